Source: an optimization exercise on an open RTL-to-GDS flow (aim: small area and few clock cycles). Production flows keep margins and buffers that such runs may drop. RTL that was checked went through simulation tests only; none was proved equivalent to the original. Runs are listed by start time; runs that overlapped did not see each other's results, and the first one shown may already differ from the original design. Not every run is shown, and edits may drop behaviour that the tests do not exercise. The RTL of runs 3, 8 and 9 was laid out without a check of its function.

## design/flow/design.v

```verilog
module gbac_crc8_table (
    input  wire [7:0] idx,
    output wire [7:0] val
);
    assign val[0] = idx[0] ^ idx[1] ^ idx[2] ^ idx[3] ^ idx[4] ^ idx[5] ^ idx[7];
    assign val[1] = idx[1] ^ idx[2] ^ idx[3] ^ idx[4] ^ idx[5] ^ idx[6];
    assign val[2] = idx[0] ^ idx[1] ^ idx[6];
    assign val[3] = idx[1] ^ idx[2] ^ idx[7];
    assign val[4] = idx[2] ^ idx[3];
    assign val[5] = idx[3] ^ idx[4];
    assign val[6] = idx[4] ^ idx[5];
    assign val[7] = idx[0] ^ idx[1] ^ idx[2] ^ idx[3] ^ idx[4] ^ idx[6] ^ idx[7];
endmodule
module gbac_dispatch (
    input  wire       clk,
    input  wire       rst,         
    input  wire       rx_valid,
    output wire       rx_ready,
    input  wire [7:0] rx_data,
    input  wire       rx_last,
    input  wire [2:0] rx_nbits,    
    output reg        tx_valid,
    input  wire       tx_ready,
    output reg  [7:0] tx_data,
    output reg        tx_last
);
    localparam QD = 4;                       
    localparam QW = 2;                       
    localparam [7:0] K_S = 8'h08;            
    localparam [7:0] K_P = 8'h48;            
    localparam [1:0] OPC_NONE = 2'd0, OPC_ID = 2'd1, OPC_RD = 2'd2, OPC_WR = 2'd3;
    localparam [2:0] C_ID   = 3'd0,
                     C_RDS  = 3'd1,
                     C_RDP  = 3'd2,
                     C_WR   = 3'd4,          
                     C_WR80 = 3'd5,
                     C_WRC0 = 3'd6,
                     C_WRE0 = 3'd7;
    localparam [1:0] SL_Z = 2'd0,            
                     SL_ZA = 2'd1,           
                     SL_R = 2'd2,            
                     SL_RA = 2'd3;           
    localparam [1:0] ROT_C0 = 2'd0, ROT_E0 = 2'd1, ROT_MAT = 2'd2;
    reg  [5:0]   ph;
    reg  [263:0] ring_s;
    reg  [263:0] ring_p;
    wire [7:0]   head_s = ring_s[263:256];
    wire [7:0]   head_p = ring_p[263:256];
    reg  [7:0]   in_s;
    reg  [7:0]   in_p;
    always @(posedge clk) begin
        if (rst) ph <= 6'd0;
        else     ph <= (ph == 6'd32) ? 6'd0 : ph + 6'd1;
    end
    always @(posedge clk) begin
        ring_s <= {ring_s[255:0], in_s};
        ring_p <= {ring_p[255:0], in_p};
    end
    reg  [1:0]  st_s;
    reg  [1:0]  st_p;
    wire [7:0]  pat_s_ph = (st_s == SL_ZA && ph == 6'd0)  ? 8'h02 :
                           (st_s == SL_ZA && ph == 6'd32) ? K_S : 8'h00;
    wire [7:0]  pat_p_ph = (st_p == SL_ZA && ph == 6'd8)  ? 8'h81 :
                           (st_p == SL_ZA && ph == 6'd32) ? K_P : 8'h00;
    reg  [6:0]  idx;          
    reg  [1:0]  opc;
    reg  [1:0]  subc;
    reg  [7:0]  crc_rx;
    wire [7:0]  crc_rx_step;
    gbac_crc8_table u_rx_tab (
        .idx ((idx == 7'd3 ? 8'h00 : crc_rx) ^ rx_data),
        .val (crc_rx_step)
    );
    wire        nb1 = (rx_nbits == 3'd1);
    wire        push_id = (idx == 7'd1)  && nb1 && (opc == OPC_ID);
    wire        push_rd = (idx == 7'd3)  && nb1 && (opc == OPC_RD) && (subc != 2'd0);
    wire        push_wr = (idx == 7'd35) && nb1 && (opc == OPC_WR);
    wire        push_any = rx_last && (push_id || push_rd || push_wr);
    wire [2:0]  push_cmd = push_wr ? {1'b1, subc} :
                           push_rd ? {1'b0, subc} : C_ID;
    wire        in_slot_s = (idx >= 7'h30) && (idx <= 7'h50);
    wire        in_slot_p = (idx >= 7'h51) && (idx <= 7'h71);
    wire [5:0]  slot_tgt  = in_slot_s ? (idx - 7'h30) : (idx - 7'h51);
    reg  [2:0]  q_cmd [0:QD-1];
    reg  [7:0]  q_crc [0:QD-1];
    reg  [QW-1:0] q_rp;
    reg  [QW-1:0] q_wp;
    reg  [QW:0]   q_n;
    wire        q_empty = (q_n == 0);
    wire        q_full  = (q_n == QD);
    reg         rot;           
    reg  [1:0]  rot_kind;
    reg         rot_run;       
    wire        rot_act = rot && (ph == 6'd0 || rot_run);
    wire        slots_in_ring = st_s[1] && st_p[1];
    wire        slot_ok = q_empty && !rot && slots_in_ring && (ph == slot_tgt);
    assign rx_ready = ((in_slot_s || in_slot_p) ? slot_ok : 1'b1) &&
                      !(q_full && push_any);
    wire        rx_fire = rx_valid && rx_ready;
    always @(posedge clk) begin
        if (rst) begin
            idx <= 7'd0;
        end else if (rx_fire) begin
            idx <= rx_last ? 7'd0 : idx + 7'd1;
            if (idx == 7'd0)
                opc <= (rx_data == 8'h00 || rx_data == 8'hFF) ? OPC_ID :
                       (rx_data == 8'h13) ? OPC_RD :
                       (rx_data == 8'h14) ? OPC_WR : OPC_NONE;
            if (idx == 7'd1) begin
                if (opc == OPC_RD)
                    subc <= (rx_data == 8'hC0) ? 2'd1 :
                            (rx_data == 8'hF0) ? 2'd2 : 2'd0;
                else
                    subc <= (rx_data == 8'h80) ? 2'd1 :
                            (rx_data == 8'hC0) ? 2'd2 :
                            (rx_data == 8'hE0) ? 2'd3 : 2'd0;
            end
            if (idx >= 7'd3 && idx <= 7'd34)
                crc_rx <= crc_rx_step;
        end
    end
    wire [2:0]  h_cmd = q_cmd[q_rp];
    wire [7:0]  h_crc = q_crc[q_rp];
    reg  [5:0]  cnt;           
    reg  [7:0]  b_data;
    reg         b_last;
    reg         b_avail;
    always @(*) begin
        b_data  = 8'h00;
        b_last  = 1'b1;
        b_avail = !q_empty && !rot;
        case (h_cmd)
        C_ID: begin
            b_data = (cnt == 6'd1) ? 8'h03 : 8'h00;
            b_last = (cnt == 6'd2);
        end
        C_RDS: begin
            b_last = (cnt == 6'd32);
            if (st_s[1]) begin
                b_data = head_s;
                b_avail = b_avail && (ph == cnt);
            end else begin
                b_data = (st_s == SL_ZA && cnt == 6'd0)  ? 8'h02 :
                         (st_s == SL_ZA && cnt == 6'd32) ? K_S : 8'h00;
            end
        end
        C_RDP: begin
            b_last = (cnt == 6'd32);
            if (st_p[1]) begin
                b_data = head_p;
                b_avail = b_avail && (ph == cnt);
            end else begin
                b_data = (st_p == SL_ZA && cnt == 6'd8)  ? 8'h81 :
                         (st_p == SL_ZA && cnt == 6'd32) ? K_P : 8'h00;
            end
        end
        default: begin
            b_data = h_crc;
        end
        endcase
    end
    wire        load = b_avail && (!tx_valid || tx_ready);
    wire        pop  = load && b_last;
    wire [7:0]  crc_rot_step;
    reg  [7:0]  crc_rot;
    gbac_crc8_table u_rot_tab (
        .idx (((ph == 6'd0) ? 8'h00 : crc_rot) ^ ((rot_kind == ROT_C0) ? in_s : in_p)),
        .val (crc_rot_step)
    );
    always @(*) begin
        in_s = head_s;
        in_p = head_p;
        if (rx_fire && in_slot_s) in_s = rx_data;
        if (rx_fire && in_slot_p) in_p = rx_data;
        if (rot_act) begin
            case (rot_kind)
            ROT_C0:
                if (ph == 6'd0)       in_s = 8'h02;
                else if (ph == 6'd32) in_s = crc_rot;
            ROT_E0:
                if (ph == 6'd8)       in_p = 8'h81;
                else if (ph == 6'd32) in_p = crc_rot;
            default: begin
                if (!st_s[1]) in_s = pat_s_ph;
                if (!st_p[1]) in_p = pat_p_ph;
            end
            endcase
        end
    end
    always @(posedge clk) begin
        if (rot_act) crc_rot <= crc_rot_step;
    end
    always @(posedge clk) begin
        if (rst) begin
            q_rp     <= 0;
            q_wp     <= 0;
            q_n      <= 0;
            cnt      <= 6'd0;
            tx_valid <= 1'b0;
            rot      <= 1'b0;
            rot_run  <= 1'b0;
            st_s     <= SL_Z;
            st_p     <= SL_Z;
        end else begin
            if (rx_fire && push_any) begin
                q_cmd[q_wp] <= push_cmd;
                q_crc[q_wp] <= crc_rx;
                q_wp        <= q_wp + 1'b1;
            end
            q_n <= q_n + (rx_fire && push_any) - pop;
            if (load) begin
                tx_data  <= b_data;
                tx_last  <= b_last;
                tx_valid <= 1'b1;
                cnt      <= b_last ? 6'd0 : cnt + 6'd1;
            end else if (tx_ready) begin
                tx_valid <= 1'b0;
            end
            if (pop) begin
                q_rp <= q_rp + 1'b1;
                case (h_cmd)
                C_WR80: begin
                    st_s <= SL_Z;
                    st_p <= SL_Z;
                end
                C_WRC0: begin
                    if (st_s == SL_R) begin
                        rot      <= 1'b1;
                        rot_kind <= ROT_C0;
                    end else if (st_s == SL_Z) begin
                        st_s <= SL_ZA;
                    end
                end
                C_WRE0: begin
                    if (st_p == SL_R) begin
                        rot      <= 1'b1;
                        rot_kind <= ROT_E0;
                    end else if (st_p == SL_Z) begin
                        st_p <= SL_ZA;
                    end
                end
                default: ;
                endcase
            end
            if ((in_slot_s || in_slot_p) && !slots_in_ring && q_empty && !rot) begin
                rot      <= 1'b1;
                rot_kind <= ROT_MAT;
            end
            if (rot_act) begin
                rot_run <= 1'b1;
                if (ph == 6'd32) begin
                    rot     <= 1'b0;
                    rot_run <= 1'b0;
                    case (rot_kind)
                    ROT_C0: st_s <= SL_RA;
                    ROT_E0: st_p <= SL_RA;
                    default: begin
                        st_s <= {1'b1, st_s[0]};
                        st_p <= {1'b1, st_p[0]};
                    end
                    endcase
                end
            end
            if (rx_fire && in_slot_s) st_s <= SL_R;
            if (rx_fire && in_slot_p) st_p <= SL_R;
        end
    end
endmodule
```

## design/flow/run.sh

```bash
#!/bin/bash
# synth_recipe.tcl (not shown) runs the flow's synth.tcl, then flattens the netlist and writes it again
# the make line also repeats each setting of config.mk as NAME=value (left out here)
make -C /OpenROAD-flow-scripts/flow DESIGN_CONFIG=/design/flow/config.mk WORK_HOME=/design/flow/orfs CLKGATE_MAP_FILE= SYNTH_SCRIPT=/design/flow/synth_recipe.tcl finish
```

## design/flow/config.mk

```make
export PLATFORM = sky130hd
export DESIGN_NAME = gbac_dispatch
export DESIGN_NICKNAME = gbac_dispatch
export VERILOG_FILES = /design/flow/design.v
export SDC_FILE = /design/flow/constraint.sdc
export NUM_CORES = 4
export LEC_CHECK = 0
export CAP_MARGIN = 20
export CORE_MARGIN = 2
export CORE_UTILIZATION = 35
export PLACE_DENSITY = 0.55
export SLEW_MARGIN = 20
```

## design/flow/constraint.sdc

```tcl
create_clock -name core_clock -period 11.0 [get_ports {clk}]
set_input_delay 2.2000 -clock core_clock [delete_from_list [all_inputs] [get_ports {clk}]]
set_output_delay 2.2000 -clock core_clock [all_outputs]
set_load 0.01 [all_outputs]
```

==> reports/qor.txt, run 1 <==
First-pass GRT wire length - 48,100 µm
CP Data Arrival Time - 4.22 ns
Synth Flop Type - dfxtp_1
Total Routing Usage GR - 11.7%
YS warnings - 1
H-tree lvl count - 2
Min cycle time layout - 6.42 ns
DRC - 0
Net count, final - 1,345
WL/cell - 14.9 µm
Tcrit/Tclk final - 58.4%
Slew margin rel. - 32.3%
Placed Instances - 1,919
Clk root buf - clkbuf_16
Final Setup Violations - 0
CP cell instances - ha_1, nand3b_1, o22ai_1, nor2_1, a211oi_1, o21ai_0, or4_2, a21oi_1, clkdlybuf4s50_1
Die H - 229 µm
Longest Clk Path Bufs - 3
Core area - 50,100 µm²
Area of the multi-input gates - 3840 µm²
Critical path fanouts, max - 11
Seq/Total Area, Yosys - 76.4%
Post-Syn Instances - 1,257
Hold_buf cts - 0
Critical Path Max Stage Delay - 0.75 ns
Setup TNS - 0 ns
Critical path class - register to primary output
HPWL Detailed - 19,700 µm
Register bit total from synthesis - 638
Most frequent cells in the layout - dfxtp_1 (563), nand2_1 (78), nor2_1 (76)
Filler Cells Inserted - 4,721
TritonCTS clock tree - done
Drt total wl - 30,200 µm
Sequential cell area - 13,500 µm²
Post-CTS setup buffers - 0
Antenna Nets Post-Route - 0
Gpl congestion - 0.822
Async set-reset flop share out of synthesis - 0%
Mapped cell area - 17,700 µm²
Die extent in x - 229 µm
Final count of hold timing violations - 0
Worst Setup End Kind - primary output
Share of cells above drive strength 1 - 11.0%
RSZ-0062 raised after global routing - false
Worst slew pin tran - 1.01 ns
Post-DR vias/cell - 4.38
Clk sink count - 638
Initial core utilization - 35.4%
Initial DRC Count - 472
Count of cell types in the netlist - 78
Critical-path top delay cell - or4_2
Run status - finished clean
CTS clk-pin slew, worst paths - 0.06 ns
FMAX - 156 MHz
Grt ovf - 0
Via count - 8,877
Post-CTS Resized - 0
Cts bufs inserted - 59
Mean Syn Cell Area - 14.1 µm²
Max-slew violation count - 0
I/O Pins - 27
PortBufs - 26
DR pass1 iterations - 7
MaxCap Viol Count - 0
EDFF count, synth - 75
Pin count of the biggest net entering global routing - 32
Initial antenna violation count - 1
Worst Path Required - 8.80 ns
Skew final - 0.0363 ns
Worst Hold Class - register to register
Number of global-route vias before repair - 8,764
Clock latency (worst-skew pair) - 0.62 ns
DIE AREA - 52,400 µm²
Post-Syn Nets - 1,294
Non-filler instance count after layout - 2,029
Crit path launch type - register
Layout area overhead - 16.4%
Row cnt - 82
Most common cell after layout, fill and taps aside - dfxtp_1
sequential cells by signal, summed over array words and instances (netlist names), 3 cells and up, named ones only:
| signal | count |
|---|---|
| q_cmd | 12 |
| crc_rx | 8 |
| crc_rot | 8 |
| q_crc | 32 |
| tx_data | 8 |
| ph | 6 |
| ring_p | 264 |
| idx | 7 |
| q_n | 3 |
| cnt | 6 |
| ring_s | 264 |
cell type report:
type,count,area share (%)
Sequential cell,638,65.6
Multi-Input combinational cell,550,18.6
Clock buffer,79,8.11
Tap cell,672,4.08
Clock inverter,30,1.64
Timing Repair Buffer,31,1.44
Inverter,28,0.510
Antenna cell,1,0.0121
through the flow:
stage	area, µm²	worst slack [ns]	util, %	hold WS [ns]
2_1_floorplan	17700	5.90	-	0.310
3_3_place_gp	18600	4.69	37.2	0.310
3_5_place_dp	18600	4.70	37.2	0.312
4_1_cts	20600	4.48	41.2	0.278
5_1_grt	20600	4.23	41.2	0.284
6_report	20600	4.58	41.2	0.290
metal layers:
| metal | part of all wire, % | global-route usage (%) | vias up |
|---|---|---|---|
| met4 | 3.0 | 4.87 | 2 |
| met1 | 48 | 16.2 | 4261 |
| met3 | 5.9 | 2.76 | 73 |
| li1 | - | - | 4352 |
| met5 | 0.030 | 0 | - |
| met2 | 43 | 17.6 | 189 |
cells in the mapped netlist (all sizes together) (6+ instances only):
| cell | n | area [µm²] |
|---|---|---|
| a211oi | 7 | 57.6 |
| a21oi | 59 | 295 |
| a22oi | 7 | 52.6 |
| and2 | 15 | 93.8 |
| and3 | 9 | 60.1 |
| clkbuf | 37 | 219 |
| dfxtp | 563 | 11300 |
| edfxtp | 75 | 2250 |
| ha | 20 | 250 |
| inv | 28 | 105 |
| mux2 | 7 | 86.3 |
| mux2i | 12 | 145 |
| mux4 | 11 | 248 |
| nand2 | 79 | 299 |
| nand2b | 8 | 50.1 |
| nand3 | 9 | 45.0 |
| nand4 | 9 | 56.3 |
| nor2 | 76 | 285 |
| nor2b | 9 | 56.3 |
| nor3 | 22 | 115 |
| nor3b | 7 | 52.6 |
| o21a | 6 | 45.0 |
| o21ai | 26 | 130 |
| xnor2 | 47 | 434 |
| xor2 | 31 | 298 |
path summary, 6_finish.rpt:
kind | startpoint | end | slack [ns] | depth (start not counted)
setup reg to reg | register | q_n[2] | 6.00 | 16
setup / recovery | idx[4] | rx_ready | 4.58 | 9
hold / removal | ring_s[112] | ring_s[120] | 0.29 | 0
hold reg to reg | ring_s[112] | ring_s[120] | 0.29 | 0
cells by family (layout without fill, tap and decap cells):
logic type / count (synthesis) / count (layout) / synth area share (%)
flops: 638 / 638 / 76.4
fa+ha+maj: 21 / 21 / 1.53
xor+xnor: 79 / 79 / 4.26
simple gates: 271 / 271 / 7.53
mux: 30 / 30 / 2.71
buf+inv: 69 / 168 / 2.00
compound gates: 149 / 149 / 5.61
other cells: 0 / 1 / 0
worst max-delay path, delay by kind of cell, from the launching register on:
kind,cells,cell delay [ns]
compound gates,4,1.11
fa+ha+maj,1,0.28
buf+inv,1,0.58
flops,1,0.62
simple gates,3,1.01
Testbench counts, summed over its fixed seeds: cycles 47,863.
Power of run 1 is not shown: the default activity estimate is doubtful for this run.
==> run 2, diff against run 1 <==
--- a/design/flow/design.v
+++ b/design/flow/design.v
@@ -26,4 +26,4 @@
 );
-    localparam QD = 4;                       
-    localparam QW = 2;                       
+    localparam CQD = 6;                      
+    localparam WQD = 2;                      
     localparam [7:0] K_S = 8'h08;            
@@ -31,9 +31,4 @@
     localparam [1:0] OPC_NONE = 2'd0, OPC_ID = 2'd1, OPC_RD = 2'd2, OPC_WR = 2'd3;
-    localparam [2:0] C_ID   = 3'd0,
-                     C_RDS  = 3'd1,
-                     C_RDP  = 3'd2,
-                     C_WR   = 3'd4,          
-                     C_WR80 = 3'd5,
-                     C_WRC0 = 3'd6,
-                     C_WRE0 = 3'd7;
+    localparam [1:0] C_ID = 2'd0, C_RDS = 2'd1, C_RDP = 2'd2, C_WR = 2'd3;
+    localparam [1:0] W_NONE = 2'd0, W_80 = 2'd1, W_C0 = 2'd2, W_E0 = 2'd3;
     localparam [1:0] SL_Z = 2'd0,            
@@ -78,4 +73,3 @@
     wire        push_any = rx_last && (push_id || push_rd || push_wr);
-    wire [2:0]  push_cmd = push_wr ? {1'b1, subc} :
-                           push_rd ? {1'b0, subc} : C_ID;
+    wire [1:0]  push_cmd = push_wr ? C_WR : push_rd ? subc : C_ID;
     wire        in_slot_s = (idx >= 7'h30) && (idx <= 7'h50);
@@ -83,9 +77,8 @@
     wire [5:0]  slot_tgt  = in_slot_s ? (idx - 7'h30) : (idx - 7'h51);
-    reg  [2:0]  q_cmd [0:QD-1];
-    reg  [7:0]  q_crc [0:QD-1];
-    reg  [QW-1:0] q_rp;
-    reg  [QW-1:0] q_wp;
-    reg  [QW:0]   q_n;
-    wire        q_empty = (q_n == 0);
-    wire        q_full  = (q_n == QD);
+    reg  [1:0]  cq [0:CQD-1];
+    reg  [2:0]  cn;
+    reg  [9:0]  wq [0:WQD-1];
+    reg  [1:0]  wn;
+    wire        q_empty = (cn == 3'd0);
+    wire        q_full  = (cn == CQD) || (push_wr && wn == WQD);
     reg         rot;           
@@ -121,4 +114,5 @@
     end
-    wire [2:0]  h_cmd = q_cmd[q_rp];
-    wire [7:0]  h_crc = q_crc[q_rp];
+    wire [1:0]  h_cmd = cq[cn - 3'd1];
+    wire [9:0]  h_wr  = wq[wn - 2'd1];
+    wire [7:0]  h_crc = h_wr[7:0];
     reg  [5:0]  cnt;           
@@ -192,7 +186,7 @@
     end
+    integer i;
     always @(posedge clk) begin
         if (rst) begin
-            q_rp     <= 0;
-            q_wp     <= 0;
-            q_n      <= 0;
+            cn       <= 3'd0;
+            wn       <= 2'd0;
             cnt      <= 6'd0;
@@ -205,7 +199,13 @@
             if (rx_fire && push_any) begin
-                q_cmd[q_wp] <= push_cmd;
-                q_crc[q_wp] <= crc_rx;
-                q_wp        <= q_wp + 1'b1;
-            end
-            q_n <= q_n + (rx_fire && push_any) - pop;
+                for (i = CQD - 1; i > 0; i = i - 1)
+                    cq[i] <= cq[i - 1];
+                cq[0] <= push_cmd;
+            end
+            if (rx_fire && push_any && push_wr) begin
+                for (i = WQD - 1; i > 0; i = i - 1)
+                    wq[i] <= wq[i - 1];
+                wq[0] <= {subc, crc_rx};
+            end
+            cn <= cn + (rx_fire && push_any) - pop;
+            wn <= wn + (rx_fire && push_any && push_wr) - (pop && h_cmd == C_WR);
             if (load) begin
@@ -218,6 +218,5 @@
             end
-            if (pop) begin
-                q_rp <= q_rp + 1'b1;
-                case (h_cmd)
-                C_WR80: begin
+            if (pop && h_cmd == C_WR) begin
+                case (h_wr[9:8])
+                W_80: begin
                     st_s <= SL_Z;
@@ -225,3 +224,3 @@
                 end
-                C_WRC0: begin
+                W_C0: begin
                     if (st_s == SL_R) begin
@@ -233,3 +232,3 @@
                 end
-                C_WRE0: begin
+                W_E0: begin
                     if (st_p == SL_R) begin
==> reports/qor.txt, run 2 <==
Register bit total from synthesis - 622 (was 638)
Area of the multi-input gates - 4040 µm² (was 3840 µm²)
Most common cell after layout, fill and taps aside - dfxtp_1 (unchanged)
Worst Hold Margin - 0.293 ns (was 0.290 ns)
GR Util met2 - 17.5% (was 17.6%)
Tcrit/Tclk final - 57.4% (was 58.4%)
Critical path fanouts, max - 4 (was 11)
Most frequent cells in the layout - dfxtp_1 (559), nand2_1 (64), edfxtp_1 (63) (was dfxtp_1 (563), nand2_1 (78), nor2_1 (76))
Cell family with most CP delay - buffers and inverters (was compound AO/OA/AOI/OAI gates)
Met1 global-route usage - 15.8% (was 16.2%)
Mapped cell area - 17,500 µm² (was 17,700 µm²)
Clock latency (worst-skew pair) - 0.61 ns (was 0.62 ns)
Die H - 228 µm (was 229 µm)
Share of cells above drive strength 1 - 11.5% (was 11.0%)
Slew margin rel. - 28.6% (was 32.3%)
YS warnings - 3 (was 1)
Crit path launch type - input port (was register)
Reg2reg start - cn[1]
Row cnt - 81 (was 82)
EDFF count, synth - 63 (was 75)
Critical path origin - rx_nbits[0] (was idx[4])
Final count of hold timing violations - 0 (unchanged)
Synth cell count leaders - dfxtp_1 (559), nand2_1 (64), edfxtp_1 (63) (was dfxtp_1 (563), nand2_1 (78), nor2_1 (76))
H-tree lvl count - 2 (unchanged)
Top post-synthesis cells by area - dfxtp_1 (64%), edfxtp_1 (11%), xnor2_1 (2.8%) (was dfxtp_1 (64%), edfxtp_1 (13%), xnor2_1 (2.2%))
Core area - 49,200 µm² (was 50,100 µm²)
Final Setup Violations - 0 (unchanged)
Clk root buf - clkbuf_16 (unchanged)
I/O Pins - 27 (unchanged)
Crit-path most repeated cell - clkdlybuf4s50_1
Antenna Nets Post-Route - 0 (unchanged)
Post-Syn Instances - 1,263 (was 1,257)
Sequential cell area - 13,100 µm² (was 13,500 µm²)
PortBufs - 26 (unchanged)
Most Crowded Layer GR - met2 (unchanged)
RSZ-0062 raised after global routing - false (unchanged)
Min setup slack post-route - 4.68 ns (was 4.58 ns)
CTS clk-pin slew, worst paths - 0.06 ns (about the same)
Async set-reset flop share out of synthesis - 0% (unchanged)
Largest regs - ring_p: 264 flops, ring_s: 264 flops, wq: 20 flops (was ring_p: 264 flops, ring_s: 264 flops, q_crc: 32 flops)
Pin count of the biggest net entering global routing - 28 (was 32)
Worst Path Required - 8.80 ns (about the same)
Worst slew pin tran - 1.07 ns (was 1.01 ns)
CP Data Arrival Time - 4.12 ns (was 4.22 ns)
Net count, final - 1,350 (was 1,345)
Initial core utilization - 35.6% (was 35.4%)
Initial DRC Count - 639 (was 472)
Setup WS pre-CTS - 4.69 ns (was 4.70 ns)
Post-Syn Nets - 1,305 (was 1,294)
Synth area leader - dfxtp_1 (unchanged)
Post-CTS setup buffers - 0 (unchanged)
Max-slew violation count - 0 (unchanged)
DIE AREA - 51,900 µm² (was 52,400 µm²)
DR pass1 iterations - 5 (was 7)
Critical-path top delay cell - clkdlybuf4s50_1 (was or4_2)
Die extent in x - 228 µm (was 229 µm)
Worst Path Buf+Inv - 2 (was 1)
Count of cell types in the netlist - 90 (was 78)
Critical path class - input port to primary output (was register to primary output)
Seq/Total Area, Yosys - 74.7% (was 76.4%)
Worst r2r dst - wn[1] (was q_n[2])
Critical Path Max Stage Delay - 0.49 ns (was 0.75 ns)
MaxCap Viol Count - 0 (unchanged)
Worst Hold Class - register to register (unchanged)
TritonCTS clock tree - done (unchanged)
Crit path to - rx_ready (unchanged)
Post-DR vias/cell - 4.43 (was 4.38)
Post-synth top area share - 63.9% (was 63.6%)
Total Routing Usage GR - 11.5% (was 11.7%)
Antenna diodes - 0 (was 1)
Grt ovf - 0 (unchanged)
Clk sink count - 622 (was 638)
Hold_buf cts - 0 (unchanged)
Number of global-route vias before repair - 8,727 (was 8,764)
Count leader, synth - dfxtp_1 (unchanged)
Longest Clk Path Bufs - 3 (unchanged)
Worst Setup End Kind - primary output (unchanged)
Gpl congestion - 0.849 (was 0.822)
Mean Syn Cell Area - 13.9 µm² (was 14.1 µm²)
HPWL Detailed - 19,800 µm (was 19,700 µm)
Post-CTS Resized - 0 (unchanged)
Run status - finished clean (unchanged)
Initial antenna violation count - 1 (unchanged)
R2r setup slk - 6.55 ns (was 6.00 ns)
Drt total wl - 29,900 µm (was 30,200 µm)
Via count - 8,955 (was 8,877)
Skew final - 0.0364 ns (was 0.0363 ns)
FMAX - 158 MHz (was 156 MHz)
Cts bufs inserted - 57 (was 59)
DRC - 0 (unchanged)
Met3 Track Usage GR - 2.63% (was 2.76%)
Filler Cells Inserted - 4,515 (was 4,721)
Synth Flop Type - dfxtp_1 (unchanged)
Setup TNS - 0 ns (unchanged)
Min cycle time layout - 6.32 ns (was 6.42 ns)
Crit. path cell count - 6 (was 9)
CP cell instances - clkdlybuf4s50_1, nor3b_1, nand4_1, a221oi_2, nor2_1, clkdlybuf4s50_1 (was ha_1, nand3b_1, o22ai_1, nor2_1, a211oi_1, o21ai_0, or4_2, a21oi_1, clkdlybuf4s50_1)
Layout area overhead - 16.6% (was 16.4%)
WL/cell - 14.8 µm (was 14.9 µm)
First-pass GRT wire length - 47,700 µm (was 48,100 µm)
Worst r2r path cells - 18 (was 16)
-- run 2: cell types whose count changed in the layout (fill, tap and decap cells not counted), sizes merged, moves of 12 or more --
| cell | change |
|---|---|
| edfxtp | -12 |
| inv | +13 |
| xnor2 | +13 |
| nand2 | -15 |
| nand3 | +12 |
| nor2 | -25 |
-- run 2: how the worst min path moves through the flow --
| stage | start | endpoint | slack, ns | cells after the start |
|---|---|---|---|---|
| final | ring_p[194] | ring_p[202] | 0.29 | 0 |
| after global routing | ring_s[150] | ring_s[158] | 0.31 | 0 |
| after CTS | ring_p[194] | ring_p[202] | 0.31 | 0 |
| after detailed placement | ring_s[31] | ring_s[39] | 0.31 | 0 |
| after global placement | ring_s[190] | ring_s[198] | 0.31 | 0 |
| after floorplan | ring_p[92] | ring_p[100] | 0.31 | 0 |
-- run 2: routing by layer --
| layer | up-vias | share of wire, % |
|---|---|---|
| met3 | 71 | 5.4 |
| met4 | 0 | 3.1 |
| li1 | 4381 | - |
| met2 | 211 | 43 |
| met1 | 4292 | 48 |
| met5 | - | 0 |
-- run 2: logic make-up (layout without fill, tap and decap cells) --
| group | after synthesis | count (layout) | share of synthesized area (%) |
|---|---|---|---|
| DFF | 622 | 622 | 74.7 |
| AOI/OAI and AO/OA | 163 | 163 | 6.93 |
| and+or+nand+nor | 243 | 243 | 7.28 |
| buffers and inverters | 86 | 179 | 2.27 |
| adders and majority gates | 26 | 26 | 1.90 |
| xor gates and xnor gates | 96 | 96 | 5.20 |
| muxes | 27 | 27 | 1.74 |
-- run 2: through the flow --
stage               cell area, µm²  instances  utilization, %
detailed placement           18400       1912            37.4
finish                       20400       2020            41.6
CTS                          20400       2019            41.6
global placement             18400       1912            37.4
floorplan                    17500       1263               -
global route                 20400       2020            41.6
-- run 2: layout make-up --
class                           count  share of cell area [%]
Inverter                           39                   0.716
Multi-Input combinational cell    555                    19.8
Tap cell                          664                    4.07
Clock inverter                     29                    1.69
Timing Repair Buffer               33                    1.53
Sequential cell                   622                    64.0
Clock buffer                       78                    8.20
Testbench counts for the RTL of run 2, summed over its fixed seeds: cycles 47,107.
Power of run 2 is not shown: the default activity estimate is doubtful for this run.
==> run 3, diff against run 2 <==
--- a/design/flow/design.v
+++ b/design/flow/design.v
@@ -21,6 +21,6 @@
     input  wire [2:0] rx_nbits,    
-    output reg        tx_valid,
+    output wire       tx_valid,
     input  wire       tx_ready,
-    output reg  [7:0] tx_data,
-    output reg        tx_last
+    output wire [7:0] tx_data,
+    output wire       tx_last
 );
@@ -120,3 +120,2 @@
     reg         b_last;
-    reg         b_avail;
     always @(*) begin
@@ -124,3 +123,2 @@
         b_last  = 1'b1;
-        b_avail = !q_empty && !rot;
         case (h_cmd)
@@ -132,9 +130,4 @@
             b_last = (cnt == 6'd32);
-            if (st_s[1]) begin
-                b_data = head_s;
-                b_avail = b_avail && (ph == cnt);
-            end else begin
-                b_data = (st_s == SL_ZA && cnt == 6'd0)  ? 8'h02 :
-                         (st_s == SL_ZA && cnt == 6'd32) ? K_S : 8'h00;
-            end
+            b_data = (st_s == SL_ZA && cnt == 6'd0)  ? 8'h02 :
+                     (st_s == SL_ZA && cnt == 6'd32) ? K_S : 8'h00;
         end
@@ -142,9 +135,4 @@
             b_last = (cnt == 6'd32);
-            if (st_p[1]) begin
-                b_data = head_p;
-                b_avail = b_avail && (ph == cnt);
-            end else begin
-                b_data = (st_p == SL_ZA && cnt == 6'd8)  ? 8'h81 :
-                         (st_p == SL_ZA && cnt == 6'd32) ? K_P : 8'h00;
-            end
+            b_data = (st_p == SL_ZA && cnt == 6'd8)  ? 8'h81 :
+                     (st_p == SL_ZA && cnt == 6'd32) ? K_P : 8'h00;
         end
@@ -155,8 +143,18 @@
     end
-    wire        load = b_avail && (!tx_valid || tx_ready);
-    wire        pop  = load && b_last;
+    reg  [7:0]  hr;            
+    reg         hv;            
+    reg         hl;            
+    wire        ring_mode = !q_empty &&
+                            ((h_cmd == C_RDS && st_s[1]) || (h_cmd == C_RDP && st_p[1]));
+    assign tx_valid = ring_mode ? hv : (!q_empty && !rot);
+    assign tx_data  = ring_mode ? hr : b_data;
+    assign tx_last  = ring_mode ? hl : b_last;
+    wire        tx_fire = tx_valid && tx_ready;
+    wire        rd_load = ring_mode && !rot && (!hv || tx_ready) && (ph == cnt);
+    wire        pop     = tx_fire && tx_last;
+    wire [7:0]  rot_byte = (rot_kind == ROT_C0) ? ((ph == 6'd0) ? 8'h02 : head_s)
+                                                : ((ph == 6'd8) ? 8'h81 : head_p);
     wire [7:0]  crc_rot_step;
-    reg  [7:0]  crc_rot;
     gbac_crc8_table u_rot_tab (
-        .idx (((ph == 6'd0) ? 8'h00 : crc_rot) ^ ((rot_kind == ROT_C0) ? in_s : in_p)),
+        .idx (((ph == 6'd0) ? 8'h00 : hr) ^ rot_byte),
         .val (crc_rot_step)
@@ -172,6 +170,6 @@
                 if (ph == 6'd0)       in_s = 8'h02;
-                else if (ph == 6'd32) in_s = crc_rot;
+                else if (ph == 6'd32) in_s = hr;
             ROT_E0:
                 if (ph == 6'd8)       in_p = 8'h81;
-                else if (ph == 6'd32) in_p = crc_rot;
+                else if (ph == 6'd32) in_p = hr;
             default: begin
@@ -184,3 +182,8 @@
     always @(posedge clk) begin
-        if (rot_act) crc_rot <= crc_rot_step;
+        if (rd_load) begin
+            hr <= (h_cmd == C_RDS) ? head_s : head_p;
+            hl <= (cnt == 6'd32);
+        end else if (rot_act) begin
+            hr <= crc_rot_step;
+        end
     end
@@ -192,3 +195,3 @@
             cnt      <= 6'd0;
-            tx_valid <= 1'b0;
+            hv       <= 1'b0;
             rot      <= 1'b0;
@@ -210,10 +213,10 @@
             wn <= wn + (rx_fire && push_any && push_wr) - (pop && h_cmd == C_WR);
-            if (load) begin
-                tx_data  <= b_data;
-                tx_last  <= b_last;
-                tx_valid <= 1'b1;
-                cnt      <= b_last ? 6'd0 : cnt + 6'd1;
-            end else if (tx_ready) begin
-                tx_valid <= 1'b0;
-            end
+            if (pop)
+                cnt <= 6'd0;
+            else if (ring_mode ? rd_load : tx_fire)
+                cnt <= cnt + 6'd1;
+            if (rd_load)
+                hv <= 1'b1;
+            else if (tx_fire)
+                hv <= 1'b0;
             if (pop && h_cmd == C_WR) begin
--- a/design/flow/config.mk
+++ b/design/flow/config.mk
@@ -10,2 +10,5 @@
 export CORE_UTILIZATION = 35
+export CTS_BUF_LIST = sky130_fd_sc_hd__clkbuf_8
+export CTS_CLUSTER_DIAMETER = 60
+export CTS_CLUSTER_SIZE = 20
 export PLACE_DENSITY = 0.55
==> reports/qor.txt, run 3 <==
Run status - finished clean (unchanged)
Mean Syn Cell Area - 13.6 µm² (was 13.9 µm²)
Most frequent cells in the layout - dfxtp_1 (559), nor2_1 (58), nand2_1 (58) (was dfxtp_1 (559), nand2_1 (64), edfxtp_1 (63))
Die H - 225 µm (was 228 µm)
I/O Pins - 27 (unchanged)
TritonCTS clock tree - done (unchanged)
Tcrit/Tclk final - 61.6% (was 57.4%)
Synth cell count leaders - dfxtp_1 (559), nand2_1 (58), nor2_1 (58) (was dfxtp_1 (559), nand2_1 (64), edfxtp_1 (63))
Min cycle time layout - 6.77 ns (was 6.32 ns)
Synth Flop Type - dfxtp_1 (unchanged)
Post-Syn Nets - 1,306 (was 1,305)
Skew final - 0.0184 ns (was 0.0364 ns)
Final count of hold timing violations - 0 (unchanged)
Synth area leader - dfxtp_1 (unchanged)
Antenna diodes - 0 (unchanged)
Worst slew pin tran - 1.03 ns (was 1.07 ns)
Initial DRC Count - 558 (was 639)
Final Setup Violations - 0 (unchanged)
Number of global-route vias before repair - 8,505 (was 8,727)
Pin count of the biggest net entering global routing - 30 (was 28)
Antenna Nets Post-Route - 0 (unchanged)
Top post-synthesis cells by area - dfxtp_1 (65%), edfxtp_1 (9.6%), xnor2_1 (2.0%) (was dfxtp_1 (64%), edfxtp_1 (11%), xnor2_1 (2.8%))
Initial antenna violation count - 0 (was 1)
Sequential cell area - 12,800 µm² (was 13,100 µm²)
Drt total wl - 29,300 µm (was 29,900 µm)
Critical path fanouts, max - 14 (was 4)
HPWL Detailed - 19,500 µm (was 19,800 µm)
Count of cell types in the netlist - 77 (was 90)
Filler Cells Inserted - 4,582 (was 4,515)
FMAX - 148 MHz (was 158 MHz)
Clk root buf - clkbuf_8 (was clkbuf_16)
Post-DR vias/cell - 4.59 (was 4.43)
Core area - 48,600 µm² (was 49,200 µm²)
Max-slew violation count - 0 (unchanged)
YS warnings - 3 (unchanged)
CTS clk-pin slew, worst paths - 0.11 ns (was 0.06 ns)
Clock latency (worst-skew pair) - 0.59 ns (was 0.61 ns)
Seq/Total Area, Yosys - 74.8% (was 74.7%)
WL/cell - 15.2 µm (was 14.8 µm)
Hold_buf cts - 0 (unchanged)
DRC - 0 (unchanged)
MaxCap Viol Count - 0 (unchanged)
Setup TNS - 0 ns (unchanged)
Die extent in x - 225 µm (was 228 µm)
Grt ovf - 0 (unchanged)
First-pass GRT wire length - 47,300 µm (was 47,700 µm)
Post-Syn Instances - 1,264 (was 1,263)
DIE AREA - 50,800 µm² (was 51,900 µm²)
Longest Clk Path Bufs - 3 (unchanged)
Worst Path Required - 8.80 ns (about the same)
Post-route cell area - 18,800 µm² (was 20,400 µm²)
Register bit total from synthesis - 614 (was 622)
Most common cell after layout, fill and taps aside - dfxtp_1 (unchanged)
Mapped cell area - 17,200 µm² (was 17,500 µm²)
EDFF count, synth - 55 (was 63)
Critical path class - register to primary output (was input port to primary output)
Setup WS pre-CTS - 4.62 ns (was 4.69 ns)
Largest regs - ring_p: 264 flops, ring_s: 264 flops, wq: 20 flops (unchanged)
Post-CTS setup buffers - 0 (unchanged)
Count leader, synth - dfxtp_1 (unchanged)
PortBufs - 26 (unchanged)
Worst Hold Class - register to register (unchanged)
Via count - 8,845 (was 8,955)
Initial core utilization - 35.3% (was 35.6%)
Post-CTS Resized - 0 (unchanged)
CP Data Arrival Time - 4.57 ns (was 4.12 ns)
Crit path launch type - register (was input port)
Net count, final - 1,330 (was 1,350)
DR pass1 iterations - 5 (unchanged)
Min setup slack post-route - 4.23 ns (was 4.68 ns)
Clk sink count - 614 (was 622)
Area of the multi-input gates - 4020 µm² (was 4040 µm²)
H-tree lvl count - 2 (unchanged)
Total Routing Usage GR - 11.9% (was 11.5%)
Slew margin rel. - 31.4% (was 28.6%)
RSZ-0062 raised after global routing - false (unchanged)
Row cnt - 81 (unchanged)
Layout area overhead - 9.79% (was 16.6%)
Gpl congestion - 0.844 (was 0.849)
Worst Setup End Kind - primary output (unchanged)
Async set-reset flop share out of synthesis - 0% (unchanged)
Share of cells above drive strength 1 - 7.44% (was 11.5%)
Placed cell area - 18,100 µm² (was 18,400 µm²)
Post-synth top area share - 65.2% (was 63.9%)
Cts bufs inserted - 40 (was 57)
[run 3: changes by cell type in the layout (fill, tap and decap cells not counted), sizes merged, moves of 9 or more]
cell / delta
o22ai: +9
mux2: +11
xnor2: -20
a21oi: -20
clkinv: -14
and2: -11
o21ai: +10
clkbuf: -33
[run 3: critical path: stages, from the launching register on]
cell and delay (ns):
dfxtp_1 0.52, inv_1 0.15, and3_1 0.17, a21oi_1 0.16, o31ai_1 0.10, nand2_1 0.08
o311a_1 0.27, ha_1 0.62, a22oi_1 0.35, nor2_1 0.53, a221oi_1 0.11, nor2_1 0.29
clkdlybuf4s50_1 0.61
[run 3: cell families (layout without fill, tap and decap cells)]
kind of cell	count (synthesis)	after routing	synth area share (%)
AOI/OAI and AO/OA	172	172	7.26
adders and majority gates	26	26	1.94
and+or+nand+nor	250	250	7.50
muxes	42	42	2.64
buffers and inverters	83	123	1.89
xor gates and xnor gates	77	77	3.93
DFF	614	614	74.8
[run 3: path summary, 6_finish.rpt]
| check | from | endpoint | slack (ns) | cells past startpoint |
|---|---|---|---|---|
| setup reg to reg | cn[1] | wn[1] | 6.25 | 18 |
| setup / recovery | cn[1] | tx_data[6] | 4.23 | 12 |
| hold reg to reg | ring_s[169] | ring_s[177] | 0.33 | 0 |
| hold / removal | ring_s[169] | ring_s[177] | 0.33 | 0 |
[run 3: stage by stage]
step                      cells  hold WS, ns  util [%]
after CTS                  1926        0.330      38.7
after global placement     1868        0.310      37.1
after detailed placement   1868        0.312      37.1
after global routing       1926        0.334      38.7
after floorplan            1264        0.310         -
final                      1926        0.327      38.7
[run 3: area by class of cell]
cell class,instances,share of cell area [%]
tap,622,4.13
multi-input combinational,567,21.3
clock buffer,46,3.36
timing repair buffer,32,1.62
clock inverter,12,0.711
sequential,614,68.2
inverter,33,0.658
[run 3: metal layers]
layer / share of wire, % / vias to the layer above / GRT usage (%)
met1: 51 / 4252 / 17.6
met5: 0 / - / 0
met3: 6.2 / 60 / 3.16
li1: - / 4349 / -
met2: 40 / 184 / 16.6
met4: 2.5 / 0 / 3.70
Power of run 3 is not shown: the default activity estimate is doubtful for this run.
==> run 4, diff against run 3 <==
==> design/flow/design.v (replaced) <==
module gbac_crc8_table (
    input  wire [7:0] idx,
    output wire [7:0] val
);
    assign val[0] = idx[0] ^ idx[1] ^ idx[2] ^ idx[3] ^ idx[4] ^ idx[5] ^ idx[7];
    assign val[1] = idx[1] ^ idx[2] ^ idx[3] ^ idx[4] ^ idx[5] ^ idx[6];
    assign val[2] = idx[0] ^ idx[1] ^ idx[6];
    assign val[3] = idx[1] ^ idx[2] ^ idx[7];
    assign val[4] = idx[2] ^ idx[3];
    assign val[5] = idx[3] ^ idx[4];
    assign val[6] = idx[4] ^ idx[5];
    assign val[7] = idx[0] ^ idx[1] ^ idx[2] ^ idx[3] ^ idx[4] ^ idx[6] ^ idx[7];
endmodule
module gbac_dispatch (
    input  wire       clk,
    input  wire       rst,         
    input  wire       rx_valid,
    output wire       rx_ready,
    input  wire [7:0] rx_data,
    input  wire       rx_last,
    input  wire [2:0] rx_nbits,    
    output wire       tx_valid,
    input  wire       tx_ready,
    output wire [7:0] tx_data,
    output wire       tx_last
);
    localparam CQD = 6;                      
    localparam WQD = 2;                      
    localparam [7:0] K_S = 8'h08;            
    localparam [7:0] K_P = 8'h48;            
    localparam [2:0] F_NONE = 3'd0,
                     F_ID   = 3'd1,
                     F_RDS  = 3'd2,          
                     F_RDP  = 3'd3,          
                     F_WR   = 3'd4,          
                     F_W80  = 3'd5,
                     F_WC0  = 3'd6,
                     F_WE0  = 3'd7;
    localparam [1:0] C_ID = 2'd0, C_RDS = 2'd1, C_RDP = 2'd2, C_WR = 2'd3;
    localparam [1:0] W_80 = 2'd1, W_C0 = 2'd2, W_E0 = 2'd3;
    localparam [1:0] SL_Z  = 2'd0,           
                     SL_ZA = 2'd1,           
                     SL_R  = 2'd2,           
                     SL_RA = 2'd3;           
    localparam [1:0] ROT_C0 = 2'd0, ROT_E0 = 2'd1, ROT_MAT = 2'd2;
    reg  [4:0]   ph;
    reg  [255:0] ring_s;
    reg  [255:0] ring_p;
    reg  [7:0]   r32_s;
    reg  [7:0]   r32_p;
    wire [7:0]   head_s = ring_s[255:248];
    wire [7:0]   head_p = ring_p[255:248];
    reg  [7:0]   in_s;
    reg  [7:0]   in_p;
    reg  [1:0]   st_s;
    reg  [1:0]   st_p;
    always @(posedge clk) begin
        if (rst) ph <= 5'd0;
        else     ph <= ph + 5'd1;
    end
    always @(posedge clk) begin
        ring_s <= {ring_s[247:0], in_s};
        ring_p <= {ring_p[247:0], in_p};
    end
    reg  [6:0]  idx;           
    reg  [2:0]  fcl;
    reg  [7:0]  crc;
    reg         rot;           
    reg         rot_run;       
    reg  [1:0]  rot_kind;
    wire        rot_act  = rot && (rot_run || ph == 5'd16);
    wire        rot_end  = rot_run && ((rot_kind == ROT_E0) ? (ph == 5'd16) : (ph == 5'd15));
    wire        crc_init = (rot_kind == ROT_E0) ? (ph == 5'd17) : (ph == 5'd16);
    wire [7:0]  rot_byte = (rot_kind == ROT_E0) ? ((ph == 5'd25) ? 8'h81 : head_p)
                                                : ((ph == 5'd16) ? 8'h02 : head_s);
    wire [7:0]  crc_step;
    gbac_crc8_table u_tab (
        .idx (rot_act ? ((crc_init ? 8'h00 : crc) ^ rot_byte)
                      : (((idx == 7'd3) ? 8'h00 : crc) ^ rx_data)),
        .val (crc_step)
    );
    wire        nb1      = (rx_nbits == 3'd1);
    wire        push_id  = (idx == 7'd1)  && nb1 && (fcl == F_ID);
    wire        push_rd  = (idx == 7'd3)  && nb1 && (fcl == F_RDS || fcl == F_RDP);
    wire        push_wr  = (idx == 7'd35) && nb1 && fcl[2];
    wire        push_any = rx_last && (push_id || push_rd || push_wr);
    wire [1:0]  push_cmd = push_wr ? C_WR : push_rd ? (fcl[0] ? C_RDP : C_RDS) : C_ID;
    wire        push_rot = push_wr && ((fcl[1:0] == W_C0 && st_s == SL_R) ||
                                       (fcl[1:0] == W_E0 && st_p == SL_R));
    wire        in_slot = (idx >= 7'h30) && (idx <= 7'h71);
    wire        rs_ring = (idx >= 7'h30) && (idx <= 7'h4F);
    wire        rs_32   = (idx == 7'h50);
    wire        rp_ring = (idx >= 7'h51) && (idx <= 7'h70);
    wire        rp_32   = (idx == 7'h71);
    reg  [1:0]  cq [0:CQD-1];
    reg  [2:0]  cn;
    reg  [9:0]  wq [0:WQD-1];
    reg  [1:0]  wn;
    wire        q_empty = (cn == 3'd0);
    wire        q_full  = (cn == CQD) || (push_wr && wn == WQD);
    wire        slots_in_ring = st_s[1] && st_p[1];
    wire        slot_ok = q_empty && slots_in_ring &&
                          (!(rs_ring || rp_ring) || ph == idx[4:0]);
    assign rx_ready = !rot && (!in_slot || slot_ok) &&
                      !(q_full && push_any) && !(push_rot && !q_empty);
    wire        rx_fire = rx_valid && rx_ready;
    always @(posedge clk) begin
        if (rst) begin
            idx <= 7'd0;
        end else if (rx_fire) begin
            idx <= rx_last ? 7'd0 : idx + 7'd1;
            if (idx == 7'd0)
                fcl <= (rx_data == 8'h00 || rx_data == 8'hFF) ? F_ID :
                       (rx_data == 8'h13) ? F_RDS :
                       (rx_data == 8'h14) ? F_WR : F_NONE;
            if (idx == 7'd1) begin
                case (fcl)
                F_RDS:   fcl <= (rx_data == 8'hC0) ? F_RDS :
                                (rx_data == 8'hF0) ? F_RDP : F_NONE;
                F_WR:    fcl <= (rx_data == 8'h80) ? F_W80 :
                                (rx_data == 8'hC0) ? F_WC0 :
                                (rx_data == 8'hE0) ? F_WE0 : F_WR;
                default: fcl <= F_NONE;
                endcase
            end
        end
        if ((rx_fire && idx >= 7'd3 && idx <= 7'd34) || rot_act)
            crc <= crc_step;
    end
    wire [1:0]  h_cmd = cq[cn - 3'd1];
    wire [9:0]  h_wr  = wq[wn - 2'd1];
    reg  [5:0]  cnt;           
    wire [5:0]  cnt1  = cnt + 6'd1;
    reg  [7:0]  b_data;
    reg         b_last;
    always @(*) begin
        b_data = 8'h00;
        b_last = 1'b1;
        case (h_cmd)
        C_ID: begin
            b_data = (cnt == 6'd1) ? 8'h03 : 8'h00;
            b_last = (cnt == 6'd2);
        end
        C_RDS: begin
            b_last = (cnt == 6'd32);
            b_data = (st_s == SL_ZA && cnt == 6'd0)  ? 8'h02 :
                     (st_s == SL_ZA && cnt == 6'd32) ? K_S : 8'h00;
        end
        C_RDP: begin
            b_last = (cnt == 6'd32);
            b_data = (st_p == SL_ZA && cnt == 6'd8)  ? 8'h81 :
                     (st_p == SL_ZA && cnt == 6'd32) ? K_P : 8'h00;
        end
        default: begin
            b_data = h_wr[7:0];
        end
        endcase
    end
    reg  [7:0]  hr;            
    reg         hv;            
    reg         hl;            
    wire        rd_s      = (h_cmd == C_RDS);
    wire        ring_mode = !q_empty && ((rd_s && st_s[1]) || (h_cmd == C_RDP && st_p[1]));
    wire [4:0]  rd_ph     = rd_s ? {~cnt[4], cnt[3:0]} : {~cnt1[4], cnt1[3:0]};
    wire        rd_here   = cnt[5] || (ph == rd_ph);
    wire [7:0]  rd_byte   = cnt[5] ? (rd_s ? r32_s : r32_p) : (rd_s ? head_s : head_p);
    assign tx_valid = ring_mode ? hv : (!q_empty && !rot);
    assign tx_data  = ring_mode ? hr : b_data;
    assign tx_last  = ring_mode ? hl : b_last;
    wire        tx_fire = tx_valid && tx_ready;
    wire        rd_load = ring_mode && !rot && rd_here && !(hv && hl) && (!hv || tx_ready);
    wire        pop     = tx_fire && tx_last;
    always @(posedge clk) begin
        if (rd_load) begin
            hr <= rd_byte;
            hl <= cnt[5];
        end
    end
    always @(*) begin
        in_s = head_s;
        in_p = head_p;
        if (rx_fire && rs_ring) in_s = rx_data;
        if (rx_fire && rp_ring) in_p = rx_data;
        if (rot_act) begin
            if (rot_kind == ROT_MAT && !st_s[1]) in_s = 8'h00;
            if (rot_kind == ROT_MAT && !st_p[1]) in_p = 8'h00;
            if (ph == 5'd16 && (rot_kind == ROT_C0 || (rot_kind == ROT_MAT && st_s == SL_ZA)))
                in_s = 8'h02;
            if (ph == 5'd25 && (rot_kind == ROT_E0 || (rot_kind == ROT_MAT && st_p == SL_ZA)))
                in_p = 8'h81;
        end
    end
    always @(posedge clk) begin
        if (rx_fire && rs_32) r32_s <= rx_data;
        if (rx_fire && rp_32) r32_p <= rx_data;
        if (rot_end) begin
            case (rot_kind)
            ROT_C0: r32_s <= crc_step;
            ROT_E0: r32_p <= crc_step;
            default: begin
                if (!st_s[1]) r32_s <= st_s[0] ? K_S : 8'h00;
                if (!st_p[1]) r32_p <= st_p[0] ? K_P : 8'h00;
            end
            endcase
        end
    end
    integer i;
    always @(posedge clk) begin
        if (rst) begin
            cn      <= 3'd0;
            wn      <= 2'd0;
            cnt     <= 6'd0;
            hv      <= 1'b0;
            rot     <= 1'b0;
            rot_run <= 1'b0;
            st_s    <= SL_Z;
            st_p    <= SL_Z;
        end else begin
            if (rx_fire && push_any) begin
                for (i = CQD - 1; i > 0; i = i - 1)
                    cq[i] <= cq[i - 1];
                cq[0] <= push_cmd;
            end
            if (rx_fire && push_any && push_wr) begin
                for (i = WQD - 1; i > 0; i = i - 1)
                    wq[i] <= wq[i - 1];
                wq[0] <= {fcl[1:0], crc};
            end
            cn <= cn + (rx_fire && push_any) - pop;
            wn <= wn + (rx_fire && push_any && push_wr) - (pop && h_cmd == C_WR);
            if (pop)
                cnt <= 6'd0;
            else if (ring_mode ? rd_load : tx_fire)
                cnt <= cnt1;
            if (rd_load)
                hv <= 1'b1;
            else if (tx_fire)
                hv <= 1'b0;
            if (pop && h_cmd == C_WR) begin
                case (h_wr[9:8])
                W_80: begin
                    st_s <= SL_Z;
                    st_p <= SL_Z;
                end
                W_C0: if (st_s == SL_Z) st_s <= SL_ZA;
                W_E0: if (st_p == SL_Z) st_p <= SL_ZA;
                default: ;
                endcase
            end
            if (rx_fire && push_rot) begin
                rot      <= 1'b1;
                rot_kind <= (fcl[1:0] == W_C0) ? ROT_C0 : ROT_E0;
            end
            if (in_slot && !slots_in_ring && q_empty && !rot) begin
                rot      <= 1'b1;
                rot_kind <= ROT_MAT;
            end
            if (rot_act)
                rot_run <= 1'b1;
            if (rot_end) begin
                rot     <= 1'b0;
                rot_run <= 1'b0;
                case (rot_kind)
                ROT_C0: st_s <= SL_RA;
                ROT_E0: st_p <= SL_RA;
                default: begin
                    st_s <= {1'b1, st_s[0]};
                    st_p <= {1'b1, st_p[0]};
                end
                endcase
            end
            if (rx_fire && (rs_ring || rs_32)) st_s <= SL_R;
            if (rx_fire && (rp_ring || rp_32)) st_p <= SL_R;
        end
    end
endmodule
--- a/design/flow/config.mk
+++ b/design/flow/config.mk
@@ -9,7 +9,7 @@
 export CORE_MARGIN = 2
-export CORE_UTILIZATION = 35
+export CORE_UTILIZATION = 55
 export CTS_BUF_LIST = sky130_fd_sc_hd__clkbuf_8
-export CTS_CLUSTER_DIAMETER = 60
+export CTS_CLUSTER_DIAMETER = 50
 export CTS_CLUSTER_SIZE = 20
-export PLACE_DENSITY = 0.55
+export PLACE_DENSITY = 0.7
 export SLEW_MARGIN = 20
==> reports/qor.txt, run 4 <==
Run status - finished clean (unchanged)
Total Routing Usage GR - 17.5% (was 11.9%)
Worst Setup End Kind - primary output (unchanged)
Async set-reset flop share out of synthesis - 0% (unchanged)
Final Setup Violations - 0 (unchanged)
CP cell instances - clkdlybuf4s50_1, nor3b_1, nand3_1, o32ai_1, nand3_1, o21ai_0, nor3_1, clkdlybuf4s50_1 (was inv_1, and3_1, a21oi_1, o31ai_1, nand2_1, o311a_1, ha_1, a22oi_1, nor2_1, a221oi_1, nor2_1, clkdlybuf4s50_1)
Net count, final - 1,268 (was 1,330)
Min cycle time layout - 6.83 ns (was 6.77 ns)
Antenna Nets Post-Route - 0 (unchanged)
Post-Syn Nets - 1,237 (was 1,306)
Critical path fanouts, max - 7 (was 14)
Synth Flop Type - dfxtp_1 (unchanged)
Post-DR vias/cell - 5.12 (was 4.59)
Placed Instances - 1,579 (was 1,868)
Most frequent cells in the layout - dfxtp_1 (558), nor2_1 (63), edfxtp_1 (54) (was dfxtp_1 (559), nor2_1 (58), nand2_1 (58))
CTS clk-pin slew, worst paths - 0.11 ns (about the same)
Drt total wl - 27,400 µm (was 29,300 µm)
Largest regs - ring_p: 256 flops, ring_s: 256 flops, wq: 20 flops (was ring_p: 264 flops, ring_s: 264 flops, wq: 20 flops)
Core area - 30,400 µm² (was 48,600 µm²)
Setup TNS - 0 ns (unchanged)
Max-slew violation count - 0 (unchanged)
First-pass GRT wire length - 43,400 µm (was 47,300 µm)
Grt ovf - 0 (unchanged)
DIE AREA - 32,100 µm² (was 50,800 µm²)
WL/cell - 16.7 µm (was 15.2 µm)
Worst Path Buf+Inv - 2 (unchanged)
Pin count of the biggest net entering global routing - 28 (was 30)
Clk sink count - 612 (was 614)
Top post-synthesis cells by area - dfxtp_1 (66%), edfxtp_1 (9.6%), mux2i_1 (2.0%) (was dfxtp_1 (65%), edfxtp_1 (9.6%), xnor2_1 (2.0%))
Sequential cell area - 12,800 µm² (about the same)
Tcrit/Tclk final - 62.0% (was 61.6%)
I/O Pins - 27 (unchanged)
Via count - 8,420 (was 8,845)
Most common cell after layout, fill and taps aside - dfxtp_1 (unchanged)
Skew final - 0.0247 ns (was 0.0184 ns)
Area of the multi-input gates - 3740 µm² (was 4020 µm²)
Hold_buf cts - 0 (unchanged)
TritonCTS clock tree - done (unchanged)
Worst Hold Class - register to register (unchanged)
YS warnings - 3 (unchanged)
Synth cell count leaders - dfxtp_1 (558), nor2_1 (63), edfxtp_1 (54) (was dfxtp_1 (559), nand2_1 (58), nor2_1 (58))
Mapped cell area - 16,900 µm² (was 17,200 µm²)
Gpl congestion - 0.879 (was 0.844)
Antenna diodes - 0 (unchanged)
Count leader, synth - dfxtp_1 (unchanged)
Synth area leader - dfxtp_1 (unchanged)
Die extent in x - 179 µm (was 225 µm)
MaxCap Viol Count - 0 (unchanged)
Row cnt - 64 (was 81)
Seq/Total Area, Yosys - 75.7% (was 74.8%)
Critical Path Max Stage Delay - 0.50 ns (was 0.62 ns)
Non-filler instance count after layout - 1,643 (was 1,926)
Post-synth top area share - 66.1% (was 65.2%)
Post-CTS setup buffers - 0 (unchanged)
Util after Layout - 60.2% (was 38.7%)
Layout area overhead - 8.46% (was 9.79%)
Filler Cells Inserted - 2,369 (was 4,582)
Post-Syn Instances - 1,198 (was 1,264)
H-tree lvl count - 2 (unchanged)
PortBufs - 26 (unchanged)
Post-route cell area - 18,300 µm² (was 18,800 µm²)
Crit path launch type - input port (was register)
Worst Path Required - 8.80 ns (about the same)
R2r setup slk - 5.96 ns (was 6.25 ns)
Cell family with most CP delay - buffers and inverters (was simple AND/OR/NAND/NOR gates)
Initial DRC Count - 508 (was 558)
HPWL Detailed - 17,400 µm (was 19,500 µm)
Longest Clk Path Bufs - 3 (unchanged)
Critical-path top delay cell - clkdlybuf4s50_1 (was ha_1)
Clock latency (worst-skew pair) - 0.59 ns (about the same)
Worst slew pin tran - 1.16 ns (was 1.03 ns)
Final count of hold timing violations - 0 (unchanged)
EDFF count, synth - 54 (was 55)
Die H - 179 µm (was 225 µm)
Share of cells above drive strength 1 - 9.38% (was 7.44%)
Count of cell types in the netlist - 81 (was 77)
Post-CTS Resized - 0 (unchanged)
FMAX - 147 MHz (was 148 MHz)
CP Data Arrival Time - 4.63 ns (was 4.57 ns)
Initial core utilization - 55.5% (was 35.3%)
Register bit total from synthesis - 612 (was 614)
Number of global-route vias before repair - 8,129 (was 8,505)
DR pass1 iterations - 5 (unchanged)
DRC - 0 (unchanged)
Initial antenna violation count - 0 (unchanged)
Slew margin rel. - 22.5% (was 31.4%)
Critical path class - input port to primary output (was register to primary output)
Mean Syn Cell Area - 14.1 µm² (was 13.6 µm²)
Cts bufs inserted - 44 (was 40)
RSZ-0062 raised after global routing - false (unchanged)
Placed cell area - 17,500 µm² (was 18,100 µm²)
Clk root buf - clkbuf_8 (unchanged)
-- run 4: cell count changes in the layout (fill, tap and decap cells not counted), sizes merged, moves of 7 or more --
| cell | before | now |
|---|---|---|
| nand2 | 59 | 41 |
| xor2 | 37 | 20 |
| xnor2 | 40 | 25 |
| and3 | 8 | 19 |
| mux2i | 25 | 35 |
| a221oi | 9 | 2 |
| mux4 | 1 | 8 |
-- run 4: cell families (layout without fill, tap and decap cells) --
kind of cell	count (synthesis)	count (layout)	synth area share, %
AO/OA/AOI/OAI	141	141	6.16
XOR/XNOR	46	46	2.71
adder cells (fa/ha/maj)	23	23	1.75
buffers and inverters	85	134	2.20
flip-flops	612	612	75.7
multiplexers	54	54	3.95
AND/OR/NAND/NOR	237	237	7.54
-- run 4: path summary, 6_finish.rpt --
kind	cells after the start	to	from
worst min register to register	0	ring_p[122]	ring_p[114]
worst max-delay path	8	rx_ready	rx_nbits[0]
worst max register to register	18	cn[2]	cn[0]
worst min-delay path	0	ring_p[122]	ring_p[114]
-- run 4: final cells by class --
type                            instances  share of cell area [%]
Clock buffer                           49                    3.68
Clock inverter                         15                   0.942
Inverter                               38                   0.778
Multi-Input combinational cell        501                    20.4
Sequential cell                       612                    69.8
Tap cell                              396                    2.70
Timing Repair Buffer                   32                    1.67
-- run 4: stage by stage --
step	setup slack [ns]	hold slack (ns)
after floorplan	5.52	0.310
after global placement	4.33	0.311
after detailed placement	4.24	0.312
after CTS	4.23	0.313
after global routing	3.96	0.317
final	4.17	0.311
-- run 4: worst register-to-register path: stages (launching register included) --
cell and delay, ns:
dfxtp_1 0.60, mux2_2 0.39, o21ai_0 0.13, nand2_1 0.08, and2_1 0.20, inv_1 0.09, ha_1 0.70, a22oi_1 0.34
or2_2 0.45, a31oi_1 0.19, nor4b_2 0.45, ha_1 0.32, inv_1 0.05, ha_1 0.13, inv_1 0.05, fa_1 0.37
xor2_1 0.16, xnor2_1 0.16, nor2_1 0.05
-- run 4: layer usage --
layer	share of wire, %	GRT usage [%]	up-vias	wire, µm
met5	0	0	-	0
met4	3.6	7.49	0	973
met2	43	26.8	202	11800
met1	49	24.4	4003	13300
met3	4.9	3.27	76	1340
li1	-	-	4139	-
Testbench counts for the RTL of run 4, summed over its fixed seeds: cycles 47,099.
Power of run 4 is not shown: the default activity estimate is doubtful for this run.
==> run 5, diff against run 4 <==
--- a/design/flow/config.mk
+++ b/design/flow/config.mk
@@ -9,7 +9,7 @@
 export CORE_MARGIN = 2
-export CORE_UTILIZATION = 55
+export CORE_UTILIZATION = 35
 export CTS_BUF_LIST = sky130_fd_sc_hd__clkbuf_8
-export CTS_CLUSTER_DIAMETER = 50
+export CTS_CLUSTER_DIAMETER = 60
 export CTS_CLUSTER_SIZE = 20
-export PLACE_DENSITY = 0.7
+export PLACE_DENSITY = 0.55
 export SLEW_MARGIN = 20
==> reports/qor.txt, run 5 <==
Synth cell count leaders - dfxtp_1 (558), nor2_1 (63), edfxtp_1 (54) (unchanged)
Initial antenna violation count - 0 (unchanged)
Critical path fanouts, max - 7 (unchanged)
Setup TNS - 0 ns (unchanged)
Worst Setup End Kind - primary output (unchanged)
Gpl congestion - 0.855 (was 0.879)
Mapped cell area - 16,900 µm² (unchanged)
Die H - 224 µm (was 179 µm)
Grt ovf - 0 (unchanged)
Layout area overhead - 9.41% (was 8.46%)
Largest regs - ring_p: 256 flops, ring_s: 256 flops, wq: 20 flops (unchanged)
Row cnt - 80 (was 64)
Skew final - 0.0233 ns (was 0.0247 ns)
Tcrit/Tclk final - 62.2% (was 62.0%)
Post-CTS setup buffers - 0 (unchanged)
MaxCap Viol Count - 0 (unchanged)
Antenna Nets Post-Route - 0 (unchanged)
I/O Pins - 27 (unchanged)
Post-DR vias/cell - 4.60 (was 5.12)
Top post-synthesis cells by area - dfxtp_1 (66%), edfxtp_1 (9.6%), mux2i_1 (2.0%) (unchanged)
Initial core utilization - 35.4% (was 55.5%)
Net count, final - 1,268 (unchanged)
FMAX - 146 MHz (was 147 MHz)
WL/cell - 15.5 µm (was 16.7 µm)
Antenna diodes - 0 (unchanged)
DRC - 0 (unchanged)
Worst slew pin tran - 1.07 ns (was 1.16 ns)
Slew margin rel. - 27.9% (was 22.5%)
Critical path class - input port to primary output (unchanged)
YS warnings - 3 (unchanged)
Share of cells above drive strength 1 - 8.76% (was 9.38%)
Hold_buf cts - 0 (unchanged)
PortBufs - 26 (unchanged)
Synth area leader - dfxtp_1 (unchanged)
Total Routing Usage GR - 11.7% (was 17.5%)
TritonCTS clock tree - done (unchanged)
Max-slew violation count - 0 (unchanged)
Initial DRC Count - 488 (was 508)
Clock latency (worst-skew pair) - 0.60 ns (was 0.59 ns)
Post-Syn Instances - 1,198 (unchanged)
DIE AREA - 50,100 µm² (was 32,100 µm²)
Post-synth top area share - 66.1% (unchanged)
Clk root buf - clkbuf_8 (unchanged)
Die extent in x - 224 µm (was 179 µm)
CP Data Arrival Time - 4.64 ns (was 4.63 ns)
Longest Clk Path Bufs - 3 (unchanged)
Final Setup Violations - 0 (unchanged)
Clk sink count - 612 (unchanged)
HPWL Detailed - 18,500 µm (was 17,400 µm)
Post-Syn Nets - 1,237 (unchanged)
Worst Hold Class - register to register (unchanged)
Most frequent cells in the layout - dfxtp_1 (558), nor2_1 (63), edfxtp_1 (54) (unchanged)
Drt total wl - 28,900 µm (was 27,400 µm)
Final count of hold timing violations - 0 (unchanged)
Seq/Total Area, Yosys - 75.7% (unchanged)
H-tree lvl count - 2 (unchanged)
Run status - finished clean (unchanged)
CTS clk-pin slew, worst paths - 0.11 ns (about the same)
Core area - 47,700 µm² (was 30,400 µm²)
Count of cell types in the netlist - 81 (unchanged)
Via count - 8,553 (was 8,420)
Count leader, synth - dfxtp_1 (unchanged)
Worst Path Required - 8.80 ns (about the same)
EDFF count, synth - 54 (unchanged)
Min cycle time layout - 6.84 ns (was 6.83 ns)
First-pass GRT wire length - 46,100 µm (was 43,400 µm)
Crit path launch type - input port (unchanged)
Register bit total from synthesis - 612 (unchanged)
Mean Syn Cell Area - 14.1 µm² (unchanged)
Number of global-route vias before repair - 8,330 (was 8,129)
Post-CTS Resized - 0 (unchanged)
Async set-reset flop share out of synthesis - 0% (unchanged)
DR pass1 iterations - 5 (unchanged)
RSZ-0062 raised after global routing - false (unchanged)
Most common cell after layout, fill and taps aside - dfxtp_1 (unchanged)
Pin count of the biggest net entering global routing - 28 (unchanged)
Synth Flop Type - dfxtp_1 (unchanged)
R2r setup slk - 5.87 ns (was 5.96 ns)
Cts bufs inserted - 40 (was 44)
[run 5: per-layer routing]
layer / part of all wire [%] / GRT usage [%]
met4: 3.6 / 5.31
met3: 5.0 / 2.27
met5: 0 / 0
met1: 49 / 16.1
met2: 42 / 17.8
[run 5: path summary, 6_finish.rpt]
path                            cells past startpoint          end         from
worst max-delay path                                8     rx_ready  rx_nbits[0]
worst min register to register                      0  ring_p[253]  ring_p[245]
worst max register to register                     18        cn[2]        cn[0]
worst min-delay path                                0  ring_p[253]  ring_p[245]
[run 5: metrics by stage]
stage          area (µm²)  setup slack [ns]  hold slack (ns)  instances  utilization [%]
4_1_cts             18500              4.14            0.299       1859             38.7
2_1_floorplan       16900              5.52            0.310       1198                -
3_5_place_dp        17800              4.16            0.312       1802             37.2
5_1_grt             18500              3.85            0.290       1859             38.7
3_3_place_gp        17800              4.25            0.310       1802             37.2
6_report            18500              4.16            0.315       1859             38.7
[run 5: cells by family (layout without fill, tap and decap cells)]
| group | count (synthesis) | after routing | synth area share, % |
|---|---|---|---|
| AND/OR/NAND/NOR | 237 | 237 | 7.54 |
| buffers and inverters | 85 | 131 | 2.20 |
| AO/OA/AOI/OAI | 141 | 141 | 6.16 |
| flip-flops | 612 | 612 | 75.7 |
| XOR/XNOR | 46 | 46 | 2.71 |
| multiplexers | 54 | 54 | 3.95 |
| adder cells (fa/ha/maj) | 23 | 23 | 1.75 |
[run 5: area by class of cell]
cell class                 count  area, µm²
inverter                      38        143
clock inverter                11       71.3
clock buffer                  46        633
tap                          615        769
sequential                   612      12800
fill                        4447      29300
timing repair buffer          36        335
multi-input combinational    501       3740
[run 5: critical path, stage by stage]
cell	delay, ns
clkdlybuf4s50_1	0.44
nor3b_1	0.40
nand3_1	0.32
o32ai_1	0.38
nand3_1	0.14
o21ai_0	0.16
nor3_1	0.09
clkdlybuf4s50_1	0.51
Power of run 5 is not shown: the default activity estimate is doubtful for this run.
==> run 6, diff against run 5 <==
==> design/flow/flow/run.sh (new file) <==
#!/bin/bash
# The standard layout, with two changes: clock tree synthesis inserts no dummy
# loads, and the port buffers are the smallest buffer cell.
set -euo pipefail
export CTS_ARGS="-sink_clustering_enable -repair_clock_nets -dont_use_dummy_load -buf_list sky130_fd_sc_hd__clkbuf_8 -sink_clustering_size 20 -sink_clustering_max_diameter 60"
export BUFFER_PORTS_ARGS="-buffer_cell sky130_fd_sc_hd__buf_1"
bash standard.sh > standard.log 2>&1
==> design/flow/standard.sh (new file) <==
#!/bin/bash
# synth_recipe.tcl (not shown) runs the flow's synth.tcl, then flattens the netlist and writes it again
# the make line also repeats each setting of config.mk as NAME=value (left out here)
make -C /OpenROAD-flow-scripts/flow DESIGN_CONFIG=/design/flow/config.mk WORK_HOME=/design/flow/orfs CLKGATE_MAP_FILE= SYNTH_SCRIPT=/design/flow/synth_recipe.tcl "${@:-finish}"
removed: design/flow/run.sh
==> reports/qor.txt, run 6 <==
DIE AREA - 50,100 µm² (unchanged)
Post-CTS Resized - 0 (unchanged)
Seq/Total Area, Yosys - 75.7% (unchanged)
Row cnt - 80 (unchanged)
Grt ovf - 0 (unchanged)
First-pass GRT wire length - 46,400 µm (was 46,100 µm)
DR pass1 iterations - 5 (unchanged)
Tcrit/Tclk final - 56.8% (was 62.2%)
Post-Syn Instances - 1,198 (unchanged)
Antenna Nets Post-Route - 0 (unchanged)
PortBufs - 26 (unchanged)
Net count, final - 1,270 (was 1,268)
MaxCap Viol Count - 0 (unchanged)
Crit path launch type - input port (unchanged)
Run status - finished clean (unchanged)
Critical path fanouts, max - 7 (unchanged)
CP Data Arrival Time - 4.05 ns (was 4.64 ns)
DRC - 0 (unchanged)
Worst Setup End Kind - primary output (unchanged)
Async set-reset flop share out of synthesis - 0% (unchanged)
Via count - 8,467 (was 8,553)
Mapped cell area - 16,900 µm² (unchanged)
Initial antenna violation count - 0 (unchanged)
Post-CTS setup buffers - 0 (unchanged)
Clk sink count - 612 (unchanged)
Synth Flop Type - dfxtp_1 (unchanged)
Clock latency (worst-skew pair) - 0.58 ns (was 0.60 ns)
Register bit total from synthesis - 612 (unchanged)
Most common cell after layout, fill and taps aside - dfxtp_1 (unchanged)
Final Setup Violations - 0 (unchanged)
Skew final - 0.0562 ns (was 0.0233 ns)
RSZ-0062 raised after global routing - false (unchanged)
Largest regs - ring_p: 256 flops, ring_s: 256 flops, wq: 20 flops (unchanged)
Cts bufs inserted - 41 (was 40)
Initial core utilization - 35.4% (unchanged)
H-tree lvl count - 2 (unchanged)
Worst Hold Class - register to register (unchanged)
YS warnings - 3 (unchanged)
Initial DRC Count - 473 (was 488)
Clk root buf - clkbuf_8 (unchanged)
Layout area overhead - 7.63% (was 9.41%)
Longest Clk Path Bufs - 3 (unchanged)
Synth cell count leaders - dfxtp_1 (558), nor2_1 (63), edfxtp_1 (54) (unchanged)
Worst slew pin tran - 1.20 ns (was 1.07 ns)
Number of global-route vias before repair - 8,236 (was 8,330)
Count of cell types in the netlist - 81 (unchanged)
Count leader, synth - dfxtp_1 (unchanged)
CTS clk-pin slew, worst paths - 0.11 ns (about the same)
Top post-synthesis cells by area - dfxtp_1 (66%), edfxtp_1 (9.6%), mux2i_1 (2.0%) (unchanged)
Antenna diodes - 0 (unchanged)
Gpl congestion - 0.851 (was 0.855)
Die H - 224 µm (unchanged)
HPWL Detailed - 18,900 µm (was 18,500 µm)
Min cycle time layout - 6.25 ns (was 6.84 ns)
Post-Syn Nets - 1,237 (unchanged)
Most frequent cells in the layout - dfxtp_1 (558), nor2_1 (63), edfxtp_1 (54) (unchanged)
Mean Syn Cell Area - 14.1 µm² (unchanged)
Hold_buf cts - 0 (unchanged)
Die extent in x - 224 µm (unchanged)
Max-slew violation count - 0 (unchanged)
Drt total wl - 29,400 µm (was 28,900 µm)
Critical path class - input port to primary output (unchanged)
WL/cell - 15.9 µm (was 15.5 µm)
Total Routing Usage GR - 11.8% (was 11.7%)
Final count of hold timing violations - 0 (unchanged)
I/O Pins - 27 (unchanged)
FMAX - 160 MHz (was 146 MHz)
Synth area leader - dfxtp_1 (unchanged)
Share of cells above drive strength 1 - 8.14% (was 8.76%)
Core area - 47,700 µm² (unchanged)
Slew margin rel. - 20.1% (was 27.9%)
Post-synth top area share - 66.1% (unchanged)
TritonCTS clock tree - done (unchanged)
EDFF count, synth - 54 (unchanged)
Setup TNS - 0 ns (unchanged)
Pin count of the biggest net entering global routing - 28 (unchanged)
Post-DR vias/cell - 4.59 (was 4.60)
Worst Path Required - 8.80 ns (about the same)
-- run 6: cell count changes in the layout (fill, tap and decap cells not counted) --
cell	change
inv_8	-1
clkinv_8	-1
clkbuf_8	-5
o31ai_2	-1
buf_4	+1
inv_1	-7
inv_6	-2
o31ai_1	+1
buf_1	+26
clkdlybuf4s50_1	-26
-- run 6: worst max-delay path, cell delays in order --
cell	delay (ns)
buf_1	0.07
nor3b_1	0.46
nand3_1	0.35
o32ai_1	0.38
nand3_1	0.15
o21ai_0	0.19
nor3_1	0.09
buf_1	0.16
-- run 6: cell type report --
cell class / instances / area (µm²)
tap: 615 / 769
sequential: 612 / 12800
multi-input combinational: 501 / 3740
inverter: 38 / 143
clock buffer: 41 / 564
timing repair buffer: 37 / 180
fill: 4485 / 29600
-- run 6: stage by stage --
step	setup slack, ns	std cells	hold slack (ns)	instance area, µm²	utilization [%]
2_1_floorplan	5.52	1198	0.310	16900	-
4_1_cts	4.77	1844	0.312	18200	38.1
3_5_place_dp	4.78	1803	0.312	17600	36.9
5_1_grt	4.38	1844	0.315	18200	38.1
3_3_place_gp	4.89	1803	0.310	17600	36.9
6_report	4.75	1844	0.306	18200	38.1
-- run 6: kinds of logic after synthesis --
logic type	after synthesis	share of synthesized area [%]
buf+inv	85	2.20
xor+xnor	46	2.71
fa+ha+maj	23	1.75
flops	612	75.7
mux	54	3.95
simple gates	237	7.54
compound gates	141	6.16
-- run 6: routing by layer --
metal	up-vias	part of all wire, %	GRT usage [%]
met5	-	0	0
met4	0	2.6	4.02
met3	59	5.0	2.35
met2	187	42	17.9
met1	4100	50	17.0
li1	4121	-	-
-- run 6: worst paths after layout --
check / slack, ns / startpoint / cells after the start / endpoint
max: 4.75 / rx_nbits[1] / 8 / rx_ready
min: 0.31 / ring_p[122] / 0 / ring_p[130]
max reg2reg: 5.83 / cn[0] / 18 / cn[2]
min reg2reg: 0.31 / ring_p[122] / 0 / ring_p[130]
Power of run 6 is not shown: the default activity estimate is doubtful for this run.
==> run 7, diff against run 6 <==
--- a/design/flow/design.v
+++ b/design/flow/design.v
@@ -30,2 +30,7 @@
     localparam [7:0] K_P = 8'h48;            
+    localparam [6:0] A_S0  = 7'h30;          
+    localparam [6:0] A_S32 = 7'h50;
+    localparam [6:0] A_P0  = 7'h51;          
+    localparam [6:0] A_P8  = 7'h59;
+    localparam [6:0] A_P32 = 7'h71;
     localparam [2:0] F_NONE = 3'd0,
@@ -45,20 +50,15 @@
     localparam [1:0] ROT_C0 = 2'd0, ROT_E0 = 2'd1, ROT_MAT = 2'd2;
-    reg  [4:0]   ph;
-    reg  [255:0] ring_s;
-    reg  [255:0] ring_p;
-    reg  [7:0]   r32_s;
-    reg  [7:0]   r32_p;
-    wire [7:0]   head_s = ring_s[255:248];
-    wire [7:0]   head_p = ring_p[255:248];
-    reg  [7:0]   in_s;
-    reg  [7:0]   in_p;
+    reg  [6:0]   ph;
+    reg  [527:0] ring;
+    wire [7:0]   head = ring[527:520];
+    reg  [7:0]   in_r;
     reg  [1:0]   st_s;
     reg  [1:0]   st_p;
-    always @(posedge clk) begin
-        if (rst) ph <= 5'd0;
-        else     ph <= ph + 5'd1;
-    end
-    always @(posedge clk) begin
-        ring_s <= {ring_s[247:0], in_s};
-        ring_p <= {ring_p[247:0], in_p};
+    wire         ph_s = (ph <= A_S32);       
+    always @(posedge clk) begin
+        if (rst || ph == A_P32) ph <= A_S0;
+        else                    ph <= ph + 7'd1;
+    end
+    always @(posedge clk) begin
+        ring <= {ring[519:0], in_r};
     end
@@ -70,10 +70,11 @@
     reg  [1:0]  rot_kind;
-    wire        rot_act  = rot && (rot_run || ph == 5'd16);
-    wire        rot_end  = rot_run && ((rot_kind == ROT_E0) ? (ph == 5'd16) : (ph == 5'd15));
-    wire        crc_init = (rot_kind == ROT_E0) ? (ph == 5'd17) : (ph == 5'd16);
-    wire [7:0]  rot_byte = (rot_kind == ROT_E0) ? ((ph == 5'd25) ? 8'h81 : head_p)
-                                                : ((ph == 5'd16) ? 8'h02 : head_s);
+    wire [6:0]  rot_base = (rot_kind == ROT_E0) ? A_P0 : A_S0;
+    wire [6:0]  rot_last = (rot_kind == ROT_C0) ? A_S32 : A_P32;
+    wire        rot_act  = rot && (rot_run || ph == rot_base);
+    wire        rot_end  = rot_act && (ph == rot_last);
+    wire [7:0]  rot_byte = (rot_kind == ROT_E0 && ph == A_P8) ? 8'h81 :
+                           (rot_kind == ROT_C0 && ph == A_S0) ? 8'h02 : head;
     wire [7:0]  crc_step;
     gbac_crc8_table u_tab (
-        .idx (rot_act ? ((crc_init ? 8'h00 : crc) ^ rot_byte)
+        .idx (rot_act ? (((ph == rot_base) ? 8'h00 : crc) ^ rot_byte)
                       : (((idx == 7'd3) ? 8'h00 : crc) ^ rx_data)),
@@ -89,7 +90,3 @@
                                        (fcl[1:0] == W_E0 && st_p == SL_R));
-    wire        in_slot = (idx >= 7'h30) && (idx <= 7'h71);
-    wire        rs_ring = (idx >= 7'h30) && (idx <= 7'h4F);
-    wire        rs_32   = (idx == 7'h50);
-    wire        rp_ring = (idx >= 7'h51) && (idx <= 7'h70);
-    wire        rp_32   = (idx == 7'h71);
+    wire        in_slot = (idx >= A_S0) && (idx <= A_P32);
     reg  [1:0]  cq [0:CQD-1];
@@ -101,4 +98,3 @@
     wire        slots_in_ring = st_s[1] && st_p[1];
-    wire        slot_ok = q_empty && slots_in_ring &&
-                          (!(rs_ring || rp_ring) || ph == idx[4:0]);
+    wire        slot_ok = q_empty && slots_in_ring && (ph == idx);
     assign rx_ready = !rot && (!in_slot || slot_ok) &&
@@ -132,3 +128,2 @@
     reg  [5:0]  cnt;           
-    wire [5:0]  cnt1  = cnt + 6'd1;
     reg  [7:0]  b_data;
@@ -163,5 +158,3 @@
     wire        ring_mode = !q_empty && ((rd_s && st_s[1]) || (h_cmd == C_RDP && st_p[1]));
-    wire [4:0]  rd_ph     = rd_s ? {~cnt[4], cnt[3:0]} : {~cnt1[4], cnt1[3:0]};
-    wire        rd_here   = cnt[5] || (ph == rd_ph);
-    wire [7:0]  rd_byte   = cnt[5] ? (rd_s ? r32_s : r32_p) : (rd_s ? head_s : head_p);
+    wire [6:0]  rd_addr   = (rd_s ? A_S0 : A_P0) + {1'b0, cnt};
     assign tx_valid = ring_mode ? hv : (!q_empty && !rot);
@@ -170,3 +163,4 @@
     wire        tx_fire = tx_valid && tx_ready;
-    wire        rd_load = ring_mode && !rot && rd_here && !(hv && hl) && (!hv || tx_ready);
+    wire        rd_load = ring_mode && !rot && (ph == rd_addr) && !(hv && hl) &&
+                          (!hv || tx_ready);
     wire        pop     = tx_fire && tx_last;
@@ -174,4 +168,4 @@
         if (rd_load) begin
-            hr <= rd_byte;
-            hl <= cnt[5];
+            hr <= head;
+            hl <= (cnt == 6'd32);
         end
@@ -179,25 +173,20 @@
     always @(*) begin
-        in_s = head_s;
-        in_p = head_p;
-        if (rx_fire && rs_ring) in_s = rx_data;
-        if (rx_fire && rp_ring) in_p = rx_data;
+        in_r = head;
+        if (rx_fire && in_slot) in_r = rx_data;
         if (rot_act) begin
-            if (rot_kind == ROT_MAT && !st_s[1]) in_s = 8'h00;
-            if (rot_kind == ROT_MAT && !st_p[1]) in_p = 8'h00;
-            if (ph == 5'd16 && (rot_kind == ROT_C0 || (rot_kind == ROT_MAT && st_s == SL_ZA)))
-                in_s = 8'h02;
-            if (ph == 5'd25 && (rot_kind == ROT_E0 || (rot_kind == ROT_MAT && st_p == SL_ZA)))
-                in_p = 8'h81;
-        end
-    end
-    always @(posedge clk) begin
-        if (rx_fire && rs_32) r32_s <= rx_data;
-        if (rx_fire && rp_32) r32_p <= rx_data;
-        if (rot_end) begin
             case (rot_kind)
-            ROT_C0: r32_s <= crc_step;
-            ROT_E0: r32_p <= crc_step;
+            ROT_C0:
+                if (ph == A_S0)       in_r = 8'h02;
+                else if (ph == A_S32) in_r = crc;
+            ROT_E0:
+                if (ph == A_P8)       in_r = 8'h81;
+                else if (ph == A_P32) in_r = crc;
             default: begin
-                if (!st_s[1]) r32_s <= st_s[0] ? K_S : 8'h00;
-                if (!st_p[1]) r32_p <= st_p[0] ? K_P : 8'h00;
+                if (ph_s ? !st_s[1] : !st_p[1]) begin
+                    in_r = 8'h00;
+                    if (st_s == SL_ZA && ph == A_S0)  in_r = 8'h02;
+                    if (st_s == SL_ZA && ph == A_S32) in_r = K_S;
+                    if (st_p == SL_ZA && ph == A_P8)  in_r = 8'h81;
+                    if (st_p == SL_ZA && ph == A_P32) in_r = K_P;
+                end
             end
@@ -233,3 +222,3 @@
             else if (ring_mode ? rd_load : tx_fire)
-                cnt <= cnt1;
+                cnt <= cnt + 6'd1;
             if (rd_load)
@@ -271,4 +260,4 @@
             end
-            if (rx_fire && (rs_ring || rs_32)) st_s <= SL_R;
-            if (rx_fire && (rp_ring || rp_32)) st_p <= SL_R;
+            if (rx_fire && in_slot && ph_s)  st_s <= SL_R;
+            if (rx_fire && in_slot && !ph_s) st_p <= SL_R;
         end
==> reports/qor.txt, run 7 <==
Run status - finished clean (unchanged)
Critical path fanouts, max - 7 (unchanged)
FMAX - 167 MHz (was 160 MHz)
DRC - 0 (unchanged)
Total Routing Usage GR - 10.5% (was 11.8%)
Most frequent cells in the layout - dfxtp_1 (560), nor2_1 (70), nand2_1 (57) (was dfxtp_1 (558), nor2_1 (63), edfxtp_1 (54))
CTS clk-pin slew, worst paths - 0.11 ns (about the same)
I/O Pins - 27 (unchanged)
Drt total wl - 25,700 µm (was 29,400 µm)
Cell family with most CP delay - simple AND/OR/NAND/NOR gates (unchanged)
Gpl congestion - 0.860 (was 0.851)
RSZ-0062 raised after global routing - false (unchanged)
Met3 Wirelength - 1220 µm (was 1460 µm)
Post-Syn Nets - 1,215 (was 1,237)
Count of cell types in the netlist - 83 (was 81)
Post-CTS Resized - 0 (unchanged)
Synth cell count leaders - dfxtp_1 (560), nor2_1 (70), nand2_1 (57) (was dfxtp_1 (558), nor2_1 (63), edfxtp_1 (54))
Filler Cells Inserted - 4,366 (was 4,485)
Critical path class - input port to primary output (unchanged)
Post-Syn Instances - 1,174 (was 1,198)
Reg2reg start - cn[0] (unchanged)
Clk sink count - 614 (was 612)
Post-CTS setup buffers - 0 (unchanged)
Async set-reset flop share out of synthesis - 0% (unchanged)
Post-synth top area share - 67.9% (was 66.1%)
Critical-path top delay cell - nor3b_1 (unchanged)
HPWL Detailed - 16,700 µm (was 18,900 µm)
Register bit total from synthesis - 614 (was 612)
Post-DR vias/cell - 4.41 (was 4.59)
Wl on met1 - 13,500 µm (was 14,800 µm)
Crit-path most repeated cell - buf_1
YS warnings - 3 (unchanged)
Max-slew violation count - 0 (unchanged)
Crit path launch type - input port (unchanged)
Critical Path Max Stage Delay - 0.36 ns (was 0.46 ns)
Synth Flop Type - dfxtp_1 (unchanged)
Layout area overhead - 7.85% (was 7.63%)
Grt ovf - 0 (unchanged)
Min cycle time layout - 5.97 ns (was 6.25 ns)
Tcrit/Tclk final - 54.3% (was 56.8%)
Worst Path Buf+Inv - 2 (unchanged)
Setup TNS - 0 ns (unchanged)
Skew final - 0.0955 ns (was 0.0562 ns)
Core area - 46,600 µm² (was 47,700 µm²)
Top sig layer - met4 (unchanged)
Via count - 8,011 (was 8,467)
Top post-synthesis cells by area - dfxtp_1 (68%), edfxtp_1 (9.8%), ha_1 (1.8%) (was dfxtp_1 (66%), edfxtp_1 (9.6%), mux2i_1 (2.0%))
Largest regs - ring: 528 flops, wq: 20 flops, cq: 12 flops (was ring_p: 256 flops, ring_s: 256 flops, wq: 20 flops)
Worst r2r dst - wn[1] (was cn[2])
Cts bufs inserted - 41 (unchanged)
Worst Setup End Kind - primary output (unchanged)
Worst Hold Class - register to register (unchanged)
Antenna Nets Post-Route - 0 (unchanged)
Mean Syn Cell Area - 14.1 µm² (about the same)
Pin count of the biggest net entering global routing - 21 (was 28)
Hold_buf cts - 0 (unchanged)
MaxCap Viol Count - 0 (unchanged)
TritonCTS clock tree - done (unchanged)
Count leader, synth - dfxtp_1 (unchanged)
Row cnt - 79 (was 80)
Initial core utilization - 35.5% (was 35.4%)
CP Data Arrival Time - 3.77 ns (was 4.05 ns)
Worst Path Required - 8.80 ns (about the same)
EDFF count, synth - 54 (unchanged)
Die extent in x - 221 µm (was 224 µm)
First-pass GRT wire length - 41,900 µm (was 46,400 µm)
R2r setup slk - 6.31 ns (was 5.83 ns)
Initial DRC Count - 695 (was 473)
Number of global-route vias before repair - 7,877 (was 8,236)
Worst hold path startpoint - ring[129] (was ring_p[122])
Synth area leader - dfxtp_1 (unchanged)
Final count of hold timing violations - 0 (unchanged)
Final Setup Violations - 0 (unchanged)
Most common cell after layout, fill and taps aside - dfxtp_1 (unchanged)
DIE AREA - 48,900 µm² (was 50,100 µm²)
Share of cells above drive strength 1 - 6.61% (was 8.14%)
DR WL met2 - 10,000 µm (was 12,400 µm)
Biggest register - ring
Net count, final - 1,254 (was 1,270)
Initial antenna violation count - 1 (was 0)
Clock latency (worst-skew pair) - 0.60 ns (was 0.58 ns)
Worst slew pin tran - 1.09 ns (was 1.20 ns)
Antenna diodes - 0 (unchanged)
CP cell instances - buf_1, nor3b_1, nand3_1, o32ai_1, nand2_1, o21ai_0, nor3_1, buf_1 (was buf_1, nor3b_1, nand3_1, o32ai_1, nand3_1, o21ai_0, nor3_1, buf_1)
DR pass1 iterations - 5 (unchanged)
Clk root buf - clkbuf_8 (unchanged)
Mapped cell area - 16,500 µm² (was 16,900 µm²)
Hold endpoint - ring[137] (was ring_p[130])
Slew margin rel. - 26.7% (was 20.1%)
Seq/Total Area, Yosys - 77.7% (was 75.7%)
Largest register FFs - 528
WL/cell - 14.1 µm (was 15.9 µm)
WHS Path Cells - 0 (unchanged)
Worst r2r path cells - 18 (unchanged)
H-tree lvl count - 2 (unchanged)
PortBufs - 26 (unchanged)
Die H - 221 µm (was 224 µm)
Longest Clk Path Bufs - 3 (unchanged)
-- run 7: area by class of cell --
| cell class | count | area [µm²] | area share [%] |
|---|---|---|---|
| timing repair buffer | 33 | 150 | 0.843 |
| inverter | 32 | 120 | 0.674 |
| multi-input combinational | 491 | 3390 | 19.0 |
| tap | 607 | 759 | 4.26 |
| clock buffer | 41 | 564 | 3.17 |
| sequential | 614 | 12800 | 72.0 |
-- run 7: routing by layer --
layer	track usage [%]	vias to the layer above
li1	-	3995
met1	15.4	3822
met2	14.8	139
met3	2.32	55
met4	4.46	0
met5	0	-
-- run 7: cell families (layout without fill, tap and decap cells) --
logic type | Yosys count | count (layout) | synth area share (%)
mux | 28 | 28 | 1.86
fa+ha+maj | 25 | 25 | 1.94
compound gates | 131 | 131 | 5.47
xor+xnor | 61 | 61 | 3.53
simple gates | 246 | 246 | 7.68
flops | 614 | 614 | 77.7
buf+inv | 69 | 106 | 1.83
-- run 7: how the worst max path moves through the flow --
stage                      startpoint       end  depth (start not counted)
after floorplan           rx_nbits[1]  rx_ready                          6
after global placement    rx_nbits[1]  rx_ready                          8
after detailed placement  rx_nbits[1]  rx_ready                          8
after CTS                 rx_nbits[1]  rx_ready                          8
after global routing      rx_nbits[1]  rx_ready                          8
final                     rx_nbits[1]  rx_ready                          8
-- run 7: stage by stage --
stage / cells / worst slack (ns) / cell area (µm²) / util (%) / hold slack (ns)
6_report: 1818 / 5.03 / 17800 / 38.3 / 0.266
5_1_grt: 1818 / 4.82 / 17800 / 38.3 / 0.261
4_1_cts: 1818 / 5.01 / 17800 / 38.3 / 0.263
3_5_place_dp: 1777 / 5.03 / 17300 / 37.1 / 0.312
3_3_place_gp: 1777 / 5.10 / 17300 / 37.1 / 0.310
2_1_floorplan: 1174 / 5.50 / 16500 / - / 0.310
-- run 7: worst reg2reg max path: stages (launching register included) --
cell and delay, ns:
dfxtp_1 0.60, mux2i_1 0.24, and3_1 0.18, a21oi_1 0.05, a211o_1 0.28, o311a_1 0.16
ha_1 0.29, a22oi_1 0.33, nand2b_1 0.47, nor2_1 0.12, a211oi_1 0.63, nand2_1 0.32
inv_1 0.13, ha_1 0.23, inv_1 0.06, ha_1 0.16, xnor2_1 0.13, xnor2_1 0.14
nor2_1 0.05
Testbench counts for the RTL of run 7, summed over its fixed seeds: cycles 47,099.
Power of run 7 is not shown: the default activity estimate is doubtful for this run.
==> run 8, diff against run 7 <==
--- a/design/flow/design.v
+++ b/design/flow/design.v
@@ -82,2 +82,3 @@
     );
+    wire        rd_load;       
     wire        nb1      = (rx_nbits == 3'd1);
@@ -99,3 +100,4 @@
     wire        slot_ok = q_empty && slots_in_ring && (ph == idx);
-    assign rx_ready = !rot && (!in_slot || slot_ok) &&
+    wire        crc_wait = (idx == 7'd3) && fcl[2] && (st_s[1] || st_p[1]) && !q_empty;
+    assign rx_ready = !rot && (!in_slot || slot_ok) && !crc_wait &&
                       !(q_full && push_any) && !(push_rot && !q_empty);
@@ -122,4 +124,6 @@
         end
-        if ((rx_fire && idx >= 7'd3 && idx <= 7'd34) || rot_act)
+        if ((rx_fire && fcl[2] && idx >= 7'd3 && idx <= 7'd34) || rot_act)
             crc <= crc_step;
+        else if (rd_load)
+            crc <= head;
     end
@@ -153,3 +157,2 @@
     end
-    reg  [7:0]  hr;            
     reg         hv;            
@@ -160,6 +163,6 @@
     assign tx_valid = ring_mode ? hv : (!q_empty && !rot);
-    assign tx_data  = ring_mode ? hr : b_data;
+    assign tx_data  = ring_mode ? crc : b_data;
     assign tx_last  = ring_mode ? hl : b_last;
     wire        tx_fire = tx_valid && tx_ready;
-    wire        rd_load = ring_mode && !rot && (ph == rd_addr) && !(hv && hl) &&
+    assign      rd_load = ring_mode && !rot && (ph == rd_addr) && !(hv && hl) &&
                           (!hv || tx_ready);
@@ -167,6 +170,4 @@
     always @(posedge clk) begin
-        if (rd_load) begin
-            hr <= head;
+        if (rd_load)
             hl <= (cnt == 6'd32);
-        end
     end
@@ -197,2 +198,14 @@
     always @(posedge clk) begin
+        if (rx_fire && push_any) begin
+            for (i = CQD - 1; i > 0; i = i - 1)
+                cq[i] <= cq[i - 1];
+            cq[0] <= push_cmd;
+        end
+        if (rx_fire && push_any && push_wr) begin
+            for (i = WQD - 1; i > 0; i = i - 1)
+                wq[i] <= wq[i - 1];
+            wq[0] <= {fcl[1:0], crc};
+        end
+    end
+    always @(posedge clk) begin
         if (rst) begin
@@ -207,12 +220,2 @@
         end else begin
-            if (rx_fire && push_any) begin
-                for (i = CQD - 1; i > 0; i = i - 1)
-                    cq[i] <= cq[i - 1];
-                cq[0] <= push_cmd;
-            end
-            if (rx_fire && push_any && push_wr) begin
-                for (i = WQD - 1; i > 0; i = i - 1)
-                    wq[i] <= wq[i - 1];
-                wq[0] <= {fcl[1:0], crc};
-            end
             cn <= cn + (rx_fire && push_any) - pop;
==> design/flow/flow/run.sh (replaced) <==
#!/bin/bash
# The standard layout, with two changes: clock tree synthesis inserts no dummy
# loads, and the port buffers are the smallest buffer cell.
set -euo pipefail
export CTS_ARGS="-sink_clustering_enable -repair_clock_nets -dont_use_dummy_load -buf_list sky130_fd_sc_hd__clkbuf_16 -sink_clustering_size 32 -sink_clustering_max_diameter 70"
export BUFFER_PORTS_ARGS="-buffer_cell sky130_fd_sc_hd__buf_1"
bash standard.sh > standard.log 2>&1
==> reports/qor.txt, run 8 <==
Critical path fanouts, max - 5 (was 7)
Run status - finished clean (unchanged)
PortBufs - 26 (unchanged)
H-tree lvl count - 1 (was 2)
Setup TNS - 0 ns (unchanged)
Grt ovf - 0 (unchanged)
Post-Syn Nets - 1,235 (was 1,215)
Layout area overhead - 8.38% (was 7.85%)
Die H - 221 µm (about the same)
Total Routing Usage GR - 10.6% (was 10.5%)
WL/cell - 14.4 µm (was 14.1 µm)
Top post-synthesis cells by area - dfxtp_1 (68%), edfxtp_1 (8.4%), ha_1 (1.8%) (was dfxtp_1 (68%), edfxtp_1 (9.8%), ha_1 (1.8%))
Drt total wl - 26,100 µm (was 25,700 µm)
Worst Path Required - 8.80 ns (about the same)
YS warnings - 3 (unchanged)
Max-slew violation count - 0 (unchanged)
EDFF count, synth - 46 (was 54)
Via count - 8,141 (was 8,011)
DRC - 0 (unchanged)
FMAX - 163 MHz (was 167 MHz)
First-pass GRT wire length - 42,600 µm (was 41,900 µm)
Synth cell count leaders - dfxtp_1 (560), nor2_1 (62), edfxtp_1 (46) (was dfxtp_1 (560), nor2_1 (70), nand2_1 (57))
CP cell instances - buf_1, nor3b_1, nand4_1, o31a_1, o311ai_0, nor2_1, buf_1 (was buf_1, nor3b_1, nand3_1, o32ai_1, nand2_1, o21ai_0, nor3_1, buf_1)
CTS clk-pin slew, worst paths - 0.10 ns (was 0.11 ns)
Mean Syn Cell Area - 13.8 µm² (was 14.1 µm²)
Skew final - 0.0786 ns (was 0.0955 ns)
Slew margin rel. - 30.8% (was 26.7%)
Row cnt - 79 (unchanged)
Post-Syn Instances - 1,194 (was 1,174)
Pin count of the biggest net entering global routing - 33 (was 21)
Post-synth top area share - 68.0% (was 67.9%)
Register bit total from synthesis - 606 (was 614)
Core area - 46,500 µm² (was 46,600 µm²)
Critical Path Max Stage Delay - 0.40 ns (was 0.36 ns)
Synth Flop Type - dfxtp_1 (unchanged)
Initial core utilization - 35.5% (about the same)
Filler Cells Inserted - 4,380 (was 4,366)
Crit-path most repeated cell - buf_1 (unchanged)
Min cycle time layout - 6.14 ns (was 5.97 ns)
Placed Instances - 1,790 (was 1,777)
Tcrit/Tclk final - 55.8% (was 54.3%)
I/O Pins - 27 (unchanged)
Critical path class - input port to primary output (unchanged)
Synth area leader - dfxtp_1 (unchanged)
DR pass1 iterations - 5 (unchanged)
Die extent in x - 221 µm (about the same)
Non-filler instance count after layout - 1,816 (was 1,818)
Largest register FFs - 528 (unchanged)
Antenna Nets Post-Route - 0 (unchanged)
Net count, final - 1,252 (was 1,254)
Largest regs - ring: 528 flops, wq: 20 flops, cq: 12 flops (unchanged)
Longest Clk Path Bufs - 3 (unchanged)
DIE AREA - 48,800 µm² (was 48,900 µm²)
Clk root buf - clkbuf_16 (was clkbuf_8)
Share of cells above drive strength 1 - 5.21% (was 6.61%)
Biggest register - ring (unchanged)
Most common cell after layout, fill and taps aside - dfxtp_1 (unchanged)
Hold_buf cts - 0 (unchanged)
RSZ-0062 raised after global routing - false (unchanged)
Initial DRC Count - 574 (was 695)
Area of the multi-input gates - 3590 µm² (was 3390 µm²)
Worst Setup End Kind - primary output (unchanged)
Worst slew pin tran - 1.03 ns (was 1.09 ns)
Worst Path Buf+Inv - 2 (unchanged)
Final count of hold timing violations - 0 (unchanged)
Critical-path top delay cell - o311ai_0 (was nor3b_1)
Initial antenna violation count - 0 (was 1)
Antenna diodes - 0 (unchanged)
Clk sink count - 606 (was 614)
MaxCap Viol Count - 0 (unchanged)
Count of cell types in the netlist - 77 (was 83)
Cell family with most CP delay - simple AND/OR/NAND/NOR gates (unchanged)
Most frequent cells in the layout - dfxtp_1 (560), nor2_1 (62), edfxtp_1 (46) (was dfxtp_1 (560), nor2_1 (70), nand2_1 (57))
Post-DR vias/cell - 4.48 (was 4.41)
Cts bufs inserted - 26 (was 41)
Clock latency (worst-skew pair) - 0.58 ns (was 0.60 ns)
TritonCTS clock tree - done (unchanged)
HPWL Detailed - 16,900 µm (was 16,700 µm)
CP Data Arrival Time - 3.94 ns (was 3.77 ns)
Seq/Total Area, Yosys - 76.4% (was 77.7%)
Crit path launch type - input port (unchanged)
Worst Hold Class - register to register (unchanged)
Number of global-route vias before repair - 7,891 (was 7,877)
Gpl congestion - 0.893 (was 0.860)
Post-CTS setup buffers - 0 (unchanged)
Final Setup Violations - 0 (unchanged)
Mapped cell area - 16,500 µm² (about the same)
Async set-reset flop share out of synthesis - 0% (unchanged)
Count leader, synth - dfxtp_1 (unchanged)
Sequential cell area - 12,600 µm² (was 12,800 µm²)
Post-CTS Resized - 0 (unchanged)
-- run 8: cell count changes in the layout (fill, tap and decap cells not counted), moves of 5 or more --
cell | before | now
or2_2 | 2 | 7
clkbuf_8 | 41 | 0
and2_1 | 2 | 7
edfxtp_1 | 54 | 46
o211a_1 | 1 | 6
nor2_1 | 70 | 62
nand3_1 | 15 | 23
o21ai_0 | 22 | 36
clkbuf_16 | 0 | 26
nand2_1 | 57 | 44
-- run 8: area by class of cell --
type	count	area share [%]
clock buffers	26	3.64
inverters	33	0.694
multi-input cells	513	20.1
well taps	607	4.25
repair buffers	31	0.757
flip-flops and latches	606	70.5
-- run 8: kinds of logic after synthesis --
family          count (synthesis)  synth area share (%)
flops                         606                  76.4
xor+xnor                       57                  3.47
simple gates                  250                  8.17
compound gates                150                  6.10
buf+inv                        75                  1.82
mux                            31                  2.06
fa+ha+maj                      25                  1.94
-- run 8: stage by stage --
step / hold slack [ns] / util [%] / area, µm² / worst slack [ns]
5_1_grt: 0.278 / 38.4 / 17900 / 4.67
4_1_cts: 0.276 / 38.4 / 17900 / 4.90
2_1_floorplan: 0.310 / - / 16500 / 5.37
3_3_place_gp: 0.311 / 37.0 / 17200 / 4.99
6_report: 0.278 / 38.4 / 17900 / 4.86
3_5_place_dp: 0.312 / 37.0 / 17200 / 4.92
-- run 8: worst paths after layout --
check                   start        end  slack, ns  cells past startpoint
hold / removal      ring[471]  ring[479]       0.28                      0
hold reg to reg     ring[471]  ring[479]       0.28                      0
setup / recovery  rx_nbits[0]   rx_ready       4.86                      7
setup reg to reg        cn[0]     cnt[5]       6.47                     18
-- run 8: routing by layer --
layer | part of all wire, % | up-vias | GRT usage, %
met5 | 0 | - | 0
met4 | 2.7 | 0 | 3.66
met3 | 4.3 | 48 | 2.23
met2 | 40 | 149 | 15.2
met1 | 53 | 3898 | 15.7
li1 | - | 4046 | -
Power of run 8 is not shown: the default activity estimate is doubtful for this run.
==> run 9, diff against run 8 <==
==> design/flow/flow/run.sh (replaced) <==
#!/bin/bash
# The standard layout, with two changes: clock tree synthesis inserts no dummy
# loads, and the port buffers are the smallest buffer cell.
set -euo pipefail
export CTS_ARGS="-sink_clustering_enable -repair_clock_nets -dont_use_dummy_load -buf_list sky130_fd_sc_hd__clkbuf_16 -sink_clustering_size 36 -sink_clustering_max_diameter 60"
export BUFFER_PORTS_ARGS="-buffer_cell sky130_fd_sc_hd__buf_1"
bash standard.sh > standard.log 2>&1
==> reports/qor.txt, run 9 <==
Run status - finished clean (unchanged)
YS warnings - 3 (unchanged)
I/O Pins - 27 (unchanged)
Critical path class - input port to primary output (unchanged)
PortBufs - 26 (unchanged)
Clock latency (worst-skew pair) - 0.59 ns (was 0.58 ns)
TritonCTS clock tree - done (unchanged)
Worst Path Buf+Inv - 2 (unchanged)
Filler Cells Inserted - 4,376 (was 4,380)
Adder-cell share of the synthesized area - 1.94% (unchanged)
Die H - 221 µm (unchanged)
Clk sink count - 606 (unchanged)
Post-Syn Instances - 1,194 (unchanged)
Setup TNS - 0 ns (unchanged)
Synth cell count leaders - dfxtp_1 (560), nor2_1 (62), edfxtp_1 (46) (unchanged)
Via count - 8,156 (was 8,141)
Skew final - 0.0628 ns (was 0.0786 ns)
Worst Setup End Kind - primary output (unchanged)
Mux cell area share after synthesis - 2.06% (unchanged)
Longest Clk Path Bufs - 3 (unchanged)
Post-CTS Resized - 0 (unchanged)
Antenna diodes - 0 (unchanged)
Synth Flop Type - dfxtp_1 (unchanged)
H-tree lvl count - 1 (unchanged)
Initial core utilization - 35.5% (unchanged)
Cts bufs inserted - 28 (was 26)
EDFF count, synth - 46 (unchanged)
Cell family with most CP delay - compound AO/OA/AOI/OAI gates (was simple AND/OR/NAND/NOR gates)
Post-Syn Nets - 1,235 (unchanged)
CP Data Arrival Time - 3.89 ns (was 3.94 ns)
Worst slew pin tran - 0.998 ns (was 1.03 ns)
GR Util met2 - 15.1% (was 15.2%)
Share of cells above drive strength 1 - 5.37% (was 5.21%)
Simple-Gate Fraction of Synth Area - 8.17% (unchanged)
Number of global-route vias before repair - 7,926 (was 7,891)
Post-synth top area share - 68.0% (unchanged)
Min cycle time layout - 6.09 ns (was 6.14 ns)
Worst Path Required - 8.80 ns (about the same)
Gpl congestion - 0.893 (unchanged)
Count leader, synth - dfxtp_1 (unchanged)
Worst Hold Class - register to register (unchanged)
Tcrit/Tclk final - 55.3% (was 55.8%)
Crit path launch type - input port (unchanged)
Compound-Gate Fraction of Synth Area - 6.10% (unchanged)
Most Crowded Layer GR - met1 (unchanged)
Post-DR vias/cell - 4.49 (was 4.48)
DR pass1 iterations - 5 (unchanged)
Die extent in x - 221 µm (unchanged)
Largest regs - ring: 528 flops, wq: 20 flops, cq: 12 flops (unchanged)
DRC - 0 (unchanged)
Met1 global-route usage - 15.8% (was 15.7%)
XOR/XNOR Fraction of Synth Area - 3.47% (unchanged)
Layout area overhead - 8.68% (was 8.38%)
Mapped cell area - 16,500 µm² (unchanged)
Most common cell after layout, fill and taps aside - dfxtp_1 (unchanged)
Biggest register - ring (unchanged)
First-pass GRT wire length - 42,800 µm (was 42,600 µm)
Row cnt - 79 (unchanged)
Register bit total from synthesis - 606 (unchanged)
CTS clk-pin slew, worst paths - 0.12 ns (was 0.10 ns)
Mean Syn Cell Area - 13.8 µm² (unchanged)
Final Setup Violations - 0 (unchanged)
Final count of hold timing violations - 0 (unchanged)
Async set-reset flop share out of synthesis - 0% (unchanged)
Post-CTS setup buffers - 0 (unchanged)
Max-slew violation count - 0 (unchanged)
Top post-synthesis cells by area - dfxtp_1 (68%), edfxtp_1 (8.4%), ha_1 (1.8%) (unchanged)
Critical path fanouts, max - 5 (unchanged)
Most frequent cells in the layout - dfxtp_1 (560), nor2_1 (62), edfxtp_1 (46) (unchanged)
Critical Path Max Stage Delay - 0.40 ns (about the same)
Slew margin rel. - 33.0% (was 30.8%)
Total Routing Usage GR - 10.6% (about the same)
Sequential cell area - 12,600 µm² (unchanged)
FMAX - 164 MHz (was 163 MHz)
Initial antenna violation count - 0 (unchanged)
Clk root buf - clkbuf_16 (unchanged)
Core area - 46,500 µm² (unchanged)
HPWL Detailed - 16,900 µm (unchanged)
Met3 Track Usage GR - 2.24% (was 2.23%)
Count of cell types in the netlist - 77 (unchanged)
Pin count of the biggest net entering global routing - 37 (was 33)
RSZ-0062 raised after global routing - false (unchanged)
Seq/Total Area, Yosys - 76.4% (unchanged)
Drt total wl - 26,300 µm (was 26,100 µm)
CP cell instances - buf_1, nor3b_1, nand4_1, o31a_1, o311ai_0, nor2_1, buf_1 (unchanged)
Synth area leader - dfxtp_1 (unchanged)
Grt ovf - 0 (unchanged)
Critical-path top delay cell - o311ai_0 (unchanged)
WL/cell - 14.5 µm (was 14.4 µm)
Antenna Nets Post-Route - 0 (unchanged)
Area of the multi-input gates - 3590 µm² (unchanged)
DIE AREA - 48,800 µm² (unchanged)
Largest family of logic cells by synthesized area - simple AND/OR/NAND/NOR gates (unchanged)
Net count, final - 1,254 (was 1,252)
Hold_buf cts - 0 (unchanged)
Crit-path most repeated cell - buf_1 (unchanged)
MaxCap Viol Count - 0 (unchanged)
Largest register FFs - 528 (unchanged)
Initial DRC Count - 573 (was 574)
-- run 9: cell types whose count changed in the layout (fill, tap and decap cells not counted), sizes merged --
cell / change
clkbuf: +2
-- run 9: cell families after synthesis --
kind of cell / Yosys count
flops: 606
simple gates: 250
compound gates: 150
buf+inv: 75
xor+xnor: 57
mux: 31
fa+ha+maj: 25
-- run 9: path summary, 6_finish.rpt --
kind,startpoint,slack (ns),endpoint,cells past startpoint
max,rx_nbits[0],4.91,rx_ready,7
min,ring[170],0.27,ring[178],0
max reg2reg,cn[0],6.50,cnt[5],18
min reg2reg,ring[170],0.27,ring[178],0
-- run 9: cell type report --
cell class                      instances  area share [%]
Clock buffer                           28            3.91
Inverter                               33           0.692
Multi-Input combinational cell        513            20.1
Sequential cell                       606            70.3
Tap cell                              607            4.24
Timing Repair Buffer                   31           0.755
-- run 9: worst reg2reg max path: stages (launching register included) --
cell       delay, ns
dfxtp_1         0.53
inv_1           0.15
a21oi_1         0.15
nor2_1          0.05
a311oi_1        0.30
nor2_1          0.09
o211a_1         0.27
ha_1            0.27
inv_1           0.09
ha_1            0.20
ha_1            0.25
xor2_1          0.14
a2111oi_0       0.29
nand3_1         0.13
or4_1           0.66
a21boi_1        0.27
nor3_1          0.31
xnor2_1         0.15
nor2_1          0.05
-- run 9: through the flow --
step | setup WS, ns | std cells | hold slack, ns | cell area (µm²) | util (%)
2_1_floorplan | 5.37 | 1194 | 0.310 | 16500 | -
3_3_place_gp | 4.99 | 1790 | 0.311 | 17200 | 37.0
3_5_place_dp | 4.92 | 1790 | 0.312 | 17200 | 37.0
4_1_cts | 4.90 | 1818 | 0.272 | 17900 | 38.5
5_1_grt | 4.67 | 1818 | 0.268 | 17900 | 38.5
6_report | 4.91 | 1818 | 0.270 | 17900 | 38.5
-- run 9: metal layers --
metal	vias up	wire length, µm
li1	4044	-
met1	3891	13800
met2	161	10400
met3	60	1260
met4	0	894
met5	-	0
Power of run 9 is not shown: the default activity estimate is doubtful for this run.
==> run 10, diff against run 9 <==
--- a/design/flow/design.v
+++ b/design/flow/design.v
@@ -82,3 +82,2 @@
     );
-    wire        rd_load;       
     wire        nb1      = (rx_nbits == 3'd1);
@@ -100,4 +99,3 @@
     wire        slot_ok = q_empty && slots_in_ring && (ph == idx);
-    wire        crc_wait = (idx == 7'd3) && fcl[2] && (st_s[1] || st_p[1]) && !q_empty;
-    assign rx_ready = !rot && (!in_slot || slot_ok) && !crc_wait &&
+    assign rx_ready = !rot && (!in_slot || slot_ok) &&
                       !(q_full && push_any) && !(push_rot && !q_empty);
@@ -124,6 +122,4 @@
         end
-        if ((rx_fire && fcl[2] && idx >= 7'd3 && idx <= 7'd34) || rot_act)
+        if ((rx_fire && idx >= 7'd3 && idx <= 7'd34) || rot_act)
             crc <= crc_step;
-        else if (rd_load)
-            crc <= head;
     end
@@ -157,2 +153,3 @@
     end
+    reg  [7:0]  hr;            
     reg         hv;            
@@ -163,6 +160,6 @@
     assign tx_valid = ring_mode ? hv : (!q_empty && !rot);
-    assign tx_data  = ring_mode ? crc : b_data;
+    assign tx_data  = ring_mode ? hr : b_data;
     assign tx_last  = ring_mode ? hl : b_last;
     wire        tx_fire = tx_valid && tx_ready;
-    assign      rd_load = ring_mode && !rot && (ph == rd_addr) && !(hv && hl) &&
+    wire        rd_load = ring_mode && !rot && (ph == rd_addr) && !(hv && hl) &&
                           (!hv || tx_ready);
@@ -170,4 +167,6 @@
     always @(posedge clk) begin
-        if (rd_load)
+        if (rd_load) begin
+            hr <= head;
             hl <= (cnt == 6'd32);
+        end
     end
==> design/flow/flow/run.sh (replaced) <==
#!/bin/bash
# The standard layout, with two changes: clock tree synthesis inserts no dummy
# loads, and the port buffers are the smallest buffer cell.
set -euo pipefail
export CTS_ARGS="-sink_clustering_enable -repair_clock_nets -dont_use_dummy_load -buf_list sky130_fd_sc_hd__clkbuf_8 -sink_clustering_size 20 -sink_clustering_max_diameter 60"
export BUFFER_PORTS_ARGS="-buffer_cell sky130_fd_sc_hd__buf_1"
bash standard.sh > standard.log 2>&1
==> reports/qor.txt, run 10 <==
Post-CTS Resized - 0 (unchanged)
Synth area leader - dfxtp_1 (unchanged)
Initial DRC Count - 521 (was 573)
Final Setup Violations - 0 (unchanged)
RSZ-0062 raised after global routing - false (unchanged)
Worst r2r dst - wn[1] (was cnt[5])
Gpl congestion - 0.834 (was 0.893)
Net count, final - 1,227 (was 1,254)
Post-Syn Instances - 1,148 (was 1,194)
CTS clk-pin slew, worst paths - 0.11 ns (was 0.12 ns)
Core area - 46,300 µm² (was 46,500 µm²)
Seq/Total Area, Yosys - 78.8% (was 76.4%)
Number of global-route vias before repair - 7,601 (was 7,926)
Clk sink count - 614 (was 606)
Critical Path Max Stage Delay - 0.50 ns (was 0.40 ns)
Clk root buf - clkbuf_8 (was clkbuf_16)
Sequential cell area - 12,800 µm² (was 12,600 µm²)
Worst r2r path cells - 17 (was 18)
Die extent in x - 220 µm (was 221 µm)
Register bit total from synthesis - 614 (was 606)
Biggest register - ring (unchanged)
Worst Setup End Kind - primary output (unchanged)
Post-DR vias/cell - 4.42 (was 4.49)
Count leader, synth - dfxtp_1 (unchanged)
Post-Syn Nets - 1,189 (was 1,235)
Share of cells above drive strength 1 - 6.42% (was 5.37%)
Most frequent cells in the layout - dfxtp_1 (560), nor2_1 (62), edfxtp_1 (54) (was dfxtp_1 (560), nor2_1 (62), edfxtp_1 (46))
WHS Path Cells - 0 (unchanged)
H-tree lvl count - 2 (was 1)
Initial core utilization - 35.2% (was 35.5%)
CP cell instances - buf_1, or3b_2, or3_1, nor3b_1, o21ai_0, o21ai_0, nor2_1, buf_1 (was buf_1, nor3b_1, nand4_1, o31a_1, o311ai_0, nor2_1, buf_1)
Die H - 220 µm (was 221 µm)
Antenna Nets Post-Route - 0 (unchanged)
Via count - 7,922 (was 8,156)
Critical path class - input port to primary output (unchanged)
Crit path launch type - input port (unchanged)
Slew margin rel. - 44.7% (was 33.0%)
FMAX - 162 MHz (was 164 MHz)
Worst Hold Class - register to register (unchanged)
Worst slew pin tran - 0.830 ns (was 0.998 ns)
R2r setup slk - 6.77 ns (was 6.50 ns)
PortBufs - 26 (unchanged)
Reg2reg start - cn[1] (was cn[0])
Grt ovf - 0 (unchanged)
Antenna diodes - 0 (unchanged)
Clock latency (worst-skew pair) - 0.59 ns (about the same)
Synth cell count leaders - dfxtp_1 (560), nor2_1 (62), edfxtp_1 (54) (was dfxtp_1 (560), nor2_1 (62), edfxtp_1 (46))
Final count of hold timing violations - 0 (unchanged)
Post-synth top area share - 68.8% (was 68.0%)
Total Routing Usage GR - 10.6% (about the same)
Synth Flop Type - dfxtp_1 (unchanged)
First-pass GRT wire length - 40,600 µm (was 42,800 µm)
Largest register FFs - 528 (unchanged)
Critical-path top delay cell - or3b_2 (was o311ai_0)
Layout area overhead - 7.92% (was 8.68%)
Cts bufs inserted - 41 (was 28)
EDFF count, synth - 54 (was 46)
MaxCap Viol Count - 0 (unchanged)
CP Data Arrival Time - 3.97 ns (was 3.89 ns)
Post-CTS setup buffers - 0 (unchanged)
Drt total wl - 25,100 µm (was 26,300 µm)
Placed cell area - 17,000 µm² (was 17,200 µm²)
Skew final - 0.0700 ns (was 0.0628 ns)
I/O Pins - 27 (unchanged)
HPWL Detailed - 16,200 µm (was 16,900 µm)
YS warnings - 3 (unchanged)
Hold_buf cts - 0 (unchanged)
TritonCTS clock tree - done (unchanged)
Longest Clk Path Bufs - 3 (unchanged)
Worst Path Buf+Inv - 2 (unchanged)
Tcrit/Tclk final - 56.1% (was 55.3%)
Critical path fanouts, max - 7 (was 5)
Pin count of the biggest net entering global routing - 24 (was 37)
Area of the multi-input gates - 3170 µm² (was 3590 µm²)
Most common cell after layout, fill and taps aside - dfxtp_1 (unchanged)
Min cycle time layout - 6.17 ns (was 6.09 ns)
Post-route cell area - 17,600 µm² (was 17,900 µm²)
Worst Path Required - 8.80 ns (about the same)
Run status - finished clean (unchanged)
Filler Cells Inserted - 4,401 (was 4,376)
Max-slew violation count - 0 (unchanged)
Row cnt - 79 (unchanged)
DR pass1 iterations - 5 (unchanged)
DRC - 0 (unchanged)
Async set-reset flop share out of synthesis - 0% (unchanged)
Initial antenna violation count - 2 (was 0)
Cell family with most CP delay - simple AND/OR/NAND/NOR gates (was compound AO/OA/AOI/OAI gates)
Setup TNS - 0 ns (unchanged)
Largest regs - ring: 528 flops, wq: 20 flops, cq: 12 flops (unchanged)
Count of cell types in the netlist - 73 (was 77)
Worst hold path startpoint - ring[97] (was ring[170])
Mapped cell area - 16,300 µm² (was 16,500 µm²)
WL/cell - 14.0 µm (was 14.5 µm)
Hold endpoint - ring[105] (was ring[178])
DIE AREA - 48,300 µm² (was 48,800 µm²)
Top post-synthesis cells by area - dfxtp_1 (69%), edfxtp_1 (10%), xnor2_1 (2.0%) (was dfxtp_1 (68%), edfxtp_1 (8.4%), ha_1 (1.8%))
Mean Syn Cell Area - 14.2 µm² (was 13.8 µm²)
==> run 10: cell count changes after synthesis, moves of 4 or more <==
cell / change
o2111ai_1: -4
o2111a_1: +4
o21ai_0: -6
clkbuf_1: -4
mux2i_1: -6
buf_2: -5
o211a_1: -4
edfxtp_1: +8
nand4b_1: -4
xnor2_1: +4
mux2_2: -4
nand2b_1: -8
==> run 10: cell families (layout without fill, tap and decap cells) <==
logic type,Yosys count,in the layout,share of synthesized area (%)
AO/OA/AOI/OAI,131,131,5.42
XOR/XNOR,62,62,3.51
adder cells (fa/ha/maj),25,25,1.97
buffers and inverters,67,103,1.77
flip-flops,614,614,78.8
multiplexers,20,20,1.30
AND/OR/NAND/NOR,229,229,7.25
==> run 10: metrics by stage <==
step / utilization, % / hold slack [ns] / setup WS [ns] / cells
after floorplan: - / 0.310 / 5.13 / 1148
after CTS: 38.0 / 0.290 / 4.82 / 1791
final: 38.0 / 0.283 / 4.83 / 1791
after global routing: 38.0 / 0.303 / 4.68 / 1791
after global placement: 36.8 / 0.310 / 4.89 / 1750
after detailed placement: 36.8 / 0.312 / 4.83 / 1750
==> run 10: worst max-delay path by stage <==
stage / startpoint / to / slack (ns) / depth (start not counted)
after floorplan: rx_nbits[1] / rx_ready / 5.13 / 7
after global placement: rx_nbits[1] / rx_ready / 4.89 / 8
after detailed placement: rx_nbits[1] / rx_ready / 4.83 / 8
after CTS: rx_nbits[1] / rx_ready / 4.82 / 8
after global routing: rx_nbits[1] / rx_ready / 4.68 / 8
final: rx_nbits[1] / rx_ready / 4.83 / 8
==> run 10: area by class of cell <==
type	count	share of cell area, %
flip-flops and latches	614	73.0
multi-input cells	467	18.0
well taps	607	4.32
clock buffers	41	3.21
repair buffers	32	0.811
inverters	30	0.641
==> run 10: per-layer routing <==
layer | global-route usage (%) | up-vias | share of wire [%]
met1 | 15.5 | 3791 | 51
li1 | - | 3901 | -
met2 | 14.9 | 176 | 41
met3 | 2.76 | 50 | 5.7
met4 | 3.74 | 4 | 2.1
met5 | 0 | - | 0.092
Testbench counts for the RTL of run 10, summed over its fixed seeds: cycles 47,099.
Power of run 10 is not shown: the default activity estimate is doubtful for this run.
==> run 11, diff against run 10 <==
==> design/flow/flow/run.sh (replaced) <==
#!/bin/bash
# The standard layout, with two changes: clock tree synthesis inserts no dummy
# loads, and the port buffers are the smallest buffer cell.
set -euo pipefail
export CTS_ARGS="-sink_clustering_enable -repair_clock_nets -dont_use_dummy_load -buf_list sky130_fd_sc_hd__clkbuf_4 -sink_clustering_size 10 -sink_clustering_max_diameter 40"
export BUFFER_PORTS_ARGS="-buffer_cell sky130_fd_sc_hd__buf_1"
bash standard.sh > standard.log 2>&1
==> reports/qor.txt, run 11 <==
Mean Syn Cell Area - 14.2 µm² (unchanged)
Post-CTS Resized - 0 (unchanged)
Skew final - 0.0752 ns (was 0.0700 ns)
Critical path class - input port to primary output (unchanged)
Seq/Total Area, Yosys - 78.8% (unchanged)
Post-Syn Instances - 1,148 (unchanged)
Row cnt - 79 (unchanged)
Largest regs - ring: 528 flops, wq: 20 flops, cq: 12 flops (unchanged)
Initial antenna violation count - 5 (was 2)
Drt total wl - 25,400 µm (was 25,100 µm)
Worst Setup End Kind - primary output (unchanged)
Count of cell types in the netlist - 73 (unchanged)
Critical Path Max Stage Delay - 0.50 ns (about the same)
DR pass1 iterations - 7 (was 5)
Worst slew pin tran - 0.843 ns (was 0.830 ns)
Register bit total from synthesis - 614 (unchanged)
Synth Flop Type - dfxtp_1 (unchanged)
Layout area overhead - 8.13% (was 7.92%)
Simple-Gate Fraction of Synth Area - 7.25% (unchanged)
Largest register FFs - 528 (unchanged)
Longest Clk Path Bufs - 3 (unchanged)
Post-CTS setup buffers - 0 (unchanged)
Cts bufs inserted - 79 (was 41)
Net count, final - 1,265 (was 1,227)
Number of global-route vias before repair - 7,946 (was 7,601)
Mux cell area share after synthesis - 1.30% (unchanged)
Pin count of the biggest net entering global routing - 24 (unchanged)
Slew margin rel. - 43.8% (was 44.7%)
Post-Syn Nets - 1,189 (unchanged)
WL/cell - 13.9 µm (was 14.0 µm)
Setup TNS - 0 ns (unchanged)
Largest family of logic cells by synthesized area - simple AND/OR/NAND/NOR gates (unchanged)
Initial DRC Count - 506 (was 521)
Most common cell after layout, fill and taps aside - dfxtp_1 (unchanged)
TritonCTS clock tree - done (unchanged)
YS warnings - 3 (unchanged)
DIE AREA - 48,300 µm² (unchanged)
Post-DR vias/cell - 4.44 (was 4.42)
CTS clk-pin slew, worst paths - 0.10 ns (was 0.11 ns)
Clk root buf - clkbuf_4 (was clkbuf_8)
Grt ovf - 0 (unchanged)
Synth cell count leaders - dfxtp_1 (560), nor2_1 (62), edfxtp_1 (54) (unchanged)
Die H - 220 µm (unchanged)
First-pass GRT wire length - 41,500 µm (was 40,600 µm)
Most frequent cells in the layout - dfxtp_1 (560), clkbuf_4 (79), nor2_1 (62) (was dfxtp_1 (560), nor2_1 (62), edfxtp_1 (54))
Clk sink count - 614 (unchanged)
Hold_buf cts - 0 (unchanged)
Via count - 8,125 (was 7,922)
Total Routing Usage GR - 11.0% (was 10.6%)
Max-slew violation count - 0 (unchanged)
Post-synth top area share - 68.8% (unchanged)
Critical-path top delay cell - or3b_2 (unchanged)
Initial core utilization - 35.2% (unchanged)
Run status - finished clean (unchanged)
RSZ-0062 raised after global routing - false (unchanged)
PortBufs - 26 (unchanged)
Async set-reset flop share out of synthesis - 0% (unchanged)
Synth area leader - dfxtp_1 (unchanged)
XOR/XNOR Fraction of Synth Area - 3.51% (unchanged)
Critical path fanouts, max - 7 (unchanged)
Worst Path Required - 8.80 ns (about the same)
Mapped cell area - 16,300 µm² (unchanged)
Antenna Nets Post-Route - 0 (unchanged)
H-tree lvl count - 3 (was 2)
Share of cells above drive strength 1 - 9.33% (was 6.42%)
CP Data Arrival Time - 3.97 ns (about the same)
Die extent in x - 220 µm (unchanged)
Biggest register - ring (unchanged)
Core area - 46,300 µm² (unchanged)
Crit path launch type - input port (unchanged)
DRC - 0 (unchanged)
CP cell instances - buf_1, or3b_2, or3_1, nor3b_1, o21ai_0, o21ai_0, nor2_1, buf_1 (unchanged)
Adder-cell share of the synthesized area - 1.97% (unchanged)
Count leader, synth - dfxtp_1 (unchanged)
MaxCap Viol Count - 0 (unchanged)
FMAX - 162 MHz (about the same)
Final count of hold timing violations - 0 (unchanged)
EDFF count, synth - 54 (unchanged)
Gpl congestion - 0.834 (unchanged)
Worst Hold Class - register to register (unchanged)
I/O Pins - 27 (unchanged)
Top post-synthesis cells by area - dfxtp_1 (69%), edfxtp_1 (10%), xnor2_1 (2.0%) (unchanged)
Final Setup Violations - 0 (unchanged)
Tcrit/Tclk final - 56.1% (about the same)
Clock latency (worst-skew pair) - 0.76 ns (was 0.59 ns)
Compound-Gate Fraction of Synth Area - 5.42% (unchanged)
Min cycle time layout - 6.17 ns (about the same)
HPWL Detailed - 16,200 µm (unchanged)
run 11: cell counts after synthesis:
Identical to the previous run, type by type.
run 11: stage by stage:
step / std cells / worst slack (ns) / utilization, % / hold WS [ns] / area [µm²]
floorplan: 1148 / 5.13 / - / 0.310 / 16300
global placement: 1750 / 4.89 / 36.8 / 0.310 / 17000
detailed placement: 1750 / 4.83 / 36.8 / 0.312 / 17000
CTS: 1829 / 4.82 / 38.1 / 0.274 / 17600
global route: 1831 / 4.68 / 38.1 / 0.271 / 17600
finish: 1831 / 4.83 / 38.1 / 0.271 / 17600
run 11: worst max-delay path: cells and delay by family:
family / cells / cell delay [ns]
buffers and inverters: 2 / 0.18
AND/OR/NAND/NOR: 4 / 1.28
AO/OA/AOI/OAI: 2 / 0.31
run 11: worst paths after layout:
path | startpoint | end | slack (ns) | cells past startpoint
min reg2reg | ring[97] | ring[105] | 0.27 | 0
max | rx_nbits[1] | rx_ready | 4.83 | 8
min | ring[97] | ring[105] | 0.27 | 0
max reg2reg | cn[0] | wn[1] | 6.86 | 19
run 11: logic make-up (layout without fill, tap and decap cells):
family / after synthesis / after routing
xor gates and xnor gates: 62 / 62
AOI/OAI and AO/OA: 131 / 131
adders and majority gates: 25 / 25
other: 0 / 2
and+or+nand+nor: 229 / 229
muxes: 20 / 20
buffers and inverters: 67 / 141
DFF: 614 / 614
run 11: cell type report:
cell class | count | area [µm²]
sequential | 614 | 12800
inverter | 30 | 113
clock buffer | 79 | 593
fill | 4420 | 28600
tap | 607 | 759
multi-input combinational | 467 | 3170
antenna | 2 | 5.00
timing repair buffer | 32 | 143
run 11: routing by layer:
metal	part of all wire [%]	GRT usage [%]	vias to the layer above	routed length, µm
met5	0.13	0	-	32
met4	3.0	5.15	6	751
met3	5.8	3.88	65	1480
met2	41	15.2	176	10300
met1	51	15.3	3860	12900
li1	-	-	4018	-
Power of run 11 is not shown: the default activity estimate is doubtful for this run.
==> run 12, diff against run 11 <==
==> design/flow/flow/run.sh (replaced) <==
#!/bin/bash
# The standard layout, with two changes: clock tree synthesis inserts no dummy
# loads, and the port buffers are the smallest buffer cell.
set -euo pipefail
export CTS_ARGS="-sink_clustering_enable -repair_clock_nets -dont_use_dummy_load -buf_list sky130_fd_sc_hd__clkbuf_16 -sink_clustering_size 36 -sink_clustering_max_diameter 60"
export BUFFER_PORTS_ARGS="-buffer_cell sky130_fd_sc_hd__buf_1"
bash standard.sh > standard.log 2>&1
--- a/design/flow/config.mk
+++ b/design/flow/config.mk
@@ -9,7 +9,4 @@
 export CORE_MARGIN = 2
-export CORE_UTILIZATION = 35
-export CTS_BUF_LIST = sky130_fd_sc_hd__clkbuf_8
-export CTS_CLUSTER_DIAMETER = 60
-export CTS_CLUSTER_SIZE = 20
-export PLACE_DENSITY = 0.55
+export CORE_UTILIZATION = 50
+export PLACE_DENSITY = 0.8
 export SLEW_MARGIN = 20
==> reports/qor.txt, run 12 <==
Final Setup Violations - 0 (unchanged)
Post-CTS Resized - 0 (unchanged)
Post-CTS setup buffers - 0 (unchanged)
Crit path launch type - input port (unchanged)
Skew final - 0.0793 ns (was 0.0752 ns)
Worst r2r dst - cnt[4] (was wn[1])
Antenna Nets Post-Route - 0 (unchanged)
EDFF count, synth - 54 (unchanged)
Grt ovf - 0 (unchanged)
Seq/Total Area, Yosys - 78.8% (unchanged)
Min cycle time layout - 6.19 ns (was 6.17 ns)
Layout area overhead - 7.03% (was 8.13%)
Worst r2r path cells - 18 (was 19)
Post-Syn Instances - 1,148 (unchanged)
Reg2reg start - cn[1] (was cn[0])
Most frequent cells in the layout - dfxtp_1 (560), nor2_1 (62), edfxtp_1 (54) (was dfxtp_1 (560), clkbuf_4 (79), nor2_1 (62))
Met3 Wirelength - 1710 µm (was 1480 µm)
Tcrit/Tclk final - 56.2% (was 56.1%)
Pin count of the biggest net entering global routing - 37 (was 24)
Post-synth top area share - 68.8% (unchanged)
Clk root buf - clkbuf_16 (was clkbuf_4)
Synth Flop Type - dfxtp_1 (unchanged)
Mean Syn Cell Area - 14.2 µm² (unchanged)
HPWL Detailed - 15,700 µm (was 16,200 µm)
Critical path origin - rx_nbits[1] (unchanged)
Die H - 184 µm (was 220 µm)
Die extent in x - 184 µm (was 220 µm)
TritonCTS clock tree - done (unchanged)
Critical path class - input port to primary output (unchanged)
Post-DR vias/cell - 4.84 (was 4.44)
Crit. path cell count - 8 (unchanged)
Cell family with most CP delay - simple AND/OR/NAND/NOR gates (unchanged)
CP Data Arrival Time - 3.99 ns (was 3.97 ns)
Biggest register - ring (unchanged)
Initial antenna violation count - 5 (unchanged)
Critical-path top delay cell - or3b_2 (unchanged)
DIE AREA - 34,000 µm² (was 48,300 µm²)
CTS clk-pin slew, worst paths - 0.11 ns (was 0.10 ns)
Longest Clk Path Bufs - 3 (unchanged)
YS warnings - 3 (unchanged)
WL/cell - 15.1 µm (was 13.9 µm)
Worst Path Required - 8.80 ns (about the same)
Share of cells above drive strength 1 - 5.14% (was 9.33%)
Worst Setup End Kind - primary output (unchanged)
Gpl congestion - 0.868 (was 0.834)
First-pass GRT wire length - 39,400 µm (was 41,500 µm)
Top sig layer - met5 (unchanged)
Final count of hold timing violations - 0 (unchanged)
Clock latency (worst-skew pair) - 0.57 ns (was 0.76 ns)
Synth area leader - dfxtp_1 (unchanged)
DRC - 0 (unchanged)
Net count, final - 1,210 (was 1,265)
RSZ-0062 raised after global routing - false (unchanged)
FMAX - 162 MHz (about the same)
Slew margin rel. - 52.2% (was 43.8%)
Synth cell count leaders - dfxtp_1 (560), nor2_1 (62), edfxtp_1 (54) (unchanged)
Run status - finished clean (unchanged)
DR WL met2 - 10,100 µm (was 10,300 µm)
Cts bufs inserted - 25 (was 79)
Wl on met1 - 11,900 µm (was 12,900 µm)
Register bit total from synthesis - 614 (unchanged)
Critical path fanouts, max - 7 (unchanged)
Number of global-route vias before repair - 7,534 (was 7,946)
R2r setup slk - 6.85 ns (was 6.86 ns)
Core area - 32,300 µm² (was 46,300 µm²)
Async set-reset flop share out of synthesis - 0% (unchanged)
Row cnt - 66 (was 79)
Worst slew pin tran - 0.707 ns (was 0.843 ns)
Hold_buf cts - 0 (unchanged)
Count leader, synth - dfxtp_1 (unchanged)
Critical Path Max Stage Delay - 0.50 ns (about the same)
Max-slew violation count - 0 (unchanged)
Initial core utilization - 50.4% (was 35.2%)
Most common cell after layout, fill and taps aside - dfxtp_1 (unchanged)
Worst Path Buf+Inv - 2 (unchanged)
MaxCap Viol Count - 0 (unchanged)
Mapped cell area - 16,300 µm² (unchanged)
Top post-synthesis cells by area - dfxtp_1 (69%), edfxtp_1 (10%), xnor2_1 (2.0%) (unchanged)
Post-Syn Nets - 1,189 (unchanged)
Via count - 7,793 (was 8,125)
Total Routing Usage GR - 14.5% (was 11.0%)
H-tree lvl count - 1 (was 3)
Setup TNS - 0 ns (unchanged)
Drt total wl - 24,300 µm (was 25,400 µm)
Largest register FFs - 528 (unchanged)
CP cell instances - buf_1, or3b_2, or3_1, nor3b_1, o21ai_0, o21ai_0, nor2_1, buf_1 (unchanged)
I/O Pins - 27 (unchanged)
Clk sink count - 614 (unchanged)
Largest regs - ring: 528 flops, wq: 20 flops, cq: 12 flops (unchanged)
DR pass1 iterations - 5 (was 7)
PortBufs - 26 (unchanged)
Count of cell types in the netlist - 73 (unchanged)
Initial DRC Count - 492 (was 506)
Crit path to - rx_ready (unchanged)
Worst Hold Class - register to register (unchanged)
-- run 12: layer usage --
layer  track usage, %  vias up
met5                0        -
met4             4.29        8
li1                 -     3868
met2             21.9      211
met3             3.22       59
met1             21.2     3647
-- run 12: worst min-delay path by stage --
stage                         start         to  slack (ns)  cells after the start
final                     ring[518]  ring[526]        0.30                      0
after global routing      ring[517]  ring[525]        0.31                      0
after CTS                 ring[518]  ring[526]        0.30                      0
after detailed placement  ring[290]  ring[298]        0.31                      0
after global placement    ring[436]  ring[444]        0.31                      0
after floorplan            ring[92]  ring[100]        0.31                      0
-- run 12: cell type report --
| cell class | count | area [µm²] |
|---|---|---|
| Fill cell | 2593 | 14900 |
| Sequential cell | 614 | 12800 |
| Multi-Input combinational cell | 467 | 3170 |
| Clock buffer | 25 | 626 |
| Tap cell | 442 | 553 |
| Timing Repair Buffer | 31 | 135 |
| Inverter | 30 | 113 |
| Antenna cell | 1 | 2.50 |
-- run 12: stage by stage --
step | std cells | util [%] | instance area [µm²] | hold slack (ns) | worst slack [ns]
after floorplan | 1148 | - | 16300 | 0.310 | 5.13
after detailed placement | 1584 | 52.0 | 16800 | 0.312 | 4.83
final | 1610 | 54.0 | 17400 | 0.300 | 4.81
after global routing | 1609 | 54.0 | 17400 | 0.309 | 4.67
after global placement | 1584 | 52.0 | 16800 | 0.310 | 4.91
after CTS | 1609 | 54.0 | 17400 | 0.303 | 4.82
-- run 12: worst reg2reg max path: stages, from the launching register on --
cell	delay, ns
dfxtp_1	0.54
inv_1	0.18
a21oi_1	0.15
o211a_1	0.17
nor2_1	0.05
o221a_2	0.29
inv_1	0.10
ha_1	0.23
inv_1	0.09
ha_1	0.22
ha_1	0.24
a31o_2	0.25
a21oi_1	0.17
xnor2_1	0.08
or4_1	0.64
nand2_1	0.24
nand4_1	0.14
xor2_1	0.17
nor2_1	0.12
-- run 12: logic make-up (layout without fill, tap and decap cells) --
family	after synthesis	count (layout)	share of synthesized area, %
xor gates and xnor gates	62	62	3.51
other	0	1	0
adders and majority gates	25	25	1.97
buffers and inverters	67	86	1.77
AOI/OAI and AO/OA	131	131	5.42
muxes	20	20	1.30
DFF	614	614	78.8
and+or+nand+nor	229	229	7.25
Power of run 12 is not shown: the default activity estimate is doubtful for this run.
==> run 13, diff against run 12 <==
==> design/flow/flow/run.sh (replaced) <==
#!/bin/bash
# The standard layout, with two changes: clock tree synthesis inserts no dummy
# loads, and the port buffers are the smallest buffer cell.
set -euo pipefail
export CTS_ARGS="-sink_clustering_enable -repair_clock_nets -dont_use_dummy_load -buf_list sky130_fd_sc_hd__clkbuf_8 -sink_clustering_size 20 -sink_clustering_max_diameter 60"
export BUFFER_PORTS_ARGS="-buffer_cell sky130_fd_sc_hd__buf_1"
bash standard.sh > standard.log 2>&1
--- a/design/flow/config.mk
+++ b/design/flow/config.mk
@@ -7,6 +7,6 @@
 export LEC_CHECK = 0
-export CAP_MARGIN = 20
+export CAP_MARGIN = 0
 export CORE_MARGIN = 2
-export CORE_UTILIZATION = 50
-export PLACE_DENSITY = 0.8
-export SLEW_MARGIN = 20
+export CORE_UTILIZATION = 35
+export PLACE_DENSITY = 0.55
+export SLEW_MARGIN = 0
==> reports/qor.txt, run 13 <==
Seq/Total Area, Yosys - 78.8% (unchanged)
Non-filler instance count after layout - 1,791 (was 1,610)
Worst Hold Class - register to register (unchanged)
Min cycle time layout - 6.17 ns (was 6.19 ns)
Crit path launch type - input port (unchanged)
Worst Hold Margin - 0.283 ns (was 0.300 ns)
Row cnt - 79 (was 66)
Via count - 7,922 (was 7,793)
Reg2reg start - cn[1] (unchanged)
YS warnings - 3 (unchanged)
Largest regs - ring: 528 flops, wq: 20 flops, cq: 12 flops (unchanged)
Antenna Nets Post-Route - 0 (unchanged)
EDFF count, synth - 54 (unchanged)
Post-CTS setup buffers - 0 (unchanged)
Clock latency (worst-skew pair) - 0.59 ns (was 0.57 ns)
TritonCTS clock tree - done (unchanged)
Synth area leader - dfxtp_1 (unchanged)
Top post-synthesis cells by area - dfxtp_1 (69%), edfxtp_1 (10%), xnor2_1 (2.0%) (unchanged)
Longest Clk Path Bufs - 3 (unchanged)
Final count of hold timing violations - 0 (unchanged)
Placed cell area - 17,000 µm² (was 16,800 µm²)
WHS Path Cells - 0 (unchanged)
PortBufs - 26 (unchanged)
Drt total wl - 25,100 µm (was 24,300 µm)
R2r setup slk - 6.77 ns (was 6.85 ns)
Async set-reset flop share out of synthesis - 0% (unchanged)
Synth cell count leaders - dfxtp_1 (560), nor2_1 (62), edfxtp_1 (54) (unchanged)
Mean Syn Cell Area - 14.2 µm² (unchanged)
Slew margin rel. - 44.7% (was 52.2%)
Critical path class - input port to primary output (unchanged)
Run status - finished clean (unchanged)
Cts bufs inserted - 41 (was 25)
Worst slew pin tran - 0.830 ns (was 0.707 ns)
Post-synth top area share - 68.8% (unchanged)
Post-Syn Instances - 1,148 (unchanged)
Mapped cell area - 16,300 µm² (unchanged)
Die extent in x - 220 µm (was 184 µm)
Grt ovf - 0 (unchanged)
MaxCap Viol Count - 0 (unchanged)
Post-CTS Resized - 0 (unchanged)
Critical path fanouts, max - 7 (unchanged)
Max-slew violation count - 0 (unchanged)
Initial antenna violation count - 2 (was 5)
Skew final - 0.0700 ns (was 0.0793 ns)
H-tree lvl count - 2 (was 1)
Final Setup Violations - 0 (unchanged)
DRC - 0 (unchanged)
Placed Instances - 1,750 (was 1,584)
FMAX - 162 MHz (about the same)
Biggest register - ring (unchanged)
Most common cell after layout, fill and taps aside - dfxtp_1 (unchanged)
Worst hold path startpoint - ring[97] (was ring[518])
Gpl congestion - 0.834 (was 0.868)
RSZ-0062 raised after global routing - false (unchanged)
CTS clk-pin slew, worst paths - 0.11 ns (about the same)
Post-DR vias/cell - 4.42 (was 4.84)
Worst r2r dst - wn[1] (was cnt[4])
Die H - 220 µm (was 184 µm)
Count leader, synth - dfxtp_1 (unchanged)
Clk root buf - clkbuf_8 (was clkbuf_16)
Hold endpoint - ring[105] (was ring[526])
Register bit total from synthesis - 614 (unchanged)
Worst Setup End Kind - primary output (unchanged)
I/O Pins - 27 (unchanged)
Worst Path Required - 8.80 ns (about the same)
Core area - 46,300 µm² (was 32,300 µm²)
Post-Syn Nets - 1,189 (unchanged)
Tcrit/Tclk final - 56.1% (was 56.2%)
Largest register FFs - 528 (unchanged)
DR pass1 iterations - 5 (unchanged)
Pin count of the biggest net entering global routing - 24 (was 37)
Share of cells above drive strength 1 - 6.42% (was 5.14%)
Initial core utilization - 35.2% (was 50.4%)
DIE AREA - 48,300 µm² (was 34,000 µm²)
Initial DRC Count - 521 (was 492)
Setup TNS - 0 ns (unchanged)
Worst r2r path cells - 17 (was 18)
WL/cell - 14.0 µm (was 15.1 µm)
Clk sink count - 614 (unchanged)
Synth Flop Type - dfxtp_1 (unchanged)
Count of cell types in the netlist - 73 (unchanged)
Most frequent cells in the layout - dfxtp_1 (560), nor2_1 (62), edfxtp_1 (54) (unchanged)
Antenna diodes - 0 (was 1)
First-pass GRT wire length - 40,600 µm (was 39,400 µm)
Net count, final - 1,227 (was 1,210)
CP Data Arrival Time - 3.97 ns (was 3.99 ns)
Layout area overhead - 7.92% (was 7.03%)
Number of global-route vias before repair - 7,601 (was 7,534)
HPWL Detailed - 16,200 µm (was 15,700 µm)
Post-route cell area - 17,600 µm² (was 17,400 µm²)
Hold_buf cts - 0 (unchanged)
Total Routing Usage GR - 10.6% (was 14.5%)
-- run 13: worst max path at each step --
stage,startpoint,end,cells after the start
detailed placement,rx_nbits[1],rx_ready,8
CTS,rx_nbits[1],rx_ready,8
global placement,rx_nbits[1],rx_ready,8
finish,rx_nbits[1],rx_ready,8
global route,rx_nbits[1],rx_ready,8
floorplan,rx_nbits[1],rx_ready,7
-- run 13: metrics by stage --
step / utilization [%] / setup slack (ns)
2_1_floorplan: - / 5.13
3_3_place_gp: 36.8 / 4.89
3_5_place_dp: 36.8 / 4.83
4_1_cts: 38.0 / 4.82
5_1_grt: 38.0 / 4.68
6_report: 38.0 / 4.83
-- run 13: final cells by class --
| cell class | instances | area, µm² |
|---|---|---|
| Fill cell | 4401 | 28700 |
| Sequential cell | 614 | 12800 |
| Multi-Input combinational cell | 467 | 3170 |
| Tap cell | 607 | 759 |
| Clock buffer | 41 | 564 |
| Timing Repair Buffer | 32 | 143 |
| Inverter | 30 | 113 |
-- run 13: critical path, stage by stage --
cell and delay [ns]:
buf_1 0.06, or3b_2 0.50, or3_1 0.49, nor3b_1 0.23, o21ai_0 0.13, o21ai_0 0.18
nor2_1 0.06, buf_1 0.12
-- run 13: logic make-up after synthesis --
logic type	Yosys count	synth area share, %
adders and majority gates	25	1.97
xor gates and xnor gates	62	3.51
DFF	614	78.8
and+or+nand+nor	229	7.25
buffers and inverters	67	1.77
AOI/OAI and AO/OA	131	5.42
muxes	20	1.30
-- run 13: routing by layer --
layer | part of all wire (%) | track usage [%]
met3 | 5.7 | 2.76
met5 | 0.092 | 0
met4 | 2.1 | 3.74
met1 | 51 | 15.5
met2 | 41 | 14.9
Power of run 13 is not shown: the default activity estimate is doubtful for this run.
==> run 14, diff against run 13 <==
==> design/flow/run.sh (new file) <==
#!/bin/bash
# synth_recipe.tcl (not shown) runs the flow's synth.tcl, then flattens the netlist and writes it again
# the make line also repeats each setting of config.mk as NAME=value (left out here)
make -C /OpenROAD-flow-scripts/flow DESIGN_CONFIG=/design/flow/config.mk WORK_HOME=/design/flow/orfs CLKGATE_MAP_FILE= SYNTH_SCRIPT=/design/flow/synth_recipe.tcl finish
--- a/design/flow/config.mk
+++ b/design/flow/config.mk
@@ -7,6 +7,9 @@
 export LEC_CHECK = 0
-export CAP_MARGIN = 0
+export CAP_MARGIN = 20
 export CORE_MARGIN = 2
 export CORE_UTILIZATION = 35
+export CTS_BUF_LIST = sky130_fd_sc_hd__clkbuf_8
+export CTS_CLUSTER_DIAMETER = 60
+export CTS_CLUSTER_SIZE = 20
 export PLACE_DENSITY = 0.55
-export SLEW_MARGIN = 0
+export SLEW_MARGIN = 20
removed: design/flow/flow/run.sh
removed: design/flow/standard.sh
==> reports/qor.txt, run 14 <==
Crit path launch type - input port (unchanged)
Final count of hold timing violations - 0 (unchanged)
Async set-reset flop share out of synthesis - 0% (unchanged)
Skew final - 0.0278 ns (was 0.0700 ns)
Post-synth top area share - 68.8% (unchanged)
Register bit total from synthesis - 614 (unchanged)
Most common cell after layout, fill and taps aside - dfxtp_1 (unchanged)
H-tree lvl count - 2 (unchanged)
Min cycle time layout - 6.85 ns (was 6.17 ns)
First-pass GRT wire length - 40,600 µm (about the same)
DRC - 0 (unchanged)
Hold_buf cts - 0 (unchanged)
Pin count of the biggest net entering global routing - 24 (unchanged)
YS warnings - 3 (unchanged)
Synth Flop Type - dfxtp_1 (unchanged)
Drt total wl - 24,700 µm (was 25,100 µm)
Clk root buf - clkbuf_8 (unchanged)
Worst Hold Class - register to register (unchanged)
DIE AREA - 48,300 µm² (unchanged)
Run status - finished clean (unchanged)
WL/cell - 13.7 µm (was 14.0 µm)
Grt ovf - 0 (unchanged)
Layout area overhead - 10.1% (was 7.92%)
Largest family of logic cells by synthesized area - simple AND/OR/NAND/NOR gates (unchanged)
Setup WS pre-CTS - 4.15 ns (was 4.83 ns)
Share of cells above drive strength 1 - 7.41% (was 6.42%)
Total Routing Usage GR - 10.6% (about the same)
Most frequent cells in the layout - dfxtp_1 (560), nor2_1 (62), edfxtp_1 (54) (unchanged)
Count leader, synth - dfxtp_1 (unchanged)
CTS clk-pin slew, worst paths - 0.10 ns (was 0.11 ns)
Adder-cell share of the synthesized area - 1.97% (unchanged)
Setup TNS - 0 ns (unchanged)
Via count - 7,889 (was 7,922)
Biggest register - ring (unchanged)
Antenna Nets Post-Route - 0 (unchanged)
RSZ-0062 raised after global routing - false (unchanged)
Antenna diodes - 0 (unchanged)
Synth area leader - dfxtp_1 (unchanged)
Clk sink count - 614 (unchanged)
Post-Syn Nets - 1,189 (unchanged)
Seq/Total Area, Yosys - 78.8% (unchanged)
Initial antenna violation count - 2 (unchanged)
MaxCap Viol Count - 0 (unchanged)
Slew margin rel. - 47.9% (was 44.7%)
Top post-synthesis cells by area - dfxtp_1 (69%), edfxtp_1 (10%), xnor2_1 (2.0%) (unchanged)
Mux cell area share after synthesis - 1.30% (unchanged)
Synth cell count leaders - dfxtp_1 (560), nor2_1 (62), edfxtp_1 (54) (unchanged)
I/O Pins - 27 (unchanged)
Count of cell types in the netlist - 73 (unchanged)
Mean Syn Cell Area - 14.2 µm² (unchanged)
Largest regs - ring: 528 flops, wq: 20 flops, cq: 12 flops (unchanged)
Gpl congestion - 0.826 (was 0.834)
Compound-Gate Fraction of Synth Area - 5.42% (unchanged)
Core area - 46,300 µm² (unchanged)
Longest Clk Path Bufs - 3 (unchanged)
Clock latency (worst-skew pair) - 0.62 ns (was 0.59 ns)
Tcrit/Tclk final - 62.3% (was 56.1%)
Net count, final - 1,227 (unchanged)
Worst slew pin tran - 0.771 ns (was 0.830 ns)
Post-CTS Resized - 0 (unchanged)
Worst Path Required - 8.80 ns (about the same)
Max-slew violation count - 0 (unchanged)
XOR/XNOR Fraction of Synth Area - 3.51% (unchanged)
Cts bufs inserted - 41 (unchanged)
EDFF count, synth - 54 (unchanged)
FMAX - 146 MHz (was 162 MHz)
Post-DR vias/cell - 4.36 (was 4.42)
Row cnt - 79 (unchanged)
Die H - 220 µm (unchanged)
DR pass1 iterations - 5 (unchanged)
TritonCTS clock tree - done (unchanged)
Worst Setup End Kind - primary output (unchanged)
Critical path fanouts, max - 7 (unchanged)
Largest register FFs - 528 (unchanged)
Number of global-route vias before repair - 7,599 (was 7,601)
Initial core utilization - 35.2% (unchanged)
Post-Syn Instances - 1,148 (unchanged)
CP Data Arrival Time - 4.65 ns (was 3.97 ns)
Critical path class - input port to primary output (unchanged)
Post-CTS setup buffers - 0 (unchanged)
Final Setup Violations - 0 (unchanged)
WHS Path Cells - 0 (unchanged)
HPWL Detailed - 16,000 µm (was 16,200 µm)
Mapped cell area - 16,300 µm² (unchanged)
Simple-Gate Fraction of Synth Area - 7.25% (unchanged)
Die extent in x - 220 µm (unchanged)
Worst r2r path cells - 17 (unchanged)
Initial DRC Count - 497 (was 521)
PortBufs - 26 (unchanged)
Min setup slack post-route - 4.15 ns (was 4.83 ns)
==> run 14: cell count changes in the layout (fill, tap and decap cells not counted), moves of 3 or more <==
cell             change
clkdlybuf4s50_1     +26
clkinvlp_4           +3
clkinv_8             +6
buf_1               -26
inv_1                +4
==> run 14: logic make-up after synthesis <==
kind of cell	Yosys count
xor+xnor	62
mux	20
compound gates	131
simple gates	229
buf+inv	67
flops	614
fa+ha+maj	25
==> run 14: final timing paths <==
path               start         to  slack (ns)
max          rx_nbits[0]   rx_ready        4.15
min            ring[267]  ring[275]        0.32
max reg2reg        cn[1]      wn[1]        6.77
min reg2reg    ring[267]  ring[275]        0.32
==> run 14: through the flow <==
step,cells,cell area [µm²],hold WS [ns],util [%]
final,1808,17900,0.320,38.8
after global routing,1808,17900,0.319,38.8
after CTS,1808,17900,0.322,38.8
after detailed placement,1750,17200,0.312,37.1
after global placement,1750,17200,0.310,37.1
after floorplan,1148,16300,0.310,-
==> run 14: layer usage <==
| metal | part of all wire, % | up-vias | global-route usage (%) |
|---|---|---|---|
| li1 | - | 3920 | - |
| met1 | 50 | 3750 | 15.1 |
| met2 | 41 | 151 | 15.1 |
| met3 | 5.3 | 64 | 2.62 |
| met4 | 3.5 | 4 | 4.99 |
| met5 | 0.11 | - | 0 |
==> run 14: worst max-delay path, stage by stage <==
cell             delay [ns]
clkdlybuf4s50_1        0.44
or3b_2                 0.47
or3_1                  0.46
nor3b_1                0.21
o21ai_0                0.13
o21ai_0                0.19
nor2_1                 0.06
clkdlybuf4s50_1        0.47
==> run 14: final cells by class <==
type | count | area [µm²]
Multi-Input combinational cell | 467 | 3170
Fill cell | 4372 | 28300
Timing Repair Buffer | 32 | 305
Sequential cell | 614 | 12800
Clock inverter | 16 | 171
Tap cell | 607 | 759
Clock buffer | 42 | 578
Inverter | 30 | 113
Power of run 14 is not shown: the default activity estimate is doubtful for this run.
==> run 15, diff against run 14 <==
--- a/design/flow/design.v
+++ b/design/flow/design.v
@@ -47,5 +47,3 @@
                      SL_ZA = 2'd1,           
-                     SL_R  = 2'd2,           
-                     SL_RA = 2'd3;           
-    localparam [1:0] ROT_C0 = 2'd0, ROT_E0 = 2'd1, ROT_MAT = 2'd2;
+                     SL_R  = 2'd2;           
     reg  [6:0]   ph;
@@ -69,12 +67,11 @@
     reg         rot_run;       
-    reg  [1:0]  rot_kind;
-    wire [6:0]  rot_base = (rot_kind == ROT_E0) ? A_P0 : A_S0;
-    wire [6:0]  rot_last = (rot_kind == ROT_C0) ? A_S32 : A_P32;
-    wire        rot_act  = rot && (rot_run || ph == rot_base);
-    wire        rot_end  = rot_act && (ph == rot_last);
-    wire [7:0]  rot_byte = (rot_kind == ROT_E0 && ph == A_P8) ? 8'h81 :
-                           (rot_kind == ROT_C0 && ph == A_S0) ? 8'h02 : head;
+    wire        rot_act  = rot && (rot_run || ph == A_S0);
+    wire        rot_end  = rot_act && (ph == A_P32);
+    wire        rot_keep = ph_s ? st_s[1] : st_p[1];
+    wire [7:0]  rot_byte = (st_s[0] && ph == A_S0) ? 8'h02 :
+                           (st_p[0] && ph == A_P8) ? 8'h81 :
+                           rot_keep ? head : 8'h00;
     wire [7:0]  crc_step;
     gbac_crc8_table u_tab (
-        .idx (rot_act ? (((ph == rot_base) ? 8'h00 : crc) ^ rot_byte)
+        .idx (rot_act ? (((ph == A_S0 || ph == A_P0) ? 8'h00 : crc) ^ rot_byte)
                       : (((idx == 7'd3) ? 8'h00 : crc) ^ rx_data)),
@@ -88,4 +85,4 @@
     wire [1:0]  push_cmd = push_wr ? C_WR : push_rd ? (fcl[0] ? C_RDP : C_RDS) : C_ID;
-    wire        push_rot = push_wr && ((fcl[1:0] == W_C0 && st_s == SL_R) ||
-                                       (fcl[1:0] == W_E0 && st_p == SL_R));
+    wire        push_rot = push_wr && ((fcl[1:0] == W_C0 && st_s[1]) ||
+                                       (fcl[1:0] == W_E0 && st_p[1]));
     wire        in_slot = (idx >= A_S0) && (idx <= A_P32);
@@ -140,4 +137,4 @@
             b_last = (cnt == 6'd32);
-            b_data = (st_s == SL_ZA && cnt == 6'd0)  ? 8'h02 :
-                     (st_s == SL_ZA && cnt == 6'd32) ? K_S : 8'h00;
+            b_data = (st_s[0] && cnt == 6'd0)  ? 8'h02 :
+                     (st_s[0] && cnt == 6'd32) ? K_S : 8'h00;
         end
@@ -145,4 +142,4 @@
             b_last = (cnt == 6'd32);
-            b_data = (st_p == SL_ZA && cnt == 6'd8)  ? 8'h81 :
-                     (st_p == SL_ZA && cnt == 6'd32) ? K_P : 8'h00;
+            b_data = (st_p[0] && cnt == 6'd8)  ? 8'h81 :
+                     (st_p[0] && cnt == 6'd32) ? K_P : 8'h00;
         end
@@ -176,19 +173,5 @@
         if (rot_act) begin
-            case (rot_kind)
-            ROT_C0:
-                if (ph == A_S0)       in_r = 8'h02;
-                else if (ph == A_S32) in_r = crc;
-            ROT_E0:
-                if (ph == A_P8)       in_r = 8'h81;
-                else if (ph == A_P32) in_r = crc;
-            default: begin
-                if (ph_s ? !st_s[1] : !st_p[1]) begin
-                    in_r = 8'h00;
-                    if (st_s == SL_ZA && ph == A_S0)  in_r = 8'h02;
-                    if (st_s == SL_ZA && ph == A_S32) in_r = K_S;
-                    if (st_p == SL_ZA && ph == A_P8)  in_r = 8'h81;
-                    if (st_p == SL_ZA && ph == A_P32) in_r = K_P;
-                end
-            end
-            endcase
+            in_r = rot_byte;
+            if ((st_s[0] && ph == A_S32) || (st_p[0] && ph == A_P32))
+                in_r = crc;
         end
@@ -235,4 +218,4 @@
                 end
-                W_C0: if (st_s == SL_Z) st_s <= SL_ZA;
-                W_E0: if (st_p == SL_Z) st_p <= SL_ZA;
+                W_C0: if (!st_s[1]) st_s[0] <= 1'b1;
+                W_E0: if (!st_p[1]) st_p[0] <= 1'b1;
                 default: ;
@@ -241,9 +224,8 @@
             if (rx_fire && push_rot) begin
-                rot      <= 1'b1;
-                rot_kind <= (fcl[1:0] == W_C0) ? ROT_C0 : ROT_E0;
-            end
-            if (in_slot && !slots_in_ring && q_empty && !rot) begin
-                rot      <= 1'b1;
-                rot_kind <= ROT_MAT;
-            end
+                rot <= 1'b1;
+                if (fcl[1:0] == W_C0) st_s[0] <= 1'b1;
+                else                  st_p[0] <= 1'b1;
+            end
+            if (in_slot && !slots_in_ring && q_empty && !rot)
+                rot <= 1'b1;
             if (rot_act)
@@ -253,13 +235,5 @@
                 rot_run <= 1'b0;
-                case (rot_kind)
-                ROT_C0: st_s <= SL_RA;
-                ROT_E0: st_p <= SL_RA;
-                default: begin
-                    st_s <= {1'b1, st_s[0]};
-                    st_p <= {1'b1, st_p[0]};
-                end
-                endcase
-            end
-            if (rx_fire && in_slot && ph_s)  st_s <= SL_R;
-            if (rx_fire && in_slot && !ph_s) st_p <= SL_R;
+                st_s    <= SL_R;
+                st_p    <= SL_R;
+            end
         end
==> design/flow/flow/run.sh (new file) <==
#!/bin/bash
# The standard layout, with two changes: clock tree synthesis inserts no dummy
# loads, and the port buffers are the smallest buffer cell.
set -euo pipefail
export CTS_ARGS="-sink_clustering_enable -repair_clock_nets -dont_use_dummy_load -buf_list sky130_fd_sc_hd__clkbuf_8 -sink_clustering_size 20 -sink_clustering_max_diameter 60"
export BUFFER_PORTS_ARGS="-buffer_cell sky130_fd_sc_hd__buf_1"
bash standard.sh > standard.log 2>&1
==> design/flow/standard.sh (new file) <==
#!/bin/bash
# synth_recipe.tcl (not shown) runs the flow's synth.tcl, then flattens the netlist and writes it again
# the make line also repeats each setting of config.mk as NAME=value (left out here)
make -C /OpenROAD-flow-scripts/flow DESIGN_CONFIG=/design/flow/config.mk WORK_HOME=/design/flow/orfs CLKGATE_MAP_FILE= SYNTH_SCRIPT=/design/flow/synth_recipe.tcl "${@:-finish}"
removed: design/flow/run.sh
==> reports/qor.txt, run 15 <==
Synth Flop Type - dfxtp_1 (unchanged)
Run status - finished clean (unchanged)
Most frequent cells in the layout - dfxtp_1 (559), nand2_1 (59), edfxtp_1 (52) (was dfxtp_1 (560), nor2_1 (62), edfxtp_1 (54))
Initial antenna violation count - 7 (was 2)
Layout area overhead - 8.22% (was 10.1%)
Gpl congestion - 0.818 (was 0.826)
Post-DR vias/cell - 4.23 (was 4.36)
HPWL Detailed - 14,800 µm (was 16,000 µm)
Row cnt - 78 (was 79)
Seq/Total Area, Yosys - 79.7% (was 78.8%)
Most common cell after layout, fill and taps aside - dfxtp_1 (unchanged)
Count leader, synth - dfxtp_1 (unchanged)
Final count of hold timing violations - 0 (unchanged)
Share of cells above drive strength 1 - 6.43% (was 7.41%)
EDFF count, synth - 52 (was 54)
Register bit total from synthesis - 611 (was 614)
Critical path fanouts, max - 9 (was 7)
Post-Syn Instances - 1,091 (was 1,148)
Max-slew violation count - 0 (unchanged)
YS warnings - 3 (unchanged)
Post-CTS Resized - 0 (unchanged)
Initial DRC Count - 277 (was 497)
CP Data Arrival Time - 4.06 ns (was 4.65 ns)
Critical path class - input port to primary output (unchanged)
Mapped cell area - 16,000 µm² (was 16,300 µm²)
DIE AREA - 47,400 µm² (was 48,300 µm²)
Worst Path Required - 8.80 ns (about the same)
Longest Clk Path Bufs - 3 (unchanged)
Critical Path Max Stage Delay - 0.50 ns (was 0.47 ns)
Skew final - 0.0618 ns (was 0.0278 ns)
Cts bufs inserted - 41 (unchanged)
Crit path launch type - input port (unchanged)
Worst r2r dst - cn[2] (was wn[1])
Die extent in x - 218 µm (was 220 µm)
Synth area leader - dfxtp_1 (unchanged)
Crit-path most repeated cell - buf_1
DRC - 0 (unchanged)
Mean Syn Cell Area - 14.7 µm² (was 14.2 µm²)
Antenna Nets Post-Route - 0 (unchanged)
Final Setup Violations - 0 (unchanged)
CTS clk-pin slew, worst paths - 0.10 ns (about the same)
DR pass1 iterations - 6 (was 5)
Filler Cells Inserted - 4,302 (was 4,372)
Reg2reg start - cn[1] (unchanged)
Largest register FFs - 528 (unchanged)
CP cell instances - buf_1, or3b_2, or3_1, nor3b_2, o221ai_2, inv_1, a2111oi_0, buf_1 (was clkdlybuf4s50_1, or3b_2, or3_1, nor3b_1, o21ai_0, o21ai_0, nor2_1, clkdlybuf4s50_1)
Drt total wl - 22,900 µm (was 24,700 µm)
R2r setup slk - 6.16 ns (was 6.77 ns)
Worst Setup End Kind - primary output (unchanged)
Tcrit/Tclk final - 56.9% (was 62.3%)
Worst Hold Class - register to register (unchanged)
Post-Syn Nets - 1,133 (was 1,189)
Die H - 218 µm (was 220 µm)
Async set-reset flop share out of synthesis - 0% (unchanged)
FMAX - 160 MHz (was 146 MHz)
PortBufs - 26 (unchanged)
Number of global-route vias before repair - 7,064 (was 7,599)
MaxCap Viol Count - 0 (unchanged)
Critical-path top delay cell - or3b_2 (unchanged)
H-tree lvl count - 2 (unchanged)
RSZ-0062 raised after global routing - false (unchanged)
Crit path to - rx_ready (unchanged)
Biggest register - ring (unchanged)
Clock latency (worst-skew pair) - 0.60 ns (was 0.62 ns)
Min cycle time layout - 6.26 ns (was 6.85 ns)
Synth cell count leaders - dfxtp_1 (559), nand2_1 (59), edfxtp_1 (52) (was dfxtp_1 (560), nor2_1 (62), edfxtp_1 (54))
Critical path origin - rx_nbits[1] (was rx_nbits[0])
Pin count of the biggest net entering global routing - 22 (was 24)
Worst r2r path cells - 19 (was 17)
I/O Pins - 27 (unchanged)
Count of cell types in the netlist - 68 (was 73)
Worst slew pin tran - 0.712 ns (was 0.771 ns)
Hold_buf cts - 0 (unchanged)
Top post-synthesis cells by area - dfxtp_1 (70%), edfxtp_1 (9.8%), ha_1 (2.0%) (was dfxtp_1 (69%), edfxtp_1 (10%), xnor2_1 (2.0%))
TritonCTS clock tree - done (unchanged)
Core area - 45,300 µm² (was 46,300 µm²)
Post-synth top area share - 70.0% (was 68.8%)
Post-CTS setup buffers - 0 (unchanged)
Setup TNS - 0 ns (unchanged)
WL/cell - 13.2 µm (was 13.7 µm)
Grt ovf - 0 (unchanged)
Via count - 7,347 (was 7,889)
First-pass GRT wire length - 37,600 µm (was 40,600 µm)
Clk sink count - 611 (was 614)
Net count, final - 1,179 (was 1,227)
Clk root buf - clkbuf_8 (unchanged)
Initial core utilization - 35.3% (was 35.2%)
Largest regs - ring: 528 flops, wq: 20 flops, cq: 12 flops (unchanged)
Total Routing Usage GR - 10.0% (was 10.6%)
Slew margin rel. - 52.5% (was 47.9%)
==> run 15: changes by cell type after synthesis, moves of 8 or more <==
| cell | delta |
|---|---|
| a211oi_1 | +9 |
| mux2i_1 | +8 |
| nand2_1 | +15 |
| nor2_1 | -13 |
| o21ai_0 | -13 |
==> run 15: layer usage <==
layer	vias up	wire length (µm)	GRT usage (%)	part of all wire [%]
li1	3679	-	-	-
met1	3460	11700	14.2	51
met2	143	8860	13.6	39
met3	59	1530	3.64	6.7
met4	6	752	4.56	3.3
met5	-	40	0	0.17
==> run 15: how the worst min path moves through the flow <==
stage	from	endpoint	slack [ns]	depth (start not counted)
global placement	ring[441]	ring[449]	0.31	0
detailed placement	ring[152]	ring[160]	0.31	0
floorplan	ring[92]	ring[100]	0.31	0
CTS	ring[78]	ring[86]	0.29	0
finish	ring[182]	ring[190]	0.29	0
global route	ring[519]	ring[527]	0.30	0
==> run 15: per-stage QoR <==
step	cells	util [%]	setup WS, ns	hold slack, ns	instance area (µm²)
after floorplan	1091	-	5.09	0.310	16000
after global placement	1694	37.0	4.81	0.310	16700
after detailed placement	1694	37.0	4.73	0.312	16700
after CTS	1735	38.2	4.72	0.294	17300
after global routing	1736	38.2	4.47	0.302	17300
final	1738	38.2	4.74	0.294	17300
==> run 15: worst max-delay path: cells and delay by family <==
family                 cells  cell delay, ns
and+or+nand+nor            3            1.23
AOI/OAI and AO/OA          2            0.29
buffers and inverters      3            0.35
==> run 15: layout make-up <==
| class | count | area [µm²] | area share (%) |
|---|---|---|---|
| antenna | 3 | 7.51 | 0.0434 |
| tap | 600 | 751 | 4.34 |
| timing repair buffer | 32 | 143 | 0.824 |
| sequential | 611 | 12800 | 73.7 |
| clock buffer | 41 | 564 | 3.26 |
| multi-input combinational | 428 | 3010 | 17.4 |
| inverter | 23 | 86.3 | 0.499 |
==> run 15: logic make-up (layout without fill, tap and decap cells) <==
logic type,Yosys count,in the layout,synth area share (%)
AO/OA/AOI/OAI,102,102,4.36
adder cells (fa/ha/maj),26,26,2.08
multiplexers,27,27,1.75
XOR/XNOR,64,64,3.93
other,0,3,0
AND/OR/NAND/NOR,209,209,6.69
buffers and inverters,52,96,1.48
flip-flops,611,611,79.7
Testbench counts for the RTL of run 15, summed over its fixed seeds: cycles 47,099.
Power of run 15 is not shown: the default activity estimate is doubtful for this run.

-- afterwards: timing with drivers on the ports --
The results above use ideal ports. As a check the final layouts listed here were re-extracted and re-timed, cells and wires unchanged. Step 1 (the two cells are an assumption about what drives the block):
set clk [get_ports {clk}]
set_driving_cell -lib_cell sky130_fd_sc_hd__clkbuf_16 $clk
set_driving_cell -lib_cell sky130_fd_sc_hd__buf_2 [delete_from_list [all_inputs] $clk]
Step 2 moves the port delays by t, midway between the first and last clock arrival at a register: inputs arrive t later, outputs are due t later. That takes back most of the time a late clock gives input paths. Slacks: ideal ports / drivers / drivers and shift; pairs: ideal ports / drivers.
run | shift t [ns] | setup slack, ns | worst hold slack (ns) | worst setup path at the end
run 1 | 0.653 | 4.577 / 4.526 / 4.717 | 0.290 / 0.290 / 0.290 | input to output
run 2 | 0.647 | 4.681 / 4.654 / 4.654 | 0.293 / 0.293 / 0.293 | input to output
run 3 | 0.635 | 4.226 / 4.174 / 4.561 | 0.327 / 0.327 / 0.327 | input to output
run 4 | 0.615 | 4.175 / 4.151 / 4.151 | 0.311 / 0.311 / 0.311 | input to output
run 5 | 0.635 | 4.161 / 4.137 / 4.137 | 0.315 / 0.315 / 0.315 | input to output
run 6 | 0.605 | 4.750 / 4.728 / 4.729 | 0.306 / 0.306 / 0.306 | input to output
run 7 | 0.593 | 5.028 / 5.008 / 5.008 | 0.266 / 0.266 / 0.266 | input to output
run 8 | 0.594 | 4.861 / 4.839 / 4.839 | 0.278 / 0.278 / 0.278 | input to output
run 9 | 0.615 | 4.912 / 4.890 / 4.890 | 0.270 / 0.270 / 0.270 | input to output
run 10 | 0.603 | 4.829 / 4.808 / 4.808 | 0.283 / 0.283 / 0.283 | input to output
run 11 | 0.778 | 4.829 / 4.809 / 4.809 | 0.271 / 0.271 / 0.271 | input to output
run 12 | 0.588 | 4.814 / 4.794 / 4.794 | 0.300 / 0.300 / 0.300 | input to output
run 13 | 0.603 | 4.829 / 4.808 / 4.808 | 0.283 / 0.283 / 0.283 | input to output
run 14 | 0.653 | 4.148 / 4.126 / 4.126 | 0.320 / 0.320 / 0.320 | input to output
run 15 | 0.619 | 4.742 / 4.723 / 4.723 | 0.294 / 0.294 / 0.294 | input to output
After both steps every run listed still meets setup and hold. For run 2, which loses most, drivers alone change the setup slack by -0.027 ns; drivers and shift together by -0.027 ns.
